Context: an optimization exercise on an open-source flow, tuned for a short achievable clock period and few clock cycles. The choices shown serve that exercise and are no tape-out recipe. Where RTL was checked, it was by simulation tests only, not by an equivalence proof against the original. The runs stand in the order in which they began. Some may have run side by side, so a run need not build on the results above it, and the first need not be the original design. Some runs may be left out. An edit can pass the tests and still lose a function that they never use. Only the layout flow was run in runs 3 and 4; the RTL was not checked for function there.

<file path="run.sh">
#!/bin/bash
# synth_recipe.tcl (not shown) runs the flow's synth.tcl, then flattens the netlist and writes it again
# the make line also repeats each setting of config.mk as NAME=value (left out here)
make -C /OpenROAD-flow-scripts/flow DESIGN_CONFIG=/design/flow/config.mk WORK_HOME=/design/flow/orfs CLKGATE_MAP_FILE= SYNTH_SCRIPT=/design/flow/synth_recipe.tcl finish
</file>
<file path="config.mk">
export PLATFORM = sky130hd
export DESIGN_NAME = vm20_core
export DESIGN_NICKNAME = vm20_core
export VERILOG_FILES = /design/flow/design.v
export SDC_FILE = /design/flow/constraint.sdc
export NUM_CORES = 4
export LEC_CHECK = 0
export CAP_MARGIN = 20
export CORE_MARGIN = 2
export CORE_UTILIZATION = 40
export SLEW_MARGIN = 20
</file>
<file path="constraint.sdc">
create_clock -name core_clock -period 8.0 [get_ports {clk}]
set_input_delay 1.6000 -clock core_clock [delete_from_list [all_inputs] [get_ports {clk}]]
set_output_delay 1.6000 -clock core_clock [all_outputs]
set_load 0.01 [all_outputs]
</file>
<file path="design.v">
module vm20_core (
    input  wire        clk,
    input  wire        rst,           
    input  wire [7:0]  exec_start,    
    output reg         mem_req,
    output reg         mem_we,
    output reg  [7:0]  mem_addr,
    output reg  [19:0] mem_wdata,
    input  wire        mem_ready,
    input  wire [19:0] mem_rdata,
    input  wire        in_valid,
    input  wire [7:0]  in_data,
    input  wire        in_eof,
    input  wire        in_err,
    output reg         in_take,
    output reg         out_valid,
    output reg         out_kind,      
    output reg  [19:0] out_data,
    input  wire        out_ready,
    input  wire        out_err,
    output wire [2:0]  status,
    output wire [7:0]  pc,
    output wire [19:0] r0,
    output wire [19:0] r1,
    output wire [19:0] r2,
    output wire [19:0] r3
);
    localparam [2:0] ST_RUNNING = 3'd0, ST_HALTED = 3'd1, ST_EOI = 3'd2,
                     ST_ILLIO   = 3'd3, ST_LIMIT  = 3'd4;
    localparam [3:0] OP_LD = 4'd0,  OP_LDI = 4'd1, OP_ST  = 4'd2,  OP_ADD = 4'd3,
                     OP_SUB = 4'd4, OP_MUL = 4'd5, OP_DIV = 4'd6,  OP_OR  = 4'd7,
                     OP_AND = 4'd8, OP_SHL = 4'd9, OP_SHR = 4'd10, OP_IO  = 4'd11,
                     OP_BR  = 4'd12, OP_BRZ = 4'd13, OP_BRN = 4'd14, OP_BRS = 4'd15;
    localparam [7:0] INSTR_LIMIT = 8'd200;
    localparam [3:0] S_FETCH   = 4'd0,  S_FWAIT   = 4'd1,  S_DECODE  = 4'd2,
                     S_EXEC    = 4'd3,  S_MEMRD   = 4'd4,  S_MWAIT   = 4'd5,
                     S_MEMWR   = 4'd6,  S_MUL     = 4'd7,  S_DIV     = 4'd8,
                     S_DIVFIX  = 4'd9,  S_OUT     = 4'd10, S_INSKIP  = 4'd11,
                     S_INTOK   = 4'd12, S_INCHR   = 4'd13, S_DONE    = 4'd14;
    reg [19:0] regs [0:3];
    reg [7:0]  pc_q;
    reg [7:0]  count;
    reg [2:0]  status_q;
    reg [3:0]  state;
    reg [19:0] ir;
    reg [19:0] sx;         
    reg [19:0] opnd;       
    reg [19:0] md_a;       
    reg [19:0] md_b;       
    reg [19:0] md_acc;     
    reg [4:0]  md_cnt;
    reg        md_neg;
    reg        tok_first;
    reg        tok_neg;
    reg        tok_digit;
    reg        tok_bad;
    reg        tok_ovf;
    reg [19:0] tok_mag;
    assign status = status_q;
    assign pc     = pc_q;
    assign r0     = regs[0];
    assign r1     = regs[1];
    assign r2     = regs[2];
    assign r3     = regs[3];
    wire [3:0] op    = ir[19:16];
    wire [1:0] rf    = ir[15:14];
    wire [1:0] xf    = ir[13:12];
    wire [7:0] sf    = ir[7:0];
    wire       is_nop = (ir[11:8] != 4'd0);
    wire [19:0] rval = regs[rf];
    wire [19:0] xval = regs[xf];
    wire [19:0] sx_calc = (xf == 2'd0) ? {12'd0, sf} : ({12'd0, sf} + xval);
    wire addr_ok = (sx[19:8] == 12'd0);
    wire jump_ok = sx[19] || (sx[18:8] == 11'd0);
    wire [19:0] rel_t  = {12'd0, pc_q} + sx;
    wire rel_ok = rel_t[19] || (rel_t[18:8] == 11'd0);
    wire shamt_ok = (sx[19:5] == 15'd0) && (sx[4:0] <= 5'd19);
    wire [19:0] shl_res = rval << sx[4:0];
    wire [19:0] shr_res = $signed(rval) >>> sx[4:0];
    wire        in_sep   = (in_data <= 8'd32) || (in_data >= 8'd127 && in_data <= 8'd160);
    wire        in_digit = (in_data >= 8'h30) && (in_data <= 8'h39);
    wire [23:0] tok_next = {4'd0, tok_mag} * 24'd10 + {20'd0, in_data[3:0]};
    wire        tok_ok   = !tok_bad && tok_digit && !tok_ovf &&
                           (tok_neg ? (tok_mag <= 20'd524288) : (tok_mag <= 20'd524287));
    wire [19:0] tok_val  = tok_neg ? (20'd0 - tok_mag) : tok_mag;
    wire [20:0] div_rem_sh = {opnd, md_a[19]};
    wire [20:0] div_diff   = div_rem_sh - {1'b0, md_b};
    wire        div_take   = !div_diff[20];
    always @(*) begin
        mem_req   = 1'b0;
        mem_we    = 1'b0;
        mem_addr  = pc_q;
        mem_wdata = 20'd0;
        in_take   = 1'b0;
        out_valid = 1'b0;
        out_kind  = 1'b0;
        out_data  = 20'd0;
        case (state)
            S_FETCH: begin
                mem_req  = (count != INSTR_LIMIT);
                mem_addr = pc_q;
            end
            S_MEMRD: begin
                mem_req  = 1'b1;
                mem_addr = sx[7:0];
            end
            S_MEMWR: begin
                mem_req   = 1'b1;
                mem_we    = 1'b1;
                mem_addr  = sx[7:0];
                mem_wdata = opnd;
            end
            S_OUT: begin
                out_valid = 1'b1;
                out_kind  = (rf == 2'd3);
                out_data  = opnd;
            end
            S_INSKIP: begin
                in_take = in_valid && in_sep;
            end
            S_INTOK: begin
                in_take = in_valid && !in_sep;
            end
            S_INCHR: begin
                in_take = in_valid;
            end
            default: ;
        endcase
    end
    always @(posedge clk) begin
        if (rst) begin
            regs[0]  <= 20'd0;
            regs[1]  <= 20'd0;
            regs[2]  <= 20'd0;
            regs[3]  <= 20'd0;
            pc_q     <= exec_start;
            count    <= 8'd0;
            status_q <= ST_RUNNING;
            state    <= S_FETCH;
        end else begin
            case (state)
                S_FETCH: begin
                    if (count == INSTR_LIMIT) begin
                        status_q <= ST_LIMIT;
                        state    <= S_DONE;
                    end else if (mem_ready) begin
                        count <= count + 8'd1;
                        pc_q  <= pc_q + 8'd1;
                        state <= S_FWAIT;
                    end
                end
                S_FWAIT: begin
                    ir    <= mem_rdata;
                    state <= S_DECODE;
                end
                S_DECODE: begin
                    sx    <= sx_calc;
                    state <= S_EXEC;
                end
                S_EXEC: begin
                    state <= S_FETCH;
                    if (!is_nop) begin
                        case (op)
                            OP_LD, OP_ADD, OP_SUB, OP_MUL, OP_DIV, OP_OR, OP_AND:
                                if (addr_ok) state <= S_MEMRD;
                            OP_LDI:
                                regs[rf] <= sx;
                            OP_ST:
                                if (addr_ok) begin
                                    opnd  <= rval;
                                    state <= S_MEMWR;
                                end
                            OP_SHL:
                                if (shamt_ok) regs[rf] <= shl_res;
                            OP_SHR:
                                if (shamt_ok) regs[rf] <= shr_res;
                            OP_IO:
                                case (rf)
                                    2'd0: begin
                                        tok_first <= 1'b1;
                                        tok_neg   <= 1'b0;
                                        tok_digit <= 1'b0;
                                        tok_bad   <= 1'b0;
                                        tok_ovf   <= 1'b0;
                                        tok_mag   <= 20'd0;
                                        state     <= S_INSKIP;
                                    end
                                    2'd1: state <= S_INCHR;
                                    2'd2: if (addr_ok) state <= S_MEMRD;
                                    2'd3: begin
                                        opnd  <= {12'd0, xval[19:12]};
                                        state <= S_OUT;
                                    end
                                endcase
                            OP_BR:
                                case (rf)
                                    2'd0: begin
                                        status_q <= ST_HALTED;
                                        state    <= S_DONE;
                                    end
                                    2'd1, 2'd3:
                                        if (jump_ok) pc_q <= sx[7:0];
                                    2'd2:
                                        if (rel_ok) pc_q <= rel_t[7:0];
                                endcase
                            OP_BRZ:
                                if (rval == 20'd0 && jump_ok) pc_q <= sx[7:0];
                            OP_BRN:
                                if (rval[19] && jump_ok) pc_q <= sx[7:0];
                            OP_BRS: begin
                                regs[rf] <= {12'd0, pc_q};
                                if (jump_ok) pc_q <= sx[7:0];
                            end
                        endcase
                    end
                end
                S_MEMRD: begin
                    if (mem_ready) state <= S_MWAIT;
                end
                S_MWAIT: begin
                    opnd  <= mem_rdata;
                    state <= S_FETCH;
                    case (op)
                        OP_LD:  regs[rf] <= mem_rdata;
                        OP_ADD: regs[rf] <= rval + mem_rdata;
                        OP_SUB: regs[rf] <= rval - mem_rdata;
                        OP_OR:  regs[rf] <= rval | mem_rdata;
                        OP_AND: regs[rf] <= rval & mem_rdata;
                        OP_MUL: begin
                            md_a   <= rval;
                            md_b   <= mem_rdata;
                            md_acc <= 20'd0;
                            md_cnt <= 5'd0;
                            state  <= S_MUL;
                        end
                        OP_DIV: begin
                            if (mem_rdata != 20'd0) begin
                                md_a   <= rval[19] ? (20'd0 - rval) : rval;
                                md_b   <= mem_rdata[19] ? (20'd0 - mem_rdata) : mem_rdata;
                                md_neg <= rval[19] ^ mem_rdata[19];
                                md_acc <= 20'd0;
                                md_cnt <= 5'd0;
                                opnd   <= 20'd0;
                                state  <= S_DIV;
                            end
                        end
                        OP_IO:  state <= S_OUT;    
                        default: ;
                    endcase
                end
                S_MEMWR: begin
                    if (mem_ready) state <= S_FETCH;
                end
                S_MUL: begin
                    if (md_b[0]) md_acc <= md_acc + md_a;
                    md_a   <= md_a << 1;
                    md_b   <= md_b >> 1;
                    md_cnt <= md_cnt + 5'd1;
                    if (md_cnt == 5'd19) state <= S_DIVFIX;
                end
                S_DIV: begin
                    opnd   <= div_take ? div_diff[19:0] : div_rem_sh[19:0];
                    md_acc <= {md_acc[18:0], div_take};
                    md_a   <= md_a << 1;
                    md_cnt <= md_cnt + 5'd1;
                    if (md_cnt == 5'd19) state <= S_DIVFIX;
                end
                S_DIVFIX: begin
                    if (op == OP_DIV)
                        regs[rf] <= md_neg ? (20'd0 - md_acc) : md_acc;
                    else
                        regs[rf] <= md_acc;
                    state <= S_FETCH;
                end
                S_OUT: begin
                    if (out_ready) begin
                        if (out_err) begin
                            status_q <= ST_ILLIO;
                            state    <= S_DONE;
                        end else begin
                            state <= S_FETCH;
                        end
                    end
                end
                S_INSKIP: begin
                    if (in_err) begin
                        status_q <= ST_ILLIO;
                        state    <= S_DONE;
                    end else if (in_eof) begin
                        status_q <= ST_EOI;
                        state    <= S_DONE;
                    end else if (in_valid && !in_sep) begin
                        state <= S_INTOK;
                    end
                end
                S_INTOK: begin
                    if (in_err) begin
                        status_q <= ST_ILLIO;
                        state    <= S_DONE;
                    end else if (in_eof || (in_valid && in_sep)) begin
                        if (tok_ok && addr_ok) begin
                            opnd  <= tok_val;
                            state <= S_MEMWR;
                        end else begin
                            state <= S_FETCH;
                        end
                    end else if (in_valid) begin
                        tok_first <= 1'b0;
                        if (tok_first && (in_data == 8'h2B || in_data == 8'h2D)) begin
                            tok_neg <= (in_data == 8'h2D);
                        end else if (in_digit) begin
                            tok_digit <= 1'b1;
                            if (!tok_ovf) begin
                                if (tok_next > 24'd524288) tok_ovf <= 1'b1;
                                else                       tok_mag <= tok_next[19:0];
                            end
                        end else begin
                            tok_bad <= 1'b1;
                        end
                    end
                end
                S_INCHR: begin
                    if (in_err) begin
                        status_q <= ST_ILLIO;
                        state    <= S_DONE;
                    end else if (in_eof) begin
                        status_q <= ST_EOI;
                        state    <= S_DONE;
                    end else if (in_valid) begin
                        regs[xf] <= {xval[19:8], in_data};
                        state    <= S_FETCH;
                    end
                end
                default: state <= S_DONE;   
            endcase
        end
    end
endmodule
</file>
==> impl_metrics.ini, run 1 <==
[detailed_routing]
routed_wl_um = 116000
routedWlPerCell_um = 29.4
wl_met2_um = 48900
drtPass1Iterations = 9
wl_met1_um = 48100
viasPerCell = 6.52
routed-wl-met3_um = 12900
drc = 0
drtIter0Drc = 3328
ant_nets = 0
dr_total_vias = 25654
highest_layer = met5

[clock_tree]
clock_latency_ns = 0.58
cts.repair.resized = 0
tritoncts = built
cts_setup_buffers = 0
cts_made_buffers = 35
cts-root-buf = clkbuf_16
cts_hold_buf = 0
cts.sinks = 258
path_clk_slew_ns = 0.05
htreeDepth = 2
clk_path_buf_depth = 3

[setup_path]
critical_path_class = input port to output port
cp-end-kind = output port
path_cells = clkdlybuf4s50_1, or4_1, o21ai_0, o21ai_0, buf_4, a2111oi_0, clkdlybuf4s50_1
max_stage_delay_ns = 0.65
critical_path_arrival_ns = 4.64
critical_path.slowest_cell = clkdlybuf4s50_1
worstPathMaxFanout = 8
start_kind = input port
required_ns = 6.40

[synthesis]
yosys.cell_types.count = 87
netlist_area_um2 = 25800
syn_inst = 2933
yosys.area.top_type_share_pct = 27.8
synth-edff-count = 239
synth_area_leaders = edfxtp_1, ha_1, mux4_2
synthArstFlopShare_pct = 0
yosys.area.top_type = edfxtp_1
ys_warn_count = 1
avgSynthCellArea_um2 = 8.79
syn_nets = 3158
ys_seq_area_share_pct = 29.3
yosys_most_used_dff = edfxtp_1
ys_seq_elements = 258

[finish]
layout_common_cells = nor2_1, nand2_1, edfxtp_1
final_cells = 3934
regArea_um2 = 7560
fill_cells = 6095
fin_nets = 3280
drive_gt1_share_pct = 9.55
final_common_cell = nor2_1
multi_input_area_um2 = 17100
area_delta_synth_final_pct = 15.6

[global_routing]
overflow = 0
antenna_found_initial = 10
track_usage_pct = 33.9
grt_pass1_wl_um = 167000
grt_start_max_net_pins = 51
grt_pass1_vias = 24101

[floorplanning]
coreArea_um2 = 64100
die_height_um = 258
io-pin-count = 188
initial_utilization_pct = 40.2
num_rows = 93
dieArea_um2 = 66500
die_x_um = 258

[timing]
slew_viol_final = 0
whs_ns = 0.467
period_minus_slack_ns = 6.24
grt_setup_unrepaired = false
finalCritPeriodShare_pct = 78.0
fmax_ghz = 0.160
report.final.hold_viol_count = 0
setup_violations = 0
setup_tns_ns = 0
tightest_slew_ns = 1.19
fin_worst_skew_ns = 0.0304
max_slew_margin_pct = 20.5

[worst_hold_path]
hp-class = register to register

[placed_design]
placed_cells = 3872
gp_congestion = 1.02
io_buffers = 187
dpl.hpwl_um = 88200

[job]
drv_cap = 0

[outcome]
status = finished clean
## layout make-up
type	instances	area share (%)
Inverter	168	2.12
Antenna cell	2	0.0168
Sequential cell	258	25.4
Multi-Input combinational cell	2348	57.3
Tap cell	855	3.59
Clock inverter	22	0.911
Timing Repair Buffer	244	7.70
Clock buffer	37	2.96
## stage by stage
stage | setup WS (ns) | instance area (um2) | util [%]
finish | 1.76 | 29800 | 46.5
floorplan | 2.18 | 25800 | -
CTS | 1.69 | 29800 | 46.4
global route | 1.56 | 29800 | 46.5
detailed placement | 1.67 | 28600 | 44.6
global placement | 1.78 | 28600 | 44.6
## cells by family (layout without fill, tap and decap cells)
logic type	Yosys count	count (layout)	synth area share, %
AO/OA/AOI/OAI	825	825	20.4
XOR/XNOR	194	194	6.59
adder cells (fa/ha/maj)	181	181	9.02
buffers and inverters	327	471	4.82
flip-flops	258	258	29.3
multiplexers	202	202	12.3
other	0	2	0
AND/OR/NAND/NOR	946	946	17.5
## worst paths after layout
| check | startpoint | cells past startpoint | slack (ns) | endpoint |
|---|---|---|---|---|
| worst max-delay path | in_data[2] | 7 | 1.76 | in_take |
| worst min-delay path | status_q[1] | 2 | 0.47 | status_q[1] |
| worst max register to register | register | 11 | 2.10 | pc_q[0] |
| worst min register to register | status_q[1] | 2 | 0.47 | status_q[1] |
## per-layer routing
metal  vias up  global-route usage (%)
met1     12609                    46.7
met4        10                    14.3
li1      11221                       -
met3       292                    8.79
met2      1522                    50.2
met5         -                       0
## registers in the layout, indices dropped and copies added (netlist names), 3 cells and up, named ones only
register	cells
count	8
ir	20
md_a	20
md_acc	20
md_b	20
md_cnt	5
opnd	20
pc_q	8
regs	80
state	4
status_q	3
sx	20
tok_mag	20
## critical path: cells and delay by family
family	cells	cell delay, ns
compound gates	3	0.91
buf+inv	3	1.57
simple gates	1	0.56
## Yosys cell counts, types with 30 or more instances
master and number:
nor2_1 300, mux2i_1 69, ha_1 173, inv_1 163, xnor2_1 141, mux4_2 88
edfxtp_1 239, xor2_1 53, nand3_1 64, and2_1 34, nand2_1 241, a211oi_1 33
and3_1 41, o21ai_0 226, a21o_1 30, clkbuf_1 130, nor3_1 66, a21oi_1 223
mux2_2 45
Testbench counts, summed over its fixed seeds: cycles 297,081.
Power of run 1 is not shown: the default activity estimate is doubtful for this run.
==> run 2, diff against run 1 <==
==> design.v (replaced) <==
module vm20_core (
    input  wire        clk,
    input  wire        rst,           
    input  wire [7:0]  exec_start,    
    output reg         mem_req,
    output reg         mem_we,
    output reg  [7:0]  mem_addr,
    output reg  [19:0] mem_wdata,
    input  wire        mem_ready,
    input  wire [19:0] mem_rdata,
    input  wire        in_valid,
    input  wire [7:0]  in_data,
    input  wire        in_eof,
    input  wire        in_err,
    output reg         in_take,
    output reg         out_valid,
    output reg         out_kind,      
    output reg  [19:0] out_data,
    input  wire        out_ready,
    input  wire        out_err,
    output wire [2:0]  status,
    output wire [7:0]  pc,
    output wire [19:0] r0,
    output wire [19:0] r1,
    output wire [19:0] r2,
    output wire [19:0] r3
);
    localparam [2:0] ST_RUNNING = 3'd0, ST_HALTED = 3'd1, ST_EOI = 3'd2,
                     ST_ILLIO   = 3'd3, ST_LIMIT  = 3'd4;
    localparam [3:0] OP_LD = 4'd0,  OP_LDI = 4'd1, OP_ST  = 4'd2,  OP_ADD = 4'd3,
                     OP_SUB = 4'd4, OP_MUL = 4'd5, OP_DIV = 4'd6,  OP_OR  = 4'd7,
                     OP_AND = 4'd8, OP_SHL = 4'd9, OP_SHR = 4'd10, OP_IO  = 4'd11,
                     OP_BR  = 4'd12, OP_BRZ = 4'd13, OP_BRN = 4'd14, OP_BRS = 4'd15;
    localparam [7:0] INSTR_LIMIT = 8'd200;
    localparam [3:0] E_EXEC = 4'd0,    
                     E_MW   = 4'd1,    
                     E_MUL  = 4'd2,    
                     E_DIVN = 4'd3,    
                     E_DIV  = 4'd4,    
                     E_DIVF = 4'd5,    
                     E_OUT  = 4'd6,    
                     E_IN   = 4'd7,    
                     E_INST = 4'd8,    
                     E_REL  = 4'd9,    
                     E_DONE = 4'd10;   
    reg [19:0] regs [0:3];
    reg [7:0]  pc_q;         
    reg [7:0]  count;
    reg [2:0]  status_q;
    reg [3:0]  est;
    reg [19:0] ir;
    reg        ir_v;
    reg [19:0] pb;
    reg        pb_v;
    reg        if_v;
    reg [7:0]  fa;           
    reg        c_v;
    reg [7:0]  c_tag;
    reg [19:0] c_val;
    reg [19:0] opnd;         
    reg [19:0] md_a;         
    reg [19:0] md_b;         
    reg [19:0] md_acc;       
    reg [19:0] md_rem;       
    reg [4:0]  md_cnt;
    reg        md_neg;
    reg        tok_started;
    reg        tok_neg;
    reg        tok_digit;
    reg        tok_bad;
    reg        tok_ovf;
    reg [19:0] tok_mag;
    assign status = status_q;
    assign pc     = pc_q;
    assign r0     = regs[0];
    assign r1     = regs[1];
    assign r2     = regs[2];
    assign r3     = regs[3];
    wire [3:0] op     = ir[19:16];
    wire [1:0] rf     = ir[15:14];
    wire [1:0] xf     = ir[13:12];
    wire [7:0] sf     = ir[7:0];
    wire       is_nop = (ir[11:8] != 4'd0);
    wire [19:0] rval = regs[rf];
    wire [19:0] xval = regs[xf];
    wire [19:0] xv   = (xf == 2'd0) ? 20'd0 : xval;
    wire [8:0]  sum8  = {1'b0, sf} + {1'b0, xv[7:0]};
    wire        c8    = sum8[8];
    wire [7:0]  sx8   = sum8[7:0];
    wire [11:0] sx_hi = xv[19:8] + {11'd0, c8};
    wire [19:0] sx    = {sx_hi, sx8};
    wire u18_z = (xv[18:8] == 11'd0);
    wire u18_o = (xv[18:8] == 11'h7FF);
    wire addr_ok = c8 ? (xv[19] & u18_o) : (~xv[19] & u18_z);
    wire jump_ok = c8 ? (xv[19] | u18_o) : (xv[19] | u18_z);
    wire shamt_ok = addr_ok && (sx8[7:5] == 3'd0) && (sx8[4:0] <= 5'd19);
    wire rzero = (rval == 20'd0);
    wire is_memrd = !is_nop && ((op == OP_LD) || (op == OP_ADD) || (op == OP_SUB) ||
                                (op == OP_MUL) || (op == OP_DIV) || (op == OP_OR) ||
                                (op == OP_AND) || (op == OP_IO && rf == 2'd2));
    wire is_st    = !is_nop && (op == OP_ST);
    wire c_hit    = c_v && (c_tag == sx8);
    wire [7:0] pc1 = pc_q + 8'd1;
    wire [8:0]  rsum8  = {1'b0, pc1} + {1'b0, opnd[7:0]};
    wire        rc8    = rsum8[8];
    wire        rel_ok = rc8 ? (opnd[19] | (opnd[18:8] == 11'h7FF))
                             : (opnd[19] | (opnd[18:8] == 11'd0));
    wire [19:0] shl_res = rval << sx8[4:0];
    wire [19:0] shr_res = $signed(rval) >>> sx8[4:0];
    wire        from_mem = (est == E_MW);
    wire [19:0] mopnd    = from_mem ? mem_rdata : c_val;
    reg  [19:0] alu_res;
    always @(*) begin
        case (op)
            OP_ADD:  alu_res = rval + mopnd;
            OP_SUB:  alu_res = rval - mopnd;
            OP_OR:   alu_res = rval | mopnd;
            OP_AND:  alu_res = rval & mopnd;
            default: alu_res = mopnd;
        endcase
    end
    wire [19:0] mul_pp  = (md_b[0] ? md_a         : 20'd0) +
                          (md_b[1] ? {md_a[18:0], 1'b0} : 20'd0) +
                          (md_b[2] ? {md_a[17:0], 2'b0} : 20'd0) +
                          (md_b[3] ? {md_a[16:0], 3'b0} : 20'd0);
    wire [19:0] mul_acc = md_acc + mul_pp;
    wire        mul_last = (md_b[19:4] == 16'd0);
    function [4:0] bitlen;
        input [19:0] v;
        integer k;
        begin
            bitlen = 5'd0;
            for (k = 0; k < 20; k = k + 1)
                if (v[k]) bitlen = k[4:0] + 5'd1;
        end
    endfunction
    wire [4:0]  div_la   = bitlen(md_a);
    wire [4:0]  div_lb   = bitlen(md_b);
    wire        div_triv = (div_la < div_lb);
    wire [4:0]  div_n    = div_la - div_lb + 5'd1;
    wire [19:0] div_rem0 = md_a >> div_n;
    wire [19:0] div_a0   = md_a << (5'd20 - div_n);
    wire [19:0] div_sh   = {md_rem[18:0], md_a[19]};
    wire [20:0] div_diff = {1'b0, div_sh} - {1'b0, md_b};
    wire        div_take = !div_diff[20];
    wire [19:0] div_q    = {md_acc[18:0], div_take};
    wire [19:0] rmag = rval[19] ? (20'd0 - rval) : rval;
    wire [19:0] mmag = mopnd[19] ? (20'd0 - mopnd) : mopnd;
    wire        in_sep   = (in_data <= 8'd32) || (in_data >= 8'd127 && in_data <= 8'd160);
    wire        in_digit = (in_data >= 8'h30) && (in_data <= 8'h39);
    wire [23:0] tok_next = {4'd0, tok_mag} * 24'd10 + {20'd0, in_data[3:0]};
    wire        tok_ok   = !tok_bad && tok_digit && !tok_ovf &&
                           (tok_neg ? (tok_mag <= 20'd524288) : (tok_mag <= 20'd524287));
    wire [19:0] tok_val  = tok_neg ? (20'd0 - tok_mag) : tok_mag;
    reg        e_done;       
    reg        e_port;       
    reg        e_we;
    reg [19:0] e_wdata;
    reg        redirect;     
    reg [7:0]  target;
    always @(*) begin
        e_done   = 1'b0;
        e_port   = 1'b0;
        e_we     = 1'b0;
        e_wdata  = rval;
        redirect = 1'b0;
        target   = sx8;
        case (est)
            E_EXEC: if (ir_v) begin
                if (is_nop) e_done = 1'b1;
                else case (op)
                    OP_LD, OP_ADD, OP_SUB, OP_OR, OP_AND:
                        if (!addr_ok || c_hit) e_done = 1'b1;
                        else e_port = 1'b1;
                    OP_MUL, OP_DIV:
                        if (!addr_ok) e_done = 1'b1;
                        else if (!c_hit) e_port = 1'b1;
                    OP_ST:
                        if (!addr_ok) e_done = 1'b1;
                        else begin
                            e_port = 1'b1;
                            e_we   = 1'b1;
                            e_done = mem_ready;
                        end
                    OP_IO:
                        case (rf)
                            2'd0: ;
                            2'd1: e_done = in_valid || in_eof || in_err;
                            2'd2: if (!addr_ok) e_done = 1'b1;
                                  else if (!c_hit) e_port = 1'b1;
                            2'd3: e_done = out_ready;
                        endcase
                    OP_BR:
                        case (rf)
                            2'd0: e_done = 1'b1;
                            2'd2: ;
                            default: begin
                                e_done   = 1'b1;
                                redirect = jump_ok;
                            end
                        endcase
                    OP_BRZ: begin
                        e_done   = 1'b1;
                        redirect = rzero && jump_ok;
                    end
                    OP_BRN: begin
                        e_done   = 1'b1;
                        redirect = rval[19] && jump_ok;
                    end
                    OP_BRS: begin
                        e_done   = 1'b1;
                        redirect = jump_ok;
                    end
                    default: e_done = 1'b1;    
                endcase
            end
            E_MW:
                e_done = (op != OP_MUL) && (op != OP_DIV) && (op != OP_IO);
            E_MUL:
                e_done = mul_last;
            E_DIVN:
                e_done = (md_b == 20'd0) || div_triv;
            E_DIV:
                e_done = (md_cnt == 5'd1) && !md_neg;
            E_DIVF:
                e_done = 1'b1;
            E_OUT:
                e_done = out_ready;
            E_IN:
                e_done = in_err || (in_eof && !tok_started);
            E_INST: begin
                if (tok_ok && addr_ok) begin
                    e_port  = 1'b1;
                    e_we    = 1'b1;
                    e_wdata = tok_val;
                    e_done  = mem_ready;
                end else
                    e_done = 1'b1;
            end
            E_REL: begin
                e_done   = 1'b1;
                redirect = rel_ok;
                target   = rsum8[7:0];
            end
            default: ;
        endcase
    end
    wire st_hazard = e_we && mem_ready && (sx8 == pc1);
    wire flush     = redirect || st_hazard;
    wire [1:0] q_tot    = {1'b0, ir_v} + {1'b0, pb_v} + {1'b0, if_v};
    wire       q_room   = flush || (q_tot <= 2'd1) || (q_tot == 2'd2 && e_done);
    wire       running  = (status_q == ST_RUNNING) && (est != E_DONE);
    wire       f_req    = running && !e_port && q_room;
    wire [7:0] f_addr   = redirect ? target : fa;
    always @(*) begin
        mem_req   = e_port || f_req;
        mem_we    = e_we;
        mem_addr  = e_port ? sx8 : f_addr;
        mem_wdata = e_wdata;
    end
    wire ex_io  = (est == E_EXEC) && ir_v && !is_nop && (op == OP_IO);
    always @(*) begin
        in_take   = 1'b0;
        out_valid = 1'b0;
        out_kind  = 1'b0;
        out_data  = opnd;
        if (ex_io && rf == 2'd1)
            in_take = in_valid;
        if (est == E_IN)
            in_take = in_valid && (!in_sep || !tok_started);
        if (ex_io && rf == 2'd3) begin
            out_valid = 1'b1;
            out_kind  = 1'b1;
            out_data  = {12'd0, xval[19:12]};
        end
        if (est == E_OUT)
            out_valid = 1'b1;
    end
    always @(posedge clk) begin
        if (rst) begin
            regs[0]  <= 20'd0;
            regs[1]  <= 20'd0;
            regs[2]  <= 20'd0;
            regs[3]  <= 20'd0;
            pc_q     <= exec_start;
            fa       <= exec_start;
            count    <= 8'd0;
            status_q <= ST_RUNNING;
            est      <= E_EXEC;
            ir_v     <= 1'b0;
            pb_v     <= 1'b0;
            if_v     <= 1'b0;
            c_v      <= 1'b0;
        end else begin
            if_v <= f_req && mem_ready;
            if (f_req && mem_ready)
                fa <= f_addr + 8'd1;
            else if (redirect)
                fa <= target;
            else if (st_hazard)
                fa <= pc1;
            if (flush) begin
                ir_v <= 1'b0;
                pb_v <= 1'b0;
            end else if (e_done || !ir_v) begin
                if (pb_v) begin
                    ir   <= pb;
                    ir_v <= 1'b1;
                    pb   <= mem_rdata;
                    pb_v <= if_v;
                end else begin
                    ir   <= mem_rdata;
                    ir_v <= if_v;
                end
            end else if (if_v) begin
                pb   <= mem_rdata;
                pb_v <= 1'b1;
            end
            if (e_done) begin
                pc_q  <= redirect ? target : pc1;
                count <= count + 8'd1;
                est   <= E_EXEC;
                if (count == INSTR_LIMIT - 8'd1) begin
                    status_q <= ST_LIMIT;
                    est      <= E_DONE;
                end
            end
            case (est)
                E_EXEC: if (ir_v && !is_nop) begin
                    case (op)
                        OP_LD, OP_ADD, OP_SUB, OP_OR, OP_AND:
                            if (addr_ok) begin
                                if (c_hit) regs[rf] <= alu_res;
                                else if (mem_ready) est <= E_MW;
                            end
                        OP_MUL, OP_DIV:
                            if (addr_ok) begin
                                if (c_hit) begin
                                    md_a   <= (op == OP_MUL) ? rval : rmag;
                                    md_b   <= (op == OP_MUL) ? ((rval == 20'd0) ? 20'd0 : c_val) : mmag;
                                    md_acc <= 20'd0;
                                    md_neg <= rval[19] ^ c_val[19];
                                    est    <= (op == OP_MUL) ? E_MUL : E_DIVN;
                                end else if (mem_ready) est <= E_MW;
                            end
                        OP_LDI:
                            regs[rf] <= sx;
                        OP_ST:
                            if (addr_ok && mem_ready) begin
                                c_v   <= 1'b1;
                                c_tag <= sx8;
                                c_val <= rval;
                            end
                        OP_SHL:
                            if (shamt_ok) regs[rf] <= shl_res;
                        OP_SHR:
                            if (shamt_ok) regs[rf] <= shr_res;
                        OP_IO:
                            case (rf)
                                2'd0: begin
                                    tok_started <= 1'b0;
                                    tok_neg     <= 1'b0;
                                    tok_digit   <= 1'b0;
                                    tok_bad     <= 1'b0;
                                    tok_ovf     <= 1'b0;
                                    tok_mag     <= 20'd0;
                                    est         <= E_IN;
                                end
                                2'd1:
                                    if (in_err) begin
                                        status_q <= ST_ILLIO;
                                        est      <= E_DONE;
                                    end else if (in_eof) begin
                                        status_q <= ST_EOI;
                                        est      <= E_DONE;
                                    end else if (in_valid)
                                        regs[xf] <= {xval[19:8], in_data};
                                2'd2:
                                    if (addr_ok) begin
                                        if (c_hit) begin
                                            opnd <= c_val;
                                            est  <= E_OUT;
                                        end else if (mem_ready) est <= E_MW;
                                    end
                                2'd3:
                                    if (out_ready && out_err) begin
                                        status_q <= ST_ILLIO;
                                        est      <= E_DONE;
                                    end
                            endcase
                        OP_BR:
                            case (rf)
                                2'd0: begin
                                    status_q <= ST_HALTED;
                                    est      <= E_DONE;
                                end
                                2'd2: begin
                                    opnd <= sx;
                                    est  <= E_REL;
                                end
                                default: ;
                            endcase
                        OP_BRS:
                            regs[rf] <= {12'd0, pc1};
                        default: ;
                    endcase
                end
                E_MW: begin
                    c_v   <= 1'b1;
                    c_tag <= sx8;
                    c_val <= mem_rdata;
                    case (op)
                        OP_MUL: begin
                            md_a   <= rval;
                            md_b   <= (rval == 20'd0) ? 20'd0 : mem_rdata;
                            md_acc <= 20'd0;
                            est    <= E_MUL;
                        end
                        OP_DIV: begin
                            md_a   <= rmag;
                            md_b   <= mmag;
                            md_acc <= 20'd0;
                            md_neg <= rval[19] ^ mem_rdata[19];
                            est    <= E_DIVN;
                        end
                        OP_IO: begin
                            opnd <= mem_rdata;
                            est  <= E_OUT;
                        end
                        default:
                            regs[rf] <= alu_res;
                    endcase
                end
                E_MUL: begin
                    md_acc <= mul_acc;
                    md_a   <= {md_a[15:0], 4'd0};
                    md_b   <= {4'd0, md_b[19:4]};
                    if (mul_last) regs[rf] <= mul_acc;
                end
                E_DIVN: begin
                    if (md_b == 20'd0) begin
                    end else if (div_triv) begin
                        regs[rf] <= 20'd0;
                    end else begin
                        md_rem <= div_rem0;
                        md_a   <= div_a0;
                        md_cnt <= div_n;
                        est    <= E_DIV;
                    end
                end
                E_DIV: begin
                    md_rem <= div_take ? div_diff[19:0] : div_sh;
                    md_acc <= div_q;
                    md_a   <= {md_a[18:0], 1'b0};
                    md_cnt <= md_cnt - 5'd1;
                    if (md_cnt == 5'd1) begin
                        if (md_neg) est <= E_DIVF;
                        else        regs[rf] <= div_q;
                    end
                end
                E_DIVF:
                    regs[rf] <= 20'd0 - md_acc;
                E_OUT:
                    if (out_ready && out_err) begin
                        status_q <= ST_ILLIO;
                        est      <= E_DONE;
                    end
                E_IN: begin
                    if (in_err) begin
                        status_q <= ST_ILLIO;
                        est      <= E_DONE;
                    end else if (in_eof) begin
                        if (!tok_started) begin
                            status_q <= ST_EOI;
                            est      <= E_DONE;
                        end else
                            est <= E_INST;
                    end else if (in_valid) begin
                        if (in_sep) begin
                            if (tok_started) est <= E_INST;
                        end else begin
                            tok_started <= 1'b1;
                            if (!tok_started && (in_data == 8'h2B || in_data == 8'h2D)) begin
                                tok_neg <= (in_data == 8'h2D);
                            end else if (in_digit) begin
                                tok_digit <= 1'b1;
                                if (!tok_ovf) begin
                                    if (tok_next > 24'd524288) tok_ovf <= 1'b1;
                                    else                       tok_mag <= tok_next[19:0];
                                end
                            end else begin
                                tok_bad <= 1'b1;
                            end
                        end
                    end
                end
                E_INST:
                    if (tok_ok && addr_ok && mem_ready) begin
                        c_v   <= 1'b1;
                        c_tag <= sx8;
                        c_val <= tok_val;
                    end
                default: ;
            endcase
        end
    end
endmodule
==> impl_metrics.ini, run 2 <==
[outcome]
status = finished clean

[detailed_routing]
viasPerCell = 6.58
wl_met2_um = 63700
highest_layer = met5
wl_met1_um = 60800
routed-wl-met3_um = 15500
drtPass1Iterations = 11
dr_total_vias = 33102
routed_wl_um = 151000
drtIter0Drc = 4489
ant_nets = 0
drc = 0
routedWlPerCell_um = 29.9

[floorplanning]
die_x_um = 292
num_rows = 105
io-pin-count = 188
coreArea_um2 = 82000
die_height_um = 292
initial_utilization_pct = 40.4
dieArea_um2 = 85100

[setup_path]
critical_path_class = register to output port
r2r_end = regs[2][18]
worstPathMaxFanout = 9
required_ns = 6.40
reg2regPathDepth = 21
cp-end-kind = output port
start_kind = register
worst-r2r-setup-slack_ns = 1.06
reg2reg_from = est[2]
critical_path_arrival_ns = 6.02

[synthesis]
syn_nets = 4065
synth-simple-area-share_pct = 20.2
synth_comb_area_leader = compound AO/OA/AOI/OAI gates
ys_seq_elements = 317
yosys.area.top_type = edfxtp_1
synth_compound_area_share_pct = 21.7
synth-edff-count = 294
synth_xor_area_share_pct = 5.24
ys_seq_area_share_pct = 28.1
syn_inst = 3819
netlist_area_um2 = 33100
yosys.area.top_type_share_pct = 26.7
avgSynthCellArea_um2 = 8.67
ys_warn_count = 1
yosysMostFrequentCell = nand2_1
yosys_most_used_dff = edfxtp_1
synthArstFlopShare_pct = 0
yosys.cell_types.count = 110
synth.area.mux_share_pct = 11.2
synth_top_cells_by_count = nand2_1, nor2_1, edfxtp_1
synthAdderAreaFrac_pct = 9.02
synth_area_leaders = edfxtp_1, mux4_2, ha_1

[finish]
largest_reg_flops = 80
layout_common_cells = nand2_1, nor2_1, edfxtp_1
fill_cells = 8076
fin_nets = 4178
area_delta_synth_final_pct = 14.2
drive_gt1_share_pct = 10.7
largest-register = regs
final_common_cell = nand2_1

[placed_design]
gp_congestion = 1.05
io_buffers = 187
dpl.hpwl_um = 116000

[clock_tree]
cts_setup_buffers = 0
htreeDepth = 2
path_clk_slew_ns = 0.06
cts_hold_buf = 0
clk_path_buf_depth = 3
cts-root-buf = clkbuf_16
clock_latency_ns = 0.60
cts.repair.resized = 0
cts_made_buffers = 40
tritoncts = built
cts.sinks = 317

[timing]
period_minus_slack_ns = 7.62
report.final.hold_viol_count = 0
grt_setup_unrepaired = false
max_slew_margin_pct = 14.5
tightest_slew_ns = 1.27
fin_worst_skew_ns = 0.0247
setup_violations = 0
slew_viol_final = 0
fmax_ghz = 0.131
finalCritPeriodShare_pct = 95.3
setup_tns_ns = 0

[job]
drv_cap = 0

[worst_hold_path]
min_to = c_v
hp-class = register to register
hp-start = c_v
hold_depth = 1

[global_routing]
grt_pass1_vias = 30796
grt_start_max_net_pins = 52
track_usage_pct = 34.4
grt_pass1_wl_um = 217000
antenna_found_initial = 12
overflow = 0
==> run 2: cell types whose count changed after synthesis, moves of 46 or more <==
cell,change
and2_1,+66
clkbuf_1,+70
edfxtp_1,+55
fa_1,+53
mux2i_1,+46
nand2_1,+160
nor2_1,+98
nor3_1,+54
==> run 2: cell families after synthesis <==
group	Yosys count
AOI/OAI and AO/OA	1064
xor gates and xnor gates	194
adders and majority gates	202
buffers and inverters	385
DFF	317
muxes	258
and+or+nand+nor	1399
==> run 2: critical path, cell delays in order (launching register included) <==
cell and delay, ns:
dfxtp_1 0.69, mux4_2 0.58, and2_1 0.18, ha_2 0.19
fa_2 0.40, a21o_1 0.22, a221oi_1 0.65, nor2_1 0.22
o31ai_2 0.23, and2_1 0.23, buf_4 0.19, o311ai_4 0.15
o31ai_1 0.68, nand3_1 0.14, nand2_1 0.11, nand2_1 0.07
clkdlybuf4s50_1 0.49
==> run 2: layout make-up <==
| cell class | instances | area [um2] | area share [%] |
|---|---|---|---|
| clock buffer | 51 | 1080 | 2.86 |
| antenna | 1 | 2.50 | 0.00662 |
| inverter | 127 | 477 | 1.26 |
| multi-input combinational | 3117 | 22400 | 59.3 |
| tap | 1070 | 1340 | 3.54 |
| timing repair buffer | 329 | 2930 | 7.75 |
| clock inverter | 21 | 279 | 0.738 |
| sequential | 317 | 9290 | 24.6 |
==> run 2: worst max path at each step <==
stage                       startpoint           to  slack (ns)  depth (start not counted)
final                         register      mem_req        0.38                         16
after global routing          register      mem_req        0.17                         16
after CTS                     register      mem_req        0.41                         16
after detailed placement  mem_rdata[1]  regs[2][18]        0.70                         19
after global placement    mem_rdata[1]  regs[2][18]        0.81                         19
after floorplan                 ir[13]   regs[3][0]        2.04                         19
==> run 2: per-stage QoR <==
step	hold slack [ns]	area (um2)	std cells	utilization (%)	worst slack (ns)
3_3_place_gp	0.435	36500	4959	44.5	0.809
6_report	0.450	37800	5033	46.1	0.375
5_1_grt	0.468	37800	5032	46.1	0.165
2_1_floorplan	0.426	33100	3819	-	2.04
4_1_cts	0.454	37800	5031	46.1	0.408
3_5_place_dp	0.442	36500	4959	44.5	0.703
==> run 2: metal layers <==
metal,global-route usage [%],vias to the layer above
li1,-,14585
met2,51.4,1994
met4,19.6,10
met1,46.6,16078
met5,0,-
met3,6.48,435
Testbench counts for the RTL of run 2, summed over its fixed seeds: cycles 79,263.
Power of run 2 is not shown: the default activity estimate is doubtful for this run.
==> run 3, diff against run 2 <==
==> design.v (replaced) <==
module vm20_core (
    input  wire        clk,
    input  wire        rst,           
    input  wire [7:0]  exec_start,    
    output reg         mem_req,
    output reg         mem_we,
    output reg  [7:0]  mem_addr,
    output reg  [19:0] mem_wdata,
    input  wire        mem_ready,
    input  wire [19:0] mem_rdata,
    input  wire        in_valid,
    input  wire [7:0]  in_data,
    input  wire        in_eof,
    input  wire        in_err,
    output reg         in_take,
    output reg         out_valid,
    output reg         out_kind,      
    output reg  [19:0] out_data,
    input  wire        out_ready,
    input  wire        out_err,
    output wire [2:0]  status,
    output wire [7:0]  pc,
    output wire [19:0] r0,
    output wire [19:0] r1,
    output wire [19:0] r2,
    output wire [19:0] r3
);
    localparam [2:0] ST_RUNNING = 3'd0, ST_HALTED = 3'd1, ST_EOI = 3'd2,
                     ST_ILLIO   = 3'd3, ST_LIMIT  = 3'd4;
    localparam [3:0] OP_LD = 4'd0,  OP_LDI = 4'd1, OP_ST  = 4'd2,  OP_ADD = 4'd3,
                     OP_SUB = 4'd4, OP_MUL = 4'd5, OP_DIV = 4'd6,  OP_OR  = 4'd7,
                     OP_AND = 4'd8, OP_SHL = 4'd9, OP_SHR = 4'd10, OP_IO  = 4'd11,
                     OP_BR  = 4'd12, OP_BRZ = 4'd13, OP_BRN = 4'd14, OP_BRS = 4'd15;
    localparam [7:0] INSTR_LIMIT = 8'd200;
    localparam [3:0] E_EXEC = 4'd0,    
                     E_MW   = 4'd1,    
                     E_MUL  = 4'd2,    
                     E_DIVN = 4'd3,    
                     E_DIV  = 4'd4,    
                     E_DIVF = 4'd5,    
                     E_OUT  = 4'd6,    
                     E_IN   = 4'd7,    
                     E_INST = 4'd8,    
                     E_STX  = 4'd9,    
                     E_REL  = 4'd10,   
                     E_DONE = 4'd11;   
    localparam NC = 8;                 
    reg [19:0] regs [0:3];
    reg [7:0]  pc_q;         
    reg [7:0]  count;
    reg [2:0]  status_q;
    reg [3:0]  est;
    reg [19:0] ir;
    reg        ir_v;
    reg        lr_q;         
    reg [19:0] pb;
    reg        pb_v;
    reg        if_v;
    reg [7:0]  fa;           
    reg        c_v   [0:NC-1];
    reg [7:0]  c_tag [0:NC-1];
    reg [19:0] c_val [0:NC-1];
    reg [2:0]  c_ptr;        
    reg [7:0]  oa;           
    reg [19:0] opnd;         
    reg        io_ok;        
    reg [19:0] md_a;         
    reg [19:0] md_b;         
    reg [19:0] md_acc;       
    reg [19:0] md_rem;       
    reg [4:0]  md_cnt;
    reg        md_neg;
    reg        tok_started;
    reg        tok_neg;
    reg        tok_digit;
    reg        tok_bad;
    reg        tok_ovf;
    reg [19:0] tok_mag;
    reg [19:0] tok_w;        
    assign status = status_q;
    assign pc     = pc_q;
    assign r0     = regs[0];
    assign r1     = regs[1];
    assign r2     = regs[2];
    assign r3     = regs[3];
    wire [3:0] op     = ir[19:16];
    wire [1:0] rf     = ir[15:14];
    wire [1:0] xf     = ir[13:12];
    wire [7:0] sf     = ir[7:0];
    wire       is_nop = (ir[11:8] != 4'd0);
    wire       x0     = (xf == 2'd0);
    wire [19:0] rval = regs[rf];
    wire [19:0] xval = regs[xf];
    wire [19:0] xv   = x0 ? 20'd0 : xval;
    wire        rzf  = (rval == 20'd0);
    wire [8:0]  sum8  = {1'b0, sf} + {1'b0, xv[7:0]};
    wire        c8    = sum8[8];
    wire [7:0]  sx8   = sum8[7:0];
    wire [11:0] sx_hi = xv[19:8] + {11'd0, c8};
    wire [19:0] sx    = {sx_hi, sx8};
    wire u18_z = (xv[18:8] == 11'd0);
    wire u18_o = (xv[18:8] == 11'h7FF);
    wire addr_ok = c8 ? (xv[19] & u18_o) : (~xv[19] & u18_z);
    wire jump_ok = c8 ? (xv[19] | u18_o) : (xv[19] | u18_z);
    wire shamt_ok = addr_ok && (sx8[7:5] == 3'd0) && (sx8[4:0] <= 5'd19);
    wire [7:0] pc1 = pc_q + 8'd1;
    wire [19:0] rel_t  = {12'd0, pc1} + opnd;
    wire        rel_ok = rel_t[19] || (rel_t[18:8] == 11'd0);
    wire ir_ok   = ir_v && !lr_q;
    wire ex      = (est == E_EXEC) && ir_ok && !is_nop;
    wire k_memrd = (op == OP_LD) || (op == OP_ADD) || (op == OP_SUB) || (op == OP_MUL) ||
                   (op == OP_DIV) || (op == OP_OR) || (op == OP_AND) ||
                   (op == OP_IO && rf == 2'd2);
    wire k_jpt   = (op == OP_BR && rf[0]) || (op == OP_BRS) || (op == OP_BRZ);
    wire k_jump  = k_jpt || (op == OP_BRN);
    reg  [NC-1:0] c_hv;
    reg  [19:0]   c_hval;
    integer ci;
    always @(*) begin
        c_hval = 20'd0;
        for (ci = 0; ci < NC; ci = ci + 1) begin
            c_hv[ci] = c_v[ci] && (c_tag[ci] == sf);
            if (c_hv[ci]) c_hval = c_hval | c_val[ci];
        end
    end
    wire c_hit = x0 && (|c_hv);
    reg j_taken;
    always @(*) begin
        case (op)
            OP_BRZ:  j_taken = rzf && jump_ok;
            OP_BRN:  j_taken = rval[19] && jump_ok;
            OP_BR:   j_taken = jump_ok;
            default: j_taken = jump_ok;
        endcase
    end
    wire [7:0] j_tgt = sx8;
    wire [19:0] shl_res = rval << sx8[4:0];
    wire [19:0] shr_res = $signed(rval) >>> sx8[4:0];
    wire        from_mem = (est == E_MW);
    wire [19:0] mopnd    = from_mem ? mem_rdata : c_hval;
    wire        mop_z   = (mopnd == 20'd0);
    wire        md_z    = (op == OP_MUL) ? (rzf || mop_z) : mop_z;
    wire        alu_sub = (op == OP_SUB);
    wire [19:0] alu_b   = alu_sub ? ~mopnd : mopnd;
    wire [19:0] alu_sum = rval + alu_b + {19'd0, alu_sub};
    reg  [19:0] alu_res;
    always @(*) begin
        case (op)
            OP_ADD, OP_SUB: alu_res = alu_sum;
            OP_OR:          alu_res = rval | mopnd;
            OP_AND:         alu_res = rval & mopnd;
            default:        alu_res = mopnd;
        endcase
    end
    wire [19:0] mul_pp  = (md_b[0] ? md_a         : 20'd0) +
                          (md_b[1] ? {md_a[18:0], 1'b0} : 20'd0) +
                          (md_b[2] ? {md_a[17:0], 2'b0} : 20'd0) +
                          (md_b[3] ? {md_a[16:0], 3'b0} : 20'd0);
    wire [19:0] mul_acc = md_acc + mul_pp;
    wire        mul_last = (md_b[19:4] == 16'd0);
    function [4:0] bitlen;
        input [19:0] v;
        integer k;
        begin
            bitlen = 5'd0;
            for (k = 0; k < 20; k = k + 1)
                if (v[k]) bitlen = k[4:0] + 5'd1;
        end
    endfunction
    wire [4:0]  div_la   = bitlen(md_a);
    wire [4:0]  div_lb   = bitlen(md_b);
    wire        div_triv = (div_la < div_lb);
    wire [4:0]  div_n    = div_la - div_lb + 5'd1;
    wire [19:0] div_rem0 = md_a >> div_n;
    wire [19:0] div_a0   = md_a << (5'd20 - div_n);
    wire [19:0] div_sh   = {md_rem[18:0], md_a[19]};
    wire [20:0] div_diff = {1'b0, div_sh} - {1'b0, md_b};
    wire        div_take = !div_diff[20];
    wire [19:0] div_q    = {md_acc[18:0], div_take};
    wire [19:0] rmag = rval[19] ? (20'd0 - rval) : rval;
    wire [19:0] mmag = mopnd[19] ? (20'd0 - mopnd) : mopnd;
    wire        in_sep   = (in_data <= 8'd32) || (in_data >= 8'd127 && in_data <= 8'd160);
    wire        in_digit = (in_data >= 8'h30) && (in_data <= 8'h39);
    wire [23:0] tok_next = {4'd0, tok_mag} * 24'd10 + {20'd0, in_data[3:0]};
    wire        tok_ok   = !tok_bad && tok_digit && !tok_ovf &&
                           (tok_neg ? (tok_mag <= 20'd524288) : (tok_mag <= 20'd524287));
    wire [19:0] tok_val  = tok_neg ? (20'd0 - tok_mag) : tok_mag;
    wire e_rd   = ex && k_memrd && !c_hit;               
    wire e_st0  = ex && (op == OP_ST) && x0;             
    wire e_we   = e_st0 || (est == E_STX) || (est == E_INST && io_ok);
    wire e_port = e_rd || e_we;
    wire [7:0] e_addr = ((est == E_EXEC) && x0) ? sf :
                        (est == E_EXEC) ? sx8 : oa;
    wire e_jx0   = ex && (op == OP_BRN) && x0 && rval[19];
    wire e_jxn   = ex && k_jpt && !x0;
    wire fast_rd = e_jx0 || e_jxn;
    wire [7:0] fast_tgt = e_jxn ? sx8 : sf;
    reg e_done;              
    always @(*) begin
        e_done = 1'b0;
        case (est)
            E_EXEC: if (ir_ok) begin
                if (is_nop) e_done = 1'b1;
                else case (op)
                    OP_LD, OP_ADD, OP_SUB, OP_OR, OP_AND:
                        e_done = c_hit || (!x0 && !addr_ok);
                    OP_MUL, OP_DIV:
                        e_done = (!x0 && !addr_ok) || (c_hit && md_z);
                    OP_ST:
                        e_done = x0 ? mem_ready : !addr_ok;
                    OP_IO:
                        case (rf)
                            2'd0: e_done = 1'b0;
                            2'd1: e_done = in_valid || in_eof || in_err;
                            2'd2: e_done = !x0 && !addr_ok;
                            2'd3: e_done = out_ready;
                        endcase
                    OP_BR:
                        e_done = (rf != 2'd2);
                    default: e_done = 1'b1;    
                endcase
            end
            E_MW:   e_done = (op != OP_IO) && (((op != OP_MUL) && (op != OP_DIV)) || md_z);
            E_MUL:  e_done = mul_last;
            E_DIVN: e_done = (md_b == 20'd0) || div_triv;
            E_DIV:  e_done = (md_cnt == 5'd1) && !md_neg;
            E_DIVF: e_done = 1'b1;
            E_OUT:  e_done = out_ready;
            E_IN:   e_done = in_err || (in_eof && !tok_started);
            E_INST: e_done = !io_ok || mem_ready;
            E_STX:  e_done = mem_ready;
            E_REL:  e_done = 1'b1;
            default: ;
        endcase
    end
    wire is_j      = ex && k_jump;
    wire j_go      = is_j && j_taken;
    wire [7:0] npc = (est == E_REL) ? (rel_ok ? rel_t[7:0] : pc1) :
                     j_go ? j_tgt : pc1;
    wire j_follow  = k_jpt || e_jx0;
    wire late_rd   = (is_j && (j_taken != j_follow)) || ((est == E_REL) && rel_ok);
    wire st_hazard = e_we && mem_ready && (e_addr == pc1);
    wire flush     = fast_rd || lr_q || st_hazard;
    wire [1:0] q_tot   = {1'b0, ir_v} + {1'b0, pb_v} + {1'b0, if_v};
    wire       q_room  = flush || (q_tot <= 2'd1) || (q_tot == 2'd2 && e_done);
    wire       running = (status_q == ST_RUNNING);
    wire       f_ok    = running && !e_port && q_room;
    wire [19:0] aw     = mem_rdata;
    wire        a_pred = if_v && !lr_q && (aw[11:8] == 4'd0) && (aw[13:12] == 2'd0) &&
                         ((aw[19:16] == OP_BR && aw[14]) || (aw[19:16] == OP_BRS) ||
                          (aw[19:16] == OP_BRZ));
    wire        a_sel  = a_pred && !e_port && !fast_rd;
    wire [7:0]  b_addr = e_port ? e_addr : (fast_rd ? fast_tgt : fa);
    wire [7:0]  f_addr = a_sel ? aw[7:0] : b_addr;
    wire        f_acc  = f_ok && mem_ready;
    always @(*) begin
        mem_req   = running;
        mem_we    = e_we;
        mem_addr  = f_addr;
        mem_wdata = (est == E_INST) ? tok_w : rval;
    end
    always @(*) begin
        in_take   = 1'b0;
        out_valid = 1'b0;
        out_kind  = 1'b0;
        out_data  = opnd;
        if (ex && op == OP_IO && rf == 2'd1)
            in_take = in_valid;
        if (est == E_IN)
            in_take = in_valid && (!in_sep || !tok_started);
        if (ex && op == OP_IO && rf == 2'd3) begin
            out_valid = 1'b1;
            out_kind  = 1'b1;
            out_data  = {12'd0, xval[19:12]};
        end
        if (est == E_OUT)
            out_valid = 1'b1;
    end
    reg        rw_en;
    reg [1:0]  rw_idx;
    reg [19:0] rw_val;
    always @(*) begin
        rw_en  = 1'b0;
        rw_idx = rf;
        rw_val = alu_res;
        case (est)
            E_EXEC: if (ex) case (op)
                OP_LD, OP_ADD, OP_SUB, OP_OR, OP_AND:
                    rw_en = c_hit;
                OP_MUL: begin
                    rw_en  = c_hit && md_z;
                    rw_val = 20'd0;
                end
                OP_LDI: begin
                    rw_en  = 1'b1;
                    rw_val = sx;
                end
                OP_SHL: begin
                    rw_en  = shamt_ok;
                    rw_val = shl_res;
                end
                OP_SHR: begin
                    rw_en  = shamt_ok;
                    rw_val = shr_res;
                end
                OP_BRS: begin
                    rw_en  = 1'b1;
                    rw_val = {12'd0, pc1};
                end
                OP_IO: if (rf == 2'd1) begin
                    rw_en  = in_valid && !in_err && !in_eof;
                    rw_idx = xf;
                    rw_val = {xval[19:8], in_data};
                end
                default: ;
            endcase
            E_MW: begin
                rw_en = (op != OP_MUL) && (op != OP_DIV) && (op != OP_IO);
                if (op == OP_MUL) begin
                    rw_en  = md_z;
                    rw_val = 20'd0;
                end
            end
            E_MUL: begin
                rw_en  = mul_last;
                rw_val = mul_acc;
            end
            E_DIVN: begin
                rw_en  = (md_b != 20'd0) && div_triv;
                rw_val = 20'd0;
            end
            E_DIV: begin
                rw_en  = (md_cnt == 5'd1) && !md_neg;
                rw_val = div_q;
            end
            E_DIVF: begin
                rw_en  = 1'b1;
                rw_val = 20'd0 - md_acc;
            end
            default: ;
        endcase
    end
    wire        c_wr   = (e_we && mem_ready) || from_mem;
    wire [7:0]  c_wtag = e_we ? e_addr : oa;
    wire [19:0] c_wval = from_mem ? mem_rdata : mem_wdata;
    reg  [NC-1:0] c_whv;
    always @(*)
        for (ci = 0; ci < NC; ci = ci + 1)
            c_whv[ci] = c_v[ci] && (c_tag[ci] == c_wtag);
    always @(posedge clk) begin
        if (rst) begin
            regs[0]  <= 20'd0;
            regs[1]  <= 20'd0;
            regs[2]  <= 20'd0;
            regs[3]  <= 20'd0;
            pc_q     <= exec_start;
            fa       <= exec_start;
            count    <= 8'd0;
            status_q <= ST_RUNNING;
            est      <= E_EXEC;
            ir_v     <= 1'b0;
            pb_v     <= 1'b0;
            if_v     <= 1'b0;
            lr_q     <= 1'b0;
            for (ci = 0; ci < NC; ci = ci + 1)
                c_v[ci] <= 1'b0;
            c_ptr    <= 3'd0;
        end else begin
            if (rw_en)
                regs[rw_idx] <= rw_val;
            if_v <= f_acc;
            lr_q <= late_rd;
            if (late_rd)
                fa <= npc;
            else if (f_acc)
                fa <= f_addr + 8'd1;
            else if (st_hazard)
                fa <= pc1;
            else if (fast_rd)
                fa <= fast_tgt;
            else if (a_pred)
                fa <= aw[7:0];
            if (flush) begin
                ir_v <= 1'b0;
                pb_v <= 1'b0;
            end else if (e_done || !ir_ok) begin
                if (pb_v) begin
                    ir    <= pb;
                    ir_v  <= 1'b1;
                    pb    <= mem_rdata;
                    pb_v  <= if_v;
                end else begin
                    ir    <= mem_rdata;
                    ir_v  <= if_v;
                end
            end else if (if_v) begin
                pb    <= mem_rdata;
                pb_v  <= 1'b1;
            end
            if (c_wr) begin
                if (|c_whv) begin
                    for (ci = 0; ci < NC; ci = ci + 1)
                        if (c_whv[ci]) c_val[ci] <= c_wval;
                end else begin
                    c_v[c_ptr]   <= 1'b1;
                    c_tag[c_ptr] <= c_wtag;
                    c_val[c_ptr] <= c_wval;
                    c_ptr        <= c_ptr + 3'd1;
                end
            end
            if (e_done) begin
                pc_q  <= npc;
                count <= count + 8'd1;
                est   <= E_EXEC;
                if (count == INSTR_LIMIT - 8'd1) begin
                    status_q <= ST_LIMIT;
                    est      <= E_DONE;
                end
            end
            case (est)
                E_EXEC: if (ex) begin
                    case (op)
                        OP_LD, OP_ADD, OP_SUB, OP_OR, OP_AND, OP_MUL, OP_DIV:
                            if (c_hit) begin
                                if ((op == OP_MUL || op == OP_DIV) && !md_z) begin
                                    md_a   <= (op == OP_MUL) ? rval : rmag;
                                    md_b   <= (op == OP_MUL) ? c_hval : mmag;
                                    md_acc <= 20'd0;
                                    md_neg <= rval[19] ^ c_hval[19];
                                    est    <= (op == OP_MUL) ? E_MUL : E_DIVN;
                                end
                            end else if (mem_ready && (x0 || addr_ok)) begin
                                oa  <= e_addr;
                                est <= E_MW;
                            end
                        OP_ST:
                            if (!x0 && addr_ok) begin
                                oa  <= sx8;
                                est <= E_STX;
                            end
                        OP_IO:
                            case (rf)
                                2'd0: begin
                                    tok_started <= 1'b0;
                                    tok_neg     <= 1'b0;
                                    tok_digit   <= 1'b0;
                                    tok_bad     <= 1'b0;
                                    tok_ovf     <= 1'b0;
                                    tok_mag     <= 20'd0;
                                    oa          <= sx8;
                                    io_ok       <= addr_ok;
                                    est         <= E_IN;
                                end
                                2'd1:
                                    if (in_err) begin
                                        status_q <= ST_ILLIO;
                                        est      <= E_DONE;
                                    end else if (in_eof) begin
                                        status_q <= ST_EOI;
                                        est      <= E_DONE;
                                    end
                                2'd2:
                                    if (c_hit) begin
                                        opnd <= c_hval;
                                        est  <= E_OUT;
                                    end else if (mem_ready && (x0 || addr_ok)) begin
                                        oa  <= e_addr;
                                        est <= E_MW;
                                    end
                                2'd3:
                                    if (out_ready && out_err) begin
                                        status_q <= ST_ILLIO;
                                        est      <= E_DONE;
                                    end
                            endcase
                        OP_BR:
                            if (rf == 2'd0) begin
                                status_q <= ST_HALTED;
                                est      <= E_DONE;
                            end else if (rf == 2'd2) begin
                                opnd <= sx;
                                est  <= E_REL;
                            end
                        default: ;
                    endcase
                end
                E_MW: begin
                    case (op)
                        OP_MUL: if (!md_z) begin
                            md_a   <= rval;
                            md_b   <= mem_rdata;
                            md_acc <= 20'd0;
                            est    <= E_MUL;
                        end
                        OP_DIV: if (!md_z) begin
                            md_a   <= rmag;
                            md_b   <= mmag;
                            md_acc <= 20'd0;
                            md_neg <= rval[19] ^ mem_rdata[19];
                            est    <= E_DIVN;
                        end
                        OP_IO: begin
                            opnd <= mem_rdata;
                            est  <= E_OUT;
                        end
                        default: ;
                    endcase
                end
                E_MUL: begin
                    md_acc <= mul_acc;
                    md_a   <= {md_a[15:0], 4'd0};
                    md_b   <= {4'd0, md_b[19:4]};
                end
                E_DIVN:
                    if (md_b != 20'd0 && !div_triv) begin
                        md_rem <= div_rem0;
                        md_a   <= div_a0;
                        md_cnt <= div_n;
                        est    <= E_DIV;
                    end
                E_DIV: begin
                    md_rem <= div_take ? div_diff[19:0] : div_sh;
                    md_acc <= div_q;
                    md_a   <= {md_a[18:0], 1'b0};
                    md_cnt <= md_cnt - 5'd1;
                    if (md_cnt == 5'd1 && md_neg) est <= E_DIVF;
                end
                E_OUT:
                    if (out_ready && out_err) begin
                        status_q <= ST_ILLIO;
                        est      <= E_DONE;
                    end
                E_IN: begin
                    if (in_err) begin
                        status_q <= ST_ILLIO;
                        est      <= E_DONE;
                    end else if (in_eof) begin
                        if (!tok_started) begin
                            status_q <= ST_EOI;
                            est      <= E_DONE;
                        end else begin
                            io_ok <= io_ok && tok_ok;
                            tok_w <= tok_val;
                            est   <= E_INST;
                        end
                    end else if (in_valid) begin
                        if (in_sep) begin
                            if (tok_started) begin
                                io_ok <= io_ok && tok_ok;
                                tok_w <= tok_val;
                                est   <= E_INST;
                            end
                        end else begin
                            tok_started <= 1'b1;
                            if (!tok_started && (in_data == 8'h2B || in_data == 8'h2D)) begin
                                tok_neg <= (in_data == 8'h2D);
                            end else if (in_digit) begin
                                tok_digit <= 1'b1;
                                if (!tok_ovf) begin
                                    if (tok_next > 24'd524288) tok_ovf <= 1'b1;
                                    else                       tok_mag <= tok_next[19:0];
                                end
                            end else begin
                                tok_bad <= 1'b1;
                            end
                        end
                    end
                end
                default: ;
            endcase
        end
    end
endmodule
--- a/config.mk
+++ b/config.mk
@@ -8,4 +8,6 @@
 export CAP_MARGIN = 20
 export CORE_MARGIN = 2
 export CORE_UTILIZATION = 40
+export SETUP_SLACK_MARGIN = 3.0
 export SLEW_MARGIN = 20
+export TNS_END_PERCENT = 5
==> impl_metrics.ini, run 3 <==
[outcome]
status = finished clean

[timing]
tightest_slew_ns = 1.26
whs_ns = 0.491
setup_tns_ns = 0
slew_viol_final = 0
fmax_ghz = 0.172
max_slew_margin_pct = 15.1
report.final.hold_viol_count = 0
period_minus_slack_ns = 5.80
finalCritPeriodShare_pct = 72.6
setup_violations = 0
grt_setup_unrepaired = true
fin_worst_skew_ns = 0.0478

[finish]
final_area_um2 = 52600
drive_gt1_share_pct = 19.6
fin_nets = 5160
postLayoutCoreUtil_pct = 49.9
largest_reg_flops = 160
reg.largest.list = c_val (160), regs (80), c_tag (64)
area_delta_synth_final_pct = 24.0
layout_common_cells = edfxtp_1, nor2_1, nand2_1
largest-register = c_val
final_common_cell = edfxtp_1

[detailed_routing]
ant_nets = 0
drc = 0
drtPass1Iterations = 8
routedWlPerCell_um = 30.2
dr_total_vias = 40718
viasPerCell = 6.40
routed_wl_um = 192000
drtIter0Drc = 5660

[setup_path]
path_cells = buf_4, mux4_2, and2_1, ha_4, inv_1, o21bai_4, a2111oi_4, nor4_2, nor2_1, a22oi_2, a31oi_1, mux2_4, buf_2
start_kind = register
cp-end-kind = output port
required_ns = 6.40
max_stage_delay_ns = 0.50
critical_path_class = register to output port
critical_path_arrival_ns = 4.20
critical_path.slowest_cell = mux4_2
worstPathMaxFanout = 7

[global_routing]
grt_pass1_vias = 37550
grt_pass1_wl_um = 268000
grt_start_max_net_pins = 53
antenna_found_initial = 8
overflow = 0
track_usage_pct = 33.9

[synthesis]
netlist_area_um2 = 42400
avgSynthCellArea_um2 = 9.33
yosys.cell_types.count = 94
synth_area_leaders = edfxtp_1, nor2_1, ha_1
yosys.area.top_type_share_pct = 36.7
ys_seq_area_share_pct = 38.4
yosys.area.top_type = edfxtp_1
synth-edff-count = 519
yosysMostFrequentCell = nor2_1
syn_inst = 4544
ys_seq_elements = 553
ys_warn_count = 1
yosys_most_used_dff = edfxtp_1
syn_nets = 4787
synthArstFlopShare_pct = 0
synth_top_cells_by_count = nor2_1, edfxtp_1, nand2_1

[clock_tree]
cts-root-buf = clkbuf_16
path_clk_slew_ns = 0.06
cts_hold_buf = 0
cts.sinks = 553
clock_latency_ns = 0.67
clk_path_buf_depth = 3
tritoncts = built
cts_made_buffers = 67
htreeDepth = 3

[floorplanning]
die_x_um = 330
num_rows = 119
io-pin-count = 188
initial_utilization_pct = 40.3
dieArea_um2 = 109000
coreArea_um2 = 105000
die_height_um = 330

[job]
drv_cap = 0

[placed_design]
placed_cell_area_um2 = 46500
io_buffers = 187
gp_congestion = 1.03
dpl.hpwl_um = 140000

[worst_hold_path]
hp-class = register to register
-- run 3: cell count changes after synthesis, sizes merged, moves of 51 or more --
cell	previous run	this run
inv	123	174
xor2	83	168
edfxtp	294	519
nand4	15	89
nor2	399	526
xnor2	109	168
a21oi	202	320
-- run 3: timing repair --
| action | 4_1_cts | 5_1_grt |
|---|---|---|
| hold endpoints to repair | 0 | 0 |
| cloned | 11 | 12 |
| pin swaps | 44 | 119 |
| setup endpoints to repair | 686 | 658 |
| gates resized for setup | 248 | 200 |
| setup buffers | 94 | 101 |
-- run 3: final timing paths --
check	start	end	slack, ns	cells after the start
min	count[7]	count[7]	0.49	2
max reg2reg	register	est[0]	2.22	15
max	register	mem_addr[7]	2.20	13
min reg2reg	count[7]	count[7]	0.49	2
-- run 3: layout make-up --
type | count | area (um2)
Inverter | 180 | 691
Multi-Input combinational cell | 3546 | 26400
Fill cell | 9645 | 52700
Clock inverter | 34 | 353
Timing Repair inverter | 1 | 7.51
Antenna cell | 1 | 2.50
Clock buffer | 88 | 1850
Sequential cell | 553 | 16300
Timing Repair Buffer | 568 | 5270
Tap cell | 1391 | 1740
-- run 3: worst max-delay path, delay by kind of cell (launching register included) --
family                     cells  cell delay, ns
AOI/OAI and AO/OA              4            0.67
adders and majority gates      1            0.37
buffers and inverters          3            0.40
DFF                            1            0.40
muxes                          2            0.79
and+or+nand+nor                3            0.90
-- run 3: kinds of logic (layout without fill, tap and decap cells) --
| family | count (synthesis) | in the layout | share of synthesized area, % |
|---|---|---|---|
| adder cells (fa/ha/maj) | 199 | 199 | 6.95 |
| XOR/XNOR | 336 | 336 | 6.94 |
| AND/OR/NAND/NOR | 1592 | 1598 | 17.9 |
| buffers and inverters | 454 | 871 | 4.24 |
| AO/OA/AOI/OAI | 1182 | 1184 | 18.3 |
| flip-flops | 553 | 553 | 38.4 |
| other | 0 | 1 | 0 |
| multiplexers | 228 | 229 | 7.32 |
-- run 3: stage by stage --
| step | std cells | worst slack (ns) |
|---|---|---|
| after floorplan | 4544 | 2.48 |
| after global placement | 6021 | 1.12 |
| after detailed placement | 6021 | 0.933 |
| after CTS | 6248 | 2.31 |
| after global routing | 6361 | 2.12 |
| final | 6362 | 2.20 |
-- run 3: routing by layer --
layer,vias up,GRT usage (%),part of all wire [%]
met4,10,18.2,6.7
met2,2425,51.7,44
met1,20107,45.3,40
met3,533,6.85,9.8
li1,17643,-,-
met5,-,0,0.038
Power of run 3 is not shown: the default activity estimate is doubtful for this run.
==> run 4, diff against run 3 <==
--- a/design.v
+++ b/design.v
@@ -52,6 +52,8 @@
     reg [3:0]  est;
     reg [19:0] ir;
     reg        ir_v;
+    reg [19:0] ir_sx;        
+    reg        ir_sxv;
     reg        lr_q;         
     reg [19:0] pb;
     reg        pb_v;
@@ -93,21 +95,17 @@
     wire [19:0] xval = regs[xf];
     wire [19:0] xv   = x0 ? 20'd0 : xval;
     wire        rzf  = (rval == 20'd0);
-    wire [8:0]  sum8  = {1'b0, sf} + {1'b0, xv[7:0]};
-    wire        c8    = sum8[8];
-    wire [7:0]  sx8   = sum8[7:0];
-    wire [11:0] sx_hi = xv[19:8] + {11'd0, c8};
-    wire [19:0] sx    = {sx_hi, sx8};
-    wire u18_z = (xv[18:8] == 11'd0);
-    wire u18_o = (xv[18:8] == 11'h7FF);
-    wire addr_ok = c8 ? (xv[19] & u18_o) : (~xv[19] & u18_z);
-    wire jump_ok = c8 ? (xv[19] | u18_o) : (xv[19] | u18_z);
+    wire [19:0] sx    = ir_sx;
+    wire [7:0]  sx8   = ir_sx[7:0];
+    wire addr_ok = (ir_sx[19:8] == 12'd0);
+    wire jump_ok = ir_sx[19] || (ir_sx[18:8] == 11'd0);
     wire shamt_ok = addr_ok && (sx8[7:5] == 3'd0) && (sx8[4:0] <= 5'd19);
     wire [7:0] pc1 = pc_q + 8'd1;
     wire [19:0] rel_t  = {12'd0, pc1} + opnd;
     wire        rel_ok = rel_t[19] || (rel_t[18:8] == 11'd0);
     wire ir_ok   = ir_v && !lr_q;
-    wire ex      = (est == E_EXEC) && ir_ok && !is_nop;
+    wire ir_go   = ir_ok && (x0 || ir_sxv);
+    wire ex      = (est == E_EXEC) && ir_go && !is_nop;
     wire k_memrd = (op == OP_LD) || (op == OP_ADD) || (op == OP_SUB) || (op == OP_MUL) ||
                    (op == OP_DIV) || (op == OP_OR) || (op == OP_AND) ||
                    (op == OP_IO && rf == 2'd2);
@@ -199,7 +197,7 @@
     always @(*) begin
         e_done = 1'b0;
         case (est)
-            E_EXEC: if (ir_ok) begin
+            E_EXEC: if (ir_go) begin
                 if (is_nop) e_done = 1'b1;
                 else case (op)
                     OP_LD, OP_ADD, OP_SUB, OP_OR, OP_AND:
@@ -340,6 +338,25 @@
             default: ;
         endcase
     end
+    wire        fw_en  = ex && ((op == OP_LDI) || (op == OP_BRS));
+    wire [19:0] fw_val = (op == OP_LDI) ? sx : {12'd0, pc1};
+    function [19:0] calc_sx;
+        input [19:0] w;
+        begin
+            calc_sx = {12'd0, w[7:0]} +
+                      ((w[13:12] == 2'd0) ? 20'd0 :
+                       (fw_en && rf == w[13:12]) ? fw_val : regs[w[13:12]]);
+        end
+    endfunction
+    function sx_fresh;
+        input [19:0] w;
+        begin
+            sx_fresh = !(rw_en && (rw_idx == w[13:12]) && !fw_en);
+        end
+    endfunction
+    wire [19:0] sx_of_ir  = calc_sx(ir);
+    wire [19:0] sx_of_pb  = calc_sx(pb);
+    wire [19:0] sx_of_mem = calc_sx(mem_rdata);
     wire        c_wr   = (e_we && mem_ready) || from_mem;
     wire [7:0]  c_wtag = e_we ? e_addr : oa;
     wire [19:0] c_wval = from_mem ? mem_rdata : mem_wdata;
@@ -385,17 +402,25 @@
                 pb_v <= 1'b0;
             end else if (e_done || !ir_ok) begin
                 if (pb_v) begin
+                    ir_sx  <= sx_of_pb;
+                    ir_sxv <= sx_fresh(pb);
                     ir    <= pb;
                     ir_v  <= 1'b1;
                     pb    <= mem_rdata;
                     pb_v  <= if_v;
                 end else begin
+                    ir_sx  <= sx_of_mem;
+                    ir_sxv <= sx_fresh(mem_rdata);
                     ir    <= mem_rdata;
                     ir_v  <= if_v;
                 end
-            end else if (if_v) begin
-                pb    <= mem_rdata;
-                pb_v  <= 1'b1;
+            end else begin
+                ir_sx  <= sx_of_ir;
+                ir_sxv <= sx_fresh(ir);
+                if (if_v) begin
+                    pb    <= mem_rdata;
+                    pb_v  <= 1'b1;
+                end
             end
             if (c_wr) begin
                 if (|c_whv) begin
==> impl_metrics.ini, run 4 <==
[setup_path]
startpoint = ir[1]
critical_path_arrival_ns = 6.08
path_depth = 26
path_buf_inv = 3
critical_path_class = register to register
start_kind = register
required_ns = 8.42
crit_family = compound AO/OA/AOI/OAI gates
reg2reg_from = ir[1]
cp-end-kind = register
path_common_cell = a21oi_2
worstPathMaxFanout = 6
max_stage_delay_ns = 0.60
critical_path.slowest_cell = or4_4
worst-r2r-setup-slack_ns = 2.34
worstSetupEndpoint = regs[3][14]
reg2regPathDepth = 26
r2r_end = regs[3][14]

[finish]
fill_cells = 10614
reg.largest.list = c_val (160), regs (80), c_tag (64)
regArea_um2 = 16900
area_delta_synth_final_pct = 24.2
layout_common_cells = edfxtp_1, nor2_1, nand2_1
largest-register = c_val
multi_input_area_um2 = 29100
drive_gt1_share_pct = 20.9
final_common_cell = edfxtp_1
fin_nets = 5705
final_cells = 7014
largest_reg_flops = 160

[detailed_routing]
drtPass1Iterations = 10
wl_met1_um = 81700
dr_total_vias = 45121
highest_layer = met5
drtIter0Drc = 6600
drc = 0
viasPerCell = 6.43
routed-wl-met3_um = 26500
routedWlPerCell_um = 30.2
routed_wl_um = 212000
wl_met2_um = 89100
ant_nets = 0

[timing]
fin_worst_skew_ns = 0.0520
tightest_slew_ns = 1.25
setup_tns_ns = 0
period_minus_slack_ns = 5.66
slew_viol_final = 0
finalCritPeriodShare_pct = 70.8
setup_violations = 0
report.final.hold_viol_count = 0
max_slew_margin_pct = 16.8
grt_setup_unrepaired = true
fmax_ghz = 0.177

[synthesis]
synth_area_leaders = edfxtp_1, xnor2_1, mux4_2
syn_nets = 5248
ys_seq_area_share_pct = 36.6
synth_compound_area_share_pct = 18.4
ys_seq_elements = 576
synth-edff-count = 540
ys_warn_count = 1
yosys.cell_types.count = 109
synth_comb_area_leader = compound AO/OA/AOI/OAI gates
synth-simple-area-share_pct = 17.8
yosysMostFrequentCell = edfxtp_1
synthAdderAreaFrac_pct = 6.89
syn_inst = 4987
synth.area.mux_share_pct = 8.57
yosys.area.top_type_share_pct = 35.0
synth_xor_area_share_pct = 7.31
synth_top_cells_by_count = edfxtp_1, nor2_1, nand2_1
synthArstFlopShare_pct = 0
yosys.area.top_type = edfxtp_1
netlist_area_um2 = 46300
yosys_most_used_dff = edfxtp_1
avgSynthCellArea_um2 = 9.28

[clock_tree]
cts-root-buf = clkbuf_16
cts.sinks = 576
cts_hold_buf = 0
clk_path_buf_depth = 3
path_clk_slew_ns = 0.06
cts_made_buffers = 71
tritoncts = built
clock_latency_ns = 0.69
htreeDepth = 3

[global_routing]
overflow = 0
track_usage_pct = 34.4
grt_pass1_wl_um = 296000
grt_start_max_net_pins = 65
grt_pass1_vias = 41796
antenna_found_initial = 10

[placed_design]
gp_congestion = 1.09
dpl.hpwl_um = 154000
placed_cells = 6559
io_buffers = 187

[floorplanning]
die_x_um = 344
io-pin-count = 188
initial_utilization_pct = 40.4
dieArea_um2 = 118000
die_height_um = 344
coreArea_um2 = 115000
num_rows = 124

[job]
drv_cap = 0

[worst_hold_path]
hp-class = register to register

[outcome]
status = finished clean
## run 4: logic make-up (layout without fill, tap and decap cells)
group	Yosys count	count (layout)
and+or+nand+nor	1712	1718
AOI/OAI and AO/OA	1311	1311
DFF	576	576
buffers and inverters	511	1018
xor gates and xnor gates	386	386
muxes	274	274
adders and majority gates	217	217
other	0	2
## run 4: cell type report
class / count / area share (%)
Antenna cell: 2 / 0.00870
Sequential cell: 576 / 29.5
Timing Repair Buffer: 706 / 11.2
Multi-Input combinational cell: 3906 / 50.7
Clock buffer: 88 / 3.29
Inverter: 183 / 1.23
Tap cell: 1512 / 3.29
Clock inverter: 41 / 0.873
## run 4: per-stage QoR
step / worst slack [ns] / hold slack [ns] / util [%] / instance area, um2
2_1_floorplan: 2.62 / 0.440 / - / 46400
3_3_place_gp: 1.13 / 0.465 / 44.1 / 50500
3_5_place_dp: 1.01 / 0.468 / 44.1 / 50500
4_1_cts: 2.47 / 0.483 / 48.3 / 55300
5_1_grt: 2.24 / 0.512 / 50.2 / 57500
6_report: 2.34 / 0.484 / 50.2 / 57500
## run 4: repair_timing
| item | in CTS | in global routing |
|---|---|---|
| setup buffers | 166 | 138 |
| endpoints found under the setup margin | 666 | 620 |
| pin swaps | 91 | 77 |
| cloned | 7 | 11 |
| resized for setup | 287 | 226 |
## run 4: metal layers
metal,vias to the layer above,GRT usage (%)
met1,21959,45.5
met4,16,19.2
met5,-,0
li1,19424,-
met3,656,10.3
met2,3066,50.1
## run 4: worst min path at each step
stage | start | endpoint | depth (start not counted)
2_1_floorplan | c_v[4] | c_v[4] | 1
3_3_place_gp | c_v[6] | c_v[6] | 1
3_5_place_dp | c_v[6] | c_v[6] | 1
4_1_cts | c_v[6] | c_v[6] | 1
5_1_grt | c_v[6] | c_v[6] | 1
6_report | c_v[6] | c_v[6] | 1
Power of run 4 is not shown: the default activity estimate is doubtful for this run.
==> run 5, diff against run 4 <==
--- a/design.v
+++ b/design.v
@@ -54,6 +54,7 @@
     reg        ir_v;
     reg [19:0] ir_sx;        
     reg        ir_sxv;
+    reg [7:0]  ir_hv;        
     reg        lr_q;         
     reg [19:0] pb;
     reg        pb_v;
@@ -111,17 +112,14 @@
                    (op == OP_IO && rf == 2'd2);
     wire k_jpt   = (op == OP_BR && rf[0]) || (op == OP_BRS) || (op == OP_BRZ);
     wire k_jump  = k_jpt || (op == OP_BRN);
-    reg  [NC-1:0] c_hv;
     reg  [19:0]   c_hval;
     integer ci;
     always @(*) begin
         c_hval = 20'd0;
-        for (ci = 0; ci < NC; ci = ci + 1) begin
-            c_hv[ci] = c_v[ci] && (c_tag[ci] == sf);
-            if (c_hv[ci]) c_hval = c_hval | c_val[ci];
-        end
+        for (ci = 0; ci < NC; ci = ci + 1)
+            if (ir_hv[ci]) c_hval = c_hval | c_val[ci];
     end
-    wire c_hit = x0 && (|c_hv);
+    wire c_hit = x0 && (|ir_hv);
     reg j_taken;
     always @(*) begin
         case (op)
@@ -364,6 +362,19 @@
     always @(*)
         for (ci = 0; ci < NC; ci = ci + 1)
             c_whv[ci] = c_v[ci] && (c_tag[ci] == c_wtag);
+    wire        c_alloc = c_wr && !(|c_whv);
+    function [NC-1:0] calc_hv;
+        input [7:0] a;
+        integer k;
+        begin
+            for (k = 0; k < NC; k = k + 1)
+                calc_hv[k] = (c_alloc && c_ptr == k) ? (c_wtag == a)
+                                                     : (c_v[k] && c_tag[k] == a);
+        end
+    endfunction
+    wire [NC-1:0] hv_of_ir  = calc_hv(ir[7:0]);
+    wire [NC-1:0] hv_of_pb  = calc_hv(pb[7:0]);
+    wire [NC-1:0] hv_of_mem = calc_hv(mem_rdata[7:0]);
     always @(posedge clk) begin
         if (rst) begin
             regs[0]  <= 20'd0;
@@ -403,6 +414,7 @@
             end else if (e_done || !ir_ok) begin
                 if (pb_v) begin
                     ir_sx  <= sx_of_pb;
+                    ir_hv  <= hv_of_pb;
                     ir_sxv <= sx_fresh(pb);
                     ir    <= pb;
                     ir_v  <= 1'b1;
@@ -410,12 +422,14 @@
                     pb_v  <= if_v;
                 end else begin
                     ir_sx  <= sx_of_mem;
+                    ir_hv  <= hv_of_mem;
                     ir_sxv <= sx_fresh(mem_rdata);
                     ir    <= mem_rdata;
                     ir_v  <= if_v;
                 end
             end else begin
                 ir_sx  <= sx_of_ir;
+                ir_hv  <= hv_of_ir;
                 ir_sxv <= sx_fresh(ir);
                 if (if_v) begin
                     pb    <= mem_rdata;
==> impl_metrics.ini, run 5 <==
[outcome]
status = finished clean

[timing]
grt_setup_unrepaired = true
max_slew_margin_pct = 21.2
report.final.hold_viol_count = 0
fin_worst_skew_ns = 0.0692
slew_viol_final = 0
fmax_ghz = 0.192
finalCritPeriodShare_pct = 65.2
period_minus_slack_ns = 5.21
tightest_slew_ns = 1.18
setup_tns_ns = 0
setup_violations = 0

[finish]
fill_cells = 11590
multi_input_area_um2 = 31000
final_common_cell = edfxtp_1
regArea_um2 = 17200
layout_common_cells = edfxtp_1, nor2_1, nand2_1
fin_nets = 5835
largest_reg_flops = 160
largest-register = c_val
reg.largest.list = c_val (160), regs (80), c_tag (64)
drive_gt1_share_pct = 16.7
area_delta_synth_final_pct = 18.6

[floorplanning]
io-pin-count = 188
dieArea_um2 = 126000
coreArea_um2 = 122000
die_x_um = 355
die_height_um = 355
num_rows = 128
initial_utilization_pct = 40.4

[global_routing]
overflow = 0
grt_pass1_vias = 44623
grt_pass1_wl_um = 320000
antenna_found_initial = 19
grt_start_max_net_pins = 65
track_usage_pct = 34.7

[clock_tree]
clk_path_buf_depth = 3
path_clk_slew_ns = 0.07
cts-root-buf = clkbuf_16
tritoncts = built
clock_latency_ns = 0.72
htreeDepth = 3
cts_made_buffers = 70
cts.sinks = 584

[synthesis]
ys_seq_area_share_pct = 34.8
yosys.cell_types.count = 101
yosys.area.top_type = edfxtp_1
yosys.area.top_type_share_pct = 33.4
ys_seq_elements = 584
ys_warn_count = 1
synth_area_leaders = edfxtp_1, xnor2_1, mux4_2
syn_inst = 5336
avgSynthCellArea_um2 = 9.24
synth_top_cells_by_count = edfxtp_1, nor2_1, nand2_1
synth-edff-count = 548
synthArstFlopShare_pct = 0
yosys_most_used_dff = edfxtp_1
yosysMostFrequentCell = edfxtp_1
netlist_area_um2 = 49300
syn_nets = 5600

[worst_hold_path]
hold_depth = 2
hp-class = register to register

[setup_path]
required_ns = 8.39
cp-end-kind = register
reg2regPathDepth = 14
critical_path_arrival_ns = 5.61
worst-r2r-setup-slack_ns = 2.79
start_kind = register
critical_path_class = register to register
worstPathMaxFanout = 29

[detailed_routing]
drtPass1Iterations = 7
routedWlPerCell_um = 31.3
routed_wl_um = 227000
viasPerCell = 6.61
ant_nets = 0
drtIter0Drc = 7554
dr_total_vias = 47984
drc = 0

[placed_design]
io_buffers = 187
dpl.hpwl_um = 165000
gp_congestion = 1.04

[job]
drv_cap = 0
[run 5: cell types whose count changed in the layout (fill, tap and decap cells not counted), moves of 23 or more]
cell	before	now
a22oi_1	25	112
mux2i_1	103	126
nor4_1	34	57
nand2_1	436	467
buf_6	67	13
buf_4	420	333
a21oi_2	38	15
xor2_1	123	198
a22o_1	35	5
xnor2_1	234	291
nor2_1	509	478
[run 5: timing repair]
item	CTS	global route
hold endpoints to repair	0	0
setup buffers	89	66
hold buffers	0	0
resized for setup	260	94
pin swaps	30	33
setup endpoints to repair	620	450
gates cloned	10	5
[run 5: stage by stage]
step | instance area [um2] | setup slack [ns] | instances | hold slack [ns] | utilization [%]
floorplan | 49300 | 2.57 | 5336 | 0.468 | -
global placement | 53400 | 0.926 | 6954 | 0.499 | 43.7
detailed placement | 53400 | 1.08 | 6954 | 0.505 | 43.7
CTS | 57500 | 2.90 | 7181 | 0.521 | 47.1
global route | 58500 | 2.68 | 7255 | 0.542 | 47.9
finish | 58500 | 2.79 | 7262 | 0.524 | 47.9
[run 5: per-layer routing]
metal / track usage [%] / wire (um) / up-vias
met4: 19.6 / 15600 / 13
met3: 8.46 / 27600 / 769
met2: 51.4 / 97400 / 3389
li1: - / - / 20378
met1: 46.1 / 86700 / 23435
met5: 0.604 / 174 / -
[run 5: cell type report]
type	instances	area share, %
tap	1625	3.48
timing repair inverter	2	0.0278
inverter	162	1.08
sequential	584	29.4
timing repair buffer	562	8.75
clock buffer	85	3.11
antenna	10	0.0428
clock inverter	43	1.09
multi-input combinational	4189	53.0
[run 5: logic make-up after synthesis]
family	synth area share, %
AND/OR/NAND/NOR	17.1
XOR/XNOR	8.72
flip-flops	34.8
multiplexers	9.71
adder cells (fa/ha/maj)	6.54
buffers and inverters	4.50
AO/OA/AOI/OAI	18.6
[run 5: worst max-delay path: stages (launching register included)]
cell and delay [ns]:
dfxtp_1 0.34, buf_4 0.25, nor4_2 0.27, buf_4 0.44, nor2_1 0.11, a21oi_1 0.66, mux2i_4 0.35, nor2_1 0.17
nor3_1 0.07, o2111ai_1 0.28, nand4_1 0.26, or4_1 0.53, or3_1 0.45, o21ai_2 0.28, buf_4 0.37
[run 5: path summary, 6_finish.rpt]
kind / endpoint / start
hold reg to reg: c_v[5] / c_v[5]
setup / recovery: c_val[7][14] / est[0]
hold / removal: c_v[5] / c_v[5]
setup reg to reg: c_val[7][14] / est[0]
Testbench counts for the RTL of run 5, summed over its fixed seeds: cycles 71,603.
Power of run 5 is not shown: the default activity estimate is doubtful for this run.
==> run 6, diff against run 5 <==
--- a/design.v
+++ b/design.v
@@ -86,6 +86,30 @@
     assign r1     = regs[1];
     assign r2     = regs[2];
     assign r3     = regs[3];
+    function [19:0] ksadd;
+        input [19:0] x;
+        input [19:0] z;
+        input        cin;
+        reg   [19:0] g, p, gn, pn;
+        integer i, d;
+        begin
+            g = x & z;
+            p = x ^ z;
+            g[0] = g[0] | (p[0] & cin);
+            for (d = 1; d < 20; d = d * 2) begin
+                gn = g;
+                pn = p;
+                for (i = 0; i < 20; i = i + 1)
+                    if (i >= d) begin
+                        gn[i] = g[i] | (p[i] & g[i-d]);
+                        pn[i] = p[i] & p[i-d];
+                    end
+                g = gn;
+                p = pn;
+            end
+            ksadd = (x ^ z) ^ {g[18:0], cin};
+        end
+    endfunction
     wire [3:0] op     = ir[19:16];
     wire [1:0] rf     = ir[15:14];
     wire [1:0] xf     = ir[13:12];
@@ -102,7 +126,7 @@
     wire jump_ok = ir_sx[19] || (ir_sx[18:8] == 11'd0);
     wire shamt_ok = addr_ok && (sx8[7:5] == 3'd0) && (sx8[4:0] <= 5'd19);
     wire [7:0] pc1 = pc_q + 8'd1;
-    wire [19:0] rel_t  = {12'd0, pc1} + opnd;
+    wire [19:0] rel_t  = ksadd({12'd0, pc1}, opnd, 1'b0);
     wire        rel_ok = rel_t[19] || (rel_t[18:8] == 11'd0);
     wire ir_ok   = ir_v && !lr_q;
     wire ir_go   = ir_ok && (x0 || ir_sxv);
@@ -138,34 +162,54 @@
     wire        md_z    = (op == OP_MUL) ? (rzf || mop_z) : mop_z;
     wire        alu_sub = (op == OP_SUB);
     wire [19:0] alu_b   = alu_sub ? ~mopnd : mopnd;
-    wire [19:0] alu_sum = rval + alu_b + {19'd0, alu_sub};
-    reg  [19:0] alu_res;
-    always @(*) begin
-        case (op)
-            OP_ADD, OP_SUB: alu_res = alu_sum;
-            OP_OR:          alu_res = rval | mopnd;
-            OP_AND:         alu_res = rval & mopnd;
-            default:        alu_res = mopnd;
-        endcase
-    end
-    wire [19:0] mul_pp  = (md_b[0] ? md_a         : 20'd0) +
-                          (md_b[1] ? {md_a[18:0], 1'b0} : 20'd0) +
-                          (md_b[2] ? {md_a[17:0], 2'b0} : 20'd0) +
-                          (md_b[3] ? {md_a[16:0], 3'b0} : 20'd0);
-    wire [19:0] mul_acc = md_acc + mul_pp;
+    wire [19:0] alu_sum = ksadd(rval, alu_b, alu_sub);
+    wire        alu_as  = (op == OP_ADD) || (op == OP_SUB);
+    wire [19:0] alu_lg  = (op == OP_OR)  ? (rval | mopnd) :
+                          (op == OP_AND) ? (rval & mopnd) : mopnd;
+    wire [19:0] alu_res = alu_as ? alu_sum : alu_lg;
+    wire [19:0] mul_p0  = md_b[0] ? md_a               : 20'd0;
+    wire [19:0] mul_p1  = md_b[1] ? {md_a[18:0], 1'b0} : 20'd0;
+    wire [19:0] mul_p2  = md_b[2] ? {md_a[17:0], 2'b0} : 20'd0;
+    wire [19:0] mul_p3  = md_b[3] ? {md_a[16:0], 3'b0} : 20'd0;
+    wire [19:0] mul_s1  = md_acc ^ md_rem ^ mul_p0;
+    wire [19:0] mul_c1  = {((md_acc & md_rem) | (md_acc & mul_p0) | (md_rem & mul_p0)), 1'b0};
+    wire [19:0] mul_s2  = mul_p1 ^ mul_p2 ^ mul_p3;
+    wire [19:0] mul_c2  = {((mul_p1 & mul_p2) | (mul_p1 & mul_p3) | (mul_p2 & mul_p3)), 1'b0};
+    wire [19:0] mul_s3  = mul_s1 ^ mul_c1 ^ mul_s2;
+    wire [19:0] mul_c3  = {((mul_s1 & mul_c1) | (mul_s1 & mul_s2) | (mul_c1 & mul_s2)), 1'b0};
+    wire [19:0] mul_s4  = mul_s3 ^ mul_c3 ^ mul_c2;
+    wire [19:0] mul_c4  = {((mul_s3 & mul_c3) | (mul_s3 & mul_c2) | (mul_c3 & mul_c2)), 1'b0};
+    wire [19:0] mul_acc = ksadd(mul_s4, mul_c4, 1'b0);
     wire        mul_last = (md_b[19:4] == 16'd0);
-    function [4:0] bitlen;
+    function [19:0] smear;
         input [19:0] v;
+        reg   [19:0] t;
+        begin
+            t = v;
+            t = t | (t >> 1);
+            t = t | (t >> 2);
+            t = t | (t >> 4);
+            t = t | (t >> 8);
+            t = t | (t >> 16);
+            smear = t;
+        end
+    endfunction
+    function [4:0] tlen;
+        input [19:0] t;
+        reg   [19:0] h;
         integer k;
         begin
-            bitlen = 5'd0;
+            h = t & ~(t >> 1);
+            tlen = 5'd0;
             for (k = 0; k < 20; k = k + 1)
-                if (v[k]) bitlen = k[4:0] + 5'd1;
+                tlen = tlen | (h[k] ? (k[4:0] + 5'd1) : 5'd0);
         end
     endfunction
-    wire [4:0]  div_la   = bitlen(md_a);
-    wire [4:0]  div_lb   = bitlen(md_b);
-    wire        div_triv = (div_la < div_lb);
+    wire [19:0] div_ta   = smear(md_a);
+    wire [19:0] div_tb   = smear(md_b);
+    wire [4:0]  div_la   = tlen(div_ta);
+    wire [4:0]  div_lb   = tlen(div_tb);
+    wire        div_triv = |(div_tb & ~div_ta);
     wire [4:0]  div_n    = div_la - div_lb + 5'd1;
     wire [19:0] div_rem0 = md_a >> div_n;
     wire [19:0] div_a0   = md_a << (5'd20 - div_n);
@@ -173,8 +217,8 @@
     wire [20:0] div_diff = {1'b0, div_sh} - {1'b0, md_b};
     wire        div_take = !div_diff[20];
     wire [19:0] div_q    = {md_acc[18:0], div_take};
-    wire [19:0] rmag = rval[19] ? (20'd0 - rval) : rval;
-    wire [19:0] mmag = mopnd[19] ? (20'd0 - mopnd) : mopnd;
+    wire [19:0] rmag = ksadd(rval[19] ? ~rval : rval, 20'd0, rval[19]);
+    wire [19:0] mmag = ksadd(mopnd[19] ? ~mopnd : mopnd, 20'd0, mopnd[19]);
     wire        in_sep   = (in_data <= 8'd32) || (in_data >= 8'd127 && in_data <= 8'd160);
     wire        in_digit = (in_data >= 8'h30) && (in_data <= 8'h39);
     wire [23:0] tok_next = {4'd0, tok_mag} * 24'd10 + {20'd0, in_data[3:0]};
@@ -274,39 +318,43 @@
     end
     reg        rw_en;
     reg [1:0]  rw_idx;
-    reg [19:0] rw_val;
+    reg [19:0] rw_oth;       
+    wire       rw_alu = ((est == E_EXEC) || (est == E_MW)) &&
+                        ((op == OP_LD) || (op == OP_ADD) || (op == OP_SUB) ||
+                         (op == OP_OR) || (op == OP_AND));
+    wire [19:0] rw_val = rw_alu ? alu_res : rw_oth;
     always @(*) begin
         rw_en  = 1'b0;
         rw_idx = rf;
-        rw_val = alu_res;
+        rw_oth = 20'd0;
         case (est)
             E_EXEC: if (ex) case (op)
                 OP_LD, OP_ADD, OP_SUB, OP_OR, OP_AND:
                     rw_en = c_hit;
                 OP_MUL: begin
                     rw_en  = c_hit && md_z;
-                    rw_val = 20'd0;
+                    rw_oth = 20'd0;
                 end
                 OP_LDI: begin
                     rw_en  = 1'b1;
-                    rw_val = sx;
+                    rw_oth = sx;
                 end
                 OP_SHL: begin
                     rw_en  = shamt_ok;
-                    rw_val = shl_res;
+                    rw_oth = shl_res;
                 end
                 OP_SHR: begin
                     rw_en  = shamt_ok;
-                    rw_val = shr_res;
+                    rw_oth = shr_res;
                 end
                 OP_BRS: begin
                     rw_en  = 1'b1;
-                    rw_val = {12'd0, pc1};
+                    rw_oth = {12'd0, pc1};
                 end
                 OP_IO: if (rf == 2'd1) begin
                     rw_en  = in_valid && !in_err && !in_eof;
                     rw_idx = xf;
-                    rw_val = {xval[19:8], in_data};
+                    rw_oth = {xval[19:8], in_data};
                 end
                 default: ;
             endcase
@@ -314,24 +362,24 @@
                 rw_en = (op != OP_MUL) && (op != OP_DIV) && (op != OP_IO);
                 if (op == OP_MUL) begin
                     rw_en  = md_z;
-                    rw_val = 20'd0;
+                    rw_oth = 20'd0;
                 end
             end
             E_MUL: begin
                 rw_en  = mul_last;
-                rw_val = mul_acc;
+                rw_oth = mul_acc;
             end
             E_DIVN: begin
                 rw_en  = (md_b != 20'd0) && div_triv;
-                rw_val = 20'd0;
+                rw_oth = 20'd0;
             end
             E_DIV: begin
                 rw_en  = (md_cnt == 5'd1) && !md_neg;
-                rw_val = div_q;
+                rw_oth = div_q;
             end
             E_DIVF: begin
                 rw_en  = 1'b1;
-                rw_val = 20'd0 - md_acc;
+                rw_oth = 20'd0 - md_acc;
             end
             default: ;
         endcase
@@ -341,9 +389,9 @@
     function [19:0] calc_sx;
         input [19:0] w;
         begin
-            calc_sx = {12'd0, w[7:0]} +
-                      ((w[13:12] == 2'd0) ? 20'd0 :
-                       (fw_en && rf == w[13:12]) ? fw_val : regs[w[13:12]]);
+            calc_sx = ksadd({12'd0, w[7:0]},
+                            (w[13:12] == 2'd0) ? 20'd0 :
+                            (fw_en && rf == w[13:12]) ? fw_val : regs[w[13:12]], 1'b0);
         end
     endfunction
     function sx_fresh;
@@ -465,6 +513,7 @@
                                     md_a   <= (op == OP_MUL) ? rval : rmag;
                                     md_b   <= (op == OP_MUL) ? c_hval : mmag;
                                     md_acc <= 20'd0;
+                                    md_rem <= 20'd0;
                                     md_neg <= rval[19] ^ c_hval[19];
                                     est    <= (op == OP_MUL) ? E_MUL : E_DIVN;
                                 end
@@ -529,12 +578,14 @@
                             md_a   <= rval;
                             md_b   <= mem_rdata;
                             md_acc <= 20'd0;
+                            md_rem <= 20'd0;
                             est    <= E_MUL;
                         end
                         OP_DIV: if (!md_z) begin
                             md_a   <= rmag;
                             md_b   <= mmag;
                             md_acc <= 20'd0;
+                            md_rem <= 20'd0;
                             md_neg <= rval[19] ^ mem_rdata[19];
                             est    <= E_DIVN;
                         end
@@ -546,7 +597,8 @@
                     endcase
                 end
                 E_MUL: begin
-                    md_acc <= mul_acc;
+                    md_acc <= mul_s4;
+                    md_rem <= mul_c4;
                     md_a   <= {md_a[15:0], 4'd0};
                     md_b   <= {4'd0, md_b[19:4]};
                 end
==> impl_metrics.ini, run 6 <==
[setup_path]
start_kind = input port
worstPathMaxFanout = 7
reg2regPathDepth = 17
required_ns = 8.39
critical_path.slowest_cell = nor3_1
crit_family = compound AO/OA/AOI/OAI gates
startpoint = mem_rdata[2]
path_cells = clkdlybuf4s50_1, nor2_2, o21bai_2, xnor2_1, ha_1, a21o_1, a21oi_1, o21ai_0, a2111oi_0, nor3_1, xnor2_1, a221oi_1, nor3_1, nor2_1
reg2reg_from = md_a[17]
path_buf_inv = 1
critical_path_class = input port to register
critical_path_arrival_ns = 5.67
max_stage_delay_ns = 0.81
r2r_end = md_a[18]
cp-end-kind = register
worst-r2r-setup-slack_ns = 2.73

[global_routing]
grt_start_max_net_pins = 61
track_usage_pct = 34.8
grt_pass1_vias = 45920
grt_pass1_wl_um = 327000
antenna_found_initial = 13
overflow = 0

[clock_tree]
htreeDepth = 3
cts_made_buffers = 74
tritoncts = built
clk_path_buf_depth = 3
cts_hold_buf = 0
path_clk_slew_ns = 0.06
cts-root-buf = clkbuf_16
cts.sinks = 585
clock_latency_ns = 0.71

[detailed_routing]
routedWlPerCell_um = 31.1
dr_total_vias = 48410
viasPerCell = 6.56
routed_wl_um = 230000
drtPass1Iterations = 10
drc = 0
drtIter0Drc = 7516
ant_nets = 0

[synthesis]
yosys_most_used_dff = edfxtp_1
synth_area_leaders = edfxtp_1, xnor2_1, mux4_2
ys_seq_elements = 585
ys_seq_area_share_pct = 34.2
netlist_area_um2 = 50300
synth-edff-count = 549
syn_nets = 5783
yosys.area.top_type = edfxtp_1
avgSynthCellArea_um2 = 9.14
syn_inst = 5502
yosysMostFrequentCell = edfxtp_1
synth_top_cells_by_count = edfxtp_1, nand2_1, nor2_1
yosys.area.top_type_share_pct = 32.8
synthArstFlopShare_pct = 0
ys_warn_count = 1
yosys.cell_types.count = 104

[finish]
fin_nets = 5940
final_area_um2 = 58600
fill_cells = 11988
layout_common_cells = edfxtp_1, nand2_1, nor2_1
largest_reg_flops = 160
largest-register = c_val
reg.largest.list = c_val (160), regs (80), c_tag (64)
area_delta_synth_final_pct = 16.4
final_common_cell = edfxtp_1
drive_gt1_share_pct = 14.6

[placed_design]
placed_cell_area_um2 = 54300
dpl.hpwl_um = 169000
gp_congestion = 1.05
io_buffers = 187

[outcome]
status = finished clean

[timing]
setup_tns_ns = 0
period_minus_slack_ns = 5.28
finalCritPeriodShare_pct = 66.0
report.final.hold_viol_count = 0
fmax_ghz = 0.189
slew_viol_final = 0
setup_violations = 0
tightest_slew_ns = 1.26
max_slew_margin_pct = 16.0
grt_setup_unrepaired = true
fin_worst_skew_ns = 0.0490

[floorplanning]
dieArea_um2 = 129000
initial_utilization_pct = 40.2
num_rows = 130
io-pin-count = 188
die_x_um = 359
coreArea_um2 = 125000
die_height_um = 359

[job]
drv_cap = 0

[worst_hold_path]
min_to = count[1]
hold_depth = 2
hp-class = register to register
hp-start = count[1]
-- run 6: cell families (layout without fill, tap and decap cells) --
family	Yosys count	count (layout)	share of synthesized area, %
AND/OR/NAND/NOR	1776	1779	16.9
AO/OA/AOI/OAI	1427	1427	18.7
buffers and inverters	647	862	4.99
flip-flops	585	585	34.2
XOR/XNOR	521	521	9.10
multiplexers	308	308	8.97
adder cells (fa/ha/maj)	238	238	7.11
other	0	7	0
-- run 6: layout make-up --
| type | count | area, um2 | share of cell area, % |
|---|---|---|---|
| antenna | 7 | 17.5 | 0.0299 |
| multi-input combinational | 4273 | 31700 | 54.0 |
| tap | 1650 | 2060 | 3.52 |
| clock inverter | 51 | 626 | 1.07 |
| timing repair buffer | 481 | 4140 | 7.06 |
| clock buffer | 86 | 1920 | 3.27 |
| inverter | 242 | 938 | 1.60 |
| sequential | 585 | 17200 | 29.4 |
| timing repair inverter | 2 | 12.5 | 0.0214 |
-- run 6: metrics by stage --
stage                     util (%)  hold slack [ns]  cells  setup WS (ns)
after detailed placement      43.4            0.471   7126           1.33
after global placement        43.4            0.465   7125           1.31
after CTS                     46.3            0.479   7329           2.81
after floorplan                  -            0.445   5502           2.57
after global routing          46.8            0.520   7371           2.56
final                         46.8            0.487   7377           2.72
-- run 6: tightest hold or removal path, cell delays in order, from the launching register on --
cell	delay, ns
dfxtp_1	0.33
nand2_1	0.06
a21oi_1	0.05
-- run 6: worst max-delay path by stage --
stage                             end  slack, ns  cells after the start
after floorplan           regs[0][19]       2.57                     20
after global placement    c_tag[0][1]       1.31                     12
after detailed placement  mem_addr[3]       1.33                      8
after CTS                 regs[1][17]       2.81                     19
after global routing         md_a[18]       2.56                     17
final                      regs[0][7]       2.72                     14
-- run 6: routing by layer --
layer | global-route usage, % | wire length (um)
met1 | 45.2 | 87600
met2 | 52.4 | 99800
met3 | 8.45 | 26100
met4 | 20.9 | 16100
met5 | 0 | 149
-- run 6: repair_timing --
| action | 4_1_cts | 5_1_grt |
|---|---|---|
| setup buffers | 63 | 36 |
| gates resized for setup | 215 | 78 |
| pin swaps | 28 | 34 |
| endpoints found under the setup margin | 658 | 545 |
| gates cloned | 3 | 3 |
| endpoints found under the hold margin | 0 | 0 |
Testbench counts for the RTL of run 6, summed over its fixed seeds: cycles 71,603.
Power of run 6 is not shown: the default activity estimate is doubtful for this run.
==> run 7, diff against run 6 <==
--- a/design.v
+++ b/design.v
@@ -41,9 +41,7 @@
                      E_OUT  = 4'd6,    
                      E_IN   = 4'd7,    
                      E_INST = 4'd8,    
-                     E_STX  = 4'd9,    
-                     E_REL  = 4'd10,   
-                     E_DONE = 4'd11;   
+                     E_DONE = 4'd9;    
     localparam NC = 8;                 
     reg [19:0] regs [0:3];
     reg [7:0]  pc_q;         
@@ -64,7 +62,6 @@
     reg [7:0]  c_tag [0:NC-1];
     reg [19:0] c_val [0:NC-1];
     reg [2:0]  c_ptr;        
-    reg [7:0]  oa;           
     reg [19:0] opnd;         
     reg        io_ok;        
     reg [19:0] md_a;         
@@ -125,8 +122,9 @@
     wire addr_ok = (ir_sx[19:8] == 12'd0);
     wire jump_ok = ir_sx[19] || (ir_sx[18:8] == 11'd0);
     wire shamt_ok = addr_ok && (sx8[7:5] == 3'd0) && (sx8[4:0] <= 5'd19);
-    wire [7:0] pc1 = pc_q + 8'd1;
-    wire [19:0] rel_t  = ksadd({12'd0, pc1}, opnd, 1'b0);
+    reg  [7:0] pc1_q;        
+    wire [7:0] pc1 = pc1_q;
+    wire [19:0] rel_t  = ksadd({12'd0, pc1}, ir_sx, 1'b0);
     wire        rel_ok = rel_t[19] || (rel_t[18:8] == 11'd0);
     wire ir_ok   = ir_v && !lr_q;
     wire ir_go   = ir_ok && (x0 || ir_sxv);
@@ -143,17 +141,17 @@
         for (ci = 0; ci < NC; ci = ci + 1)
             if (ir_hv[ci]) c_hval = c_hval | c_val[ci];
     end
-    wire c_hit = x0 && (|ir_hv);
+    wire c_hit = |ir_hv;
     reg j_taken;
     always @(*) begin
         case (op)
             OP_BRZ:  j_taken = rzf && jump_ok;
             OP_BRN:  j_taken = rval[19] && jump_ok;
-            OP_BR:   j_taken = jump_ok;
+            OP_BR:   j_taken = (rf == 2'd2) ? rel_ok : jump_ok;
             default: j_taken = jump_ok;
         endcase
     end
-    wire [7:0] j_tgt = sx8;
+    wire [7:0] j_tgt = (op == OP_BR && rf == 2'd2) ? rel_t[7:0] : sx8;
     wire [19:0] shl_res = rval << sx8[4:0];
     wire [19:0] shr_res = $signed(rval) >>> sx8[4:0];
     wire        from_mem = (est == E_MW);
@@ -226,11 +224,10 @@
                            (tok_neg ? (tok_mag <= 20'd524288) : (tok_mag <= 20'd524287));
     wire [19:0] tok_val  = tok_neg ? (20'd0 - tok_mag) : tok_mag;
     wire e_rd   = ex && k_memrd && !c_hit;               
-    wire e_st0  = ex && (op == OP_ST) && x0;             
-    wire e_we   = e_st0 || (est == E_STX) || (est == E_INST && io_ok);
+    wire e_st   = ex && (op == OP_ST) && addr_ok;        
+    wire e_we   = e_st || (est == E_INST && io_ok);
     wire e_port = e_rd || e_we;
-    wire [7:0] e_addr = ((est == E_EXEC) && x0) ? sf :
-                        (est == E_EXEC) ? sx8 : oa;
+    wire [7:0] e_addr = sx8;
     wire e_jx0   = ex && (op == OP_BRN) && x0 && rval[19];
     wire e_jxn   = ex && k_jpt && !x0;
     wire fast_rd = e_jx0 || e_jxn;
@@ -247,20 +244,19 @@
                     OP_MUL, OP_DIV:
                         e_done = (!x0 && !addr_ok) || (c_hit && md_z);
                     OP_ST:
-                        e_done = x0 ? mem_ready : !addr_ok;
+                        e_done = !addr_ok || mem_ready;
                     OP_IO:
                         case (rf)
                             2'd0: e_done = 1'b0;
                             2'd1: e_done = in_valid || in_eof || in_err;
-                            2'd2: e_done = !x0 && !addr_ok;
+                            2'd2: e_done = !addr_ok || (c_hit && out_ready);
                             2'd3: e_done = out_ready;
                         endcase
-                    OP_BR:
-                        e_done = (rf != 2'd2);
                     default: e_done = 1'b1;    
                 endcase
             end
-            E_MW:   e_done = (op != OP_IO) && (((op != OP_MUL) && (op != OP_DIV)) || md_z);
+            E_MW:   e_done = (op == OP_IO) ? out_ready :
+                             (((op != OP_MUL) && (op != OP_DIV)) || md_z);
             E_MUL:  e_done = mul_last;
             E_DIVN: e_done = (md_b == 20'd0) || div_triv;
             E_DIV:  e_done = (md_cnt == 5'd1) && !md_neg;
@@ -268,17 +264,14 @@
             E_OUT:  e_done = out_ready;
             E_IN:   e_done = in_err || (in_eof && !tok_started);
             E_INST: e_done = !io_ok || mem_ready;
-            E_STX:  e_done = mem_ready;
-            E_REL:  e_done = 1'b1;
             default: ;
         endcase
     end
-    wire is_j      = ex && k_jump;
+    wire is_j      = ex && (k_jump || (op == OP_BR && rf == 2'd2));
     wire j_go      = is_j && j_taken;
-    wire [7:0] npc = (est == E_REL) ? (rel_ok ? rel_t[7:0] : pc1) :
-                     j_go ? j_tgt : pc1;
+    wire [7:0] npc = j_go ? j_tgt : pc1;
     wire j_follow  = k_jpt || e_jx0;
-    wire late_rd   = (is_j && (j_taken != j_follow)) || ((est == E_REL) && rel_ok);
+    wire late_rd   = is_j && (j_taken != j_follow);
     wire st_hazard = e_we && mem_ready && (e_addr == pc1);
     wire flush     = fast_rd || lr_q || st_hazard;
     wire [1:0] q_tot   = {1'b0, ir_v} + {1'b0, pb_v} + {1'b0, if_v};
@@ -313,6 +306,14 @@
             out_kind  = 1'b1;
             out_data  = {12'd0, xval[19:12]};
         end
+        if (ex && op == OP_IO && rf == 2'd2 && c_hit) begin
+            out_valid = 1'b1;
+            out_data  = c_hval;
+        end
+        if (est == E_MW && op == OP_IO) begin
+            out_valid = 1'b1;
+            out_data  = mem_rdata;
+        end
         if (est == E_OUT)
             out_valid = 1'b1;
     end
@@ -404,25 +405,23 @@
     wire [19:0] sx_of_pb  = calc_sx(pb);
     wire [19:0] sx_of_mem = calc_sx(mem_rdata);
     wire        c_wr   = (e_we && mem_ready) || from_mem;
-    wire [7:0]  c_wtag = e_we ? e_addr : oa;
+    wire [7:0]  c_wtag = sx8;
     wire [19:0] c_wval = from_mem ? mem_rdata : mem_wdata;
-    reg  [NC-1:0] c_whv;
-    always @(*)
-        for (ci = 0; ci < NC; ci = ci + 1)
-            c_whv[ci] = c_v[ci] && (c_tag[ci] == c_wtag);
+    wire [NC-1:0] c_whv = ir_hv;
     wire        c_alloc = c_wr && !(|c_whv);
     function [NC-1:0] calc_hv;
-        input [7:0] a;
+        input [19:0] a;
         integer k;
         begin
             for (k = 0; k < NC; k = k + 1)
-                calc_hv[k] = (c_alloc && c_ptr == k) ? (c_wtag == a)
-                                                     : (c_v[k] && c_tag[k] == a);
+                calc_hv[k] = (a[19:8] == 12'd0) &&
+                             ((c_alloc && c_ptr == k) ? (c_wtag == a[7:0])
+                                                      : (c_v[k] && c_tag[k] == a[7:0]));
         end
     endfunction
-    wire [NC-1:0] hv_of_ir  = calc_hv(ir[7:0]);
-    wire [NC-1:0] hv_of_pb  = calc_hv(pb[7:0]);
-    wire [NC-1:0] hv_of_mem = calc_hv(mem_rdata[7:0]);
+    wire [NC-1:0] hv_of_ir  = calc_hv(sx_of_ir);
+    wire [NC-1:0] hv_of_pb  = calc_hv(sx_of_pb);
+    wire [NC-1:0] hv_of_mem = calc_hv(sx_of_mem);
     always @(posedge clk) begin
         if (rst) begin
             regs[0]  <= 20'd0;
@@ -430,6 +429,7 @@
             regs[2]  <= 20'd0;
             regs[3]  <= 20'd0;
             pc_q     <= exec_start;
+            pc1_q    <= exec_start + 8'd1;
             fa       <= exec_start;
             count    <= 8'd0;
             status_q <= ST_RUNNING;
@@ -497,6 +497,7 @@
             end
             if (e_done) begin
                 pc_q  <= npc;
+                pc1_q <= npc + 8'd1;
                 count <= count + 8'd1;
                 est   <= E_EXEC;
                 if (count == INSTR_LIMIT - 8'd1) begin
@@ -518,14 +519,8 @@
                                     est    <= (op == OP_MUL) ? E_MUL : E_DIVN;
                                 end
                             end else if (mem_ready && (x0 || addr_ok)) begin
-                                oa  <= e_addr;
                                 est <= E_MW;
                             end
-                        OP_ST:
-                            if (!x0 && addr_ok) begin
-                                oa  <= sx8;
-                                est <= E_STX;
-                            end
                         OP_IO:
                             case (rf)
                                 2'd0: begin
@@ -535,7 +530,6 @@
                                     tok_bad     <= 1'b0;
                                     tok_ovf     <= 1'b0;
                                     tok_mag     <= 20'd0;
-                                    oa          <= sx8;
                                     io_ok       <= addr_ok;
                                     est         <= E_IN;
                                 end
@@ -549,10 +543,11 @@
                                     end
                                 2'd2:
                                     if (c_hit) begin
-                                        opnd <= c_hval;
-                                        est  <= E_OUT;
+                                        if (out_ready && out_err) begin
+                                            status_q <= ST_ILLIO;
+                                            est      <= E_DONE;
+                                        end
                                     end else if (mem_ready && (x0 || addr_ok)) begin
-                                        oa  <= e_addr;
                                         est <= E_MW;
                                     end
                                 2'd3:
@@ -565,9 +560,6 @@
                             if (rf == 2'd0) begin
                                 status_q <= ST_HALTED;
                                 est      <= E_DONE;
-                            end else if (rf == 2'd2) begin
-                                opnd <= sx;
-                                est  <= E_REL;
                             end
                         default: ;
                     endcase
@@ -589,10 +581,14 @@
                             md_neg <= rval[19] ^ mem_rdata[19];
                             est    <= E_DIVN;
                         end
-                        OP_IO: begin
-                            opnd <= mem_rdata;
-                            est  <= E_OUT;
-                        end
+                        OP_IO:
+                            if (!out_ready) begin
+                                opnd <= mem_rdata;
+                                est  <= E_OUT;
+                            end else if (out_err) begin
+                                status_q <= ST_ILLIO;
+                                est      <= E_DONE;
+                            end
                         default: ;
                     endcase
                 end
--- a/config.mk
+++ b/config.mk
@@ -10,4 +10,4 @@
 export CORE_UTILIZATION = 40
 export SETUP_SLACK_MARGIN = 3.0
 export SLEW_MARGIN = 20
-export TNS_END_PERCENT = 5
+export TNS_END_PERCENT = 30
==> impl_metrics.ini, run 7 <==
[timing]
fmax_ghz = 0.190
finalCritPeriodShare_pct = 65.7
report.final.hold_viol_count = 0
period_minus_slack_ns = 5.25
setup_violations = 0
tightest_slew_ns = 1.27
setup_tns_ns = 0
max_slew_margin_pct = 14.1
grt_setup_unrepaired = true
fin_worst_skew_ns = 0.0281
slew_viol_final = 0

[clock_tree]
path_clk_slew_ns = 0.06
clock_latency_ns = 0.67
tritoncts = built
cts_hold_buf = 0
htreeDepth = 3
cts.sinks = 585
clk_path_buf_depth = 3
cts_made_buffers = 71
cts-root-buf = clkbuf_16

[floorplanning]
coreArea_um2 = 122000
die_x_um = 355
die_height_um = 355
initial_utilization_pct = 40.4
io-pin-count = 188
dieArea_um2 = 126000
num_rows = 128

[synthesis]
synth_area_leaders = edfxtp_1, xnor2_1, mux4_2
synthArstFlopShare_pct = 0
yosysMostFrequentCell = edfxtp_1
yosys.area.top_type_share_pct = 33.4
netlist_area_um2 = 49300
yosys_most_used_dff = edfxtp_1
yosys.cell_types.count = 111
ys_seq_area_share_pct = 34.9
synth-edff-count = 549
yosys.area.top_type = edfxtp_1
syn_inst = 5269
synth_top_cells_by_count = edfxtp_1, nor2_1, nand2_1
ys_seq_elements = 585
avgSynthCellArea_um2 = 9.36
syn_nets = 5550
ys_warn_count = 1

[setup_path]
start_kind = register
crit_family = buffers and inverters
max_stage_delay_ns = 0.71
worstPathMaxFanout = 13
cp-end-kind = output port
path_buf_inv = 3
critical_path_arrival_ns = 3.65
critical_path_class = register to output port
required_ns = 6.40
path_cells = buf_4, mux4_2, inv_1, o21ai_1, clkdlybuf4s50_1
critical_path.slowest_cell = clkdlybuf4s50_1

[finish]
layout_common_cells = edfxtp_1, nand2_1, nor2_1
regArea_um2 = 17200
area_delta_synth_final_pct = 20.2
multi_input_area_um2 = 31700
largest_reg_flops = 160
final_common_cell = edfxtp_1
drive_gt1_share_pct = 18.5
largest-register = c_val
fill_cells = 11520
fin_nets = 5866
reg.largest.list = c_val (160), regs (80), c_tag (64)

[global_routing]
grt_pass1_vias = 44413
track_usage_pct = 35.3
top_usage_layer = met2
grt_start_max_net_pins = 52
met3_usage_pct = 10.9
overflow = 0
antenna_found_initial = 15
grt_pass1_wl_um = 325000
grt_use_met1_pct = 45.7
gr-usage-met2_pct = 51.6

[detailed_routing]
drc = 0
drtPass1Iterations = 10
viasPerCell = 6.55
ant_nets = 0
dr_total_vias = 47627
routedWlPerCell_um = 31.7
routed_wl_um = 230000
drtIter0Drc = 6356

[job]
drv_cap = 0

[placed_design]
dpl.hpwl_um = 166000
io_buffers = 187
gp_congestion = 1.02

[outcome]
status = finished clean

[worst_hold_path]
hp-class = register to register
[run 7: cell types whose count changed after synthesis, sizes merged, moves of 19 or more]
cell    previous run  this run
nand3            125       100
a211oi            79        60
o21ai            310       336
mux2i            126       103
xnor2            314       358
inv              239       195
nor3             129       107
a21oi            361       337
xor2             206       138
a221oi            34         9
nand2            518       495
clkbuf           307       252
[run 7: area by class of cell]
class	instances	share of cell area, %
Multi-Input combinational cell	4154	53.4
Sequential cell	585	29.1
Timing Repair Buffer	573	8.82
Tap cell	1625	3.43
Clock buffer	93	3.29
Inverter	200	1.28
Clock inverter	35	0.705
Antenna cell	6	0.0253
[run 7: cells by family (layout without fill, tap and decap cells)]
group / Yosys count / after routing / share of synthesized area, %
flops: 585 / 585 / 34.9
mux: 302 / 302 / 9.26
other cells: 0 / 6 / 0
compound gates: 1376 / 1377 / 18.5
fa+ha+maj: 237 / 237 / 7.23
buf+inv: 533 / 901 / 4.23
simple gates: 1738 / 1740 / 17.0
xor+xnor: 498 / 498 / 8.91
[run 7: timing repair]
item | 4_1_cts | 5_1_grt
resized for setup | 354 | 172
gates cloned | 11 | 1
setup endpoints to repair | 488 | 397
pin swaps | 82 | 68
setup buffers | 139 | 56
[run 7: worst paths after layout]
path,to,from,cells after the start,slack [ns]
hold / removal,c_v[6],c_v[6],1,0.52
setup reg to reg,regs[3][7],md_b[2],17,2.87
setup / recovery,mem_wdata[0],register,5,2.75
hold reg to reg,c_v[6],c_v[6],1,0.52
[run 7: metrics by stage]
step	setup slack, ns	instances	instance area (um2)	hold WS, ns	utilization, %
3_3_place_gp	1.07	6929	53600	0.496	43.9
2_1_floorplan	2.82	5269	49600	0.473	-
6_report	2.75	7271	59300	0.521	48.6
3_5_place_dp	1.22	6930	53600	0.509	43.9
5_1_grt	2.64	7266	59300	0.537	48.6
4_1_cts	2.77	7208	58100	0.523	47.6
[run 7: layer usage]
metal	share of wire (%)	up-vias
met1	38	23146
li1	-	20300
met2	42	3385
met4	7.2	10
met5	0.024	-
met3	13	786
Testbench counts for the RTL of run 7, summed over its fixed seeds: cycles 68,763.
Power of run 7 is not shown: the default activity estimate is doubtful for this run.
==> run 8, diff against run 7 <==
--- a/design.v
+++ b/design.v
@@ -52,6 +52,8 @@
     reg        ir_v;
     reg [19:0] ir_sx;        
     reg        ir_sxv;
+    reg        ir_rz;        
+    reg        ir_rzv;       
     reg [7:0]  ir_hv;        
     reg        lr_q;         
     reg [19:0] pb;
@@ -228,10 +230,17 @@
     wire e_we   = e_st || (est == E_INST && io_ok);
     wire e_port = e_rd || e_we;
     wire [7:0] e_addr = sx8;
-    wire e_jx0   = ex && (op == OP_BRN) && x0 && rval[19];
-    wire e_jxn   = ex && k_jpt && !x0;
-    wire fast_rd = e_jx0 || e_jxn;
-    wire [7:0] fast_tgt = e_jxn ? sx8 : sf;
+    reg tk_fast;
+    always @(*) begin
+        case (op)
+            OP_BRN:  tk_fast = rval[19] && jump_ok;
+            OP_BRZ:  tk_fast = !ir_rzv || (ir_rz && jump_ok);
+            default: tk_fast = jump_ok;
+        endcase
+    end
+    wire follow0 = x0 && k_jpt;
+    wire fast_rd = ex && k_jump && (tk_fast != follow0);
+    wire [7:0] fast_tgt = tk_fast ? sx8 : pc1;
     reg e_done;              
     always @(*) begin
         e_done = 1'b0;
@@ -270,7 +279,7 @@
     wire is_j      = ex && (k_jump || (op == OP_BR && rf == 2'd2));
     wire j_go      = is_j && j_taken;
     wire [7:0] npc = j_go ? j_tgt : pc1;
-    wire j_follow  = k_jpt || e_jx0;
+    wire j_follow  = k_jump && tk_fast;
     wire late_rd   = is_j && (j_taken != j_follow);
     wire st_hazard = e_we && mem_ready && (e_addr == pc1);
     wire flush     = fast_rd || lr_q || st_hazard;
@@ -385,25 +394,46 @@
             default: ;
         endcase
     end
-    wire        fw_en  = ex && ((op == OP_LDI) || (op == OP_BRS));
+    wire        fw_sp  = ir_v && !is_nop && ((op == OP_LDI) || (op == OP_BRS));
+    wire        fw_en  = ex && fw_sp;
     wire [19:0] fw_val = (op == OP_LDI) ? sx : {12'd0, pc1};
     function [19:0] calc_sx;
         input [19:0] w;
+        input        fwd;
         begin
             calc_sx = ksadd({12'd0, w[7:0]},
                             (w[13:12] == 2'd0) ? 20'd0 :
-                            (fw_en && rf == w[13:12]) ? fw_val : regs[w[13:12]], 1'b0);
+                            (fwd && fw_sp && rf == w[13:12]) ? fw_val : regs[w[13:12]], 1'b0);
         end
     endfunction
     function sx_fresh;
         input [19:0] w;
+        input        fwd;
+        begin
+            sx_fresh = fwd ? !(rw_en && (rw_idx == w[13:12]) && !fw_en) &&
+                             !(fw_sp && !fw_en && (rf == w[13:12]))
+                           : !(rw_en && (rw_idx == w[13:12]));
+        end
+    endfunction
+    function calc_rz;
+        input [19:0] w;
+        input        fwd;
+        begin
+            calc_rz = (((fwd && fw_sp && rf == w[15:14]) ? fw_val : regs[w[15:14]]) == 20'd0);
+        end
+    endfunction
+    function rz_fresh;
+        input [19:0] w;
+        input        fwd;
         begin
-            sx_fresh = !(rw_en && (rw_idx == w[13:12]) && !fw_en);
+            rz_fresh = fwd ? !(rw_en && (rw_idx == w[15:14]) && !fw_en) &&
+                             !(fw_sp && !fw_en && (rf == w[15:14]))
+                           : !(rw_en && (rw_idx == w[15:14]));
         end
     endfunction
-    wire [19:0] sx_of_ir  = calc_sx(ir);
-    wire [19:0] sx_of_pb  = calc_sx(pb);
-    wire [19:0] sx_of_mem = calc_sx(mem_rdata);
+    wire [19:0] sx_of_ir  = calc_sx(ir, 1'b0);
+    wire [19:0] sx_of_pb  = calc_sx(pb, 1'b1);
+    wire [19:0] sx_of_mem = calc_sx(mem_rdata, 1'b1);
     wire        c_wr   = (e_we && mem_ready) || from_mem;
     wire [7:0]  c_wtag = sx8;
     wire [19:0] c_wval = from_mem ? mem_rdata : mem_wdata;
@@ -463,7 +493,9 @@
                 if (pb_v) begin
                     ir_sx  <= sx_of_pb;
                     ir_hv  <= hv_of_pb;
-                    ir_sxv <= sx_fresh(pb);
+                    ir_sxv <= sx_fresh(pb, 1'b1);
+                    ir_rz  <= calc_rz(pb, 1'b1);
+                    ir_rzv <= rz_fresh(pb, 1'b1);
                     ir    <= pb;
                     ir_v  <= 1'b1;
                     pb    <= mem_rdata;
@@ -471,14 +503,18 @@
                 end else begin
                     ir_sx  <= sx_of_mem;
                     ir_hv  <= hv_of_mem;
-                    ir_sxv <= sx_fresh(mem_rdata);
+                    ir_sxv <= sx_fresh(mem_rdata, 1'b1);
+                    ir_rz  <= calc_rz(mem_rdata, 1'b1);
+                    ir_rzv <= rz_fresh(mem_rdata, 1'b1);
                     ir    <= mem_rdata;
                     ir_v  <= if_v;
                 end
             end else begin
                 ir_sx  <= sx_of_ir;
                 ir_hv  <= hv_of_ir;
-                ir_sxv <= sx_fresh(ir);
+                ir_sxv <= sx_fresh(ir, 1'b0);
+                ir_rz  <= calc_rz(ir, 1'b0);
+                ir_rzv <= rz_fresh(ir, 1'b0);
                 if (if_v) begin
                     pb    <= mem_rdata;
                     pb_v  <= 1'b1;
==> flow/run.sh (new file) <==
#!/bin/bash
# Layout: the standard flow (standard.sh, unchanged synthesis and steps), with the
# ports buffered by sky130_fd_sc_hd__buf_4 instead of the delay-cell buffer that
# buffer_ports picks by default. The make output goes to standard.log; each ORFS step
# keeps its own log under orfs/logs.
set -euo pipefail
export BUFFER_PORTS_ARGS="-buffer_cell sky130_fd_sc_hd__buf_4"
bash standard.sh > standard.log 2>&1
==> standard.sh (new file) <==
#!/bin/bash
# synth_recipe.tcl (not shown) runs the flow's synth.tcl, then flattens the netlist and writes it again
# the make line also repeats each setting of config.mk as NAME=value (left out here)
make -C /OpenROAD-flow-scripts/flow DESIGN_CONFIG=/design/flow/config.mk WORK_HOME=/design/flow/orfs CLKGATE_MAP_FILE= SYNTH_SCRIPT=/design/flow/synth_recipe.tcl "${@:-finish}"
removed: run.sh
==> impl_metrics.ini, run 8 <==
[floorplanning]
initial_utilization_pct = 40.2
dieArea_um2 = 127000
io-pin-count = 188
num_rows = 129
die_height_um = 356
die_x_um = 356
coreArea_um2 = 123000

[timing]
report.final.hold_viol_count = 0
fin_worst_skew_ns = 0.0420
grt_setup_unrepaired = true
setup_violations = 0
max_slew_margin_pct = 15.5
finalCritPeriodShare_pct = 66.2
fmax_ghz = 0.189
tightest_slew_ns = 1.25
setup_tns_ns = 0
slew_viol_final = 0
period_minus_slack_ns = 5.29
layout_setup_ws_ns = 2.71

[detailed_routing]
dr_total_vias = 48189
routedWlPerCell_um = 31.6
viasPerCell = 6.58
routed_wl_um = 231000
drc = 0
ant_nets = 0
drtIter0Drc = 7254
drtPass1Iterations = 10

[finish]
fill_cells = 11685
drive_gt1_share_pct = 20.1
final_common_cell = edfxtp_1
regArea_um2 = 17300
layout_common_cells = edfxtp_1, buf_4, nor2_1
fin_nets = 5907
multi_input_area_um2 = 31600
postLayoutCoreUtil_pct = 47.6
final_area_um2 = 58800
largest_reg_flops = 160
reg.largest.list = c_val (160), regs (80), c_tag (64)
largest-register = c_val
area_delta_synth_final_pct = 18.5

[global_routing]
overflow = 0
antenna_found_initial = 14
grt_pass1_wl_um = 325000
grt_pass1_vias = 45107
track_usage_pct = 35.2
grt_start_max_net_pins = 57

[outcome]
status = finished clean

[synthesis]
yosys.area.top_type_share_pct = 33.3
synth_xor_area_share_pct = 8.58
yosys.area.top_type = edfxtp_1
avgSynthCellArea_um2 = 9.33
syn_inst = 5318
synth-simple-area-share_pct = 17.4
synth_top_cells_by_count = edfxtp_1, nor2_1, nand2_1
synth-edff-count = 551
ys_seq_area_share_pct = 34.9
yosysMostFrequentCell = edfxtp_1
synth_area_leaders = edfxtp_1, xnor2_1, mux4_2
synthArstFlopShare_pct = 0
synthAdderAreaFrac_pct = 7.16
syn_nets = 5598
yosys.cell_types.count = 110
ys_warn_count = 1
netlist_area_um2 = 49600
ys_seq_elements = 589
yosys_most_used_dff = edfxtp_1
synth_comb_area_leader = compound AO/OA/AOI/OAI gates
synth.area.mux_share_pct = 8.83
synth_compound_area_share_pct = 18.8

[worst_hold_path]
hp-class = register to register

[placed_design]
pre_cts_ws_ns = 1.58
placed_cell_area_um2 = 53100
io_buffers = 187
gp_congestion = 1.01
dpl.hpwl_um = 165000

[setup_path]
cp-end-kind = output port
critical_path.slowest_cell = o21ai_0
critical_path_class = register to output port
required_ns = 6.40
max_stage_delay_ns = 1.04
path_cells = buf_6, buf_6, mux4_2, inv_1, o21ai_0, buf_4
worstPathMaxFanout = 12
start_kind = register
path_common_cell = buf_6
critical_path_arrival_ns = 3.69

[clock_tree]
cts_hold_buf = 0
path_clk_slew_ns = 0.06
cts-root-buf = clkbuf_16
htreeDepth = 3
tritoncts = built
clk_path_buf_depth = 3
cts.sinks = 589
cts_made_buffers = 72
clock_latency_ns = 0.69

[job]
drv_cap = 0
run 8: cell types whose count changed in the layout (fill, tap and decap cells not counted), sizes merged, moves of 17 or more:
cell / before / now
nor2b: 56 / 31
mux2: 84 / 58
a31oi: 44 / 64
xnor2: 358 / 337
o21ai: 336 / 306
buf: 406 / 554
mux2i: 103 / 120
nand2: 495 / 453
clkdlybuf4s50: 132 / 0
nand3: 100 / 165
run 8: final timing paths:
| check | from | end | slack (ns) | cells past startpoint |
|---|---|---|---|---|
| setup / recovery | register | mem_wdata[1] | 2.71 | 6 |
| hold / removal | count[1] | count[1] | 0.51 | 2 |
| setup reg to reg | md_b[3] | regs[0][19] | 2.76 | 21 |
| hold reg to reg | count[1] | count[1] | 0.51 | 2 |
run 8: kinds of logic after synthesis:
| kind of cell | Yosys count |
|---|---|
| DFF | 589 |
| xor gates and xnor gates | 486 |
| muxes | 290 |
| adders and majority gates | 236 |
| AOI/OAI and AO/OA | 1388 |
| buffers and inverters | 557 |
| and+or+nand+nor | 1772 |
run 8: timing repair:
item	in CTS	in global routing
pin swaps	63	42
cloned	12	5
setup endpoints to repair	382	273
setup buffers	147	85
resized for setup	184	78
run 8: layer usage:
layer	track usage (%)	part of all wire, %	vias up
met4	21.5	7.7	18
li1	-	-	20593
met1	44.6	37	23479
met2	53.4	43	3325
met5	0	0.053	-
met3	9.86	12	774
run 8: area by class of cell:
class / count / share of cell area [%]
repair inverters: 2 / 0.0170
diodes: 10 / 0.0426
flip-flops and latches: 589 / 29.5
clock inverters: 42 / 0.715
inverters: 220 / 1.44
multi-input cells: 4181 / 53.7
repair buffers: 561 / 7.86
clock buffers: 87 / 3.25
well taps: 1637 / 3.48
run 8: per-stage QoR:
stage / cells / hold slack [ns]
5_1_grt: 7319 / 0.536
2_1_floorplan: 5318 / 0.473
3_3_place_gp: 6941 / 0.499
6_report: 7329 / 0.507
4_1_cts: 7229 / 0.515
3_5_place_dp: 6941 / 0.508
run 8: critical path: cells and delay by family, from the launching register on:
| kind | cells | cell delay (ns) |
|---|---|---|
| flops | 1 | 0.37 |
| compound gates | 1 | 1.04 |
| mux | 1 | 0.54 |
| buf+inv | 4 | 1.03 |
Testbench counts for the RTL of run 8, summed over its fixed seeds: cycles 68,083.
Power of run 8 is not shown: the default activity estimate is doubtful for this run.
==> run 9, diff against run 8 <==
--- a/design.v
+++ b/design.v
@@ -32,29 +32,59 @@
                      OP_AND = 4'd8, OP_SHL = 4'd9, OP_SHR = 4'd10, OP_IO  = 4'd11,
                      OP_BR  = 4'd12, OP_BRZ = 4'd13, OP_BRN = 4'd14, OP_BRS = 4'd15;
     localparam [7:0] INSTR_LIMIT = 8'd200;
-    localparam [3:0] E_EXEC = 4'd0,    
-                     E_MW   = 4'd1,    
-                     E_MUL  = 4'd2,    
-                     E_DIVN = 4'd3,    
-                     E_DIV  = 4'd4,    
-                     E_DIVF = 4'd5,    
-                     E_OUT  = 4'd6,    
-                     E_IN   = 4'd7,    
-                     E_INST = 4'd8,    
-                     E_DONE = 4'd9;    
+    localparam integer I_EXEC = 0,
+                       I_MW   = 1,
+                       I_MUL  = 2,
+                       I_DIVN = 3,
+                       I_DIV  = 4,
+                       I_DIVF = 5,
+                       I_OUT  = 6,
+                       I_IN   = 7,
+                       I_INST = 8,
+                       I_MULF = 9,
+                       I_DIVS = 10,
+                       I_DONE = 11,
+                       I_INF  = 12;
+    localparam [12:0] E_EXEC = 13'd1 << I_EXEC,
+                      E_MW   = 13'd1 << I_MW  ,
+                      E_MUL  = 13'd1 << I_MUL ,
+                      E_DIVN = 13'd1 << I_DIVN,
+                      E_DIV  = 13'd1 << I_DIV ,
+                      E_DIVF = 13'd1 << I_DIVF,
+                      E_OUT  = 13'd1 << I_OUT ,
+                      E_IN   = 13'd1 << I_IN  ,
+                      E_INST = 13'd1 << I_INST,
+                      E_MULF = 13'd1 << I_MULF,
+                      E_DIVS = 13'd1 << I_DIVS,
+                      E_DONE = 13'd1 << I_DONE,
+                      E_INF  = 13'd1 << I_INF ;
     localparam NC = 8;                 
     reg [19:0] regs [0:3];
     reg [7:0]  pc_q;         
     reg [7:0]  count;
     reg [2:0]  status_q;
-    reg [3:0]  est;
+    reg [12:0] est;
     reg [19:0] ir;
     reg        ir_v;
+    reg        ir_nop;       
+    reg        ir_bt;        
+    reg [7:0]  ir_btt;       
+    reg        pb_bt;
+    reg [7:0]  pb_btt;
+    reg        if_bt;        
+    reg [7:0]  if_btt;       
+    localparam NB = 4;
+    reg        bt_v   [0:NB-1];
+    reg [7:0]  bt_pc  [0:NB-1];
+    reg [7:0]  bt_tgt [0:NB-1];
+    reg [1:0]  bt_ptr;
     reg [19:0] ir_sx;        
     reg        ir_sxv;
     reg        ir_rz;        
     reg        ir_rzv;       
     reg [7:0]  ir_hv;        
+    reg        ir_hit;       
+    reg        ir_aok;       
     reg        lr_q;         
     reg [19:0] pb;
     reg        pb_v;
@@ -72,6 +102,8 @@
     reg [19:0] md_rem;       
     reg [4:0]  md_cnt;
     reg        md_neg;
+    reg [19:0] md_ta;        
+    reg [19:0] md_tb;
     reg        tok_started;
     reg        tok_neg;
     reg        tok_digit;
@@ -79,6 +111,8 @@
     reg        tok_ovf;
     reg [19:0] tok_mag;
     reg [19:0] tok_w;        
+    reg        tok_pend;     
+    reg [3:0]  tok_d;
     assign status = status_q;
     assign pc     = pc_q;
     assign r0     = regs[0];
@@ -109,11 +143,35 @@
             ksadd = (x ^ z) ^ {g[18:0], cin};
         end
     endfunction
+    function [20:0] ksaddc;
+        input [19:0] x;
+        input [19:0] z;
+        input        cin;
+        reg   [19:0] g, p, gn, pn;
+        integer i, d;
+        begin
+            g = x & z;
+            p = x ^ z;
+            g[0] = g[0] | (p[0] & cin);
+            for (d = 1; d < 20; d = d * 2) begin
+                gn = g;
+                pn = p;
+                for (i = 0; i < 20; i = i + 1)
+                    if (i >= d) begin
+                        gn[i] = g[i] | (p[i] & g[i-d]);
+                        pn[i] = p[i] & p[i-d];
+                    end
+                g = gn;
+                p = pn;
+            end
+            ksaddc = {g[19], (x ^ z) ^ {g[18:0], cin}};
+        end
+    endfunction
     wire [3:0] op     = ir[19:16];
     wire [1:0] rf     = ir[15:14];
     wire [1:0] xf     = ir[13:12];
     wire [7:0] sf     = ir[7:0];
-    wire       is_nop = (ir[11:8] != 4'd0);
+    wire       is_nop = ir_nop;
     wire       x0     = (xf == 2'd0);
     wire [19:0] rval = regs[rf];
     wire [19:0] xval = regs[xf];
@@ -121,16 +179,18 @@
     wire        rzf  = (rval == 20'd0);
     wire [19:0] sx    = ir_sx;
     wire [7:0]  sx8   = ir_sx[7:0];
-    wire addr_ok = (ir_sx[19:8] == 12'd0);
+    wire addr_ok = ir_aok;           
     wire jump_ok = ir_sx[19] || (ir_sx[18:8] == 11'd0);
     wire shamt_ok = addr_ok && (sx8[7:5] == 3'd0) && (sx8[4:0] <= 5'd19);
     reg  [7:0] pc1_q;        
     wire [7:0] pc1 = pc1_q;
-    wire [19:0] rel_t  = ksadd({12'd0, pc1}, ir_sx, 1'b0);
-    wire        rel_ok = rel_t[19] || (rel_t[18:8] == 11'd0);
+    wire [8:0]  rel8   = {1'b0, pc1} + {1'b0, ir_sx[7:0]};
+    wire [7:0]  rel_t  = rel8[7:0];
+    wire        rel_ok = ir_sx[19] || (rel8[8] ? (ir_sx[18:8] == 11'h7FF)
+                                               : (ir_sx[18:8] == 11'd0));
     wire ir_ok   = ir_v && !lr_q;
     wire ir_go   = ir_ok && (x0 || ir_sxv);
-    wire ex      = (est == E_EXEC) && ir_go && !is_nop;
+    wire ex      = est[I_EXEC] && ir_go && !is_nop;
     wire k_memrd = (op == OP_LD) || (op == OP_ADD) || (op == OP_SUB) || (op == OP_MUL) ||
                    (op == OP_DIV) || (op == OP_OR) || (op == OP_AND) ||
                    (op == OP_IO && rf == 2'd2);
@@ -143,7 +203,7 @@
         for (ci = 0; ci < NC; ci = ci + 1)
             if (ir_hv[ci]) c_hval = c_hval | c_val[ci];
     end
-    wire c_hit = |ir_hv;
+    wire c_hit = ir_hit;
     reg j_taken;
     always @(*) begin
         case (op)
@@ -153,10 +213,10 @@
             default: j_taken = jump_ok;
         endcase
     end
-    wire [7:0] j_tgt = (op == OP_BR && rf == 2'd2) ? rel_t[7:0] : sx8;
+    wire [7:0] j_tgt = (op == OP_BR && rf == 2'd2) ? rel_t : sx8;
     wire [19:0] shl_res = rval << sx8[4:0];
     wire [19:0] shr_res = $signed(rval) >>> sx8[4:0];
-    wire        from_mem = (est == E_MW);
+    wire        from_mem = est[I_MW];
     wire [19:0] mopnd    = from_mem ? mem_rdata : c_hval;
     wire        mop_z   = (mopnd == 20'd0);
     wire        md_z    = (op == OP_MUL) ? (rzf || mop_z) : mop_z;
@@ -179,7 +239,7 @@
     wire [19:0] mul_c3  = {((mul_s1 & mul_c1) | (mul_s1 & mul_s2) | (mul_c1 & mul_s2)), 1'b0};
     wire [19:0] mul_s4  = mul_s3 ^ mul_c3 ^ mul_c2;
     wire [19:0] mul_c4  = {((mul_s3 & mul_c3) | (mul_s3 & mul_c2) | (mul_c3 & mul_c2)), 1'b0};
-    wire [19:0] mul_acc = ksadd(mul_s4, mul_c4, 1'b0);
+    wire [19:0] mul_acc = ksadd(md_acc, md_rem, 1'b0);
     wire        mul_last = (md_b[19:4] == 16'd0);
     function [19:0] smear;
         input [19:0] v;
@@ -205,29 +265,37 @@
                 tlen = tlen | (h[k] ? (k[4:0] + 5'd1) : 5'd0);
         end
     endfunction
-    wire [19:0] div_ta   = smear(md_a);
-    wire [19:0] div_tb   = smear(md_b);
+    wire [19:0] div_ta   = md_ta;
+    wire [19:0] div_tb   = md_tb;
     wire [4:0]  div_la   = tlen(div_ta);
     wire [4:0]  div_lb   = tlen(div_tb);
     wire        div_triv = |(div_tb & ~div_ta);
     wire [4:0]  div_n    = div_la - div_lb + 5'd1;
-    wire [19:0] div_rem0 = md_a >> div_n;
-    wire [19:0] div_a0   = md_a << (5'd20 - div_n);
+    wire [19:0] div_rem0 = md_a >> md_cnt;
+    wire [19:0] div_a0   = md_a << (5'd20 - md_cnt);
     wire [19:0] div_sh   = {md_rem[18:0], md_a[19]};
-    wire [20:0] div_diff = {1'b0, div_sh} - {1'b0, md_b};
-    wire        div_take = !div_diff[20];
+    wire [20:0] div_dc   = ksaddc(div_sh, ~md_b, 1'b1);
+    wire [19:0] div_diff = div_dc[19:0];
+    wire        div_take = div_dc[20];
     wire [19:0] div_q    = {md_acc[18:0], div_take};
     wire [19:0] rmag = ksadd(rval[19] ? ~rval : rval, 20'd0, rval[19]);
     wire [19:0] mmag = ksadd(mopnd[19] ? ~mopnd : mopnd, 20'd0, mopnd[19]);
     wire        in_sep   = (in_data <= 8'd32) || (in_data >= 8'd127 && in_data <= 8'd160);
     wire        in_digit = (in_data >= 8'h30) && (in_data <= 8'h39);
-    wire [23:0] tok_next = {4'd0, tok_mag} * 24'd10 + {20'd0, in_data[3:0]};
+    wire [23:0] tok_a    = {1'b0, tok_mag, 3'b0};
+    wire [23:0] tok_b    = {3'b0, tok_mag, 1'b0};
+    wire [23:0] tok_c    = {20'd0, tok_d};
+    wire [23:0] tok_s    = tok_a ^ tok_b ^ tok_c;
+    wire [23:0] tok_k    = {((tok_a & tok_b) | (tok_a & tok_c) | (tok_b & tok_c)), 1'b0};
+    wire [20:0] tok_lo   = ksaddc(tok_s[19:0], tok_k[19:0], 1'b0);
+    wire [3:0]  tok_hi   = tok_s[23:20] + tok_k[23:20] + {3'd0, tok_lo[20]};
+    wire [23:0] tok_next = {tok_hi, tok_lo[19:0]};
     wire        tok_ok   = !tok_bad && tok_digit && !tok_ovf &&
                            (tok_neg ? (tok_mag <= 20'd524288) : (tok_mag <= 20'd524287));
     wire [19:0] tok_val  = tok_neg ? (20'd0 - tok_mag) : tok_mag;
     wire e_rd   = ex && k_memrd && !c_hit;               
     wire e_st   = ex && (op == OP_ST) && addr_ok;        
-    wire e_we   = e_st || (est == E_INST && io_ok);
+    wire e_we   = e_st || (est[I_INST] && io_ok);
     wire e_port = e_rd || e_we;
     wire [7:0] e_addr = sx8;
     reg tk_fast;
@@ -239,13 +307,14 @@
         endcase
     end
     wire follow0 = x0 && k_jpt;
-    wire fast_rd = ex && k_jump && (tk_fast != follow0);
+    wire pred_t  = follow0 || ir_bt;           
+    wire fast_rd = ex && k_jump && (tk_fast != pred_t);
     wire [7:0] fast_tgt = tk_fast ? sx8 : pc1;
     reg e_done;              
     always @(*) begin
         e_done = 1'b0;
-        case (est)
-            E_EXEC: if (ir_go) begin
+        case (1'b1)
+            est[I_EXEC]: if (ir_go) begin
                 if (is_nop) e_done = 1'b1;
                 else case (op)
                     OP_LD, OP_ADD, OP_SUB, OP_OR, OP_AND:
@@ -264,23 +333,33 @@
                     default: e_done = 1'b1;    
                 endcase
             end
-            E_MW:   e_done = (op == OP_IO) ? out_ready :
+            est[I_MW]:   e_done = (op == OP_IO) ? out_ready :
                              (((op != OP_MUL) && (op != OP_DIV)) || md_z);
-            E_MUL:  e_done = mul_last;
-            E_DIVN: e_done = (md_b == 20'd0) || div_triv;
-            E_DIV:  e_done = (md_cnt == 5'd1) && !md_neg;
-            E_DIVF: e_done = 1'b1;
-            E_OUT:  e_done = out_ready;
-            E_IN:   e_done = in_err || (in_eof && !tok_started);
-            E_INST: e_done = !io_ok || mem_ready;
+            est[I_MUL]:  e_done = 1'b0;
+            est[I_MULF]: e_done = 1'b1;
+            est[I_DIVN]: e_done = !md_tb[0] || div_triv;
+            est[I_DIV]:  e_done = (md_cnt == 5'd1) && !md_neg;
+            est[I_DIVF]: e_done = 1'b1;
+            est[I_OUT]:  e_done = out_ready;
+            est[I_IN]:   e_done = in_err || (in_eof && !tok_started);
+            est[I_INST]: e_done = !io_ok || mem_ready;
             default: ;
         endcase
     end
     wire is_j      = ex && (k_jump || (op == OP_BR && rf == 2'd2));
     wire j_go      = is_j && j_taken;
     wire [7:0] npc = j_go ? j_tgt : pc1;
-    wire j_follow  = k_jump && tk_fast;
-    wire late_rd   = is_j && (j_taken != j_follow);
+    wire [7:0] npc1 = j_go ? (j_tgt + 8'd1) : (pc1 + 8'd1);    
+    wire j_follow  = k_jump ? tk_fast : pred_t;
+    wire [7:0] j_fadr = (follow0 || (k_jump && !pred_t)) ? sx8 : ir_btt;
+    wire late_rd   = is_j && ((j_taken != j_follow) ||
+                              (j_taken && j_fadr != j_tgt));
+    wire bt_upd    = is_j && !follow0;
+    reg  [NB-1:0] bt_mv;                       
+    integer bj;
+    always @(*)
+        for (bj = 0; bj < NB; bj = bj + 1)
+            bt_mv[bj] = bt_v[bj] && (bt_pc[bj] == pc_q);
     wire st_hazard = e_we && mem_ready && (e_addr == pc1);
     wire flush     = fast_rd || lr_q || st_hazard;
     wire [1:0] q_tot   = {1'b0, ir_v} + {1'b0, pb_v} + {1'b0, if_v};
@@ -291,15 +370,35 @@
     wire        a_pred = if_v && !lr_q && (aw[11:8] == 4'd0) && (aw[13:12] == 2'd0) &&
                          ((aw[19:16] == OP_BR && aw[14]) || (aw[19:16] == OP_BRS) ||
                           (aw[19:16] == OP_BRZ));
-    wire        a_sel  = a_pred && !e_port && !fast_rd;
+    wire        a_jbt  = (aw[11:8] == 4'd0) &&
+                         ((aw[19:16] == OP_BRN) || (aw[19:16] == OP_BR && aw[15:14] == 2'd2) ||
+                          ((aw[13:12] != 2'd0) &&
+                           ((aw[19:16] == OP_BR && aw[14]) || (aw[19:16] == OP_BRS) ||
+                            (aw[19:16] == OP_BRZ))));
+    wire        b_pred = if_v && !lr_q && if_bt && a_jbt;
+    wire        f_own  = !e_port && !fast_rd;
+    wire [7:0]  a_tgt  = a_pred ? aw[7:0] : if_btt;
     wire [7:0]  b_addr = e_port ? e_addr : (fast_rd ? fast_tgt : fa);
-    wire [7:0]  f_addr = a_sel ? aw[7:0] : b_addr;
+    wire [7:0]  f_addr = (a_pred && f_own) ? aw[7:0] :
+                         (b_pred && f_own) ? if_btt : b_addr;
     wire        f_acc  = f_ok && mem_ready;
+    reg        bt_hit;
+    reg [7:0]  bt_hitt;
+    integer bi;
+    always @(*) begin
+        bt_hit  = 1'b0;
+        bt_hitt = 8'd0;
+        for (bi = 0; bi < NB; bi = bi + 1)
+            if (bt_v[bi] && bt_pc[bi] == f_addr) begin
+                bt_hit  = 1'b1;
+                bt_hitt = bt_hitt | bt_tgt[bi];
+            end
+    end
     always @(*) begin
         mem_req   = running;
         mem_we    = e_we;
         mem_addr  = f_addr;
-        mem_wdata = (est == E_INST) ? tok_w : rval;
+        mem_wdata = est[I_INST] ? tok_w : rval;
     end
     always @(*) begin
         in_take   = 1'b0;
@@ -308,7 +407,7 @@
         out_data  = opnd;
         if (ex && op == OP_IO && rf == 2'd1)
             in_take = in_valid;
-        if (est == E_IN)
+        if (est[I_IN])
             in_take = in_valid && (!in_sep || !tok_started);
         if (ex && op == OP_IO && rf == 2'd3) begin
             out_valid = 1'b1;
@@ -319,17 +418,17 @@
             out_valid = 1'b1;
             out_data  = c_hval;
         end
-        if (est == E_MW && op == OP_IO) begin
+        if (est[I_MW] && op == OP_IO) begin
             out_valid = 1'b1;
             out_data  = mem_rdata;
         end
-        if (est == E_OUT)
+        if (est[I_OUT])
             out_valid = 1'b1;
     end
     reg        rw_en;
     reg [1:0]  rw_idx;
     reg [19:0] rw_oth;       
-    wire       rw_alu = ((est == E_EXEC) || (est == E_MW)) &&
+    wire       rw_alu = (est[I_EXEC] || est[I_MW]) &&
                         ((op == OP_LD) || (op == OP_ADD) || (op == OP_SUB) ||
                          (op == OP_OR) || (op == OP_AND));
     wire [19:0] rw_val = rw_alu ? alu_res : rw_oth;
@@ -337,8 +436,8 @@
         rw_en  = 1'b0;
         rw_idx = rf;
         rw_oth = 20'd0;
-        case (est)
-            E_EXEC: if (ex) case (op)
+        case (1'b1)
+            est[I_EXEC]: if (ex) case (op)
                 OP_LD, OP_ADD, OP_SUB, OP_OR, OP_AND:
                     rw_en = c_hit;
                 OP_MUL: begin
@@ -368,26 +467,26 @@
                 end
                 default: ;
             endcase
-            E_MW: begin
+            est[I_MW]: begin
                 rw_en = (op != OP_MUL) && (op != OP_DIV) && (op != OP_IO);
                 if (op == OP_MUL) begin
                     rw_en  = md_z;
                     rw_oth = 20'd0;
                 end
             end
-            E_MUL: begin
-                rw_en  = mul_last;
+            est[I_MULF]: begin
+                rw_en  = 1'b1;
                 rw_oth = mul_acc;
             end
-            E_DIVN: begin
-                rw_en  = (md_b != 20'd0) && div_triv;
+            est[I_DIVN]: begin
+                rw_en  = md_tb[0] && div_triv;
                 rw_oth = 20'd0;
             end
-            E_DIV: begin
+            est[I_DIV]: begin
                 rw_en  = (md_cnt == 5'd1) && !md_neg;
                 rw_oth = div_q;
             end
-            E_DIVF: begin
+            est[I_DIVF]: begin
                 rw_en  = 1'b1;
                 rw_oth = 20'd0 - md_acc;
             end
@@ -439,19 +538,34 @@
     wire [19:0] c_wval = from_mem ? mem_rdata : mem_wdata;
     wire [NC-1:0] c_whv = ir_hv;
     wire        c_alloc = c_wr && !(|c_whv);
+    function [8:0] calc_a8;             
+        input [19:0] w;
+        input        fwd;
+        reg   [19:0] xr;
+        reg   [8:0]  t;
+        begin
+            xr = (w[13:12] == 2'd0) ? 20'd0 :
+                 (fwd && fw_sp && rf == w[13:12]) ? fw_val : regs[w[13:12]];
+            t  = {1'b0, w[7:0]} + {1'b0, xr[7:0]};
+            calc_a8 = {t[8] ? (xr[19:8] == 12'hFFF) : (xr[19:8] == 12'd0), t[7:0]};
+        end
+    endfunction
     function [NC-1:0] calc_hv;
-        input [19:0] a;
+        input [8:0] a;
         integer k;
         begin
             for (k = 0; k < NC; k = k + 1)
-                calc_hv[k] = (a[19:8] == 12'd0) &&
+                calc_hv[k] = a[8] &&
                              ((c_alloc && c_ptr == k) ? (c_wtag == a[7:0])
                                                       : (c_v[k] && c_tag[k] == a[7:0]));
         end
     endfunction
-    wire [NC-1:0] hv_of_ir  = calc_hv(sx_of_ir);
-    wire [NC-1:0] hv_of_pb  = calc_hv(sx_of_pb);
-    wire [NC-1:0] hv_of_mem = calc_hv(sx_of_mem);
+    wire [8:0]    a8_of_ir  = calc_a8(ir, 1'b0);
+    wire [8:0]    a8_of_pb  = calc_a8(pb, 1'b1);
+    wire [8:0]    a8_of_mem = calc_a8(mem_rdata, 1'b1);
+    wire [NC-1:0] hv_of_ir  = calc_hv(a8_of_ir);
+    wire [NC-1:0] hv_of_pb  = calc_hv(a8_of_pb);
+    wire [NC-1:0] hv_of_mem = calc_hv(a8_of_mem);
     always @(posedge clk) begin
         if (rst) begin
             regs[0]  <= 20'd0;
@@ -471,10 +585,16 @@
             for (ci = 0; ci < NC; ci = ci + 1)
                 c_v[ci] <= 1'b0;
             c_ptr    <= 3'd0;
+            for (bi = 0; bi < NB; bi = bi + 1)
+                bt_v[bi] <= 1'b0;
+            bt_ptr   <= 2'd0;
+            if_bt    <= 1'b0;
         end else begin
             if (rw_en)
                 regs[rw_idx] <= rw_val;
-            if_v <= f_acc;
+            if_v   <= f_acc;
+            if_bt  <= bt_hit;
+            if_btt <= bt_hitt;
             lr_q <= late_rd;
             if (late_rd)
                 fa <= npc;
@@ -484,8 +604,8 @@
                 fa <= pc1;
             else if (fast_rd)
                 fa <= fast_tgt;
-            else if (a_pred)
-                fa <= aw[7:0];
+            else if (a_pred || b_pred)
+                fa <= a_tgt;
             if (flush) begin
                 ir_v <= 1'b0;
                 pb_v <= 1'b0;
@@ -493,33 +613,62 @@
                 if (pb_v) begin
                     ir_sx  <= sx_of_pb;
                     ir_hv  <= hv_of_pb;
+                    ir_hit <= |hv_of_pb;
+                    ir_aok <= a8_of_pb[8];
                     ir_sxv <= sx_fresh(pb, 1'b1);
                     ir_rz  <= calc_rz(pb, 1'b1);
                     ir_rzv <= rz_fresh(pb, 1'b1);
                     ir    <= pb;
+                    ir_bt  <= pb_bt;
+                    ir_btt <= pb_btt;
+                    ir_nop <= (pb[11:8] != 4'd0);
                     ir_v  <= 1'b1;
                     pb    <= mem_rdata;
+                    pb_bt  <= b_pred;
+                    pb_btt <= if_btt;
                     pb_v  <= if_v;
                 end else begin
                     ir_sx  <= sx_of_mem;
                     ir_hv  <= hv_of_mem;
+                    ir_hit <= |hv_of_mem;
+                    ir_aok <= a8_of_mem[8];
                     ir_sxv <= sx_fresh(mem_rdata, 1'b1);
                     ir_rz  <= calc_rz(mem_rdata, 1'b1);
                     ir_rzv <= rz_fresh(mem_rdata, 1'b1);
                     ir    <= mem_rdata;
+                    ir_bt  <= b_pred;
+                    ir_btt <= if_btt;
+                    ir_nop <= (mem_rdata[11:8] != 4'd0);
                     ir_v  <= if_v;
                 end
             end else begin
                 ir_sx  <= sx_of_ir;
                 ir_hv  <= hv_of_ir;
+                ir_hit <= |hv_of_ir;
+                ir_aok <= a8_of_ir[8];
                 ir_sxv <= sx_fresh(ir, 1'b0);
                 ir_rz  <= calc_rz(ir, 1'b0);
                 ir_rzv <= rz_fresh(ir, 1'b0);
                 if (if_v) begin
                     pb    <= mem_rdata;
+                    pb_bt  <= b_pred;
+                    pb_btt <= if_btt;
                     pb_v  <= 1'b1;
                 end
             end
+            if (bt_upd) begin
+                for (bi = 0; bi < NB; bi = bi + 1)
+                    if (bt_mv[bi]) begin
+                        bt_v[bi]   <= j_taken;
+                        bt_tgt[bi] <= j_tgt;
+                    end
+                if (!(|bt_mv) && j_taken) begin
+                    bt_v[bt_ptr]   <= 1'b1;
+                    bt_pc[bt_ptr]  <= pc_q;
+                    bt_tgt[bt_ptr] <= j_tgt;
+                    bt_ptr         <= bt_ptr + 2'd1;
+                end
+            end
             if (c_wr) begin
                 if (|c_whv) begin
                     for (ci = 0; ci < NC; ci = ci + 1)
@@ -533,7 +682,7 @@
             end
             if (e_done) begin
                 pc_q  <= npc;
-                pc1_q <= npc + 8'd1;
+                pc1_q <= npc1;
                 count <= count + 8'd1;
                 est   <= E_EXEC;
                 if (count == INSTR_LIMIT - 8'd1) begin
@@ -541,14 +690,16 @@
                     est      <= E_DONE;
                 end
             end
-            case (est)
-                E_EXEC: if (ex) begin
+            case (1'b1)
+                est[I_EXEC]: if (ex) begin
                     case (op)
                         OP_LD, OP_ADD, OP_SUB, OP_OR, OP_AND, OP_MUL, OP_DIV:
                             if (c_hit) begin
                                 if ((op == OP_MUL || op == OP_DIV) && !md_z) begin
                                     md_a   <= (op == OP_MUL) ? rval : rmag;
                                     md_b   <= (op == OP_MUL) ? c_hval : mmag;
+                                    md_ta  <= smear(rmag);
+                                    md_tb  <= smear(mmag);
                                     md_acc <= 20'd0;
                                     md_rem <= 20'd0;
                                     md_neg <= rval[19] ^ c_hval[19];
@@ -566,6 +717,7 @@
                                     tok_bad     <= 1'b0;
                                     tok_ovf     <= 1'b0;
                                     tok_mag     <= 20'd0;
+                                    tok_pend    <= 1'b0;
                                     io_ok       <= addr_ok;
                                     est         <= E_IN;
                                 end
@@ -600,7 +752,7 @@
                         default: ;
                     endcase
                 end
-                E_MW: begin
+                est[I_MW]: begin
                     case (op)
                         OP_MUL: if (!md_z) begin
                             md_a   <= rval;
@@ -612,6 +764,8 @@
                         OP_DIV: if (!md_z) begin
                             md_a   <= rmag;
                             md_b   <= mmag;
+                            md_ta  <= smear(rmag);
+                            md_tb  <= smear(mmag);
                             md_acc <= 20'd0;
                             md_rem <= 20'd0;
                             md_neg <= rval[19] ^ mem_rdata[19];
@@ -628,32 +782,46 @@
                         default: ;
                     endcase
                 end
-                E_MUL: begin
+                est[I_MUL]: begin
+                    if (mul_last) est <= E_MULF;
                     md_acc <= mul_s4;
                     md_rem <= mul_c4;
                     md_a   <= {md_a[15:0], 4'd0};
                     md_b   <= {4'd0, md_b[19:4]};
                 end
-                E_DIVN:
-                    if (md_b != 20'd0 && !div_triv) begin
-                        md_rem <= div_rem0;
-                        md_a   <= div_a0;
+                est[I_DIVN]:
+                    if (md_tb[0] && !div_triv) begin
                         md_cnt <= div_n;
-                        est    <= E_DIV;
+                        est    <= E_DIVS;
                     end
-                E_DIV: begin
+                est[I_DIVS]: begin
+                    md_rem <= div_rem0;
+                    md_a   <= div_a0;
+                    est    <= E_DIV;
+                end
+                est[I_DIV]: begin
                     md_rem <= div_take ? div_diff[19:0] : div_sh;
                     md_acc <= div_q;
                     md_a   <= {md_a[18:0], 1'b0};
                     md_cnt <= md_cnt - 5'd1;
                     if (md_cnt == 5'd1 && md_neg) est <= E_DIVF;
                 end
-                E_OUT:
+                est[I_OUT]:
                     if (out_ready && out_err) begin
                         status_q <= ST_ILLIO;
                         est      <= E_DONE;
                     end
-                E_IN: begin
+                est[I_INF]: begin
+                    io_ok <= io_ok && tok_ok;
+                    tok_w <= tok_val;
+                    est   <= E_INST;
+                end
+                est[I_IN]: begin
+                    if (tok_pend) begin
+                        if (tok_next > 24'd524288) tok_ovf <= 1'b1;
+                        tok_mag <= tok_next[19:0];
+                    end
+                    tok_pend <= 1'b0;
                     if (in_err) begin
                         status_q <= ST_ILLIO;
                         est      <= E_DONE;
@@ -661,28 +829,20 @@
                         if (!tok_started) begin
                             status_q <= ST_EOI;
                             est      <= E_DONE;
-                        end else begin
-                            io_ok <= io_ok && tok_ok;
-                            tok_w <= tok_val;
-                            est   <= E_INST;
-                        end
+                        end else
+                            est <= E_INF;
                     end else if (in_valid) begin
                         if (in_sep) begin
-                            if (tok_started) begin
-                                io_ok <= io_ok && tok_ok;
-                                tok_w <= tok_val;
-                                est   <= E_INST;
-                            end
+                            if (tok_started)
+                                est <= E_INF;
                         end else begin
                             tok_started <= 1'b1;
                             if (!tok_started && (in_data == 8'h2B || in_data == 8'h2D)) begin
                                 tok_neg <= (in_data == 8'h2D);
                             end else if (in_digit) begin
                                 tok_digit <= 1'b1;
-                                if (!tok_ovf) begin
-                                    if (tok_next > 24'd524288) tok_ovf <= 1'b1;
-                                    else                       tok_mag <= tok_next[19:0];
-                                end
+                                tok_pend  <= 1'b1;
+                                tok_d     <= in_data[3:0];
                             end else begin
                                 tok_bad <= 1'b1;
                             end
==> run.sh (new file) <==
#!/bin/bash
# synth_recipe.tcl (not shown) runs the flow's synth.tcl, then flattens the netlist and writes it again
# the make line also repeats each setting of config.mk as NAME=value (left out here)
make -C /OpenROAD-flow-scripts/flow DESIGN_CONFIG=/design/flow/config.mk WORK_HOME=/design/flow/orfs CLKGATE_MAP_FILE= SYNTH_SCRIPT=/design/flow/synth_recipe.tcl finish
removed: flow/run.sh
removed: standard.sh
==> impl_metrics.ini, run 9 <==
[outcome]
status = finished clean

[setup_path]
crit_family = compound AO/OA/AOI/OAI gates
path_buf_inv = 3
worstPathMaxFanout = 18
start_kind = input port
path_common_cell = buf_4
critical_path_class = input port to register
path_cells = clkdlybuf4s50_1, o21ai_0, a211oi_2, buf_4, nand2_1, nor2_2, a21o_1, buf_4
critical_path_arrival_ns = 5.75
critical_path.slowest_cell = clkdlybuf4s50_1
cp-end-kind = register
required_ns = 8.48
max_stage_delay_ns = 0.90

[clock_tree]
tritoncts = built
htreeDepth = 3
cts_hold_buf = 0
clock_latency_ns = 0.77
cts.sinks = 738
path_clk_slew_ns = 0.06
cts_made_buffers = 88
cts-root-buf = clkbuf_16
clk_path_buf_depth = 3

[global_routing]
antenna_found_initial = 19
overflow = 0
grt_start_max_net_pins = 77
grt_pass1_wl_um = 367000
track_usage_pct = 34.7
grt_pass1_vias = 50511

[synthesis]
yosys.area.top_type = edfxtp_1
synth_area_leaders = edfxtp_1, xnor2_1, mux4_2
synth_top_cells_by_count = edfxtp_1, nor2_1, nand2_1
yosys_most_used_dff = edfxtp_1
synthArstFlopShare_pct = 0
syn_inst = 5944
yosysMostFrequentCell = edfxtp_1
avgSynthCellArea_um2 = 9.55
ys_seq_elements = 738
ys_warn_count = 1
netlist_area_um2 = 56800
yosys.cell_types.count = 103
synth-edff-count = 685
syn_nets = 6231
yosys.area.top_type_share_pct = 36.2
ys_seq_area_share_pct = 38.1

[timing]
finalCritPeriodShare_pct = 65.9
max_slew_margin_pct = 16.1
grt_setup_unrepaired = true
setup_tns_ns = 0
whs_ns = 0.462
setup_violations = 0
period_minus_slack_ns = 5.27
slew_viol_final = 0
fmax_ghz = 0.190
tightest_slew_ns = 1.25
report.final.hold_viol_count = 0
fin_worst_skew_ns = 0.0692

[finish]
fin_nets = 6512
fill_cells = 13311
largest_reg_flops = 160
postLayoutCoreUtil_pct = 47.7
drive_gt1_share_pct = 15.8
layout_common_cells = edfxtp_1, nor2_1, nand2_1
largest-register = c_val
reg.largest.list = c_val (160), regs (80), c_tag (64)
final_area_um2 = 67400
final_common_cell = edfxtp_1
area_delta_synth_final_pct = 18.7

[worst_hold_path]
hp-class = register to register

[floorplanning]
num_rows = 138
initial_utilization_pct = 40.2
die_height_um = 381
die_x_um = 381
coreArea_um2 = 141000
dieArea_um2 = 145000
io-pin-count = 188

[detailed_routing]
ant_nets = 0
dr_total_vias = 53353
drc = 0
drtIter0Drc = 7010
drtPass1Iterations = 9
routed_wl_um = 261000
routedWlPerCell_um = 31.8
viasPerCell = 6.51

[placed_design]
gp_congestion = 1.02
dpl.hpwl_um = 192000
io_buffers = 187
placed_cell_area_um2 = 61500

[job]
drv_cap = 0
==> run 9: changes by cell type after synthesis, moves of 32 or more <==
| cell | delta |
|---|---|
| inv_1 | +48 |
| o21ai_0 | +82 |
| clkbuf_1 | +49 |
| edfxtp_1 | +134 |
| nand3_1 | -32 |
| mux2i_1 | +49 |
==> run 9: repair_timing <==
item                       in CTS  in global routing
gates resized for setup       325                115
pin swaps                      46                 53
cloned                          4                  3
setup buffers                 109                 44
setup endpoints to repair     612                355
==> run 9: per-layer routing <==
layer / GRT usage, % / routed length [um] / part of all wire, % / vias to the layer above
met5: 0 / 92 / 0.035 / -
met3: 7.03 / 26000 / 10 / 769
met4: 20.9 / 19000 / 7.3 / 8
met1: 44.2 / 99000 / 38 / 26355
li1: - / - / - / 22836
met2: 54.3 / 117000 / 45 / 3385
==> run 9: per-stage QoR <==
step	std cells	worst slack [ns]
2_1_floorplan	5944	2.61
6_report	8193	2.73
4_1_cts	8141	2.60
3_3_place_gp	7864	0.962
3_5_place_dp	7865	0.826
5_1_grt	8188	2.65
==> run 9: area by class of cell <==
cell class	count	area [um2]	area share [%]
multi-input combinational	4567	34200	50.7
sequential	738	21600	32.1
timing repair buffer	563	5050	7.49
tap	1890	2360	3.51
clock buffer	106	2290	3.40
inverter	267	1020	1.51
clock inverter	57	847	1.26
antenna	5	12.5	0.0186
==> run 9: cells by family (layout without fill, tap and decap cells) <==
logic type / count (synthesis) / after routing / synth area share [%]
other cells: 0 / 5 / 0
flops: 738 / 738 / 38.1
compound gates: 1576 / 1577 / 18.2
xor+xnor: 523 / 523 / 8.25
fa+ha+maj: 243 / 243 / 6.44
buf+inv: 644 / 993 / 4.33
mux: 349 / 349 / 8.61
simple gates: 1871 / 1875 / 16.1
==> run 9: path summary, 6_finish.rpt <==
path	from	to	slack (ns)	depth (start not counted)
max	mem_ready	c_val[2][3]	2.73	8
min	c_v[3]	c_v[3]	0.46	1
max reg2reg	ir_hv[0]	md_tb[5]	2.81	14
min reg2reg	c_v[3]	c_v[3]	0.46	1
Testbench counts for the RTL of run 9, summed over its fixed seeds: cycles 66,500.
Power of run 9 is not shown: the default activity estimate is doubtful for this run.
==> run 10, diff against run 9 <==
==> flow/run.sh (new file) <==
#!/bin/bash
# Layout: the standard flow (standard.sh, unchanged synthesis and steps), with the
# ports buffered by sky130_fd_sc_hd__buf_4 instead of the delay-cell buffer that
# buffer_ports picks by default. The make output goes to standard.log; each ORFS step
# keeps its own log under orfs/logs.
set -euo pipefail
export BUFFER_PORTS_ARGS="-buffer_cell sky130_fd_sc_hd__buf_4"
bash standard.sh > standard.log 2>&1
==> standard.sh (new file) <==
#!/bin/bash
# synth_recipe.tcl (not shown) runs the flow's synth.tcl, then flattens the netlist and writes it again
# the make line also repeats each setting of config.mk as NAME=value (left out here)
make -C /OpenROAD-flow-scripts/flow DESIGN_CONFIG=/design/flow/config.mk WORK_HOME=/design/flow/orfs CLKGATE_MAP_FILE= SYNTH_SCRIPT=/design/flow/synth_recipe.tcl "${@:-finish}"
removed: run.sh
==> impl_metrics.ini, run 10 <==
[finish]
largest-register = c_val
layout_common_cells = edfxtp_1, nor2_1, buf_4
final_common_cell = edfxtp_1
multi_input_area_um2 = 34100
area_delta_synth_final_pct = 17.3
reg.largest.list = c_val (160), regs (80), c_tag (64)
regArea_um2 = 21700
largest_reg_flops = 160
fill_cells = 13398
fin_nets = 6482
drive_gt1_share_pct = 18.1

[worst_hold_path]
hp-class = register to register

[clock_tree]
cts_made_buffers = 87
clock_latency_ns = 0.76
cts_hold_buf = 0
clk_path_buf_depth = 3
path_clk_slew_ns = 0.06
tritoncts = built
cts-root-buf = clkbuf_16
htreeDepth = 3
cts.sinks = 738

[global_routing]
grt_pass1_vias = 50143
grt_pass1_wl_um = 367000
grt_use_met1_pct = 44.6
met3_usage_pct = 7.47
overflow = 0
antenna_found_initial = 9
gr-usage-met2_pct = 52.9
grt_start_max_net_pins = 65
top_usage_layer = met2
track_usage_pct = 34.7

[setup_path]
required_ns = 6.40
cp-end-kind = output port
path_common_cell = buf_6
path_buf_inv = 5
critical_path.slowest_cell = o31a_4
critical_path_class = input port to output port
worstPathMaxFanout = 15
critical_path_arrival_ns = 3.61
start_kind = input port
max_stage_delay_ns = 0.32
path_cells = buf_12, nor4_4, buf_6, o2111ai_1, buf_4, nor2_4, a31oi_1, and4_1, o31a_4, inv_4, buf_6
crit_family = buffers and inverters

[outcome]
status = finished clean

[synthesis]
syn_nets = 6231
ys_seq_area_share_pct = 38.1
yosys.cell_types.count = 103
yosys.area.top_type = edfxtp_1
synthArstFlopShare_pct = 0
yosys.area.top_type_share_pct = 36.2
synth_top_cells_by_count = edfxtp_1, nor2_1, nand2_1
yosys_most_used_dff = edfxtp_1
ys_warn_count = 1
avgSynthCellArea_um2 = 9.55
netlist_area_um2 = 56800
ys_seq_elements = 738
synth_area_leaders = edfxtp_1, xnor2_1, mux4_2
synth-edff-count = 685
syn_inst = 5944
yosysMostFrequentCell = edfxtp_1

[timing]
report.final.hold_viol_count = 0
fmax_ghz = 0.192
finalCritPeriodShare_pct = 65.2
setup_violations = 0
tightest_slew_ns = 1.25
slew_viol_final = 0
setup_tns_ns = 0
grt_setup_unrepaired = true
fin_worst_skew_ns = 0.0678
period_minus_slack_ns = 5.21
max_slew_margin_pct = 15.9

[floorplanning]
io-pin-count = 188
num_rows = 138
initial_utilization_pct = 40.2
die_x_um = 381
dieArea_um2 = 145000
die_height_um = 381
coreArea_um2 = 141000

[detailed_routing]
drtIter0Drc = 7405
drc = 0
dr_total_vias = 53564
ant_nets = 0
drtPass1Iterations = 9
routed_wl_um = 260000
routedWlPerCell_um = 31.9
viasPerCell = 6.56

[job]
drv_cap = 0

[placed_design]
io_buffers = 187
gp_congestion = 1.05
dpl.hpwl_um = 192000
[run 10: cell counts after synthesis]
Identical to the previous run, type by type.
[run 10: repair_timing]
| item | 4_1_cts | 5_1_grt |
|---|---|---|
| cloned | 4 | 3 |
| pin swaps | 37 | 47 |
| setup buffers | 100 | 36 |
| gates resized for setup | 212 | 113 |
| endpoints found under the setup margin | 514 | 335 |
[run 10: cells by family (layout without fill, tap and decap cells)]
kind of cell / Yosys count / count (layout) / share of synthesized area, %
AOI/OAI and AO/OA: 1576 / 1577 / 18.2
xor gates and xnor gates: 523 / 523 / 8.25
adders and majority gates: 243 / 243 / 6.44
buffers and inverters: 644 / 963 / 4.33
DFF: 738 / 738 / 38.1
muxes: 349 / 349 / 8.61
other: 0 / 4 / 0
and+or+nand+nor: 1871 / 1875 / 16.1
[run 10: routing by layer]
metal / wire length, um / vias to the layer above / share of wire [%]
met2: 114000 / 3638 / 44
met1: 98600 / 26245 / 38
met3: 27700 / 878 / 11
li1: - / 22795 / -
met5: 66 / - / 0.025
met4: 20400 / 8 / 7.8
[run 10: path summary, 6_finish.rpt]
kind | end | slack, ns | depth (start not counted) | startpoint
worst min-delay path | c_v[3] | 0.45 | 1 | c_v[3]
worst max-delay path | mem_addr[4] | 2.79 | 11 | mem_rdata[10]
worst min register to register | c_v[3] | 0.45 | 1 | c_v[3]
worst max register to register | register | 2.93 | 14 | register
[run 10: area by class of cell]
cell class | count | share of cell area, %
antenna | 4 | 0.0150
clock buffer | 106 | 3.47
clock inverter | 56 | 1.08
inverter | 267 | 1.52
multi-input combinational | 4567 | 51.3
sequential | 738 | 32.5
tap | 1890 | 3.55
timing repair buffer | 533 | 6.53
timing repair inverter | 1 | 0.00752
[run 10: through the flow]
stage	hold slack [ns]	worst slack [ns]	instance area, um2	utilization (%)	std cells
detailed placement	0.440	1.38	60900	43.1	7849
floorplan	0.424	2.61	57000	-	5944
finish	0.452	2.79	66600	47.1	8162
global placement	0.433	1.33	60900	43.1	7845
global route	0.484	2.59	66600	47.1	8159
CTS	0.453	2.77	65700	46.5	8115
Power of run 10 is not shown: the default activity estimate is doubtful for this run.
==> run 11, diff against run 10 <==
--- a/design.v
+++ b/design.v
@@ -109,7 +109,7 @@
     reg        tok_digit;
     reg        tok_bad;
     reg        tok_ovf;
-    reg [19:0] tok_mag;
+    reg [23:0] tok_mag;      
     reg [19:0] tok_w;        
     reg        tok_pend;     
     reg [3:0]  tok_d;
@@ -282,17 +282,18 @@
     wire [19:0] mmag = ksadd(mopnd[19] ? ~mopnd : mopnd, 20'd0, mopnd[19]);
     wire        in_sep   = (in_data <= 8'd32) || (in_data >= 8'd127 && in_data <= 8'd160);
     wire        in_digit = (in_data >= 8'h30) && (in_data <= 8'h39);
-    wire [23:0] tok_a    = {1'b0, tok_mag, 3'b0};
-    wire [23:0] tok_b    = {3'b0, tok_mag, 1'b0};
+    wire [23:0] tok_a    = {tok_mag[20:0], 3'b0};
+    wire [23:0] tok_b    = {tok_mag[22:0], 1'b0};
     wire [23:0] tok_c    = {20'd0, tok_d};
     wire [23:0] tok_s    = tok_a ^ tok_b ^ tok_c;
     wire [23:0] tok_k    = {((tok_a & tok_b) | (tok_a & tok_c) | (tok_b & tok_c)), 1'b0};
     wire [20:0] tok_lo   = ksaddc(tok_s[19:0], tok_k[19:0], 1'b0);
     wire [3:0]  tok_hi   = tok_s[23:20] + tok_k[23:20] + {3'd0, tok_lo[20]};
     wire [23:0] tok_next = {tok_hi, tok_lo[19:0]};
+    wire        tok_big  = (tok_mag > 24'd524288);
     wire        tok_ok   = !tok_bad && tok_digit && !tok_ovf &&
-                           (tok_neg ? (tok_mag <= 20'd524288) : (tok_mag <= 20'd524287));
-    wire [19:0] tok_val  = tok_neg ? (20'd0 - tok_mag) : tok_mag;
+                           (tok_neg ? !tok_big : (tok_mag <= 24'd524287));
+    wire [19:0] tok_val  = tok_neg ? (20'd0 - tok_mag[19:0]) : tok_mag[19:0];
     wire e_rd   = ex && k_memrd && !c_hit;               
     wire e_st   = ex && (op == OP_ST) && addr_ok;        
     wire e_we   = e_st || (est[I_INST] && io_ok);
@@ -716,7 +717,7 @@
                                     tok_digit   <= 1'b0;
                                     tok_bad     <= 1'b0;
                                     tok_ovf     <= 1'b0;
-                                    tok_mag     <= 20'd0;
+                                    tok_mag     <= 24'd0;
                                     tok_pend    <= 1'b0;
                                     io_ok       <= addr_ok;
                                     est         <= E_IN;
@@ -817,10 +818,8 @@
                     est   <= E_INST;
                 end
                 est[I_IN]: begin
-                    if (tok_pend) begin
-                        if (tok_next > 24'd524288) tok_ovf <= 1'b1;
-                        tok_mag <= tok_next[19:0];
-                    end
+                    if (tok_big) tok_ovf <= 1'b1;
+                    if (tok_pend) tok_mag <= tok_next;
                     tok_pend <= 1'b0;
                     if (in_err) begin
                         status_q <= ST_ILLIO;
==> impl_metrics.ini, run 11 <==
[outcome]
status = finished clean

[global_routing]
grt_start_max_net_pins = 71
track_usage_pct = 33.3
antenna_found_initial = 11
grt_pass1_vias = 49442
grt_pass1_wl_um = 355000
overflow = 0

[clock_tree]
tritoncts = built
path_clk_slew_ns = 0.06
cts-root-buf = clkbuf_16
cts.sinks = 742
clock_latency_ns = 0.75
clk_path_buf_depth = 3
cts_made_buffers = 87
htreeDepth = 3
cts_hold_buf = 0

[job]
drv_cap = 0

[placed_design]
io_buffers = 187
gp_congestion = 1.09
dpl.hpwl_um = 186000
placed_cells = 7768

[synthesis]
yosysMostFrequentCell = edfxtp_1
synth_comb_area_leader = compound AO/OA/AOI/OAI gates
ys_warn_count = 1
syn_inst = 5912
synth_xor_area_share_pct = 8.61
synthArstFlopShare_pct = 0
netlist_area_um2 = 57000
ys_seq_area_share_pct = 38.2
synth_top_cells_by_count = edfxtp_1, nor2_1, nand2_1
yosys.area.top_type = edfxtp_1
yosys.area.top_type_share_pct = 36.3
synth-edff-count = 689
synth_compound_area_share_pct = 18.1
yosys.cell_types.count = 113
yosys_most_used_dff = edfxtp_1
ys_seq_elements = 742
synth_area_leaders = edfxtp_1, xnor2_1, nor2_1
synth-simple-area-share_pct = 16.1
syn_nets = 6202
synth.area.mux_share_pct = 8.39
synthAdderAreaFrac_pct = 6.48
avgSynthCellArea_um2 = 9.64

[timing]
whs_ns = 0.495
fin_worst_skew_ns = 0.0514
report.final.hold_viol_count = 0
setup_violations = 0
period_minus_slack_ns = 5.22
setup_tns_ns = 0
max_slew_margin_pct = 16.8
fmax_ghz = 0.192
grt_setup_unrepaired = true
finalCritPeriodShare_pct = 65.3
slew_viol_final = 0
tightest_slew_ns = 1.24

[finish]
area_delta_synth_final_pct = 16.2
drive_gt1_share_pct = 17.1
fin_nets = 6414
final_common_cell = edfxtp_1
largest-register = c_val
largest_reg_flops = 160
postLayoutCoreUtil_pct = 46.8
layout_common_cells = edfxtp_1, nor2_1, buf_4
reg.largest.list = c_val (160), regs (80), c_tag (64)
final_cells = 8092

[floorplanning]
io-pin-count = 188
die_height_um = 381
dieArea_um2 = 145000
coreArea_um2 = 141000
initial_utilization_pct = 40.3
die_x_um = 381
num_rows = 138

[detailed_routing]
drc = 0
routed_wl_um = 252000
ant_nets = 0
drtIter0Drc = 7552
drtPass1Iterations = 10
routedWlPerCell_um = 31.2
viasPerCell = 6.53
dr_total_vias = 52842

[setup_path]
path_buf_inv = 4
critical_path.slowest_cell = o21ai_0
path_cells = buf_4, buf_4, mux4_2, inv_1, o21ai_0, buf_4
start_kind = register
cp-end-kind = output port
required_ns = 6.40
critical_path_class = register to output port
critical_path_arrival_ns = 3.62
max_stage_delay_ns = 0.86
worstPathMaxFanout = 9
crit_family = buffers and inverters
path_common_cell = buf_4

[worst_hold_path]
hp-class = register to register
## run 11: cell types whose count changed after synthesis, moves of 11 or more
cell / before / now
a22oi_1: 135 / 121
a221oi_1: 20 / 46
nor4_1: 100 / 83
nand2_1: 466 / 445
clkbuf_1: 292 / 281
nor2_1: 550 / 600
inv_1: 261 / 243
o211ai_1: 49 / 66
nand4_1: 84 / 96
nor3_1: 130 / 114
o21ai_0: 375 / 309
xnor2_1: 336 / 356
## run 11: cell type report
type | count | area, um2
repair buffers | 487 | 3960
inverters | 248 | 958
fillers | 13331 | 75200
clock buffers | 105 | 2290
well taps | 1890 | 2360
diodes | 6 | 15.0
flip-flops and latches | 742 | 21800
clock inverters | 56 | 612
multi-input cells | 4557 | 34200
repair inverters | 1 | 8.76
## run 11: path summary, 6_finish.rpt
path | startpoint | to | slack (ns) | depth (start not counted)
hold / removal | count[7] | count[7] | 0.49 | 2
setup reg to reg | register | pc_q[5] | 2.86 | 11
setup / recovery | register | mem_wdata[9] | 2.78 | 6
hold reg to reg | count[7] | count[7] | 0.49 | 2
## run 11: timing repair
action / CTS / global route
endpoints found under the hold margin: 0 / 0
setup endpoints to repair: 400 / 296
setup buffers: 101 / 46
cloned: 7 / 1
gates resized for setup: 212 / 74
pin swaps: 49 / 25
## run 11: kinds of logic after synthesis
group                      after synthesis
DFF                                    742
and+or+nand+nor                       1886
AOI/OAI and AO/OA                     1530
buffers and inverters                  617
muxes                                  346
adders and majority gates              246
xor gates and xnor gates               545
## run 11: routing by layer
layer | global-route usage [%] | part of all wire [%]
met2 | 49.8 | 43
met3 | 9.20 | 12
met4 | 19.8 | 7.2
met5 | 0 | 0.022
met1 | 42.8 | 38
## run 11: metrics by stage
stage / cell area (um2) / setup WS [ns]
after detailed placement: 60700 / 1.38
after global routing: 66200 / 2.78
after global placement: 60600 / 1.46
after CTS: 65500 / 2.74
final: 66200 / 2.78
after floorplan: 57100 / 2.28
## run 11: worst reg2reg max path: cells and delay by family (launching register included)
family / cells / cell delay [ns]
compound gates: 3 / 0.70
buf+inv: 4 / 1.52
flops: 1 / 0.37
mux: 1 / 0.64
simple gates: 3 / 1.50
Testbench counts for the RTL of run 11, summed over its fixed seeds: cycles 66,500.
Power of run 11 is not shown: the default activity estimate is doubtful for this run.
==> run 12, diff against run 11 <==
--- a/config.mk
+++ b/config.mk
@@ -8,6 +8,6 @@
 export CAP_MARGIN = 20
 export CORE_MARGIN = 2
 export CORE_UTILIZATION = 40
-export SETUP_SLACK_MARGIN = 3.0
+export SETUP_SLACK_MARGIN = 2.9
 export SLEW_MARGIN = 20
-export TNS_END_PERCENT = 30
+export TNS_END_PERCENT = 100
==> impl_metrics.ini, run 12 <==
[setup_path]
critical_path_class = register to output port
crit_family = buffers and inverters
reg2reg_from = regs[3][1]
critical_path_arrival_ns = 3.53
required_ns = 6.40
start_kind = register
path_buf_inv = 4
worstPathMaxFanout = 11
path_common_cell = buf_4
path_cells = buf_12, buf_4, mux4_2, clkinvlp_4, o21ai_0, buf_4
critical_path.slowest_cell = o21ai_0
max_stage_delay_ns = 0.74
cp-end-kind = output port

[synthesis]
ys_seq_area_share_pct = 38.2
synth_area_leaders = edfxtp_1, xnor2_1, nor2_1
ys_seq_elements = 742
ys_warn_count = 1
synth-edff-count = 689
yosys.area.top_type_share_pct = 36.3
synthArstFlopShare_pct = 0
yosys_most_used_dff = edfxtp_1
syn_nets = 6202
yosysMostFrequentCell = edfxtp_1
yosys.cell_types.count = 113
avgSynthCellArea_um2 = 9.64
synth_top_cells_by_count = edfxtp_1, nor2_1, nand2_1
netlist_area_um2 = 57000
yosys.area.top_type = edfxtp_1
syn_inst = 5912

[finish]
fill_cells = 13215
largest_reg_flops = 160
regArea_um2 = 21800
fin_nets = 6425
reg.largest.list = c_val (160), regs (80), c_tag (64)
area_delta_synth_final_pct = 16.5
multi_input_area_um2 = 34100
layout_common_cells = edfxtp_1, nor2_1, buf_4
largest-register = c_val
final_common_cell = edfxtp_1
final_area_um2 = 66400
drive_gt1_share_pct = 17.0

[outcome]
status = finished clean

[timing]
slew_viol_final = 0
period_minus_slack_ns = 5.13
fmax_ghz = 0.195
report.final.hold_viol_count = 0
max_slew_margin_pct = 21.4
setup_violations = 0
tightest_slew_ns = 1.17
layout_setup_ws_ns = 2.87
finalCritPeriodShare_pct = 64.2
setup_tns_ns = 0
fin_worst_skew_ns = 0.0399
grt_setup_unrepaired = true
whs_ns = 0.506

[global_routing]
grt_pass1_vias = 49201
grt_use_met1_pct = 43.7
gr-usage-met2_pct = 50.2
track_usage_pct = 33.4
overflow = 0
antenna_found_initial = 9
grt_pass1_wl_um = 357000
top_usage_layer = met2
grt_start_max_net_pins = 67
met3_usage_pct = 8.93

[placed_design]
gp_congestion = 1.06
pre_cts_ws_ns = 1.12
dpl.hpwl_um = 187000
placed_cell_area_um2 = 60900
io_buffers = 187

[clock_tree]
cts_made_buffers = 86
path_clk_slew_ns = 0.07
clk_path_buf_depth = 3
cts.sinks = 742
cts-root-buf = clkbuf_16
tritoncts = built
htreeDepth = 3
clock_latency_ns = 0.75

[floorplanning]
die_x_um = 381
initial_utilization_pct = 40.3
coreArea_um2 = 141000
num_rows = 138
dieArea_um2 = 145000
die_height_um = 381
io-pin-count = 188

[detailed_routing]
routed_wl_um = 252000
routedWlPerCell_um = 31.1
drtIter0Drc = 7647
drtPass1Iterations = 10
dr_total_vias = 52615
ant_nets = 0
drc = 0
viasPerCell = 6.50

[worst_hold_path]
hp-start = count[7]
hp-class = register to register

[job]
drv_cap = 0
==> run 12: kinds of logic (layout without fill, tap and decap cells) <==
family                   after synthesis  in the layout  synth area share (%)
AND/OR/NAND/NOR                     1886           1887                  16.1
AO/OA/AOI/OAI                       1530           1530                  18.1
flip-flops                           742            742                  38.2
buffers and inverters                617            906                  4.21
XOR/XNOR                             545            545                  8.61
multiplexers                         346            346                  8.39
adder cells (fa/ha/maj)              246            246                  6.48
other                                  0              5                     0
==> run 12: worst register-to-register path, stage by stage, from the launching register on <==
cell and delay (ns):
edfxtp_1 0.65, mux4_2 0.80, nor2_1 0.38, and3_1 0.46, nand4_1 0.38, a31oi_1 0.39
buf_4 0.26, nor2_1 0.15, or3_1 0.47, nor2_1 0.28, nand2_1 0.20, o22ai_4 0.35
==> run 12: worst paths after layout <==
check | to | slack [ns] | cells past startpoint
max | mem_wdata[13] | 2.87 | 6
min | count[7] | 0.51 | 2
max reg2reg | bt_tgt[0][7] | 2.88 | 11
min reg2reg | count[7] | 0.51 | 2
==> run 12: stage by stage <==
stage	std cells	utilization, %
6_report	8097	46.9
5_1_grt	8094	46.9
4_1_cts	8029	46.1
3_5_place_dp	7799	43.1
3_3_place_gp	7798	43.1
2_1_floorplan	5912	-
==> run 12: cell type report <==
type                    instances  share of cell area, %
clock buffers                 103                   3.40
diodes                          5                 0.0189
clock inverters                52                   1.01
multi-input cells            4554                   51.4
inverters                     248                   1.42
flip-flops and latches        742                   32.8
repair buffers                503                   6.34
well taps                    1890                   3.56
==> run 12: timing repair <==
| item | CTS | global route |
|---|---|---|
| endpoints found under the hold margin | 0 | 0 |
| resized for setup | 143 | 103 |
| gates cloned | 2 | 2 |
| setup endpoints to repair | 342 | 196 |
| hold buffers | 0 | 0 |
| setup buffers | 73 | 58 |
| pin swaps | 33 | 31 |
==> run 12: layer usage <==
metal  vias up  routed length, um
li1      22590                  -
met1     25793              97200
met5         -                 19
met4         4              16200
met3       742              29700
met2      3486             109000
Power of run 12 is not shown: the default activity estimate is doubtful for this run.
==> run 13, diff against run 12 <==
--- a/config.mk
+++ b/config.mk
@@ -7,7 +7,8 @@
 export LEC_CHECK = 0
 export CAP_MARGIN = 20
 export CORE_MARGIN = 2
-export CORE_UTILIZATION = 40
-export SETUP_SLACK_MARGIN = 2.9
+export CORE_UTILIZATION = 50
+export PLACE_DENSITY = 0.75
+export SETUP_SLACK_MARGIN = 3.0
 export SLEW_MARGIN = 20
-export TNS_END_PERCENT = 100
+export TNS_END_PERCENT = 30
==> impl_metrics.ini, run 13 <==
[outcome]
status = finished clean

[setup_path]
cp-end-kind = output port
worstPathMaxFanout = 11
critical_path_arrival_ns = 3.68
worst-r2r-setup-slack_ns = 2.87
critical_path_class = register to output port
start_kind = register
reg2reg_from = pc1_q[0]
reg2regPathDepth = 14
required_ns = 6.40
r2r_end = pc1_q[6]

[finish]
drive_gt1_share_pct = 17.9
multi_input_area_um2 = 34400
largest_reg_flops = 160
fin_nets = 6444
final_common_cell = edfxtp_1
layout_common_cells = edfxtp_1, nor2_1, buf_4
regArea_um2 = 21800
reg.largest.list = c_val (160), regs (80), c_tag (64)
largest-register = c_val
area_delta_synth_final_pct = 16.3
fill_cells = 9561

[floorplanning]
coreArea_um2 = 113000
die_height_um = 342
num_rows = 123
io-pin-count = 188
initial_utilization_pct = 50.5
die_x_um = 342
dieArea_um2 = 117000

[placed_design]
dpl.hpwl_um = 177000
gp_congestion = 1.08
io_buffers = 187

[synthesis]
yosys_most_used_dff = edfxtp_1
synth_top_cells_by_count = edfxtp_1, nor2_1, nand2_1
netlist_area_um2 = 57000
ys_seq_elements = 742
syn_inst = 5912
synthArstFlopShare_pct = 0
avgSynthCellArea_um2 = 9.64
syn_nets = 6202
yosysMostFrequentCell = edfxtp_1
synth-edff-count = 689
yosys.cell_types.count = 113
synth_area_leaders = edfxtp_1, xnor2_1, nor2_1
yosys.area.top_type_share_pct = 36.3
yosys.area.top_type = edfxtp_1
ys_warn_count = 1
ys_seq_area_share_pct = 38.2

[clock_tree]
cts_hold_buf = 0
cts.sinks = 742
clock_latency_ns = 0.74
cts-root-buf = clkbuf_16
cts_made_buffers = 86
htreeDepth = 3
path_clk_slew_ns = 0.06
clk_path_buf_depth = 3
tritoncts = built

[global_routing]
top_usage_layer = met2
track_usage_pct = 40.8
grt_pass1_vias = 50168
antenna_found_initial = 12
grt_pass1_wl_um = 349000
overflow = 0
met3_usage_pct = 14.5
grt_start_max_net_pins = 71
gr-usage-met2_pct = 60.2
grt_use_met1_pct = 50.3

[detailed_routing]
viasPerCell = 6.97
ant_nets = 0
drtIter0Drc = 8960
drc = 0
dr_total_vias = 53944
routed_wl_um = 246000
routedWlPerCell_um = 31.8
drtPass1Iterations = 10

[timing]
period_minus_slack_ns = 5.28
fin_worst_skew_ns = 0.0569
tightest_slew_ns = 1.28
slew_viol_final = 0
setup_tns_ns = 0
setup_violations = 0
max_slew_margin_pct = 13.7
grt_setup_unrepaired = true
report.final.hold_viol_count = 0
finalCritPeriodShare_pct = 66.0
fmax_ghz = 0.189

[worst_hold_path]
hold_depth = 2
min_to = count[1]
hp-class = register to register
hp-start = count[1]

[job]
drv_cap = 0
-- run 13: cell counts after synthesis --
Identical to the previous run, type by type.
-- run 13: area by class of cell --
cell class                      instances  share of cell area, %
Multi-Input combinational cell       4556                   51.9
Sequential cell                       742                   32.8
Timing Repair Buffer                  520                   6.45
Clock buffer                           99                   3.38
Tap cell                             1500                   2.83
Inverter                              248                   1.43
Clock inverter                         61                   1.17
Antenna cell                            8                 0.0302
-- run 13: logic make-up after synthesis --
logic type / Yosys count / synth area share (%)
AND/OR/NAND/NOR: 1886 / 16.1
multiplexers: 346 / 8.39
flip-flops: 742 / 38.2
XOR/XNOR: 545 / 8.61
AO/OA/AOI/OAI: 1530 / 18.1
buffers and inverters: 617 / 4.21
adder cells (fa/ha/maj): 246 / 6.48
-- run 13: critical path: stages (launching register included) --
cell and delay [ns]:
dfxtp_4 0.35, buf_4 0.15, bufbuf_16 0.29, mux4_2 0.66
inv_1 0.28, o21ai_0 0.94, buf_4 0.26
-- run 13: what timing repair did --
item                                    4_1_cts  5_1_grt
setup buffers                               133       48
endpoints found under the setup margin      354      244
cloned                                        5        1
pin swaps                                    52       17
resized for setup                           228       78
-- run 13: how the worst max path moves through the flow --
stage,endpoint,slack (ns)
after CTS,in_take,2.82
after detailed placement,ir_hit,1.30
after global placement,ir_hit,1.34
after floorplan,ir_hit,2.28
final,mem_wdata[7],2.72
after global routing,mem_addr[1],2.83
-- run 13: per-layer routing --
layer,part of all wire [%],routed length [um],vias up
met5,0.033,82,-
met4,8.5,21000,12
met3,14,34800,1108
met2,42,104000,4181
met1,35,85900,25989
li1,-,-,22654
-- run 13: stage by stage --
stage | area, um2 | utilization, % | cells | hold slack [ns] | setup WS [ns]
floorplan | 57100 | - | 5912 | 0.449 | 2.28
global placement | 60200 | 53.3 | 7377 | 0.467 | 1.34
detailed placement | 60200 | 53.3 | 7377 | 0.477 | 1.30
CTS | 65400 | 58.0 | 7675 | 0.485 | 2.82
global route | 66300 | 58.8 | 7727 | 0.516 | 2.83
finish | 66300 | 58.8 | 7734 | 0.495 | 2.72
Power of run 13 is not shown: the default activity estimate is doubtful for this run.
==> run 14, diff against run 13 <==
--- a/design.v
+++ b/design.v
@@ -82,6 +82,7 @@
     reg        ir_sxv;
     reg        ir_rz;        
     reg        ir_rzv;       
+    reg [19:0] ir_rv;        
     reg [7:0]  ir_hv;        
     reg        ir_hit;       
     reg        ir_aok;       
@@ -295,7 +296,7 @@
                            (tok_neg ? !tok_big : (tok_mag <= 24'd524287));
     wire [19:0] tok_val  = tok_neg ? (20'd0 - tok_mag[19:0]) : tok_mag[19:0];
     wire e_rd   = ex && k_memrd && !c_hit;               
-    wire e_st   = ex && (op == OP_ST) && addr_ok;        
+    wire e_st   = ex && (op == OP_ST) && addr_ok && ir_rzv;   
     wire e_we   = e_st || (est[I_INST] && io_ok);
     wire e_port = e_rd || e_we;
     wire [7:0] e_addr = sx8;
@@ -323,7 +324,7 @@
                     OP_MUL, OP_DIV:
                         e_done = (!x0 && !addr_ok) || (c_hit && md_z);
                     OP_ST:
-                        e_done = !addr_ok || mem_ready;
+                        e_done = !addr_ok || (ir_rzv && mem_ready);
                     OP_IO:
                         case (rf)
                             2'd0: e_done = 1'b0;
@@ -399,7 +400,7 @@
         mem_req   = running;
         mem_we    = e_we;
         mem_addr  = f_addr;
-        mem_wdata = est[I_INST] ? tok_w : rval;
+        mem_wdata = est[I_INST] ? tok_w : ir_rv;
     end
     always @(*) begin
         in_take   = 1'b0;
@@ -515,6 +516,13 @@
                            : !(rw_en && (rw_idx == w[13:12]));
         end
     endfunction
+    function [19:0] calc_rv;
+        input [19:0] w;
+        input        fwd;
+        begin
+            calc_rv = (fwd && fw_sp && rf == w[15:14]) ? fw_val : regs[w[15:14]];
+        end
+    endfunction
     function calc_rz;
         input [19:0] w;
         input        fwd;
@@ -618,6 +626,7 @@
                     ir_aok <= a8_of_pb[8];
                     ir_sxv <= sx_fresh(pb, 1'b1);
                     ir_rz  <= calc_rz(pb, 1'b1);
+                    ir_rv  <= calc_rv(pb, 1'b1);
                     ir_rzv <= rz_fresh(pb, 1'b1);
                     ir    <= pb;
                     ir_bt  <= pb_bt;
@@ -635,6 +644,7 @@
                     ir_aok <= a8_of_mem[8];
                     ir_sxv <= sx_fresh(mem_rdata, 1'b1);
                     ir_rz  <= calc_rz(mem_rdata, 1'b1);
+                    ir_rv  <= calc_rv(mem_rdata, 1'b1);
                     ir_rzv <= rz_fresh(mem_rdata, 1'b1);
                     ir    <= mem_rdata;
                     ir_bt  <= b_pred;
@@ -649,6 +659,7 @@
                 ir_aok <= a8_of_ir[8];
                 ir_sxv <= sx_fresh(ir, 1'b0);
                 ir_rz  <= calc_rz(ir, 1'b0);
+                ir_rv  <= calc_rv(ir, 1'b0);
                 ir_rzv <= rz_fresh(ir, 1'b0);
                 if (if_v) begin
                     pb    <= mem_rdata;
--- a/config.mk
+++ b/config.mk
@@ -7,8 +7,7 @@
 export LEC_CHECK = 0
 export CAP_MARGIN = 20
 export CORE_MARGIN = 2
-export CORE_UTILIZATION = 50
-export PLACE_DENSITY = 0.75
-export SETUP_SLACK_MARGIN = 3.0
+export CORE_UTILIZATION = 40
+export SETUP_SLACK_MARGIN = 2.9
 export SLEW_MARGIN = 20
-export TNS_END_PERCENT = 30
+export TNS_END_PERCENT = 100
==> impl_metrics.ini, run 14 <==
[outcome]
status = finished clean

[clock_tree]
clock_latency_ns = 0.77
clk_path_buf_depth = 3
path_clk_slew_ns = 0.06
cts_hold_buf = 0
cts_made_buffers = 90
cts-root-buf = clkbuf_16
htreeDepth = 3
tritoncts = built
cts.sinks = 762

[synthesis]
syn_inst = 6352
synthAdderAreaFrac_pct = 6.03
yosysMostFrequentCell = edfxtp_1
synth_area_leaders = edfxtp_1, mux4_2, xnor2_1
yosys.cell_types.count = 107
synthArstFlopShare_pct = 0
netlist_area_um2 = 61100
synth-simple-area-share_pct = 16.2
ys_seq_elements = 762
syn_nets = 6641
yosys.area.top_type_share_pct = 34.9
yosys_most_used_dff = edfxtp_1
synth_compound_area_share_pct = 18.5
synth_xor_area_share_pct = 7.79
synth_comb_area_leader = compound AO/OA/AOI/OAI gates
yosys.area.top_type = edfxtp_1
synth_top_cells_by_count = edfxtp_1, nor2_1, nand2_1
ys_seq_area_share_pct = 36.6
synth.area.mux_share_pct = 10.5
avgSynthCellArea_um2 = 9.61
synth-edff-count = 709
ys_warn_count = 1

[setup_path]
start_kind = input port
critical_path_class = input port to output port
crit_family = compound AO/OA/AOI/OAI gates
max_stage_delay_ns = 0.56
cp-end-kind = output port
path_common_cell = o21a_4
critical_path.slowest_cell = or4_4
path_cells = buf_16, o41a_1, o21a_4, o221a_4, or4_4, o21a_4, inv_4, buf_6
path_buf_inv = 3
critical_path_arrival_ns = 3.69
required_ns = 6.40
worstPathMaxFanout = 5

[finish]
fill_cells = 14458
largest_reg_flops = 160
final_common_cell = edfxtp_1
postLayoutCoreUtil_pct = 46.8
largest-register = c_val
drive_gt1_share_pct = 18.1
reg.largest.list = c_val (160), regs (80), c_tag (64)
area_delta_synth_final_pct = 16.3
layout_common_cells = edfxtp_1, nand2_1, nor2_1
fin_nets = 6841

[detailed_routing]
routed_wl_um = 284000
drc = 0
drtPass1Iterations = 9
ant_nets = 0
dr_total_vias = 57906
viasPerCell = 6.68
routedWlPerCell_um = 32.8
drtIter0Drc = 8866

[placed_design]
dpl.hpwl_um = 208000
io_buffers = 187
gp_congestion = 1.04

[timing]
setup_tns_ns = 0
period_minus_slack_ns = 5.29
whs_ns = 0.476
grt_setup_unrepaired = true
fmax_ghz = 0.189
max_slew_margin_pct = 19.5
fin_worst_skew_ns = 0.0641
report.final.hold_viol_count = 0
tightest_slew_ns = 1.19
setup_violations = 0
finalCritPeriodShare_pct = 66.2
slew_viol_final = 0

[global_routing]
antenna_found_initial = 23
grt_pass1_vias = 53692
overflow = 0
grt_pass1_wl_um = 396000
track_usage_pct = 34.8
grt_start_max_net_pins = 63

[floorplanning]
num_rows = 143
dieArea_um2 = 156000
die_height_um = 395
io-pin-count = 188
die_x_um = 395
initial_utilization_pct = 40.2
coreArea_um2 = 152000

[job]
drv_cap = 0

[worst_hold_path]
hp-class = register to register
-- run 14: stage by stage --
stage | area (um2) | setup WS [ns] | instances
global route | 71000 | 2.69 | 8656
floorplan | 61400 | 2.58 | 6352
finish | 71000 | 2.71 | 8666
CTS | 69700 | 2.73 | 8571
detailed placement | 65100 | 1.02 | 8324
global placement | 65100 | 1.18 | 8324
-- run 14: area by class of cell --
class	instances	area (um2)	area share [%]
Inverter	274	1040	1.46
Multi-Input combinational cell	4896	37700	53.1
Timing Repair Buffer	528	4330	6.09
Clock buffer	114	2390	3.37
Tap cell	2030	2540	3.58
Clock inverter	52	629	0.886
Sequential cell	762	22400	31.5
Antenna cell	10	25.0	0.0352
-- run 14: logic make-up (layout without fill, tap and decap cells) --
family	Yosys count	in the layout
AO/OA/AOI/OAI	1683	1683
adder cells (fa/ha/maj)	245	245
buffers and inverters	697	968
AND/OR/NAND/NOR	2011	2013
XOR/XNOR	513	513
multiplexers	441	442
flip-flops	762	762
other	0	10
-- run 14: path summary, 6_finish.rpt --
kind,startpoint,to,slack (ns),cells past startpoint
worst max-delay path,mem_rdata[16],mem_addr[0],2.71,8
worst min-delay path,count[1],count[1],0.48,2
worst max register to register,regs[3][9],ir_rv[0],2.74,10
worst min register to register,count[1],count[1],0.48,2
-- run 14: layer usage --
metal	GRT usage, %	vias to the layer above	wire (um)
met1	45.1	28430	107000
met2	51.8	4059	122000
li1	-	24493	-
met4	21.9	18	21600
met3	9.10	906	33600
met5	0	-	107
-- run 14: repair_timing --
item,CTS,global route
pin swaps,29,32
resized for setup,199,118
setup endpoints to repair,365,203
gates cloned,3,7
setup buffers,78,76
-- run 14: tightest hold or removal path, stage by stage (launching register included) --
cell,delay [ns]
dfxtp_1,0.32
nand2_1,0.06
a21oi_1,0.05
Testbench counts for the RTL of run 14, summed over its fixed seeds: cycles 66,570.
Power of run 14 is not shown: the default activity estimate is doubtful for this run.

==> static timing again, ports no longer ideal <==
Ports are ideal in the flow. The routed layouts listed here were re-timed in OpenROAD. Step 1 sets driving cells, clkbuf_16 on the clock port and buf_2 on the other inputs (assumed; they add their load-dependent delay and slew). Step 2 moves the port delays by t, midway between the first and last clock arrival at a register: inputs arrive t later, outputs are due t later. That takes back most of the time a late clock gives input paths. a / b / c = no drivers / after step 1 / after step 2; a / b = the first two.
| run | t, ns | setup WS [ns] | worst register clock-pin slew, ns | worst slew at a driven data input, ns |
|---|---|---|---|---|
| run 1 | 0.637 | 1.763 / 1.739 / 1.739 | 0.07 / 0.07 | 0.09 |
| run 2 | 0.657 | 0.375 / 0.302 / 0.442 | 0.07 / 0.07 | 0.06 |
| run 3 | 0.719 | 2.196 / 2.123 / 1.920 | 0.07 / 0.07 | 0.07 |
| run 4 | 0.743 | 2.339 / 2.285 / 1.815 | 0.07 / 0.07 | 0.05 |
| run 5 | 0.757 | 2.787 / 2.724 / 2.108 | 0.07 / 0.07 | 0.16 |
| run 6 | 0.772 | 2.720 / 2.690 / 2.007 | 0.07 / 0.07 | 0.04 |
| run 7 | 0.739 | 2.746 / 2.665 / 2.308 | 0.07 / 0.07 | 0.14 |
| run 8 | 0.753 | 2.707 / 2.627 / 2.152 | 0.08 / 0.08 | 0.33 |
| run 9 | 0.824 | 2.729 / 2.656 / 1.969 | 0.07 / 0.07 | 0.23 |
| run 10 | 0.812 | 2.788 / 2.704 / 2.232 | 0.07 / 0.07 | 0.25 |
| run 11 | 0.810 | 2.778 / 2.696 / 1.990 | 0.08 / 0.08 | 0.28 |
| run 12 | 0.812 | 2.867 / 2.783 / 1.998 | 0.07 / 0.07 | 0.28 |
| run 13 | 0.788 | 2.717 / 2.639 / 2.021 | 0.07 / 0.07 | 0.32 |
| run 14 | 0.811 | 2.705 / 2.510 / 1.951 | 0.08 / 0.08 | 0.32 |
After both steps setup and hold are still met in every run listed. The setup slack of run 12, which loses most, moves by -0.084 ns with the drivers and by -0.869 ns with both steps.
